Context: an optimization exercise on an open-source flow, tuned for small area and a short achievable clock period. The choices shown serve that exercise and are no tape-out recipe.
Where RTL was checked, it was by simulation tests only, not by an equivalence proof against the original.
Order is by start time. A run may have started before the one above it ended, and the first run may already hold edits.
Not every run is shown, and edits may drop behaviour that the tests do not exercise.
For run 6, only the layout was checked, not whether the RTL still works.

## flow/config.mk

```make
export PLATFORM = sky130hd
export DESIGN_NAME = hdmi_mixer
export DESIGN_NICKNAME = hdmi_mixer
export VERILOG_FILES = /design/flow/design.v
export SDC_FILE = /design/flow/constraint.sdc
export NUM_CORES = 4
export LEC_CHECK = 0
export CAP_MARGIN = 20
export CORE_MARGIN = 2
export CORE_UTILIZATION = 40
export PLACE_DENSITY = 0.6
export SLEW_MARGIN = 20
```

## flow/constraint.sdc

```tcl
create_clock -name core_clock -period 11.0 [get_ports {clk}]
set_input_delay 2.2000 -clock core_clock [delete_from_list [all_inputs] [get_ports {clk}]]
set_output_delay 2.2000 -clock core_clock [all_outputs]
set_load 0.01 [all_outputs]
```

## flow/design.v

```verilog
module f16_enc8 (
    input  wire [7:0]  v,
    output reg  [15:0] f
);
    integer k, i;
    reg [17:0] frac;
    always @* begin
        k = 0;
        for (i = 0; i < 8; i = i + 1)
            if (v[i]) k = i;
        frac = ({10'd0, v} << (10 - k)) & 18'h3FF;
        if (v == 8'd0)
            f = 16'h0000;
        else
            f = {1'b0, k[4:0] + 5'd7, frac[9:0]};
    end
endmodule
module f16_gain (
    input  wire [8:0]  g,
    output reg  [15:0] f
);
    integer k, i;
    reg [18:0] frac;
    always @* begin
        k = 0;
        for (i = 0; i < 9; i = i + 1)
            if (g[i]) k = i;
        frac = ({10'd0, g} << (10 - k)) & 19'h3FF;
        if (g == 9'd0)
            f = 16'h0000;
        else
            f = {1'b0, k[4:0] + 5'd7, frac[9:0]};
    end
endmodule
module f16_mul (
    input  wire [15:0] a,
    input  wire [15:0] b,
    output reg  [15:0] p
);
    reg        s;
    reg [21:0] prod;
    reg [9:0]  mant;
    reg signed [7:0] e;
    always @* begin
        s    = a[15] ^ b[15];
        prod = {1'b1, a[9:0]} * {1'b1, b[9:0]};
        e    = $signed({3'b000, a[14:10]}) + $signed({3'b000, b[14:10]}) - 8'sd15;
        if (prod[21]) begin
            mant = prod[20:11];
            e    = e + 8'sd1;
        end else begin
            mant = prod[19:10];
        end
        if (a[14:10] == 5'd0 || b[14:10] == 5'd0 || e < 8'sd1)
            p = 16'h0000;
        else if (e > 8'sd30)
            p = {s, 5'd30, 10'h3FF};
        else
            p = {s, e[4:0], mant};
    end
endmodule
module f16_add (
    input  wire [15:0] a,
    input  wire [15:0] b,
    output reg  [15:0] y
);
    reg        az, bz, swap;
    reg [15:0] x, z;              
    reg [4:0]  d;
    reg [13:0] xs, zs;            
    reg [13:0] zsh;
    reg        sticky;
    reg [14:0] sum;
    reg [3:0]  lz;
    reg signed [7:0] e;
    integer i;
    always @* begin
        az   = (a[14:10] == 5'd0);
        bz   = (b[14:10] == 5'd0);
        swap = bz ? 1'b0 : (az ? 1'b1 : (b[14:0] > a[14:0]));
        x    = swap ? b : a;
        z    = swap ? a : b;
        d    = x[14:10] - z[14:10];
        xs   = (az && bz) ? 14'd0 : {1'b1, x[9:0], 3'b000};
        zs   = (az || bz) ? 14'd0 : {1'b1, z[9:0], 3'b000};
        if (d > 5'd13) begin
            zsh    = 14'd0;
            sticky = (zs != 14'd0);
        end else begin
            zsh    = zs >> d;
            sticky = 1'b0;
            for (i = 0; i < 14; i = i + 1)
                if (i < d && zs[i]) sticky = 1'b1;
        end
        zsh[0] = zsh[0] | sticky;
        e = $signed({3'b000, x[14:10]});
        if (x[15] == z[15] || az || bz)
            sum = {1'b0, xs} + {1'b0, zsh};
        else
            sum = {1'b0, xs} - {1'b0, zsh};
        lz = 4'd0;
        if (sum[14]) begin
            sum = {1'b0, sum[14:2], sum[1] | sum[0]};
            e   = e + 8'sd1;
        end else begin
            for (i = 0; i < 14; i = i + 1)
                if (sum[i]) lz = 4'd13 - i[3:0];
            sum = sum << lz;
            e   = e - $signed({4'b0000, lz});
        end
        if (sum[13:0] == 14'd0 || e < 8'sd1)
            y = 16'h0000;
        else if (e > 8'sd30)
            y = {x[15], 5'd30, 10'h3FF};
        else
            y = {x[15], e[4:0], sum[12:3]};
    end
endmodule
module f16_dec8 (
    input  wire [15:0] f,
    output reg  [7:0]  v
);
    reg [10:0] sig;
    reg [4:0]  sh;
    reg [10:0] q;
    always @* begin
        sig = {1'b1, f[9:0]};
        sh  = 5'd17 - f[14:10];
        q   = sig >> sh;
        if (f[15] || f[14:10] == 5'd0)
            v = 8'd0;
        else if (f[14:10] >= 5'd15)
            v = 8'd255;
        else
            v = q[7:0];
    end
endmodule
module ycbcr2rgb (
    input  wire [7:0] y,
    input  wire [7:0] cb,
    input  wire [7:0] cr,
    output wire [7:0] r,
    output wire [7:0] g,
    output wire [7:0] b
);
    wire signed [19:0] yp = $signed({12'd0, y})  - 20'sd16;
    wire signed [19:0] up = $signed({12'd0, cb}) - 20'sd128;
    wire signed [19:0] vp = $signed({12'd0, cr}) - 20'sd128;
    wire signed [19:0] r_acc = 20'sd298 * yp + 20'sd409 * vp + 20'sd128;
    wire signed [19:0] g_acc = 20'sd298 * yp - 20'sd100 * up - 20'sd208 * vp + 20'sd128;
    wire signed [19:0] b_acc = 20'sd298 * yp + 20'sd516 * up + 20'sd128;
    wire signed [11:0] r_sh = r_acc[19:8];    
    wire signed [11:0] g_sh = g_acc[19:8];    
    wire signed [11:0] b_sh = b_acc[19:8];    
    assign r = (r_sh < 0) ? 8'd0 : (r_sh > 12'sd255) ? 8'd255 : r_sh[7:0];
    assign g = (g_sh < 0) ? 8'd0 : (g_sh > 12'sd255) ? 8'd255 : g_sh[7:0];
    assign b = (b_sh < 0) ? 8'd0 : (b_sh > 12'sd255) ? 8'd255 : b_sh[7:0];
endmodule
module chroma_upsampler (
    input  wire       clk,
    input  wire       rst,
    input  wire       in_valid,
    input  wire       in_sop,
    input  wire [7:0] in_y,
    input  wire [7:0] in_c,
    output wire       out_valid,
    output wire       out_sop,
    output wire [7:0] out_y,
    output wire [7:0] out_cb,
    output wire [7:0] out_cr
);
    reg       par;
    reg       h_valid [0:2];
    reg       h_sop   [0:2];
    reg [7:0] h_y     [0:2];
    reg [7:0] h_c     [0:2];
    reg       h_par   [0:2];
    wire p = (in_valid && in_sop) ? 1'b0 : ~par;
    integer k;
    always @(posedge clk) begin
        par      <= p;
        h_y[0]   <= in_y;
        h_c[0]   <= in_c;
        h_par[0] <= p;
        for (k = 1; k < 3; k = k + 1) begin
            h_y[k]   <= h_y[k-1];
            h_c[k]   <= h_c[k-1];
            h_par[k] <= h_par[k-1];
        end
        if (rst) begin
            for (k = 0; k < 3; k = k + 1) begin
                h_valid[k] <= 1'b0;
                h_sop[k]   <= 1'b0;
            end
        end else begin
            h_valid[0] <= in_valid;
            h_sop[0]   <= in_sop;
            for (k = 1; k < 3; k = k + 1) begin
                h_valid[k] <= h_valid[k-1];
                h_sop[k]   <= h_sop[k-1];
            end
        end
    end
    assign out_valid = h_valid[1];
    assign out_sop   = h_sop[1];
    assign out_y     = h_y[1];
    assign out_cb    = h_par[1] ? h_c[2] : h_c[1];
    assign out_cr    = h_par[1] ? h_c[1] : h_c[0];
endmodule
module mixer_branch (
    input  wire        clk,
    input  wire        rst,
    input  wire        in_valid,
    input  wire        in_sop,
    input  wire [7:0]  in_y,
    input  wire [7:0]  in_c,
    input  wire [8:0]  gain_sync,
    output wire        out_valid,
    output wire        out_sop,
    output wire [15:0] out_r,
    output wire [15:0] out_g,
    output wire [15:0] out_b
);
    localparam L_CSC = 3;
    localparam L_MUL = 2;
    integer k;
    wire       ups_valid, ups_sop;
    wire [7:0] ups_y, ups_cb, ups_cr;
    chroma_upsampler u_ups (
        .clk(clk), .rst(rst),
        .in_valid(in_valid), .in_sop(in_sop), .in_y(in_y), .in_c(in_c),
        .out_valid(ups_valid), .out_sop(ups_sop),
        .out_y(ups_y), .out_cb(ups_cb), .out_cr(ups_cr)
    );
    wire [7:0] csc_r, csc_g, csc_b;
    ycbcr2rgb u_csc (
        .y(ups_y), .cb(ups_cb), .cr(ups_cr),
        .r(csc_r), .g(csc_g), .b(csc_b)
    );
    reg       cq_valid [0:L_CSC-1];
    reg       cq_sop   [0:L_CSC-1];
    reg [7:0] cq_r     [0:L_CSC-1];
    reg [7:0] cq_g     [0:L_CSC-1];
    reg [7:0] cq_b     [0:L_CSC-1];
    always @(posedge clk) begin
        cq_r[0] <= csc_r;
        cq_g[0] <= csc_g;
        cq_b[0] <= csc_b;
        for (k = 1; k < L_CSC; k = k + 1) begin
            cq_r[k] <= cq_r[k-1];
            cq_g[k] <= cq_g[k-1];
            cq_b[k] <= cq_b[k-1];
        end
        if (rst) begin
            for (k = 0; k < L_CSC; k = k + 1) begin
                cq_valid[k] <= 1'b0;
                cq_sop[k]   <= 1'b0;
            end
        end else begin
            cq_valid[0] <= ups_valid;
            cq_sop[0]   <= ups_sop;
            for (k = 1; k < L_CSC; k = k + 1) begin
                cq_valid[k] <= cq_valid[k-1];
                cq_sop[k]   <= cq_sop[k-1];
            end
        end
    end
    wire [15:0] fe_r, fe_g, fe_b;
    f16_enc8 u_enc_r (.v(cq_r[L_CSC-1]), .f(fe_r));
    f16_enc8 u_enc_g (.v(cq_g[L_CSC-1]), .f(fe_g));
    f16_enc8 u_enc_b (.v(cq_b[L_CSC-1]), .f(fe_b));
    reg        eq_valid, eq_sop;
    reg [15:0] eq_r, eq_g, eq_b;
    always @(posedge clk) begin
        eq_r <= fe_r;
        eq_g <= fe_g;
        eq_b <= fe_b;
        if (rst) begin
            eq_valid <= 1'b0;
            eq_sop   <= 1'b0;
        end else begin
            eq_valid <= cq_valid[L_CSC-1];
            eq_sop   <= cq_sop[L_CSC-1];
        end
    end
    reg  [8:0]  gain_act;
    wire [8:0]  gain_eff = (eq_valid && eq_sop) ? gain_sync : gain_act;
    wire [15:0] gain_f;
    always @(posedge clk) begin
        if (rst)
            gain_act <= 9'd128;
        else
            gain_act <= gain_eff;
    end
    f16_gain u_gain (.g(gain_eff), .f(gain_f));
    wire [15:0] fm_r, fm_g, fm_b;
    f16_mul u_mul_r (.a(eq_r), .b(gain_f), .p(fm_r));
    f16_mul u_mul_g (.a(eq_g), .b(gain_f), .p(fm_g));
    f16_mul u_mul_b (.a(eq_b), .b(gain_f), .p(fm_b));
    reg        mq_valid [0:L_MUL-1];
    reg        mq_sop   [0:L_MUL-1];
    reg [15:0] mq_r     [0:L_MUL-1];
    reg [15:0] mq_g     [0:L_MUL-1];
    reg [15:0] mq_b     [0:L_MUL-1];
    always @(posedge clk) begin
        mq_r[0] <= fm_r;
        mq_g[0] <= fm_g;
        mq_b[0] <= fm_b;
        for (k = 1; k < L_MUL; k = k + 1) begin
            mq_r[k] <= mq_r[k-1];
            mq_g[k] <= mq_g[k-1];
            mq_b[k] <= mq_b[k-1];
        end
        if (rst) begin
            for (k = 0; k < L_MUL; k = k + 1) begin
                mq_valid[k] <= 1'b0;
                mq_sop[k]   <= 1'b0;
            end
        end else begin
            mq_valid[0] <= eq_valid;
            mq_sop[0]   <= eq_sop;
            for (k = 1; k < L_MUL; k = k + 1) begin
                mq_valid[k] <= mq_valid[k-1];
                mq_sop[k]   <= mq_sop[k-1];
            end
        end
    end
    assign out_valid = mq_valid[L_MUL-1];
    assign out_sop   = mq_sop[L_MUL-1];
    assign out_r     = mq_r[L_MUL-1];
    assign out_g     = mq_g[L_MUL-1];
    assign out_b     = mq_b[L_MUL-1];
endmodule
module hdmi_mixer (
    input  wire        clk,
    input  wire        rst,
    input  wire [66:0] in_word,
    output wire        in_pop,
    input  wire        sel0,
    input  wire        sel1,
    input  wire [8:0]  gain0,
    input  wire [8:0]  gain1,
    output wire        out_hs,
    output wire        out_vs,
    output wire        out_de,
    output wire [7:0]  out_r,
    output wire [7:0]  out_g,
    output wire [7:0]  out_b
);
    localparam L_ADD = 2;
    localparam D_TA  = 11;
    integer k;
    reg       uc;
    reg [7:0] u_y  [0:1];
    reg [7:0] u_c  [0:1];
    reg       u_hs, u_vs, u_de, de_prev;
    assign in_pop = uc;
    always @(posedge clk) begin
        u_y[0] <= uc ? in_word[42:35] : in_word[10:3];
        u_c[0] <= uc ? in_word[50:43] : in_word[18:11];
        u_y[1] <= uc ? in_word[58:51] : in_word[26:19];
        u_c[1] <= uc ? in_word[66:59] : in_word[34:27];
        if (rst) begin
            uc      <= 1'b0;
            u_hs    <= 1'b0;
            u_vs    <= 1'b0;
            u_de    <= 1'b0;
            de_prev <= 1'b0;
        end else begin
            uc      <= ~uc;
            if (!uc) begin
                u_hs <= in_word[0];
                u_vs <= in_word[1];
                u_de <= in_word[2];
            end
            de_prev <= u_de;
        end
    end
    wire tok_valid = u_de;
    wire tok_sop   = u_de & ~de_prev;
    reg  sel_act0, sel_act1;
    wire s_eff0 = (tok_valid && tok_sop) ? sel0 : sel_act0;
    wire s_eff1 = (tok_valid && tok_sop) ? sel1 : sel_act1;
    always @(posedge clk) begin
        if (rst) begin
            sel_act0 <= 1'b0;
            sel_act1 <= 1'b0;
        end else begin
            sel_act0 <= s_eff0;
            sel_act1 <= s_eff1;
        end
    end
    wire        b0_valid, b0_sop, b1_valid, b1_sop;
    wire [15:0] b0_r, b0_g, b0_b, b1_r, b1_g, b1_b;
    mixer_branch u_br0 (
        .clk(clk), .rst(rst),
        .in_valid(tok_valid), .in_sop(tok_sop),
        .in_y(u_y[s_eff0]), .in_c(u_c[s_eff0]),
        .gain_sync(gain0),
        .out_valid(b0_valid), .out_sop(b0_sop),
        .out_r(b0_r), .out_g(b0_g), .out_b(b0_b)
    );
    mixer_branch u_br1 (
        .clk(clk), .rst(rst),
        .in_valid(tok_valid), .in_sop(tok_sop),
        .in_y(u_y[s_eff1]), .in_c(u_c[s_eff1]),
        .gain_sync(gain1),
        .out_valid(b1_valid), .out_sop(b1_sop),
        .out_r(b1_r), .out_g(b1_g), .out_b(b1_b)
    );
    wire        j_valid = b0_valid & b1_valid;
    wire        j_sop   = b0_sop & b1_sop;
    wire [15:0] fa_r, fa_g, fa_b;
    f16_add u_add_r (.a(b0_r), .b(b1_r), .y(fa_r));
    f16_add u_add_g (.a(b0_g), .b(b1_g), .y(fa_g));
    f16_add u_add_b (.a(b0_b), .b(b1_b), .y(fa_b));
    reg        aq_valid [0:L_ADD-1];
    reg        aq_sop   [0:L_ADD-1];
    reg [15:0] aq_r     [0:L_ADD-1];
    reg [15:0] aq_g     [0:L_ADD-1];
    reg [15:0] aq_b     [0:L_ADD-1];
    always @(posedge clk) begin
        aq_r[0] <= fa_r;
        aq_g[0] <= fa_g;
        aq_b[0] <= fa_b;
        for (k = 1; k < L_ADD; k = k + 1) begin
            aq_r[k] <= aq_r[k-1];
            aq_g[k] <= aq_g[k-1];
            aq_b[k] <= aq_b[k-1];
        end
        if (rst) begin
            for (k = 0; k < L_ADD; k = k + 1) begin
                aq_valid[k] <= 1'b0;
                aq_sop[k]   <= 1'b0;
            end
        end else begin
            aq_valid[0] <= j_valid;
            aq_sop[0]   <= j_sop;
            for (k = 1; k < L_ADD; k = k + 1) begin
                aq_valid[k] <= aq_valid[k-1];
                aq_sop[k]   <= aq_sop[k-1];
            end
        end
    end
    wire [7:0] fd_r, fd_g, fd_b;
    f16_dec8 u_dec_r (.f(aq_r[L_ADD-1]), .v(fd_r));
    f16_dec8 u_dec_g (.f(aq_g[L_ADD-1]), .v(fd_g));
    f16_dec8 u_dec_b (.f(aq_b[L_ADD-1]), .v(fd_b));
    reg [7:0] dq_r, dq_g, dq_b;
    always @(posedge clk) begin
        dq_r <= fd_r;
        dq_g <= fd_g;
        dq_b <= fd_b;
    end
    assign out_r = dq_r;
    assign out_g = dq_g;
    assign out_b = dq_b;
    reg ta_hs [0:D_TA-1];
    reg ta_vs [0:D_TA-1];
    reg ta_de [0:D_TA-1];
    always @(posedge clk) begin
        if (rst) begin
            for (k = 0; k < D_TA; k = k + 1) begin
                ta_hs[k] <= 1'b0;
                ta_vs[k] <= 1'b0;
                ta_de[k] <= 1'b0;
            end
        end else begin
            ta_hs[0] <= u_hs;
            ta_vs[0] <= u_vs;
            ta_de[0] <= u_de;
            for (k = 1; k < D_TA; k = k + 1) begin
                ta_hs[k] <= ta_hs[k-1];
                ta_vs[k] <= ta_vs[k-1];
                ta_de[k] <= ta_de[k-1];
            end
        end
    end
    assign out_hs = ta_hs[D_TA-1];
    assign out_vs = ta_vs[D_TA-1];
    assign out_de = ta_de[D_TA-1];
endmodule
```

## flow/run.sh

```bash
#!/bin/bash
# synth_recipe.tcl (not shown) runs the flow's synth.tcl, then flattens the netlist and writes it again
# the make line also repeats each setting of config.mk as NAME=value (left out here)
make -C /OpenROAD-flow-scripts/flow DESIGN_CONFIG=/design/flow/config.mk WORK_HOME=/design/flow/orfs CLKGATE_MAP_FILE= SYNTH_SCRIPT=/design/flow/synth_recipe.tcl finish
```

==> results.rst, run 1 <==
.. list-table::
   :header-rows: 1

   * - Metric
     - Value
   * - Number of global-route vias before repair
     - 55,100
   * - Least setup slack across all paths after layout
     - 0.601 ns
   * - Final-layout worst hold slack
     - 0.306 ns
   * - Worst Path Buf+Inv
     - 8
   * - Delay-heaviest family, CP
     - compound AO/OA/AOI/OAI gates
   * - Total CTS buffers
     - 80
   * - Post-detail-place hpwl
     - 141,000 µm
   * - Starting utilization of the core area
     - 40.3%
   * - Worst path max stage delay
     - 0.58 ns
   * - Share of final-layout standard cells stronger than drive strength 1
     - 8.50%
   * - Count of fill cells added during filler insertion
     - 16,800
   * - Vias/cell
     - 5.18
   * - Wire length of the first global-routing pass
     - 284,000 µm
   * - Proportion of register bits with asynchronous set or reset after synthesis
     - 0%
   * - Total via count after detailed routing
     - 53,600
   * - Worst Path Required
     - 11.54 ns
   * - I/O pin cnt
     - about 120
   * - Mapped Area
     - between 0.06 and 0.07 mm²
   * - Number of nets with antenna violations after detailed routing
     - 0
   * - Clock Skew
     - 0.0488 ns
   * - Maximum buffer depth of the clock tree
     - 3
   * - Gate count of the mapped netlist
     - 7,771
   * - Element type at the critical path start
     - primary input
   * - Uppermost routed layer
     - met4
   * - Total global routing track utilization
     - 19.7%
   * - Register cell area after layout
     - 0.0140 mm²
   * - Tightest Hold Check Type
     - flip-flop to flip-flop
   * - Most frequent CP cell
     - sky130_fd_sc_hd__ha_1
   * - Normalized max-slew margin
     - 31.5%
   * - Number of antenna cells inserted
     - 0
   * - Synthesis-stage register bit count
     - 701
   * - Met2 WL
     - 82,400 µm
   * - Instance area after placement
     - 0.0746 mm²
   * - Final hold violations
     - 0
   * - Top flip-flop cell by instance count after synthesis
     - sky130_fd_sc_hd__dfxtp_1
   * - Die height
     - 420 µm
   * - Die outline width
     - about 420 µm
   * - # DRC
     - 0
   * - Total area of multi-input combinational cells
     - 0.0505 mm²
   * - Detailed-route wire length on metal 1
     - 77,800 µm
   * - CP arrival
     - 10.94 ns
   * - Class of the most critical setup path
     - primary input to flip-flop
   * - Count of final max-slew check failures
     - 0
   * - Detailed Routing Iterations Pass 1
     - 5
   * - Final weighted congestion of routability-driven global placement
     - just under 0.9
   * - Cell with the largest stage delay on the worst path
     - sky130_fd_sc_hd__a2111oi_1
   * - Final Non-Filler Cells
     - 10,300
   * - Area growth from synthesis to layout
     - 12.0%
   * - Clock tree from TritonCTS
     - done
   * - Met3 WL
     - 5700 µm
   * - Post-synthesis area per instance
     - a little under 9 µm²
   * - Placement-stage worst setup slack
     - -0.328 ns
   * - Die area
     - 0.177 mm²
   * - Element type at the critical path end
     - flip-flop
   * - Total clock sinks
     - around 700
   * - H-tree levels
     - 3
   * - IO Port Bufs
     - approximately 120
   * - Root cell of the clock tree
     - sky130_fd_sc_hd__clkbuf_16
   * - Clock network latency to the later pin of the worst-skew pair
     - 0.71 ns
   * - CORE AREA
     - 0.172 mm²
   * - Number of standard-cell rows in the floorplan
     - 152
   * - Routed wire per std cell
     - 16.5 µm
   * - Count of final setup violators
     - 0
   * - Yosys synthesis warning count
     - 53
   * - Max-cap violations
     - 0
   * - Placed cell count
     - 10,200
   * - Fmax
     - 96.2 MHz
   * - Number of synthesized flops with an enable pin
     - 0
   * - Sequential-to-total area share from yosys stat
     - roughly 20%
   * - Post-layout minimum cycle time
     - 10.40 ns
   * - Post-cts hold buffer count
     - 0
   * - Measured slew at the worst slew-check pin
     - 1.02 ns
   * - Outcome
     - finished clean
   * - Total non-filler cell area in the finished layout
     - around 0.078 mm²
   * - Detailed-route wire length
     - about 170,000 µm
   * - Worst-path fanout max
     - 14
   * - Number of nets in the final layout
     - 9,632
   * - Initial detailed-routing violation count
     - 3,183
   * - Antenna violations before repair
     - 3
   * - Pin count of the biggest net entering global routing
     - 63
   * - Unique masters post-synth
     - between 100 and 150
   * - Remaining global-route overflow
     - 0
   * - Final worst-path cycle share
     - 94.5%
   * - Clock-pin slew on the worst setup and hold paths
     - 0.06 ns
==> registers in the layout, indices dropped and copies added, names as in the netlist, 24 cells and up <==
name and flops:
aq_b 30, aq_g 30, aq_r 30, u_br0.mq_b 30, u_br0.mq_g 30, u_br0.mq_r 30, u_br1.mq_b 30, u_br1.mq_g 30
u_br1.mq_r 30, u_br0.cq_b 24, u_br0.cq_g 24, u_br0.cq_r 24, u_br0.u_ups.h_c 24, u_br1.cq_b 24, u_br1.cq_g 24, u_br1.cq_r 24
u_br1.u_ups.h_c 24
==> worst paths after layout <==
check / startpoint / endpoint / slack [ns] / cells after the start
min: u_br1.cq_b[1][4] / u_br1.cq_b[2][4] / 0.31 / 0
min reg2reg: u_br1.cq_b[1][4] / u_br1.cq_b[2][4] / 0.31 / 0
max reg2reg: u_br0.mq_g[1][10] / aq_g[0][6] / 1.15 / 41
max: gain1[2] / u_br1.mq_b[0][14] / 0.60 / 40
==> routing by layer <==
layer	vias up	track usage [%]
li1	26600	-
met1	25700	25.3
met2	996	34.3
met3	255	2.07
met4	0	6.46
met5	-	0
==> cell usage in the layout (no fill, tap or decap), types with 48 or more instances in the layout <==
cell                              instances
sky130_fd_sc_hd__a31oi_1                 85
sky130_fd_sc_hd__inv_1                 1009
sky130_fd_sc_hd__ha_1                   948
sky130_fd_sc_hd__mux2_2                 114
sky130_fd_sc_hd__o31ai_1                 48
sky130_fd_sc_hd__o21bai_1                50
sky130_fd_sc_hd__nand2_1                572
sky130_fd_sc_hd__o21a_1                  76
sky130_fd_sc_hd__dfxtp_1                700
sky130_fd_sc_hd__a21o_1                  86
sky130_fd_sc_hd__nor2b_1                216
sky130_fd_sc_hd__buf_4                  278
sky130_fd_sc_hd__nand2b_1                53
sky130_fd_sc_hd__fa_1                   616
sky130_fd_sc_hd__nand3_1                104
sky130_fd_sc_hd__xor2_1                  85
sky130_fd_sc_hd__and2_1                 266
sky130_fd_sc_hd__clkdlybuf4s50_1        115
sky130_fd_sc_hd__nor2_1                 545
sky130_fd_sc_hd__nor3_1                 168
sky130_fd_sc_hd__o21ai_0                236
sky130_fd_sc_hd__a211oi_1                53
sky130_fd_sc_hd__clkbuf_16               80
sky130_fd_sc_hd__xnor2_1                208
sky130_fd_sc_hd__mux2i_1                201
sky130_fd_sc_hd__a21oi_1                397
==> Yosys cell counts, drive strengths merged, types with 51 or more instances <==
library cell	number	share of area [%]
mux2i	203	2.9
xnor2	209	2.6
nand2	574	3.1
o21bai	51	0.55
fa	616	18
o31ai	53	0.62
buf	91	0.60
a21o	86	0.93
and2	268	2.4
a21oi	413	3.1
a211oi	53	0.57
ha	950	17
nor3	173	1.3
xor2	88	1.1
nand2b	53	0.48
o21ai	252	1.8
nand3	105	0.78
o21a	76	0.82
a31oi	86	0.78
clkbuf	189	1.0
nor2	553	3.0
mux2	116	1.9
nor2b	216	1.9
inv	1010	5.5
dfxtp	701	20
==> per-stage QoR <==
stage,TNS (ns),util [%]
floorplan,0,-
global placement,-4.83,43.4
detailed placement,-11.96,43.4
CTS,0,45.1
global route,-0.00432,45.2
finish,0,45.2
==> worst reg2reg max path: cells and delay by family, from the launching register on <==
| family | cells | cell delay, ns |
|---|---|---|
| adders and majority gates | 5 | 1.62 |
| AOI/OAI and AO/OA | 15 | 2.77 |
| and+or+nand+nor | 13 | 3.70 |
| buffers and inverters | 6 | 0.91 |
| xor gates and xnor gates | 1 | 0.26 |
| muxes | 1 | 0.10 |
| DFF | 1 | 0.40 |
==> cell families after synthesis <==
family | Yosys count | share of synthesized area (%)
xor+xnor | 297 | 3.79
fa+ha+maj | 1566 | 34.9
buf+inv | 1295 | 7.12
mux | 330 | 5.18
flops | 701 | 20.2
simple gates | 2199 | 15.7
compound gates | 1383 | 13.1
==> layout make-up <==
class / instances / share of cell area (%)
Clock inverter: 49 / 1.06
Multi-Input combinational cell: 5775 / 65.0
Inverter: 1015 / 4.91
Timing Repair Buffer: 404 / 4.45
Clock buffer: 94 / 2.75
Tap cell: 2310 / 3.72
Sequential cell: 701 / 18.1
==> repair_timing <==
item                       4_1_cts  5_1_grt
gates resized for setup          0       13
setup buffers                    0        0
setup endpoints to repair        0       72
Power of run 1 is not shown: default switching activity piles up to over one toggle a cycle in this logic, so the estimate is an artifact.
==> run 2: changes to the inputs <==
==> flow/design.v (replaced) <==
module mix_sum (
    input  wire [16:0] p0,
    input  wire [16:0] p1,
    output wire [7:0]  v
);
    wire [16:0] t0, t1;
    f16_trunc u_t0 (.p(p0), .t(t0));
    f16_trunc u_t1 (.p(p1), .t(t1));
    wire [17:0] s = t0 + t1;
    assign v = (|s[17:16]) ? 8'd255 : s[15:8];
endmodule
module f16_trunc (
    input  wire [16:0] p,
    output wire [16:0] t
);
    wire [5:0] keep;
    genvar i;
    generate
        for (i = 0; i < 6; i = i + 1) begin : g_keep
            assign keep[i] = ~|p[16:11+i];
        end
    endgenerate
    wire tiny = ~|p[16:2];
    assign t = {p[16:6], p[5:2] & keep[5:2], p[1:0] & keep[1:0] & {2{~tiny}}};
endmodule
module ycbcr2rgb (
    input  wire [7:0] y,
    input  wire [7:0] cb,
    input  wire [7:0] cr,
    output wire [7:0] r,
    output wire [7:0] g,
    output wire [7:0] b
);
    wire signed [18:0] ys = $signed({11'd0, y});
    wire signed [18:0] us = $signed({11'd0, cb});
    wire signed [18:0] vs = $signed({11'd0, cr});
    wire signed [18:0] r_acc = 19'sd298 * ys + 19'sd409 * vs - 19'sd56992;
    wire signed [18:0] g_acc = 19'sd298 * ys - 19'sd100 * us - 19'sd208 * vs + 19'sd34784;
    wire signed [18:0] b_acc = 19'sd298 * ys + 19'sd516 * us - 19'sd70688;
    assign r = r_acc[18] ? 8'd0 : (|r_acc[17:16]) ? 8'd255 : r_acc[15:8];
    assign g = g_acc[18] ? 8'd0 : (|g_acc[17:16]) ? 8'd255 : g_acc[15:8];
    assign b = b_acc[18] ? 8'd0 : (|b_acc[17:16]) ? 8'd255 : b_acc[15:8];
endmodule
module hdmi_mixer (
    input  wire        clk,
    input  wire        rst,
    input  wire [66:0] in_word,
    output wire        in_pop,
    input  wire        sel0,
    input  wire        sel1,
    input  wire [8:0]  gain0,
    input  wire [8:0]  gain1,
    output wire        out_hs,
    output wire        out_vs,
    output wire        out_de,
    output wire [7:0]  out_r,
    output wire [7:0]  out_g,
    output wire [7:0]  out_b
);
    localparam D_TA = 11;
    integer k;
    reg        uc;
    reg [15:0] u_pix0, u_pix1;            
    reg        u_hs, u_vs, u_de;
    assign in_pop = uc;
    always @(posedge clk) begin
        u_pix0 <= uc ? in_word[50:35] : in_word[18:3];
        u_pix1 <= uc ? in_word[66:51] : in_word[34:19];
        if (rst) begin
            uc   <= 1'b0;
            u_hs <= 1'b0;
            u_vs <= 1'b0;
            u_de <= 1'b0;
        end else begin
            uc <= ~uc;
            if (!uc) begin
                u_hs <= in_word[0];
                u_vs <= in_word[1];
                u_de <= in_word[2];
            end
        end
    end
    reg ta_hs [0:D_TA-1];
    reg ta_vs [0:D_TA-1];
    reg ta_de [0:D_TA-1];
    always @(posedge clk) begin
        if (rst) begin
            for (k = 0; k < D_TA; k = k + 1) begin
                ta_hs[k] <= 1'b0;
                ta_vs[k] <= 1'b0;
                ta_de[k] <= 1'b0;
            end
        end else begin
            ta_hs[0] <= u_hs;
            ta_vs[0] <= u_vs;
            ta_de[0] <= u_de;
            for (k = 1; k < D_TA; k = k + 1) begin
                ta_hs[k] <= ta_hs[k-1];
                ta_vs[k] <= ta_vs[k-1];
                ta_de[k] <= ta_de[k-1];
            end
        end
    end
    assign out_hs = ta_hs[D_TA-1];
    assign out_vs = ta_vs[D_TA-1];
    assign out_de = ta_de[D_TA-1];
    wire sop = u_de & ~ta_de[0];
    reg  sel_act0, sel_act1;
    wire s_eff0 = sop ? sel0 : sel_act0;
    wire s_eff1 = sop ? sel1 : sel_act1;
    always @(posedge clk) begin
        if (rst) begin
            sel_act0 <= 1'b0;
            sel_act1 <= 1'b0;
        end else begin
            sel_act0 <= s_eff0;
            sel_act1 <= s_eff1;
        end
    end
    reg [15:0] ch0 [1:6];
    reg [15:0] ch1 [1:6];
    reg [7:0]  cc0, cc1;                  
    always @(posedge clk) begin
        ch0[1] <= s_eff0 ? u_pix1 : u_pix0;
        ch1[1] <= s_eff1 ? u_pix1 : u_pix0;
        for (k = 2; k <= 6; k = k + 1) begin
            ch0[k] <= ch0[k-1];
            ch1[k] <= ch1[k-1];
        end
        cc0 <= ch0[6][15:8];
        cc1 <= ch1[6][15:8];
    end
    wire par = ~uc;
    wire [7:0] cb0 = par ? cc0 : ch0[6][15:8];
    wire [7:0] cr0 = par ? ch0[6][15:8] : ch0[5][15:8];
    wire [7:0] cb1 = par ? cc1 : ch1[6][15:8];
    wire [7:0] cr1 = par ? ch1[6][15:8] : ch1[5][15:8];
    wire [7:0] c0r, c0g, c0b, c1r, c1g, c1b;
    ycbcr2rgb u_csc0 (.y(ch0[6][7:0]), .cb(cb0), .cr(cr0), .r(c0r), .g(c0g), .b(c0b));
    ycbcr2rgb u_csc1 (.y(ch1[6][7:0]), .cb(cb1), .cr(cr1), .r(c1r), .g(c1g), .b(c1b));
    reg [7:0] q0r, q0g, q0b, q1r, q1g, q1b;
    always @(posedge clk) begin
        q0r <= c0r; q0g <= c0g; q0b <= c0b;
        q1r <= c1r; q1g <= c1g; q1b <= c1b;
    end
    reg  [8:0] gain_act0, gain_act1;
    wire       gl = ta_de[5] & ~ta_de[6];
    always @(posedge clk) begin
        if (rst) begin
            gain_act0 <= 9'd128;
            gain_act1 <= 9'd128;
        end else if (gl) begin
            gain_act0 <= gain0;
            gain_act1 <= gain1;
        end
    end
    reg [16:0] p0r, p0g, p0b, p1r, p1g, p1b;
    always @(posedge clk) begin
        p0r <= q0r * gain_act0;
        p0g <= q0g * gain_act0;
        p0b <= q0b * gain_act0;
        p1r <= q1r * gain_act1;
        p1g <= q1g * gain_act1;
        p1b <= q1b * gain_act1;
    end
    wire [7:0] m_r, m_g, m_b;
    mix_sum u_sum_r (.p0(p0r), .p1(p1r), .v(m_r));
    mix_sum u_sum_g (.p0(p0g), .p1(p1g), .v(m_g));
    mix_sum u_sum_b (.p0(p0b), .p1(p1b), .v(m_b));
    reg [23:0] o1, o2, o3;
    always @(posedge clk) begin
        o1 <= {m_r, m_g, m_b};
        o2 <= o1;
        o3 <= o2;
    end
    assign out_r = o3[23:16];
    assign out_g = o3[15:8];
    assign out_b = o3[7:0];
endmodule
==> results.rst, run 2 <==
.. list-table::
   :header-rows: 1

   * - Metric
     - Value
   * - Top cell types by occurrence after synthesis
     - sky130_fd_sc_hd__ha_1, sky130_fd_sc_hd__inv_1, sky130_fd_sc_hd__dfxtp_1
   * - Unrepaired setup endpoints after global routing
     - false
   * - Proportion of register bits with asynchronous set or reset after synthesis
     - 0%
   * - Max-cap violations
     - 0
   * - Worst Path Required
     - 11.57 ns
   * - Remaining global-route overflow
     - 0
   * - Element type at the critical path start
     - flip-flop
   * - Class of the most critical setup path
     - flip-flop to flip-flop
   * - Number of synthesized flops with an enable pin
     - 0
   * - Yosys synthesis warning count
     - 11
   * - Post-layout minimum cycle time
     - slightly above 7 ns
   * - Number of nets with antenna violations after detailed routing
     - 0
   * - Post-detail-place hpwl
     - approximately 68,000 µm
   * - Reg2reg path depth
     - 23
   * - Antenna violations before repair
     - 0
   * - Count of final setup violators
     - 0
   * - Clock network latency to the later pin of the worst-skew pair
     - 0.62 ns
   * - Most frequent CP cell
     - sky130_fd_sc_hd__ha_1
   * - Delay-heaviest family, CP
     - adder cells
   * - Worst Hold Launch
     - ch0[3][14]
   * - Quantity of gates resized following cts
     - 0
   * - Placed cell count
     - ~5,400
   * - Clock tree from TritonCTS
     - done
   * - Routed wire per std cell
     - 15.3 µm
   * - Detailed Routing Iterations Pass 1
     - 5
   * - Maximum buffer depth of the clock tree
     - 3
   * - Area growth from synthesis to layout
     - 11.3%
   * - Vias/cell
     - 4.87
   * - Element type at the critical path end
     - flip-flop
   * - Number of global-route vias before repair
     - 27,200
   * - Fmax
     - approximately 140 MHz
   * - Die area
     - 0.101 mm²
   * - Cell depth of the worst min-delay path
     - 0
   * - Detailed-route wire length
     - between 80,000 and 90,000 µm
   * - End point of the worst hold path
     - ch0[4][14]
   * - Share of final-layout standard cells stronger than drive strength 1
     - 5.48%
   * - Normalized max-slew margin
     - 31.4%
   * - Leading post-synthesis cells by cell area
     - sky130_fd_sc_hd__dfxtp_1, sky130_fd_sc_hd__ha_1, sky130_fd_sc_hd__fa_1
   * - Reg-to-reg critical path endpoint
     - q0r[4]
   * - Most common library cell in the layout ignoring fill and taps
     - sky130_fd_sc_hd__ha_1
   * - Number of standard-cell rows in the floorplan
     - 115
   * - Top library cells by usage in the layout, fill and taps aside
     - sky130_fd_sc_hd__ha_1, sky130_fd_sc_hd__inv_1, sky130_fd_sc_hd__dfxtp_1
   * - Levels on crit path
     - 23
   * - Unique masters post-synth
     - ~80
   * - Total via count after detailed routing
     - 26,700
   * - Sequential-to-total area share from yosys stat
     - a little over a quarter
   * - Die height
     - 318 µm
   * - CORE AREA
     - 0.0980 mm²
   * - Post-cts hold buffer count
     - 0
   * - I/O pin cnt
     - about 120
   * - Tightest Hold Check Type
     - flip-flop to flip-flop
   * - Pin count of the biggest net entering global routing
     - 58
   * - Root cell of the clock tree
     - sky130_fd_sc_hd__clkbuf_16
   * - Wire length of the first global-routing pass
     - about 140,000 µm
   * - Final worst-path cycle share
     - 64.0%
   * - Die outline width
     - between 300 and 400 µm
   * - CP arrival
     - 7.61 ns
   * - Internal reg-to-reg setup slack
     - 3.96 ns
   * - Starting utilization of the core area
     - 40.2%
   * - Worst path max stage delay
     - 0.61 ns
   * - Outcome
     - finished clean
   * - Buffer count from post-CTS setup fixing
     - 0
   * - Final Non-Filler Cells
     - 5,468
   * - Cell with the most instances after synthesis
     - sky130_fd_sc_hd__ha_1
   * - Clock-pin slew on the worst setup and hold paths
     - 0.07 ns
   * - TNS Setup
     - 0 ns
   * - Largest registers
     - ch0: 96 flops, ch1: 96 flops
   * - Post-synth top area share
     - 26.4%
   * - Measured slew at the worst slew-check pin
     - 1.03 ns
   * - H-tree levels
     - 2
   * - Total clock sinks
     - 519
   * - IO Port Bufs
     - 116
   * - Gate count of the mapped netlist
     - 4,026
   * - Post-synthesis area per instance
     - 9.79 µm²
   * - Count of final max-slew check failures
     - 0
   * - Worst Path Buf+Inv
     - 2
   * - Number of antenna cells inserted
     - 0
   * - Number of nets in the final layout
     - roughly 5,200
   * - Total CTS buffers
     - 53
   * - Final weighted congestion of routability-driven global placement
     - 0.860
   * - Final hold violations
     - 0
   * - Top flip-flop cell by instance count after synthesis
     - sky130_fd_sc_hd__dfxtp_1
   * - CP cell instances
     - buf_4, mux2i_1, inv_1, ha_1, fa_1, fa_1, fa_1, ha_1, a21oi_1, o21bai_1, a21oi_1, o21bai_1, a21oi_1, nor3_1, a311o_1, ha_1, ha_1, o21a_1, nor2_1, a31oi_1, mux2i_2, nor2_1, nor2_1
   * - Post-Route Utilization
     - ~45%
   * - Clock Skew
     - 0.0153 ns
   * - # DRC
     - 0
   * - Initial detailed-routing violation count
     - 1,064
   * - Count of fill cells added during filler insertion
     - 9,304
   * - Cell with the largest stage delay on the worst path
     - sky130_fd_sc_hd__buf_4
   * - Total global routing track utilization
     - 16.8%
   * - CP startpoint
     - uc
   * - Worst-path fanout max
     - 53
   * - Mapped Area
     - 0.0394 mm²
   * - Synthesis-stage register bit count
     - 519
   * - Top cell type by total area after synthesis
     - sky130_fd_sc_hd__dfxtp_1
   * - Start of the worst register-to-register path
     - uc
[run 2: cell count changes in the layout (fill, tap and decap cells not counted), moves of 144 or more]
cell and change:
sky130_fd_sc_hd__a21oi_1 -236, sky130_fd_sc_hd__buf_4 -258, sky130_fd_sc_hd__dfxtp_1 -182, sky130_fd_sc_hd__fa_1 -286, sky130_fd_sc_hd__ha_1 -262, sky130_fd_sc_hd__inv_1 -412, sky130_fd_sc_hd__mux2i_1 -176, sky130_fd_sc_hd__nand2_1 -241
sky130_fd_sc_hd__nor2_1 -390, sky130_fd_sc_hd__nor2b_1 -144, sky130_fd_sc_hd__o21ai_0 -155
[run 2: area by class of cell]
cell class | instances | area [µm²] | area share [%]
Multi-Input combinational cell | 2832 | 26500 | 60.4
Clock inverter | 32 | 383 | 0.873
Sequential cell | 519 | 10400 | 23.7
Inverter | 597 | 2240 | 5.11
Tap cell | 1287 | 1610 | 3.67
Timing Repair Buffer | 136 | 1310 | 2.98
Clock buffer | 65 | 1430 | 3.26
[run 2: routing by layer]
metal / track usage [%] / wire, µm
met5: 0 / 0
met4: 3.48 / 1450
met3: 2.36 / 3370
met2: 28.5 / 38000
met1: 22.9 / 40800
[run 2: cells by family after synthesis]
family          synth area share [%]
compound gates                  8.43
mux                             2.91
simple gates                    12.9
flops                           26.4
xor+xnor                        4.38
buf+inv                         6.43
fa+ha+maj                       38.5
[run 2: through the flow]
stage               worst slack (ns)  hold WS [ns]  area [µm²]
detailed placement              4.05         0.312       42000
CTS                             4.02         0.317       43900
global placement                4.06         0.310       42000
floorplan                       4.30         0.310       39400
finish                          3.96         0.320       43900
global route                    3.44         0.324       43900
[run 2: worst max-delay path by stage]
stage	to	slack, ns
after global routing	q0g[4]	3.44
after floorplan	q1g[0]	4.30
after detailed placement	q0r[4]	4.05
after CTS	q0r[0]	4.02
after global placement	q0g[6]	4.06
final	q0r[4]	3.96
[run 2: worst register-to-register path: stages (launching register included)]
cell and delay [ns]:
sky130_fd_sc_hd__dfxtp_4 0.50, sky130_fd_sc_hd__buf_4 0.61, sky130_fd_sc_hd__mux2i_1 0.47, sky130_fd_sc_hd__inv_1 0.14, sky130_fd_sc_hd__ha_1 0.27, sky130_fd_sc_hd__fa_1 0.53
sky130_fd_sc_hd__fa_1 0.45, sky130_fd_sc_hd__fa_1 0.49, sky130_fd_sc_hd__ha_1 0.34, sky130_fd_sc_hd__a21oi_1 0.23, sky130_fd_sc_hd__o21bai_1 0.09, sky130_fd_sc_hd__a21oi_1 0.26
sky130_fd_sc_hd__o21bai_1 0.09, sky130_fd_sc_hd__a21oi_1 0.28, sky130_fd_sc_hd__nor3_1 0.09, sky130_fd_sc_hd__a311o_1 0.32, sky130_fd_sc_hd__ha_1 0.31, sky130_fd_sc_hd__ha_1 0.34
sky130_fd_sc_hd__o21a_1 0.14, sky130_fd_sc_hd__nor2_1 0.04, sky130_fd_sc_hd__a31oi_1 0.36, sky130_fd_sc_hd__mux2i_2 0.43, sky130_fd_sc_hd__nor2_1 0.10, sky130_fd_sc_hd__nor2_1 0.09
Power of run 2 is left out for the same reason.
==> run 3: changes to the inputs <==
--- a/flow/design.v
+++ b/flow/design.v
@@ -1,3 +1,22 @@
+module fa (
+    input  wire a,
+    input  wire b,
+    input  wire c,
+    output wire s,
+    output wire co
+);
+    assign s  = a ^ b ^ c;
+    assign co = (a & b) | (c & (a ^ b));
+endmodule
+module ha (
+    input  wire a,
+    input  wire b,
+    output wire s,
+    output wire co
+);
+    assign s  = a ^ b;
+    assign co = a & b;
+endmodule
 module mix_sum (
     input  wire [16:0] p0,
     input  wire [16:0] p1,
@@ -23,22 +42,292 @@
     wire tiny = ~|p[16:2];
     assign t = {p[16:6], p[5:2] & keep[5:2], p[1:0] & keep[1:0] & {2{~tiny}}};
 endmodule
+module umul8x9 (
+    input  wire [7:0]  a,
+    input  wire [8:0]  g,
+    input  wire [10:0] g3,
+    output wire [16:0] p
+);
+    wire d01 = a[0] & ~a[1];
+    wire d02 = ~a[0] & a[1];
+    wire d03 = a[0] & a[1];
+    wire [10:0] v0 = ({11{d01}} & {2'b00, g}) | ({11{d02}} & {1'b0, g, 1'b0}) | ({11{d03}} & g3);
+    wire d11 = a[2] & ~a[3];
+    wire d12 = ~a[2] & a[3];
+    wire d13 = a[2] & a[3];
+    wire [10:0] v1 = ({11{d11}} & {2'b00, g}) | ({11{d12}} & {1'b0, g, 1'b0}) | ({11{d13}} & g3);
+    wire d21 = a[4] & ~a[5];
+    wire d22 = ~a[4] & a[5];
+    wire d23 = a[4] & a[5];
+    wire [10:0] v2 = ({11{d21}} & {2'b00, g}) | ({11{d22}} & {1'b0, g, 1'b0}) | ({11{d23}} & g3);
+    wire d31 = a[6] & ~a[7];
+    wire d32 = ~a[6] & a[7];
+    wire d33 = a[6] & a[7];
+    wire [10:0] v3 = ({11{d31}} & {2'b00, g}) | ({11{d32}} & {1'b0, g, 1'b0}) | ({11{d33}} & g3);
+    wire m_1, m_2;
+    ha m_u2 (.a(v0[6]), .b(v1[4]), .s(m_1), .co(m_2));
+    wire m_3, m_4;
+    fa m_u4 (.a(v0[7]), .b(v1[5]), .c(v2[3]), .s(m_3), .co(m_4));
+    wire m_5, m_6;
+    fa m_u6 (.a(v0[8]), .b(v1[6]), .c(v2[4]), .s(m_5), .co(m_6));
+    wire m_7, m_8;
+    fa m_u8 (.a(v0[9]), .b(v1[7]), .c(v2[5]), .s(m_7), .co(m_8));
+    wire m_9, m_10;
+    fa m_u10 (.a(v0[10]), .b(v1[8]), .c(v2[6]), .s(m_9), .co(m_10));
+    wire m_11, m_12;
+    ha m_u12 (.a(v1[9]), .b(v2[7]), .s(m_11), .co(m_12));
+    wire m_13, m_14;
+    ha m_u14 (.a(v1[10]), .b(v2[8]), .s(m_13), .co(m_14));
+    wire m_15, m_16;
+    ha m_u16 (.a(v0[4]), .b(v1[2]), .s(m_15), .co(m_16));
+    wire m_17, m_18;
+    fa m_u18 (.a(v0[5]), .b(v1[3]), .c(v2[1]), .s(m_17), .co(m_18));
+    wire m_19, m_20;
+    fa m_u20 (.a(v2[2]), .b(v3[0]), .c(m_1), .s(m_19), .co(m_20));
+    wire m_21, m_22;
+    fa m_u22 (.a(v3[1]), .b(m_2), .c(m_3), .s(m_21), .co(m_22));
+    wire m_23, m_24;
+    fa m_u24 (.a(v3[2]), .b(m_4), .c(m_5), .s(m_23), .co(m_24));
+    wire m_25, m_26;
+    fa m_u26 (.a(v3[3]), .b(m_6), .c(m_7), .s(m_25), .co(m_26));
+    wire m_27, m_28;
+    fa m_u28 (.a(v3[4]), .b(m_8), .c(m_9), .s(m_27), .co(m_28));
+    wire m_29, m_30;
+    fa m_u30 (.a(v3[5]), .b(m_10), .c(m_11), .s(m_29), .co(m_30));
+    wire m_31, m_32;
+    fa m_u32 (.a(v3[6]), .b(m_12), .c(m_13), .s(m_31), .co(m_32));
+    wire m_33, m_34;
+    fa m_u34 (.a(v2[9]), .b(v3[7]), .c(m_14), .s(m_33), .co(m_34));
+    wire m_35, m_36;
+    ha m_u36 (.a(v2[10]), .b(v3[8]), .s(m_35), .co(m_36));
+    wire [16:0] m_a = {v3[10], v3[9], m_34, m_32, m_30, m_28, m_26, m_24, m_22, m_20, m_18, m_16, v2[0], v0[3], v0[2], v0[1], v0[0]};
+    wire [16:0] m_b = {1'b0, m_36, m_35, m_33, m_31, m_29, m_27, m_25, m_23, m_21, m_19, m_17, m_15, v1[1], v1[0], 1'b0, 1'b0};
+    assign p = m_a + m_b;
+endmodule
+module csc_pre (
+    input  wire [7:0]  y,
+    input  wire [7:0]  cb,
+    input  wire [7:0]  cr,
+    output wire [16:0] y298,
+    output wire [9:0]  cb3,
+    output wire [9:0]  cr3
+);
+    wire p_1, p_2;
+    ha p_u2 (.a(y[7]), .b(y[5]), .s(p_1), .co(p_2));
+    wire p_3, p_4;
+    ha p_u4 (.a(y[6]), .b(y[4]), .s(p_3), .co(p_4));
+    wire p_5, p_6;
+    ha p_u6 (.a(y[7]), .b(y[5]), .s(p_5), .co(p_6));
+    wire p_7, p_8;
+    ha p_u8 (.a(y[4]), .b(y[2]), .s(p_7), .co(p_8));
+    wire p_9, p_10;
+    fa p_u10 (.a(y[5]), .b(y[3]), .c(y[1]), .s(p_9), .co(p_10));
+    wire p_11, p_12;
+    fa p_u12 (.a(y[6]), .b(y[4]), .c(y[2]), .s(p_11), .co(p_12));
+    wire p_13, p_14;
+    fa p_u14 (.a(y[3]), .b(y[0]), .c(p_1), .s(p_13), .co(p_14));
+    wire p_15, p_16;
+    fa p_u16 (.a(y[1]), .b(p_2), .c(p_3), .s(p_15), .co(p_16));
+    wire p_17, p_18;
+    fa p_u18 (.a(y[2]), .b(p_4), .c(p_5), .s(p_17), .co(p_18));
+    wire p_19, p_20;
+    fa p_u20 (.a(y[6]), .b(y[3]), .c(p_6), .s(p_19), .co(p_20));
+    wire p_21, p_22;
+    ha p_u22 (.a(y[7]), .b(y[4]), .s(p_21), .co(p_22));
+    wire [16:0] p_a = {1'b0, y[7], y[6], y[5], p_20, p_18, p_16, p_14, p_12, p_10, p_8, y[0], y[3], y[2], y[1], y[0], 1'b0};
+    wire [16:0] p_b = {1'b0, 1'b0, 1'b0, p_22, p_21, p_19, p_17, p_15, p_13, p_11, p_9, p_7, y[1], y[0], 1'b0, 1'b0, 1'b0};
+    assign y298 = p_a + p_b;
+    assign cb3 = {2'b00, cb} + {1'b0, cb, 1'b0};
+    assign cr3 = {2'b00, cr} + {1'b0, cr, 1'b0};
+endmodule
 module ycbcr2rgb (
-    input  wire [7:0] y,
-    input  wire [7:0] cb,
-    input  wire [7:0] cr,
-    output wire [7:0] r,
-    output wire [7:0] g,
-    output wire [7:0] b
-);
-    wire signed [18:0] ys = $signed({11'd0, y});
-    wire signed [18:0] us = $signed({11'd0, cb});
-    wire signed [18:0] vs = $signed({11'd0, cr});
-    wire signed [18:0] r_acc = 19'sd298 * ys + 19'sd409 * vs - 19'sd56992;
-    wire signed [18:0] g_acc = 19'sd298 * ys - 19'sd100 * us - 19'sd208 * vs + 19'sd34784;
-    wire signed [18:0] b_acc = 19'sd298 * ys + 19'sd516 * us - 19'sd70688;
+    input  wire [16:0] y298,
+    input  wire [7:0]  cb,
+    input  wire [7:0]  cr,
+    input  wire [9:0]  cb3,
+    input  wire [9:0]  cr3,
+    output wire [7:0]  r,
+    output wire [7:0]  g,
+    output wire [7:0]  b
+);
+    wire [18:0] r_acc;
+    wire r_1, r_2;
+    ha r_u2 (.a(y298[5]), .b(cr3[2]), .s(r_1), .co(r_2));
+    wire r_3, r_4;
+    fa r_u4 (.a(y298[6]), .b(cr3[3]), .c(cr[6]), .s(r_3), .co(r_4));
+    wire r_5, r_6;
+    fa r_u6 (.a(y298[7]), .b(cr3[0]), .c(cr3[4]), .s(r_5), .co(r_6));
+    wire r_7, r_8;
+    fa r_u8 (.a(y298[8]), .b(cr3[1]), .c(cr3[5]), .s(r_7), .co(r_8));
+    wire r_9, r_10;
+    ha r_u10 (.a(y298[9]), .b(cr3[2]), .s(r_9), .co(r_10));
+    wire r_11, r_12;
+    ha r_u12 (.a(y298[10]), .b(cr3[3]), .s(r_11), .co(r_12));
+    wire r_13, r_14;
+    ha r_u14 (.a(y298[11]), .b(cr3[4]), .s(r_13), .co(r_14));
+    wire r_15, r_16;
+    ha r_u16 (.a(y298[12]), .b(cr3[5]), .s(r_15), .co(r_16));
+    wire r_17, r_18;
+    ha r_u18 (.a(y298[13]), .b(cr3[6]), .s(r_17), .co(r_18));
+    wire r_19, r_20;
+    ha r_u20 (.a(y298[3]), .b(cr3[0]), .s(r_19), .co(r_20));
+    wire r_21, r_22;
+    fa r_u22 (.a(y298[4]), .b(cr3[1]), .c(cr[4]), .s(r_21), .co(r_22));
+    wire r_23, r_24;
+    assign r_23 = ~(cr[5] ^ r_1);
+    assign r_24 = cr[5] | r_1;
+    wire r_25, r_26;
+    assign r_25 = ~(r_2 ^ r_3);
+    assign r_26 = r_2 | r_3;
+    wire r_27, r_28;
+    fa r_u28 (.a(cr[7]), .b(r_4), .c(r_5), .s(r_27), .co(r_28));
+    wire r_29, r_30;
+    assign r_29 = ~(r_6 ^ r_7);
+    assign r_30 = r_6 | r_7;
+    wire r_31, r_32;
+    fa r_u32 (.a(cr3[6]), .b(r_8), .c(r_9), .s(r_31), .co(r_32));
+    wire r_33, r_34;
+    fa r_u34 (.a(cr3[7]), .b(r_10), .c(r_11), .s(r_33), .co(r_34));
+    wire r_35, r_36;
+    fa r_u36 (.a(cr3[8]), .b(r_12), .c(r_13), .s(r_35), .co(r_36));
+    wire r_37, r_38;
+    fa r_u38 (.a(cr3[9]), .b(r_14), .c(r_15), .s(r_37), .co(r_38));
+    wire r_39, r_40;
+    assign r_39 = ~(r_16 ^ r_17);
+    assign r_40 = r_16 | r_17;
+    wire r_41, r_42;
+    fa r_u42 (.a(y298[14]), .b(cr3[7]), .c(r_18), .s(r_41), .co(r_42));
+    wire r_43, r_44;
+    ha r_u44 (.a(y298[15]), .b(cr3[8]), .s(r_43), .co(r_44));
+    wire r_45, r_46;
+    assign r_45 = ~(y298[16] ^ cr3[9]);
+    assign r_46 = y298[16] | cr3[9];
+    wire [18:0] r_a = {1'b1, 1'b1, r_44, r_42, r_40, r_38, r_36, r_34, r_32, r_30, r_28, r_26, r_24, r_22, r_20, cr[3], y298[2], y298[1], y298[0]};
+    wire [18:0] r_b = {1'b0, r_46, r_45, r_43, r_41, r_39, r_37, r_35, r_33, r_31, r_29, r_27, r_25, r_23, r_21, r_19, cr[2], cr[1], cr[0]};
+    assign r_acc = r_a + r_b;
     assign r = r_acc[18] ? 8'd0 : (|r_acc[17:16]) ? 8'd255 : r_acc[15:8];
+    wire [18:0] g_acc;
+    wire g_1, g_2;
+    fa g_u2 (.a(y298[6]), .b(~cb3[1]), .c(~cb[4]), .s(g_1), .co(g_2));
+    wire g_3, g_4;
+    fa g_u4 (.a(y298[7]), .b(~cb3[2]), .c(~cb[5]), .s(g_3), .co(g_4));
+    wire g_5, g_6;
+    fa g_u6 (.a(y298[8]), .b(~cb3[3]), .c(~cb[6]), .s(g_5), .co(g_6));
+    wire g_7, g_8;
+    fa g_u8 (.a(y298[9]), .b(~cb3[4]), .c(~cb[7]), .s(g_7), .co(g_8));
+    wire g_9, g_10;
+    fa g_u10 (.a(y298[10]), .b(~cb3[5]), .c(~cr3[4]), .s(g_9), .co(g_10));
+    wire g_11, g_12;
+    ha g_u12 (.a(y298[11]), .b(~cb3[6]), .s(g_11), .co(g_12));
+    wire g_13, g_14;
+    ha g_u14 (.a(y298[12]), .b(~cb3[7]), .s(g_13), .co(g_14));
+    wire g_15, g_16;
+    ha g_u16 (.a(y298[13]), .b(~cb3[8]), .s(g_15), .co(g_16));
+    wire g_17, g_18;
+    ha g_u18 (.a(y298[14]), .b(~cb3[9]), .s(g_17), .co(g_18));
+    wire g_19, g_20;
+    ha g_u20 (.a(y298[4]), .b(~cb[2]), .s(g_19), .co(g_20));
+    wire g_21, g_22;
+    fa g_u22 (.a(y298[5]), .b(~cb3[0]), .c(~cb[3]), .s(g_21), .co(g_22));
+    wire g_23, g_24;
+    fa g_u24 (.a(~cr3[0]), .b(~cr[2]), .c(g_1), .s(g_23), .co(g_24));
+    wire g_25, g_26;
+    fa g_u26 (.a(~cr3[1]), .b(~cr[3]), .c(g_2), .s(g_25), .co(g_26));
+    wire g_27, g_28;
+    fa g_u28 (.a(~cr3[2]), .b(~cr[4]), .c(g_4), .s(g_27), .co(g_28));
+    wire g_29, g_30;
+    fa g_u30 (.a(~cr3[3]), .b(~cr[5]), .c(g_6), .s(g_29), .co(g_30));
+    wire g_31, g_32;
+    fa g_u32 (.a(~cr[6]), .b(g_8), .c(g_9), .s(g_31), .co(g_32));
+    wire g_33, g_34;
+    fa g_u34 (.a(~cr3[5]), .b(~cr[7]), .c(g_10), .s(g_33), .co(g_34));
+    wire g_35, g_36;
+    fa g_u36 (.a(~cr3[6]), .b(g_12), .c(g_13), .s(g_35), .co(g_36));
+    wire g_37, g_38;
+    fa g_u38 (.a(~cr3[7]), .b(g_14), .c(g_15), .s(g_37), .co(g_38));
+    wire g_39, g_40;
+    fa g_u40 (.a(~cr3[8]), .b(g_16), .c(g_17), .s(g_39), .co(g_40));
+    wire g_41, g_42;
+    fa g_u42 (.a(y298[15]), .b(~cr3[9]), .c(g_18), .s(g_41), .co(g_42));
+    wire g_43, g_44;
+    ha g_u44 (.a(y298[2]), .b(~cb[0]), .s(g_43), .co(g_44));
+    wire g_45, g_46;
+    ha g_u46 (.a(y298[3]), .b(~cb[1]), .s(g_45), .co(g_46));
+    wire g_47, g_48;
+    assign g_47 = ~(~cr[0] ^ g_19);
+    assign g_48 = ~cr[0] | g_19;
+    wire g_49, g_50;
+    fa g_u50 (.a(~cr[1]), .b(g_20), .c(g_21), .s(g_49), .co(g_50));
+    wire g_51, g_52;
+    assign g_51 = ~(g_22 ^ g_23);
+    assign g_52 = g_22 | g_23;
+    wire g_53, g_54;
+    fa g_u54 (.a(g_3), .b(g_24), .c(g_25), .s(g_53), .co(g_54));
+    wire g_55, g_56;
+    fa g_u56 (.a(g_5), .b(g_26), .c(g_27), .s(g_55), .co(g_56));
+    wire g_57, g_58;
+    fa g_u58 (.a(g_7), .b(g_28), .c(g_29), .s(g_57), .co(g_58));
+    wire g_59, g_60;
+    assign g_59 = ~(g_30 ^ g_31);
+    assign g_60 = g_30 | g_31;
+    wire g_61, g_62;
+    fa g_u62 (.a(g_11), .b(g_32), .c(g_33), .s(g_61), .co(g_62));
+    wire g_63, g_64;
+    assign g_63 = ~(g_34 ^ g_35);
+    assign g_64 = g_34 | g_35;
+    wire g_65, g_66;
+    assign g_65 = ~(g_36 ^ g_37);
+    assign g_66 = g_36 | g_37;
+    wire g_67, g_68;
+    assign g_67 = ~(g_38 ^ g_39);
+    assign g_68 = g_38 | g_39;
+    wire g_69, g_70;
+    assign g_69 = ~(g_40 ^ g_41);
+    assign g_70 = g_40 | g_41;
+    wire g_71, g_72;
+    ha g_u72 (.a(y298[16]), .b(g_42), .s(g_71), .co(g_72));
+    wire [18:0] g_a = {1'b1, 1'b1, g_70, g_68, g_66, g_64, g_62, g_60, g_58, g_56, g_54, g_52, g_50, g_48, g_46, g_44, 1'b1, y298[1], y298[0]};
+    wire [18:0] g_b = {1'b0, g_72, g_71, g_69, g_67, g_65, g_63, g_61, g_59, g_57, g_55, g_53, g_51, g_49, g_47, g_45, g_43, 1'b0, 1'b0};
+    assign g_acc = g_a + g_b;
     assign g = g_acc[18] ? 8'd0 : (|g_acc[17:16]) ? 8'd255 : g_acc[15:8];
+    wire [18:0] b_acc;
+    wire b_1, b_2;
+    ha b_u2 (.a(y298[9]), .b(cb[0]), .s(b_1), .co(b_2));
+    wire b_3, b_4;
+    ha b_u4 (.a(y298[5]), .b(cb[3]), .s(b_3), .co(b_4));
+    wire b_5, b_6;
+    assign b_5 = ~(y298[6] ^ cb[4]);
+    assign b_6 = y298[6] | cb[4];
+    wire b_7, b_8;
+    assign b_7 = ~(y298[7] ^ cb[5]);
+    assign b_8 = y298[7] | cb[5];
+    wire b_9, b_10;
+    assign b_9 = ~(y298[8] ^ cb[6]);
+    assign b_10 = y298[8] | cb[6];
+    wire b_11, b_12;
+    assign b_11 = ~(cb[7] ^ b_1);
+    assign b_12 = cb[7] | b_1;
+    wire b_13, b_14;
+    fa b_u14 (.a(y298[10]), .b(cb[1]), .c(b_2), .s(b_13), .co(b_14));
+    wire b_15, b_16;
+    assign b_15 = ~(y298[11] ^ cb[2]);
+    assign b_16 = y298[11] | cb[2];
+    wire b_17, b_18;
+    ha b_u18 (.a(y298[12]), .b(cb[3]), .s(b_17), .co(b_18));
+    wire b_19, b_20;
+    assign b_19 = ~(y298[13] ^ cb[4]);
+    assign b_20 = y298[13] | cb[4];
+    wire b_21, b_22;
+    assign b_21 = ~(y298[14] ^ cb[5]);
+    assign b_22 = y298[14] | cb[5];
+    wire b_23, b_24;
+    assign b_23 = ~(y298[15] ^ cb[6]);
+    assign b_24 = y298[15] | cb[6];
+    wire b_25, b_26;
+    ha b_u26 (.a(y298[16]), .b(cb[7]), .s(b_25), .co(b_26));
+    wire [18:0] b_a = {1'b1, 1'b1, b_24, b_22, b_20, b_18, b_16, b_14, b_12, b_10, b_8, b_6, b_4, 1'b1, y298[4], y298[3], y298[2], y298[1], y298[0]};
+    wire [18:0] b_b = {1'b0, b_26, b_25, b_23, b_21, b_19, b_17, b_15, b_13, b_11, b_9, b_7, b_5, b_3, cb[2], cb[1], cb[0], 1'b0, 1'b0};
+    assign b_acc = b_a + b_b;
     assign b = b_acc[18] ? 8'd0 : (|b_acc[17:16]) ? 8'd255 : b_acc[15:8];
 endmodule
 module hdmi_mixer (
@@ -59,20 +348,22 @@
 );
     localparam D_TA = 11;
     integer k;
-    reg        uc;
+    reg        uc, pop_q;
     reg [15:0] u_pix0, u_pix1;            
     reg        u_hs, u_vs, u_de;
-    assign in_pop = uc;
+    assign in_pop = pop_q;
     always @(posedge clk) begin
         u_pix0 <= uc ? in_word[50:35] : in_word[18:3];
         u_pix1 <= uc ? in_word[66:51] : in_word[34:19];
         if (rst) begin
-            uc   <= 1'b0;
-            u_hs <= 1'b0;
-            u_vs <= 1'b0;
-            u_de <= 1'b0;
+            uc    <= 1'b0;
+            pop_q <= 1'b0;
+            u_hs  <= 1'b0;
+            u_vs  <= 1'b0;
+            u_de  <= 1'b0;
         end else begin
-            uc <= ~uc;
+            uc    <= ~uc;
+            pop_q <= ~pop_q;
             if (!uc) begin
                 u_hs <= in_word[0];
                 u_vs <= in_word[1];
@@ -117,51 +408,71 @@
             sel_act1 <= s_eff1;
         end
     end
-    reg [15:0] ch0 [1:6];
-    reg [15:0] ch1 [1:6];
+    reg [15:0] ch0 [1:5];
+    reg [15:0] ch1 [1:5];
     reg [7:0]  cc0, cc1;                  
     always @(posedge clk) begin
         ch0[1] <= s_eff0 ? u_pix1 : u_pix0;
         ch1[1] <= s_eff1 ? u_pix1 : u_pix0;
-        for (k = 2; k <= 6; k = k + 1) begin
+        for (k = 2; k <= 5; k = k + 1) begin
             ch0[k] <= ch0[k-1];
             ch1[k] <= ch1[k-1];
         end
-        cc0 <= ch0[6][15:8];
-        cc1 <= ch1[6][15:8];
+        cc0 <= ch0[5][15:8];
+        cc1 <= ch1[5][15:8];
+    end
+    wire par = uc;
+    wire [7:0] cb0 = par ? cc0 : ch0[5][15:8];
+    wire [7:0] cr0 = par ? ch0[5][15:8] : ch0[4][15:8];
+    wire [7:0] cb1 = par ? cc1 : ch1[5][15:8];
+    wire [7:0] cr1 = par ? ch1[5][15:8] : ch1[4][15:8];
+    wire [16:0] y298_0, y298_1;
+    wire [9:0] cb3_0, cr3_0;
+    csc_pre u_pre0 (.y(ch0[5][7:0]), .cb(cb0), .cr(cr0), .y298(y298_0), .cb3(cb3_0), .cr3(cr3_0));
+    wire [9:0] cb3_1, cr3_1;
+    csc_pre u_pre1 (.y(ch1[5][7:0]), .cb(cb1), .cr(cr1), .y298(y298_1), .cb3(cb3_1), .cr3(cr3_1));
+    reg [16:0] a0_y, a1_y;
+    reg [7:0]  a0_cb, a0_cr, a1_cb, a1_cr;
+    reg [9:0]  a0_cb3, a0_cr3, a1_cb3, a1_cr3;
+    always @(posedge clk) begin
+        a0_y <= y298_0; a0_cb <= cb0; a0_cr <= cr0; a0_cb3 <= cb3_0; a0_cr3 <= cr3_0;
+        a1_y <= y298_1; a1_cb <= cb1; a1_cr <= cr1; a1_cb3 <= cb3_1; a1_cr3 <= cr3_1;
     end
-    wire par = ~uc;
-    wire [7:0] cb0 = par ? cc0 : ch0[6][15:8];
-    wire [7:0] cr0 = par ? ch0[6][15:8] : ch0[5][15:8];
-    wire [7:0] cb1 = par ? cc1 : ch1[6][15:8];
-    wire [7:0] cr1 = par ? ch1[6][15:8] : ch1[5][15:8];
     wire [7:0] c0r, c0g, c0b, c1r, c1g, c1b;
-    ycbcr2rgb u_csc0 (.y(ch0[6][7:0]), .cb(cb0), .cr(cr0), .r(c0r), .g(c0g), .b(c0b));
-    ycbcr2rgb u_csc1 (.y(ch1[6][7:0]), .cb(cb1), .cr(cr1), .r(c1r), .g(c1g), .b(c1b));
+    ycbcr2rgb u_csc0 (.y298(a0_y), .cb(a0_cb), .cr(a0_cr), .cb3(a0_cb3), .cr3(a0_cr3), .r(c0r), .g(c0g), .b(c0b));
+    ycbcr2rgb u_csc1 (.y298(a1_y), .cb(a1_cb), .cr(a1_cr), .cb3(a1_cb3), .cr3(a1_cr3), .r(c1r), .g(c1g), .b(c1b));
     reg [7:0] q0r, q0g, q0b, q1r, q1g, q1b;
     always @(posedge clk) begin
         q0r <= c0r; q0g <= c0g; q0b <= c0b;
         q1r <= c1r; q1g <= c1g; q1b <= c1b;
     end
-    reg  [8:0] gain_act0, gain_act1;
-    wire       gl = ta_de[5] & ~ta_de[6];
+    reg  [8:0]  gain_act0, gain_act1;
+    reg  [10:0] g3_act0, g3_act1;
+    wire        gl = ta_de[5] & ~ta_de[6];
     always @(posedge clk) begin
         if (rst) begin
             gain_act0 <= 9'd128;
             gain_act1 <= 9'd128;
+            g3_act0   <= 11'd384;
+            g3_act1   <= 11'd384;
         end else if (gl) begin
             gain_act0 <= gain0;
             gain_act1 <= gain1;
+            g3_act0   <= {2'b00, gain0} + {1'b0, gain0, 1'b0};
+            g3_act1   <= {2'b00, gain1} + {1'b0, gain1, 1'b0};
         end
     end
+    wire [16:0] m0r, m0g, m0b, m1r, m1g, m1b;
+    umul8x9 u_m0r (.a(q0r), .g(gain_act0), .g3(g3_act0), .p(m0r));
+    umul8x9 u_m0g (.a(q0g), .g(gain_act0), .g3(g3_act0), .p(m0g));
+    umul8x9 u_m0b (.a(q0b), .g(gain_act0), .g3(g3_act0), .p(m0b));
+    umul8x9 u_m1r (.a(q1r), .g(gain_act1), .g3(g3_act1), .p(m1r));
+    umul8x9 u_m1g (.a(q1g), .g(gain_act1), .g3(g3_act1), .p(m1g));
+    umul8x9 u_m1b (.a(q1b), .g(gain_act1), .g3(g3_act1), .p(m1b));
     reg [16:0] p0r, p0g, p0b, p1r, p1g, p1b;
     always @(posedge clk) begin
-        p0r <= q0r * gain_act0;
-        p0g <= q0g * gain_act0;
-        p0b <= q0b * gain_act0;
-        p1r <= q1r * gain_act1;
-        p1g <= q1g * gain_act1;
-        p1b <= q1b * gain_act1;
+        p0r <= m0r; p0g <= m0g; p0b <= m0b;
+        p1r <= m1r; p1g <= m1g; p1b <= m1b;
     end
     wire [7:0] m_r, m_g, m_b;
     mix_sum u_sum_r (.p0(p0r), .p1(p1r), .v(m_r));
--- a/flow/config.mk
+++ b/flow/config.mk
@@ -10,3 +10,5 @@
 export CORE_UTILIZATION = 40
 export PLACE_DENSITY = 0.6
 export SLEW_MARGIN = 20
+export SYNTH_HIERARCHICAL = 1
+export SYNTH_MINIMUM_KEEP_SIZE = 0
==> results.rst, run 3 <==
.. list-table::
   :header-rows: 1

   * - Metric
     - Value
   * - Die area
     - 0.103 mm²
   * - Gate count of the mapped netlist
     - 4,001
   * - Post-synthesis area per instance
     - 10.0 µm²
   * - I/O pin cnt
     - 117
   * - Outcome
     - finished clean
   * - Quantity of gates resized following cts
     - 0
   * - Proportion of register bits with asynchronous set or reset after synthesis
     - 0%
   * - Count of fill cells added during filler insertion
     - 9,453
   * - Maximum buffer depth of the clock tree
     - 3
   * - Share of final-layout standard cells stronger than drive strength 1
     - 14.4%
   * - Worst Path Required
     - 11.49 ns
   * - Cell with the most instances after synthesis
     - sky130_fd_sc_hd__dfxtp_1
   * - Yosys synthesis warning count
     - 17
   * - Number of synthesized flops with an enable pin
     - 0
   * - Post-detail-place hpwl
     - 72,800 µm
   * - Normalized max-slew margin
     - 26.3%
   * - Top cell types by occurrence after synthesis
     - sky130_fd_sc_hd__dfxtp_1, sky130_fd_sc_hd__ha_1, sky130_fd_sc_hd__inv_1
   * - Detailed-route wire length on metal 1
     - 45,900 µm
   * - Top cell type by total area after synthesis
     - sky130_fd_sc_hd__dfxtp_1
   * - Worst-path fanout max
     - 12
   * - Max-cap violations
     - 0
   * - Number of standard-cell rows in the floorplan
     - between 100 and 150
   * - TNS Setup
     - 0 ns
   * - Sequential-to-total area share from yosys stat
     - 30.7%
   * - Total CTS buffers
     - 66
   * - Least setup slack across all paths after layout
     - 6.94 ns
   * - Antenna violations before repair
     - 1
   * - Leading post-synthesis cells by cell area
     - sky130_fd_sc_hd__dfxtp_1, sky130_fd_sc_hd__ha_1, sky130_fd_sc_hd__fa_1
   * - CORE AREA
     - approximately 0.1 mm²
   * - Clock Skew
     - 0.0369 ns
   * - Largest registers
     - ch0: 80 flops, ch1: 80 flops
   * - Unrepaired setup endpoints after global routing
     - false
   * - Total via count after detailed routing
     - 28,700
   * - Vias/cell
     - 5.38
   * - Final weighted congestion of routability-driven global placement
     - 0.875
   * - Count of final setup violators
     - 0
   * - Pin count of the biggest net entering global routing
     - 48
   * - # DRC
     - 0
   * - Wire length of the first global-routing pass
     - between 150,000 and 200,000 µm
   * - Met3 WL
     - about 4600 µm
   * - Fmax
     - 246 MHz
   * - Area growth from synthesis to layout
     - 10.0%
   * - Post-synth top area share
     - a little under a third
   * - Element type at the critical path end
     - flip-flop
   * - Number of global-route vias before repair
     - 28,100
   * - Post-layout minimum cycle time
     - around 4.1 ns
   * - Measured slew at the worst slew-check pin
     - roughly 1.1 ns
   * - Unique masters post-synth
     - 95
   * - Clock-pin slew on the worst setup and hold paths
     - 0.06 ns
   * - IO Port Bufs
     - around 120
   * - H-tree levels
     - 3
   * - Count of final max-slew check failures
     - 0
   * - Routed wire per std cell
     - 17.8 µm
   * - Post-cts hold buffer count
     - 0
   * - Number of nets in the final layout
     - around 4,700
   * - Top library cells by usage in the layout, fill and taps aside
     - sky130_fd_sc_hd__dfxtp_1, sky130_fd_sc_hd__ha_1, sky130_fd_sc_hd__inv_1
   * - Number of nets with antenna violations after detailed routing
     - 0
   * - Detailed Routing Iterations Pass 1
     - 5
   * - Mapped Area
     - about 0.04 mm²
   * - Total global routing track utilization
     - a little under a fifth
   * - Initial detailed-routing violation count
     - about 1,700
   * - Class of the most critical setup path
     - flip-flop to flip-flop
   * - Final worst-path cycle share
     - 36.9%
   * - Die outline width
     - 321 µm
   * - Most common library cell in the layout ignoring fill and taps
     - sky130_fd_sc_hd__dfxtp_1
   * - Placement-stage worst setup slack
     - between 6 and 7 ns
   * - Synthesis-stage register bit count
     - 614
   * - Clock tree from TritonCTS
     - done
   * - Die height
     - 321 µm
   * - Detailed-route wire length
     - 94,700 µm
   * - Number of antenna cells inserted
     - 0
   * - Top flip-flop cell by instance count after synthesis
     - sky130_fd_sc_hd__dfxtp_1
   * - Buffer count from post-CTS setup fixing
     - 0
   * - Uppermost routed layer
     - met4
   * - Final hold violations
     - 0
   * - CP arrival
     - 4.55 ns
   * - Remaining global-route overflow
     - 0
   * - Root cell of the clock tree
     - sky130_fd_sc_hd__clkbuf_16
   * - Met2 WL
     - 42,200 µm
   * - Clock network latency to the later pin of the worst-skew pair
     - 0.64 ns
   * - Starting utilization of the core area
     - 40.2%
   * - Total clock sinks
     - 614
   * - Element type at the critical path start
     - flip-flop
   * - Tightest Hold Check Type
     - flip-flop to flip-flop
## run 3: cell types whose count changed after synthesis, sizes merged, moves of 111 or more
cell and change:
a21oi +111, and2 -232, a22o +191, mux2 +216, buf +128, nand2 -142, ha -270, fa -162
inv -280
## run 3: layer usage
metal | vias up | track usage (%)
met2 | 687 | 29.3
met5 | - | 0
met4 | 0 | 4.78
met3 | 121 | 2.84
met1 | 13700 | 25.7
li1 | 14200 | -
## run 3: final timing paths
kind | from | end | slack [ns] | cells past startpoint
setup / recovery | q0r[2] | p0r[16] | 6.94 | 10
hold / removal | ch0[2][11] | ch0[3][11] | 0.32 | 0
setup reg to reg | q0r[2] | p0r[16] | 6.94 | 10
hold reg to reg | ch0[2][11] | ch0[3][11] | 0.32 | 0
## run 3: stage by stage
| stage | utilization (%) | instances | area (µm²) | hold WS [ns] |
|---|---|---|---|---|
| floorplan | - | 4001 | 40100 | 0.310 |
| global placement | 41.8 | 5214 | 41700 | 0.310 |
| detailed placement | 41.8 | 5214 | 41700 | 0.312 |
| CTS | 44.2 | 5334 | 44100 | 0.319 |
| global route | 44.2 | 5334 | 44100 | 0.324 |
| finish | 44.2 | 5334 | 44100 | 0.322 |
## run 3: kinds of logic (layout without fill, tap and decap cells)
kind of cell	Yosys count	after routing	share of synthesized area (%)
adders and majority gates	584	584	21.4
DFF	614	614	30.7
other	2	2	0.0187
buffers and inverters	534	569	6.23
and+or+nand+nor	842	842	11.2
xor gates and xnor gates	135	135	2.95
AOI/OAI and AO/OA	935	935	17.5
muxes	355	355	10.0
## run 3: critical path, stage by stage (launching register included)
cell                       delay [ns]
sky130_fd_sc_hd__dfxtp_1         0.69
sky130_fd_sc_hd__nor2b_1         0.62
sky130_fd_sc_hd__a22o_1          0.28
sky130_fd_sc_hd__fa_1            0.46
sky130_fd_sc_hd__fa_1            0.45
sky130_fd_sc_hd__ha_1            0.39
sky130_fd_sc_hd__nand2_1         0.09
sky130_fd_sc_hd__a211oi_1        0.46
sky130_fd_sc_hd__o21ai_0         0.28
sky130_fd_sc_hd__nand3_1         0.12
sky130_fd_sc_hd__o211ai_1        0.08
## run 3: cell type report
type	instances	area, µm²	share of cell area (%)
multi-input cells	2853	25300	57.4
flip-flops and latches	614	12300	27.9
clock buffers	82	1790	4.06
well taps	1298	1620	3.68
repair buffers	132	1280	2.89
inverters	317	1190	2.70
clock inverters	38	623	1.41
## run 3: modules after synthesis, one instance, submodules excluded, a selection
module	cell area (µm²)	copies in the design
f16_trunc	175	6
ha	12.5	80
hdmi_mixer	15100	1
mix_sum	823	3
umul8x9	1570	6
ycbcr2rgb	2580	2
Power of run 3 is not shown: the default activity estimate is doubtful for this run.
==> run 4: changes to the inputs <==
--- a/flow/design.v
+++ b/flow/design.v
@@ -108,9 +108,7 @@
     input  wire [7:0]  y,
     input  wire [7:0]  cb,
     input  wire [7:0]  cr,
-    output wire [16:0] y298,
-    output wire [9:0]  cb3,
-    output wire [9:0]  cr3
+    output wire [16:0] y298
 );
     wire p_1, p_2;
     ha p_u2 (.a(y[7]), .b(y[5]), .s(p_1), .co(p_2));
@@ -137,162 +135,211 @@
     wire [16:0] p_a = {1'b0, y[7], y[6], y[5], p_20, p_18, p_16, p_14, p_12, p_10, p_8, y[0], y[3], y[2], y[1], y[0], 1'b0};
     wire [16:0] p_b = {1'b0, 1'b0, 1'b0, p_22, p_21, p_19, p_17, p_15, p_13, p_11, p_9, p_7, y[1], y[0], 1'b0, 1'b0, 1'b0};
     assign y298 = p_a + p_b;
-    assign cb3 = {2'b00, cb} + {1'b0, cb, 1'b0};
-    assign cr3 = {2'b00, cr} + {1'b0, cr, 1'b0};
 endmodule
 module ycbcr2rgb (
     input  wire [16:0] y298,
     input  wire [7:0]  cb,
     input  wire [7:0]  cr,
-    input  wire [9:0]  cb3,
-    input  wire [9:0]  cr3,
     output wire [7:0]  r,
     output wire [7:0]  g,
     output wire [7:0]  b
 );
     wire [18:0] r_acc;
     wire r_1, r_2;
-    ha r_u2 (.a(y298[5]), .b(cr3[2]), .s(r_1), .co(r_2));
+    ha r_u2 (.a(y298[5]), .b(cr[5]), .s(r_1), .co(r_2));
     wire r_3, r_4;
-    fa r_u4 (.a(y298[6]), .b(cr3[3]), .c(cr[6]), .s(r_3), .co(r_4));
+    fa r_u4 (.a(y298[6]), .b(cr[6]), .c(cr[3]), .s(r_3), .co(r_4));
     wire r_5, r_6;
-    fa r_u6 (.a(y298[7]), .b(cr3[0]), .c(cr3[4]), .s(r_5), .co(r_6));
+    fa r_u6 (.a(y298[7]), .b(cr[7]), .c(cr[4]), .s(r_5), .co(r_6));
     wire r_7, r_8;
-    fa r_u8 (.a(y298[8]), .b(cr3[1]), .c(cr3[5]), .s(r_7), .co(r_8));
+    fa r_u8 (.a(y298[8]), .b(cr[5]), .c(cr[4]), .s(r_7), .co(r_8));
     wire r_9, r_10;
-    ha r_u10 (.a(y298[9]), .b(cr3[2]), .s(r_9), .co(r_10));
+    ha r_u10 (.a(cr[1]), .b(cr[0]), .s(r_9), .co(r_10));
     wire r_11, r_12;
-    ha r_u12 (.a(y298[10]), .b(cr3[3]), .s(r_11), .co(r_12));
+    fa r_u12 (.a(y298[9]), .b(cr[6]), .c(cr[5]), .s(r_11), .co(r_12));
     wire r_13, r_14;
-    ha r_u14 (.a(y298[11]), .b(cr3[4]), .s(r_13), .co(r_14));
+    ha r_u14 (.a(cr[2]), .b(cr[1]), .s(r_13), .co(r_14));
     wire r_15, r_16;
-    ha r_u16 (.a(y298[12]), .b(cr3[5]), .s(r_15), .co(r_16));
+    fa r_u16 (.a(y298[10]), .b(cr[7]), .c(cr[6]), .s(r_15), .co(r_16));
     wire r_17, r_18;
-    ha r_u18 (.a(y298[13]), .b(cr3[6]), .s(r_17), .co(r_18));
+    ha r_u18 (.a(cr[3]), .b(cr[2]), .s(r_17), .co(r_18));
     wire r_19, r_20;
-    ha r_u20 (.a(y298[3]), .b(cr3[0]), .s(r_19), .co(r_20));
+    fa r_u20 (.a(y298[11]), .b(cr[7]), .c(cr[4]), .s(r_19), .co(r_20));
     wire r_21, r_22;
-    fa r_u22 (.a(y298[4]), .b(cr3[1]), .c(cr[4]), .s(r_21), .co(r_22));
+    ha r_u22 (.a(y298[4]), .b(cr[4]), .s(r_21), .co(r_22));
     wire r_23, r_24;
-    assign r_23 = ~(cr[5] ^ r_1);
-    assign r_24 = cr[5] | r_1;
+    fa r_u24 (.a(cr[2]), .b(cr[1]), .c(r_1), .s(r_23), .co(r_24));
     wire r_25, r_26;
-    assign r_25 = ~(r_2 ^ r_3);
-    assign r_26 = r_2 | r_3;
+    fa r_u26 (.a(cr[2]), .b(r_2), .c(r_3), .s(r_25), .co(r_26));
     wire r_27, r_28;
-    fa r_u28 (.a(cr[7]), .b(r_4), .c(r_5), .s(r_27), .co(r_28));
+    fa r_u28 (.a(cr[3]), .b(cr[0]), .c(r_4), .s(r_27), .co(r_28));
     wire r_29, r_30;
-    assign r_29 = ~(r_6 ^ r_7);
-    assign r_30 = r_6 | r_7;
+    fa r_u30 (.a(r_6), .b(r_7), .c(r_9), .s(r_29), .co(r_30));
     wire r_31, r_32;
-    fa r_u32 (.a(cr3[6]), .b(r_8), .c(r_9), .s(r_31), .co(r_32));
+    fa r_u32 (.a(r_8), .b(r_10), .c(r_11), .s(r_31), .co(r_32));
     wire r_33, r_34;
-    fa r_u34 (.a(cr3[7]), .b(r_10), .c(r_11), .s(r_33), .co(r_34));
+    fa r_u34 (.a(r_12), .b(r_14), .c(r_15), .s(r_33), .co(r_34));
     wire r_35, r_36;
-    fa r_u36 (.a(cr3[8]), .b(r_12), .c(r_13), .s(r_35), .co(r_36));
+    fa r_u36 (.a(cr[3]), .b(r_16), .c(r_18), .s(r_35), .co(r_36));
     wire r_37, r_38;
-    fa r_u38 (.a(cr3[9]), .b(r_14), .c(r_15), .s(r_37), .co(r_38));
+    fa r_u38 (.a(y298[12]), .b(cr[5]), .c(cr[4]), .s(r_37), .co(r_38));
     wire r_39, r_40;
-    assign r_39 = ~(r_16 ^ r_17);
-    assign r_40 = r_16 | r_17;
+    fa r_u40 (.a(y298[13]), .b(cr[6]), .c(cr[5]), .s(r_39), .co(r_40));
     wire r_41, r_42;
-    fa r_u42 (.a(y298[14]), .b(cr3[7]), .c(r_18), .s(r_41), .co(r_42));
+    ha r_u42 (.a(y298[14]), .b(cr[7]), .s(r_41), .co(r_42));
     wire r_43, r_44;
-    ha r_u44 (.a(y298[15]), .b(cr3[8]), .s(r_43), .co(r_44));
+    ha r_u44 (.a(y298[3]), .b(cr[3]), .s(r_43), .co(r_44));
     wire r_45, r_46;
-    assign r_45 = ~(y298[16] ^ cr3[9]);
-    assign r_46 = y298[16] | cr3[9];
-    wire [18:0] r_a = {1'b1, 1'b1, r_44, r_42, r_40, r_38, r_36, r_34, r_32, r_30, r_28, r_26, r_24, r_22, r_20, cr[3], y298[2], y298[1], y298[0]};
-    wire [18:0] r_b = {1'b0, r_46, r_45, r_43, r_41, r_39, r_37, r_35, r_33, r_31, r_29, r_27, r_25, r_23, r_21, r_19, cr[2], cr[1], cr[0]};
+    fa r_u46 (.a(cr[1]), .b(cr[0]), .c(r_21), .s(r_45), .co(r_46));
+    wire r_47, r_48;
+    assign r_47 = ~(r_22 ^ r_23);
+    assign r_48 = r_22 | r_23;
+    wire r_49, r_50;
+    assign r_49 = ~(r_24 ^ r_25);
+    assign r_50 = r_24 | r_25;
+    wire r_51, r_52;
+    fa r_u52 (.a(r_5), .b(r_26), .c(r_27), .s(r_51), .co(r_52));
+    wire r_53, r_54;
+    assign r_53 = ~(r_28 ^ r_29);
+    assign r_54 = r_28 | r_29;
+    wire r_55, r_56;
+    fa r_u56 (.a(r_13), .b(r_30), .c(r_31), .s(r_55), .co(r_56));
+    wire r_57, r_58;
+    fa r_u58 (.a(r_17), .b(r_32), .c(r_33), .s(r_57), .co(r_58));
+    wire r_59, r_60;
+    fa r_u60 (.a(r_19), .b(r_34), .c(r_35), .s(r_59), .co(r_60));
+    wire r_61, r_62;
+    fa r_u62 (.a(r_20), .b(r_36), .c(r_37), .s(r_61), .co(r_62));
+    wire r_63, r_64;
+    assign r_63 = ~(r_38 ^ r_39);
+    assign r_64 = r_38 | r_39;
+    wire r_65, r_66;
+    fa r_u66 (.a(cr[6]), .b(r_40), .c(r_41), .s(r_65), .co(r_66));
+    wire r_67, r_68;
+    fa r_u68 (.a(y298[15]), .b(cr[7]), .c(r_42), .s(r_67), .co(r_68));
+    wire r_69, r_70;
+    assign r_69 = ~y298[16];
+    assign r_70 = y298[16];
+    wire [18:0] r_a = {1'b1, 1'b1, r_68, r_66, r_64, r_62, r_60, r_58, r_56, r_54, r_52, r_50, r_48, r_46, r_44, cr[0], y298[2], y298[1], y298[0]};
+    wire [18:0] r_b = {1'b0, r_70, r_69, r_67, r_65, r_63, r_61, r_59, r_57, r_55, r_53, r_51, r_49, r_47, r_45, r_43, cr[2], cr[1], cr[0]};
     assign r_acc = r_a + r_b;
     assign r = r_acc[18] ? 8'd0 : (|r_acc[17:16]) ? 8'd255 : r_acc[15:8];
     wire [18:0] g_acc;
     wire g_1, g_2;
-    fa g_u2 (.a(y298[6]), .b(~cb3[1]), .c(~cb[4]), .s(g_1), .co(g_2));
+    ha g_u2 (.a(y298[7]), .b(~cb[5]), .s(g_1), .co(g_2));
     wire g_3, g_4;
-    fa g_u4 (.a(y298[7]), .b(~cb3[2]), .c(~cb[5]), .s(g_3), .co(g_4));
+    fa g_u4 (.a(y298[8]), .b(~cb[6]), .c(~cb[3]), .s(g_3), .co(g_4));
     wire g_5, g_6;
-    fa g_u6 (.a(y298[8]), .b(~cb3[3]), .c(~cb[6]), .s(g_5), .co(g_6));
+    ha g_u6 (.a(~cb[2]), .b(~cr[4]), .s(g_5), .co(g_6));
     wire g_7, g_8;
-    fa g_u8 (.a(y298[9]), .b(~cb3[4]), .c(~cb[7]), .s(g_7), .co(g_8));
+    fa g_u8 (.a(y298[9]), .b(~cb[7]), .c(~cb[4]), .s(g_7), .co(g_8));
     wire g_9, g_10;
-    fa g_u10 (.a(y298[10]), .b(~cb3[5]), .c(~cr3[4]), .s(g_9), .co(g_10));
+    ha g_u10 (.a(~cb[3]), .b(~cr[5]), .s(g_9), .co(g_10));
     wire g_11, g_12;
-    ha g_u12 (.a(y298[11]), .b(~cb3[6]), .s(g_11), .co(g_12));
+    fa g_u12 (.a(y298[10]), .b(~cb[5]), .c(~cb[4]), .s(g_11), .co(g_12));
     wire g_13, g_14;
-    ha g_u14 (.a(y298[12]), .b(~cb3[7]), .s(g_13), .co(g_14));
+    ha g_u14 (.a(~cr[6]), .b(~cr[4]), .s(g_13), .co(g_14));
     wire g_15, g_16;
-    ha g_u16 (.a(y298[13]), .b(~cb3[8]), .s(g_15), .co(g_16));
+    fa g_u16 (.a(y298[11]), .b(~cb[6]), .c(~cb[5]), .s(g_15), .co(g_16));
     wire g_17, g_18;
-    ha g_u18 (.a(y298[14]), .b(~cb3[9]), .s(g_17), .co(g_18));
+    ha g_u18 (.a(y298[12]), .b(~cb[7]), .s(g_17), .co(g_18));
     wire g_19, g_20;
-    ha g_u20 (.a(y298[4]), .b(~cb[2]), .s(g_19), .co(g_20));
+    fa g_u20 (.a(y298[6]), .b(~cb[4]), .c(~cb[1]), .s(g_19), .co(g_20));
     wire g_21, g_22;
-    fa g_u22 (.a(y298[5]), .b(~cb3[0]), .c(~cb[3]), .s(g_21), .co(g_22));
+    fa g_u22 (.a(~cb[2]), .b(~cb[1]), .c(~cr[3]), .s(g_21), .co(g_22));
     wire g_23, g_24;
-    fa g_u24 (.a(~cr3[0]), .b(~cr[2]), .c(g_1), .s(g_23), .co(g_24));
+    ha g_u24 (.a(~cr[1]), .b(~cr[0]), .s(g_23), .co(g_24));
     wire g_25, g_26;
-    fa g_u26 (.a(~cr3[1]), .b(~cr[3]), .c(g_2), .s(g_25), .co(g_26));
+    fa g_u26 (.a(~cr[2]), .b(~cr[1]), .c(g_2), .s(g_25), .co(g_26));
     wire g_27, g_28;
-    fa g_u28 (.a(~cr3[2]), .b(~cr[4]), .c(g_4), .s(g_27), .co(g_28));
+    assign g_27 = ~(g_3 ^ g_5);
+    assign g_28 = g_3 | g_5;
     wire g_29, g_30;
-    fa g_u30 (.a(~cr3[3]), .b(~cr[5]), .c(g_6), .s(g_29), .co(g_30));
+    fa g_u30 (.a(~cr[3]), .b(~cr[2]), .c(g_4), .s(g_29), .co(g_30));
     wire g_31, g_32;
-    fa g_u32 (.a(~cr[6]), .b(g_8), .c(g_9), .s(g_31), .co(g_32));
+    fa g_u32 (.a(g_6), .b(g_7), .c(g_9), .s(g_31), .co(g_32));
     wire g_33, g_34;
-    fa g_u34 (.a(~cr3[5]), .b(~cr[7]), .c(g_10), .s(g_33), .co(g_34));
+    fa g_u34 (.a(~cr[3]), .b(g_8), .c(g_10), .s(g_33), .co(g_34));
     wire g_35, g_36;
-    fa g_u36 (.a(~cr3[6]), .b(g_12), .c(g_13), .s(g_35), .co(g_36));
+    assign g_35 = ~(g_11 ^ g_13);
+    assign g_36 = g_11 | g_13;
     wire g_37, g_38;
-    fa g_u38 (.a(~cr3[7]), .b(g_14), .c(g_15), .s(g_37), .co(g_38));
+    fa g_u38 (.a(~cr[7]), .b(~cr[5]), .c(~cr[4]), .s(g_37), .co(g_38));
     wire g_39, g_40;
-    fa g_u40 (.a(~cr3[8]), .b(g_16), .c(g_17), .s(g_39), .co(g_40));
+    fa g_u40 (.a(g_12), .b(g_14), .c(g_15), .s(g_39), .co(g_40));
     wire g_41, g_42;
-    fa g_u42 (.a(y298[15]), .b(~cr3[9]), .c(g_18), .s(g_41), .co(g_42));
+    fa g_u42 (.a(~cb[6]), .b(~cr[6]), .c(~cr[5]), .s(g_41), .co(g_42));
     wire g_43, g_44;
-    ha g_u44 (.a(y298[2]), .b(~cb[0]), .s(g_43), .co(g_44));
+    assign g_43 = ~(g_16 ^ g_17);
+    assign g_44 = g_16 | g_17;
     wire g_45, g_46;
-    ha g_u46 (.a(y298[3]), .b(~cb[1]), .s(g_45), .co(g_46));
+    fa g_u46 (.a(y298[13]), .b(~cb[7]), .c(~cr[7]), .s(g_45), .co(g_46));
     wire g_47, g_48;
-    assign g_47 = ~(~cr[0] ^ g_19);
-    assign g_48 = ~cr[0] | g_19;
+    ha g_u48 (.a(~cr[6]), .b(g_18), .s(g_47), .co(g_48));
     wire g_49, g_50;
-    fa g_u50 (.a(~cr[1]), .b(g_20), .c(g_21), .s(g_49), .co(g_50));
+    ha g_u50 (.a(y298[14]), .b(~cr[7]), .s(g_49), .co(g_50));
     wire g_51, g_52;
-    assign g_51 = ~(g_22 ^ g_23);
-    assign g_52 = g_22 | g_23;
+    ha g_u52 (.a(y298[4]), .b(~cb[2]), .s(g_51), .co(g_52));
     wire g_53, g_54;
-    fa g_u54 (.a(g_3), .b(g_24), .c(g_25), .s(g_53), .co(g_54));
+    fa g_u54 (.a(y298[5]), .b(~cb[3]), .c(~cb[0]), .s(g_53), .co(g_54));
     wire g_55, g_56;
-    fa g_u56 (.a(g_5), .b(g_26), .c(g_27), .s(g_55), .co(g_56));
+    fa g_u56 (.a(~cb[0]), .b(~cr[2]), .c(~cr[0]), .s(g_55), .co(g_56));
     wire g_57, g_58;
-    fa g_u58 (.a(g_7), .b(g_28), .c(g_29), .s(g_57), .co(g_58));
+    fa g_u58 (.a(g_1), .b(g_20), .c(g_21), .s(g_57), .co(g_58));
     wire g_59, g_60;
-    assign g_59 = ~(g_30 ^ g_31);
-    assign g_60 = g_30 | g_31;
+    fa g_u60 (.a(g_22), .b(g_24), .c(g_25), .s(g_59), .co(g_60));
     wire g_61, g_62;
-    fa g_u62 (.a(g_11), .b(g_32), .c(g_33), .s(g_61), .co(g_62));
+    fa g_u62 (.a(g_26), .b(g_28), .c(g_29), .s(g_61), .co(g_62));
     wire g_63, g_64;
-    assign g_63 = ~(g_34 ^ g_35);
-    assign g_64 = g_34 | g_35;
+    fa g_u64 (.a(g_30), .b(g_32), .c(g_33), .s(g_63), .co(g_64));
     wire g_65, g_66;
-    assign g_65 = ~(g_36 ^ g_37);
-    assign g_66 = g_36 | g_37;
+    fa g_u66 (.a(g_34), .b(g_36), .c(g_37), .s(g_65), .co(g_66));
     wire g_67, g_68;
-    assign g_67 = ~(g_38 ^ g_39);
-    assign g_68 = g_38 | g_39;
+    fa g_u68 (.a(g_38), .b(g_40), .c(g_41), .s(g_67), .co(g_68));
     wire g_69, g_70;
-    assign g_69 = ~(g_40 ^ g_41);
-    assign g_70 = g_40 | g_41;
+    fa g_u70 (.a(g_42), .b(g_44), .c(g_45), .s(g_69), .co(g_70));
     wire g_71, g_72;
-    ha g_u72 (.a(y298[16]), .b(g_42), .s(g_71), .co(g_72));
-    wire [18:0] g_a = {1'b1, 1'b1, g_70, g_68, g_66, g_64, g_62, g_60, g_58, g_56, g_54, g_52, g_50, g_48, g_46, g_44, 1'b1, y298[1], y298[0]};
-    wire [18:0] g_b = {1'b0, g_72, g_71, g_69, g_67, g_65, g_63, g_61, g_59, g_57, g_55, g_53, g_51, g_49, g_47, g_45, g_43, 1'b0, 1'b0};
+    fa g_u72 (.a(g_46), .b(g_48), .c(g_49), .s(g_71), .co(g_72));
+    wire g_73, g_74;
+    ha g_u74 (.a(y298[2]), .b(~cb[0]), .s(g_73), .co(g_74));
+    wire g_75, g_76;
+    ha g_u76 (.a(y298[3]), .b(~cb[1]), .s(g_75), .co(g_76));
+    wire g_77, g_78;
+    assign g_77 = ~(~cr[0] ^ g_51);
+    assign g_78 = ~cr[0] | g_51;
+    wire g_79, g_80;
+    fa g_u80 (.a(~cr[1]), .b(g_52), .c(g_53), .s(g_79), .co(g_80));
+    wire g_81, g_82;
+    fa g_u82 (.a(g_19), .b(g_54), .c(g_55), .s(g_81), .co(g_82));
+    wire g_83, g_84;
+    fa g_u84 (.a(g_23), .b(g_56), .c(g_57), .s(g_83), .co(g_84));
+    wire g_85, g_86;
+    fa g_u86 (.a(g_27), .b(g_58), .c(g_59), .s(g_85), .co(g_86));
+    wire g_87, g_88;
+    fa g_u88 (.a(g_31), .b(g_60), .c(g_61), .s(g_87), .co(g_88));
+    wire g_89, g_90;
+    fa g_u90 (.a(g_35), .b(g_62), .c(g_63), .s(g_89), .co(g_90));
+    wire g_91, g_92;
+    fa g_u92 (.a(g_39), .b(g_64), .c(g_65), .s(g_91), .co(g_92));
+    wire g_93, g_94;
+    fa g_u94 (.a(g_43), .b(g_66), .c(g_67), .s(g_93), .co(g_94));
+    wire g_95, g_96;
+    fa g_u96 (.a(g_47), .b(g_68), .c(g_69), .s(g_95), .co(g_96));
+    wire g_97, g_98;
+    assign g_97 = ~(g_70 ^ g_71);
+    assign g_98 = g_70 | g_71;
+    wire g_99, g_100;
+    fa g_u100 (.a(y298[15]), .b(g_50), .c(g_72), .s(g_99), .co(g_100));
+    wire g_101, g_102;
+    assign g_101 = ~y298[16];
+    assign g_102 = y298[16];
+    wire [18:0] g_a = {1'b1, 1'b1, g_100, g_98, g_96, g_94, g_92, g_90, g_88, g_86, g_84, g_82, g_80, g_78, g_76, g_74, 1'b1, y298[1], y298[0]};
+    wire [18:0] g_b = {1'b0, g_102, g_101, g_99, g_97, g_95, g_93, g_91, g_89, g_87, g_85, g_83, g_81, g_79, g_77, g_75, g_73, 1'b0, 1'b0};
     assign g_acc = g_a + g_b;
     assign g = g_acc[18] ? 8'd0 : (|g_acc[17:16]) ? 8'd255 : g_acc[15:8];
     wire [18:0] b_acc;
     wire b_1, b_2;
-    ha b_u2 (.a(y298[9]), .b(cb[0]), .s(b_1), .co(b_2));
+    ha b_u2 (.a(y298[9]), .b(cb[7]), .s(b_1), .co(b_2));
     wire b_3, b_4;
     ha b_u4 (.a(y298[5]), .b(cb[3]), .s(b_3), .co(b_4));
     wire b_5, b_6;
@@ -305,8 +352,8 @@
     assign b_9 = ~(y298[8] ^ cb[6]);
     assign b_10 = y298[8] | cb[6];
     wire b_11, b_12;
-    assign b_11 = ~(cb[7] ^ b_1);
-    assign b_12 = cb[7] | b_1;
+    assign b_11 = ~(cb[0] ^ b_1);
+    assign b_12 = cb[0] | b_1;
     wire b_13, b_14;
     fa b_u14 (.a(y298[10]), .b(cb[1]), .c(b_2), .s(b_13), .co(b_14));
     wire b_15, b_16;
@@ -427,20 +474,17 @@
     wire [7:0] cb1 = par ? cc1 : ch1[5][15:8];
     wire [7:0] cr1 = par ? ch1[5][15:8] : ch1[4][15:8];
     wire [16:0] y298_0, y298_1;
-    wire [9:0] cb3_0, cr3_0;
-    csc_pre u_pre0 (.y(ch0[5][7:0]), .cb(cb0), .cr(cr0), .y298(y298_0), .cb3(cb3_0), .cr3(cr3_0));
-    wire [9:0] cb3_1, cr3_1;
-    csc_pre u_pre1 (.y(ch1[5][7:0]), .cb(cb1), .cr(cr1), .y298(y298_1), .cb3(cb3_1), .cr3(cr3_1));
+    csc_pre u_pre0 (.y(ch0[5][7:0]), .cb(cb0), .cr(cr0), .y298(y298_0));
+    csc_pre u_pre1 (.y(ch1[5][7:0]), .cb(cb1), .cr(cr1), .y298(y298_1));
     reg [16:0] a0_y, a1_y;
     reg [7:0]  a0_cb, a0_cr, a1_cb, a1_cr;
-    reg [9:0]  a0_cb3, a0_cr3, a1_cb3, a1_cr3;
     always @(posedge clk) begin
-        a0_y <= y298_0; a0_cb <= cb0; a0_cr <= cr0; a0_cb3 <= cb3_0; a0_cr3 <= cr3_0;
-        a1_y <= y298_1; a1_cb <= cb1; a1_cr <= cr1; a1_cb3 <= cb3_1; a1_cr3 <= cr3_1;
+        a0_y <= y298_0; a0_cb <= cb0; a0_cr <= cr0;
+        a1_y <= y298_1; a1_cb <= cb1; a1_cr <= cr1;
     end
     wire [7:0] c0r, c0g, c0b, c1r, c1g, c1b;
-    ycbcr2rgb u_csc0 (.y298(a0_y), .cb(a0_cb), .cr(a0_cr), .cb3(a0_cb3), .cr3(a0_cr3), .r(c0r), .g(c0g), .b(c0b));
-    ycbcr2rgb u_csc1 (.y298(a1_y), .cb(a1_cb), .cr(a1_cr), .cb3(a1_cb3), .cr3(a1_cr3), .r(c1r), .g(c1g), .b(c1b));
+    ycbcr2rgb u_csc0 (.y298(a0_y), .cb(a0_cb), .cr(a0_cr), .r(c0r), .g(c0g), .b(c0b));
+    ycbcr2rgb u_csc1 (.y298(a1_y), .cb(a1_cb), .cr(a1_cr), .r(c1r), .g(c1g), .b(c1b));
     reg [7:0] q0r, q0g, q0b, q1r, q1g, q1b;
     always @(posedge clk) begin
         q0r <= c0r; q0g <= c0g; q0b <= c0b;
==> results.rst, run 4 <==
.. list-table::
   :header-rows: 1

   * - Metric
     - Value
   * - Clock Skew
     - 0.0444 ns
   * - Top flip-flop cell by instance count after synthesis
     - sky130_fd_sc_hd__dfxtp_1
   * - Post-detail-place hpwl
     - about 70,000 µm
   * - Post-synth top area share
     - between 20% and 30%
   * - Element type at the critical path start
     - flip-flop
   * - Top cell type by total area after synthesis
     - sky130_fd_sc_hd__dfxtp_1
   * - Gate count of the mapped netlist
     - 3,783
   * - Buffer count from post-CTS setup fixing
     - 0
   * - Normalized max-slew margin
     - between 20 and 30%
   * - Post-cts hold buffer count
     - 0
   * - Total via count after detailed routing
     - ~27,000
   * - Worst-path fanout max
     - 8
   * - Total CTS buffers
     - 58
   * - Cell with the most instances after synthesis
     - sky130_fd_sc_hd__dfxtp_1
   * - Proportion of register bits with asynchronous set or reset after synthesis
     - 0%
   * - Root cell of the clock tree
     - sky130_fd_sc_hd__clkbuf_16
   * - Number of global-route vias before repair
     - 26,900
   * - Yosys synthesis warning count
     - 17
   * - Synthesis-stage register bit count
     - between 500 and 600
   * - Die height
     - 314 µm
   * - Final weighted congestion of routability-driven global placement
     - around 0.86
   * - Number of standard-cell rows in the floorplan
     - approximately 110
   * - Wire length of the first global-routing pass
     - 147,000 µm
   * - Detailed-route wire length
     - 91,200 µm
   * - Top library cells by usage in the layout, fill and taps aside
     - sky130_fd_sc_hd__dfxtp_1, sky130_fd_sc_hd__ha_1, sky130_fd_sc_hd__mux2_2
   * - Number of nets with antenna violations after detailed routing
     - 0
   * - Total clock sinks
     - 574
   * - Worst Path Required
     - 11.48 ns
   * - Delay-heaviest family, CP
     - adder cells
   * - Post-synthesis area per instance
     - 10.2 µm²
   * - Pin count of the biggest net entering global routing
     - 78
   * - Starting utilization of the core area
     - about two fifths
   * - CORE AREA
     - 0.0952 mm²
   * - CP startpoint
     - a0_cb[7]
   * - Max-cap violations
     - 0
   * - Post-layout minimum cycle time
     - between 4 and 5 ns
   * - Start of the worst register-to-register path
     - a0_cb[7]
   * - Die outline width
     - about 310 µm
   * - Tightest Hold Check Type
     - flip-flop to flip-flop
   * - Mapped Area
     - 0.0385 mm²
   * - Number of synthesized flops with an enable pin
     - 0
   * - Total global routing track utilization
     - 18.3%
   * - Unique masters post-synth
     - 87
   * - Fmax
     - about 220 MHz
   * - Number of nets in the final layout
     - 4,445
   * - # DRC
     - 0
   * - Count of fill cells added during filler insertion
     - roughly 9,000
   * - Most frequent CP cell
     - sky130_fd_sc_hd__fa_1
   * - Share of final-layout standard cells stronger than drive strength 1
     - 13.5%
   * - Post-Route Utilization
     - 44.3%
   * - Outcome
     - finished clean
   * - Leading post-synthesis cells by cell area
     - sky130_fd_sc_hd__dfxtp_1, sky130_fd_sc_hd__ha_1, sky130_fd_sc_hd__fa_1
   * - Clock network latency to the later pin of the worst-skew pair
     - 0.67 ns
   * - Worst Path Buf+Inv
     - 1
   * - Antenna violations before repair
     - 4
   * - Class of the most critical setup path
     - flip-flop to flip-flop
   * - Sequential-to-total area share from yosys stat
     - around 30%
   * - Quantity of gates resized following cts
     - 0
   * - Final worst-path cycle share
     - 41.2%
   * - Final hold violations
     - 0
   * - Cell with the largest stage delay on the worst path
     - sky130_fd_sc_hd__fa_1
   * - Vias/cell
     - 5.37
   * - Measured slew at the worst slew-check pin
     - between 1 and 1.5 ns
   * - Detailed Routing Iterations Pass 1
     - 5
   * - CP arrival
     - around 5 ns
   * - Remaining global-route overflow
     - 0
   * - Clock-pin slew on the worst setup and hold paths
     - 0.06 ns
   * - Element type at the critical path end
     - flip-flop
   * - IO Port Bufs
     - 116
   * - Most common library cell in the layout ignoring fill and taps
     - sky130_fd_sc_hd__dfxtp_1
   * - Initial detailed-routing violation count
     - between 1,500 and 2,000
   * - TNS Setup
     - 0 ns
   * - Clock tree from TritonCTS
     - done
   * - Count of final max-slew check failures
     - 0
   * - H-tree levels
     - 2
   * - Die area
     - 0.0986 mm²
   * - Unrepaired setup endpoints after global routing
     - false
   * - Area growth from synthesis to layout
     - 9.55%
   * - Worst Hold Launch
     - o2[3]
   * - Top cell types by occurrence after synthesis
     - sky130_fd_sc_hd__dfxtp_1, sky130_fd_sc_hd__ha_1, sky130_fd_sc_hd__mux2_2
   * - Worst path max stage delay
     - ~0.57 ns
   * - Routed wire per std cell
     - 18.0 µm
   * - Largest registers
     - ch0: 80 flops, ch1: 80 flops
   * - Maximum buffer depth of the clock tree
     - 3
   * - I/O pin cnt
     - about 120
   * - CP cell instances
     - inv_1, fa_1, fa_1, fa_1, fa_1, ha_1, a2111oi_0, a31oi_1, o22ai_1, mux2i_1, a21oi_1
   * - Count of final setup violators
     - 0
==> run 4: cell types whose count changed after synthesis, sizes merged, moves of 8 or more <==
cell / previous run / this run
a21o: 65 / 55
fa: 168 / 216
nand3: 78 / 60
o21ai: 117 / 101
xor2: 53 / 27
o211ai: 53 / 43
ha: 416 / 382
dfxtp: 614 / 574
xnor2: 82 / 92
nand2b: 24 / 32
inv: 317 / 253
a21oi: 272 / 250
nand2: 189 / 155
==> run 4: logic make-up after synthesis <==
group / Yosys count / share of synthesized area, %
other cells: 2 / 0.0195
xor+xnor: 119 / 2.71
mux: 351 / 10.3
simple gates: 804 / 11.3
compound gates: 869 / 16.4
fa+ha+maj: 598 / 23.7
flops: 574 / 29.9
buf+inv: 466 / 5.71
==> run 4: area by class of cell <==
class                   instances  area, µm²  share of cell area [%]
diodes                          2       5.00                  0.0119
clock buffers                  71       1580                    3.75
clock inverters                38        489                    1.16
inverters                     253        950                    2.25
multi-input cells            2743      24800                    58.8
flip-flops and latches        574      11500                    27.3
well taps                    1265       1580                    3.76
repair buffers                128       1250                    2.96
==> run 4: Yosys stat by module, one instance, submodules excluded <==
module	copies in the design	flip-flops and latches	cells inside
csc_pre	2	0	85
hdmi_mixer	1	574	943
umul8x9	6	0	196
mix_sum	3	0	120
ycbcr2rgb	2	0	353
ha	84	0	1
f16_trunc	6	0	23
fa	206	0	1
==> run 4: worst paths after layout <==
check        depth (start not counted)      to  slack (ns)
max                                 11  q0g[2]        6.47
min reg2reg                          0   o3[3]        0.32
min                                  0   o3[3]        0.32
max reg2reg                         11  q0g[2]        6.47
==> run 4: layer usage <==
metal | global-route usage, % | routed length [µm]
met2 | 29.2 | 40500
met1 | 25.4 | 43900
met3 | 3.37 | 4910
met5 | 0 | 13
met4 | 4.69 | 1900
==> run 4: worst register-to-register path: cells and delay by family (launching register included) <==
kind            cells  cell delay [ns]
flops               1             0.38
fa+ha+maj           5             2.27
buf+inv             1             0.12
compound gates      4             1.02
mux                 1             0.57
==> run 4: through the flow <==
step,setup WS (ns),hold slack [ns],std cells,instance area (µm²)
detailed placement,6.52,0.312,4963,40100
finish,6.47,0.324,5074,42100
floorplan,7.00,0.310,3783,38500
global route,6.17,0.327,5072,42100
global placement,6.49,0.310,4963,40100
CTS,6.47,0.325,5072,42100
Power of run 4 is not shown: the default activity estimate is doubtful for this run.
==> run 5: changes to the inputs <==
==> flow/design.v: back to that of run 3 <==
--- a/flow/config.mk
+++ b/flow/config.mk
@@ -9,6 +9,6 @@
 export CORE_MARGIN = 2
 export CORE_UTILIZATION = 40
 export PLACE_DENSITY = 0.6
-export SLEW_MARGIN = 20
+export SLEW_MARGIN = 80
 export SYNTH_HIERARCHICAL = 1
 export SYNTH_MINIMUM_KEEP_SIZE = 0
==> results.rst, run 5 <==
.. list-table::
   :header-rows: 1

   * - Metric
     - Value
   * - Clock-pin slew on the worst setup and hold paths
     - 0.07 ns
   * - Gate count of the mapped netlist
     - approximately 4,000
   * - Pin count of the biggest net entering global routing
     - 38
   * - Number of nets in the final layout
     - 4,721
   * - Starting utilization of the core area
     - 40.2%
   * - Top library cells by usage in the layout, fill and taps aside
     - sky130_fd_sc_hd__dfxtp_1, sky130_fd_sc_hd__ha_1, sky130_fd_sc_hd__inv_1
   * - Wire length of the first global-routing pass
     - approximately 150,000 µm
   * - Top flip-flop cell by instance count after synthesis
     - sky130_fd_sc_hd__dfxtp_1
   * - Number of antenna cells inserted
     - 0
   * - Yosys synthesis warning count
     - 17
   * - Area growth from synthesis to layout
     - 14.4%
   * - Number of global-route vias before repair
     - 28,700
   * - Proportion of register bits with asynchronous set or reset after synthesis
     - 0%
   * - Final hold violations
     - 0
   * - Post-synth top area share
     - 30.7%
   * - Fmax
     - 235 MHz
   * - Remaining global-route overflow
     - 0
   * - Synthesis-stage register bit count
     - 614
   * - Root cell of the clock tree
     - sky130_fd_sc_hd__clkbuf_16
   * - Sequential-to-total area share from yosys stat
     - a little under a third
   * - Initial detailed-routing violation count
     - 1,548
   * - Buffer count from post-CTS setup fixing
     - 0
   * - Element type at the critical path end
     - flip-flop
   * - # DRC
     - 0
   * - Number of synthesized flops with an enable pin
     - 0
   * - Post-cts hold buffer count
     - 0
   * - Detailed Routing Iterations Pass 1
     - 5
   * - Die area
     - between 0.1 and 0.15 mm²
   * - Count of final max-slew check failures
     - 0
   * - Element type at the critical path start
     - flip-flop
   * - Post-layout minimum cycle time
     - around 4.3 ns
   * - Antenna violations before repair
     - 2
   * - TNS Setup
     - 0 ns
   * - Die outline width
     - between 300 and 400 µm
   * - Cell with the most instances after synthesis
     - sky130_fd_sc_hd__dfxtp_1
   * - Total CTS buffers
     - 61
   * - Total via count after detailed routing
     - 28,900
   * - Routed wire per std cell
     - 17.8 µm
   * - Clock network latency to the later pin of the worst-skew pair
     - 0.67 ns
   * - IO Port Bufs
     - between 100 and 150
   * - Final worst-path cycle share
     - 38.7%
   * - Unrepaired setup endpoints after global routing
     - false
   * - Class of the most critical setup path
     - flip-flop to flip-flop
   * - Leading post-synthesis cells by cell area
     - sky130_fd_sc_hd__dfxtp_1, sky130_fd_sc_hd__ha_1, sky130_fd_sc_hd__fa_1
   * - Post-synthesis area per instance
     - 10.0 µm²
   * - H-tree levels
     - 2
   * - Top cell type by total area after synthesis
     - sky130_fd_sc_hd__dfxtp_1
   * - Largest registers
     - ch0: 80 flops, ch1: 80 flops
   * - Clock Skew
     - around 0.039 ns
   * - Number of standard-cell rows in the floorplan
     - 116
   * - Total clock sinks
     - between 600 and 700
   * - Number of nets with antenna violations after detailed routing
     - 0
   * - Worst-path fanout max
     - 5
   * - CP arrival
     - roughly 4.8 ns
   * - CORE AREA
     - 0.0997 mm²
   * - Worst Path Required
     - 11.53 ns
   * - Tightest Hold Check Type
     - flip-flop to flip-flop
   * - Clock tree from TritonCTS
     - done
   * - Vias/cell
     - 5.36
   * - Die height
     - 321 µm
   * - Unique masters post-synth
     - 95
   * - Maximum buffer depth of the clock tree
     - 3
   * - Most common library cell in the layout ignoring fill and taps
     - sky130_fd_sc_hd__dfxtp_1
   * - Max-cap violations
     - 0
   * - Detailed-route wire length
     - 96,200 µm
   * - Post-detail-place hpwl
     - 74,300 µm
   * - Count of final setup violators
     - 0
   * - Top cell types by occurrence after synthesis
     - sky130_fd_sc_hd__dfxtp_1, sky130_fd_sc_hd__ha_1, sky130_fd_sc_hd__inv_1
   * - Share of final-layout standard cells stronger than drive strength 1
     - 20.4%
   * - Final weighted congestion of routability-driven global placement
     - 0.875
   * - Outcome
     - finished clean
   * - I/O pin cnt
     - 117
   * - Mapped Area
     - 0.0401 mm²
   * - Total global routing track utilization
     - 18.4%
   * - Quantity of gates resized following cts
     - 0
run 5: kinds of logic after synthesis:
family	share of synthesized area (%)
AOI/OAI and AO/OA	17.5
and+or+nand+nor	11.2
DFF	30.7
adders and majority gates	21.4
buffers and inverters	6.23
muxes	10.0
xor gates and xnor gates	2.95
other	0.0187
run 5: metal layers:
layer  up-vias  wire length (µm)  track usage [%]  share of wire [%]
met4         0              2820             6.17                2.9
met3       146              4860             3.54                5.0
met5         -                 0                0                  0
li1      14300                 -                -                  -
met2       649             42700             29.2                 44
met1     13800             45900             25.1                 48
run 5: final timing paths:
path | endpoint | slack (ns) | depth (start not counted) | start
setup / recovery | q0g[4] | 6.74 | 15 | a0_cb[4]
setup reg to reg | q0g[4] | 6.74 | 15 | a0_cb[4]
hold reg to reg | ch1[5][3] | 0.32 | 0 | ch1[4][3]
hold / removal | ch1[5][3] | 0.32 | 0 | ch1[4][3]
run 5: area by class of cell:
class / instances / area, µm²
clock buffer: 83 / 1750
clock inverter: 33 / 377
fill: 9236 / 53900
inverter: 317 / 1190
multi-input combinational: 2853 / 26400
sequential: 614 / 12600
tap: 1298 / 1620
timing repair buffer: 201 / 1870
run 5: metrics by stage:
stage               std cells  instance area (µm²)  hold WS [ns]  util (%)  setup slack [ns]
floorplan                4001                40100         0.310         -              7.35
global placement         5214                41700         0.310      41.8              6.63
detailed placement       5274                43200         0.312      43.3              6.70
CTS                      5390                45300         0.326      45.4              6.69
global route             5399                45900         0.328      46.0              6.54
finish                   5399                45900         0.323      46.0              6.74
run 5: per-module statistics from Yosys (local to each module, per instance):
module	flip-flops and latches	cell area, µm²
umul8x9	0	1570
mix_sum	0	823
hdmi_mixer	614	15100
ycbcr2rgb	0	2580
ha	0	12.5
fa	0	20.0
csc_pre	0	1390
f16_trunc	0	175
run 5: worst max-delay path, stage by stage, from the launching register on:
cell	delay (ns)
sky130_fd_sc_hd__dfxtp_1	0.30
sky130_fd_sc_hd__inv_1	0.16
sky130_fd_sc_hd__fa_1	0.48
sky130_fd_sc_hd__fa_1	0.43
sky130_fd_sc_hd__fa_1	0.48
sky130_fd_sc_hd__ha_1	0.24
sky130_fd_sc_hd__nor3_2	0.18
sky130_fd_sc_hd__o211ai_1	0.11
sky130_fd_sc_hd__buf_1	0.14
sky130_fd_sc_hd__buf_1	0.14
sky130_fd_sc_hd__clkdlybuf4s25_1	0.29
sky130_fd_sc_hd__a221oi_4	0.36
sky130_fd_sc_hd__a21oi_2	0.14
sky130_fd_sc_hd__a211oi_4	0.33
sky130_fd_sc_hd__buf_1	0.26
sky130_fd_sc_hd__a21oi_2	0.09
Power of run 5 is not shown: the default activity estimate is doubtful for this run.
==> run 6: changes to the inputs <==
--- a/flow/design.v
+++ b/flow/design.v
@@ -51,59 +51,145 @@
     wire d01 = a[0] & ~a[1];
     wire d02 = ~a[0] & a[1];
     wire d03 = a[0] & a[1];
-    wire [10:0] v0 = ({11{d01}} & {2'b00, g}) | ({11{d02}} & {1'b0, g, 1'b0}) | ({11{d03}} & g3);
+    wire [10:0] nv0;
+    assign nv0[0] = ~((d01 | d03) & g[0]);
+    ppsel u_s0_1 (.d1(d01), .d2(d02), .d3(d03), .x1(g[1]), .x2(g[0]), .x3(g3[1]), .n(nv0[1]));
+    ppsel u_s0_2 (.d1(d01), .d2(d02), .d3(d03), .x1(g[2]), .x2(g[1]), .x3(g3[2]), .n(nv0[2]));
+    ppsel u_s0_3 (.d1(d01), .d2(d02), .d3(d03), .x1(g[3]), .x2(g[2]), .x3(g3[3]), .n(nv0[3]));
+    ppsel u_s0_4 (.d1(d01), .d2(d02), .d3(d03), .x1(g[4]), .x2(g[3]), .x3(g3[4]), .n(nv0[4]));
+    ppsel u_s0_5 (.d1(d01), .d2(d02), .d3(d03), .x1(g[5]), .x2(g[4]), .x3(g3[5]), .n(nv0[5]));
+    ppsel u_s0_6 (.d1(d01), .d2(d02), .d3(d03), .x1(g[6]), .x2(g[5]), .x3(g3[6]), .n(nv0[6]));
+    ppsel u_s0_7 (.d1(d01), .d2(d02), .d3(d03), .x1(g[7]), .x2(g[6]), .x3(g3[7]), .n(nv0[7]));
+    ppsel u_s0_8 (.d1(d01), .d2(d02), .d3(d03), .x1(g[8]), .x2(g[7]), .x3(g3[8]), .n(nv0[8]));
+    ppsel u_s0_9 (.d1(d01), .d2(d02), .d3(d03), .x1(1'b0), .x2(g[8]), .x3(g3[9]), .n(nv0[9]));
+    assign nv0[10] = ~(d03 & g3[10]);
     wire d11 = a[2] & ~a[3];
     wire d12 = ~a[2] & a[3];
     wire d13 = a[2] & a[3];
-    wire [10:0] v1 = ({11{d11}} & {2'b00, g}) | ({11{d12}} & {1'b0, g, 1'b0}) | ({11{d13}} & g3);
+    wire [10:0] nv1;
+    assign nv1[0] = ~((d11 | d13) & g[0]);
+    ppsel u_s1_1 (.d1(d11), .d2(d12), .d3(d13), .x1(g[1]), .x2(g[0]), .x3(g3[1]), .n(nv1[1]));
+    ppsel u_s1_2 (.d1(d11), .d2(d12), .d3(d13), .x1(g[2]), .x2(g[1]), .x3(g3[2]), .n(nv1[2]));
+    ppsel u_s1_3 (.d1(d11), .d2(d12), .d3(d13), .x1(g[3]), .x2(g[2]), .x3(g3[3]), .n(nv1[3]));
+    ppsel u_s1_4 (.d1(d11), .d2(d12), .d3(d13), .x1(g[4]), .x2(g[3]), .x3(g3[4]), .n(nv1[4]));
+    ppsel u_s1_5 (.d1(d11), .d2(d12), .d3(d13), .x1(g[5]), .x2(g[4]), .x3(g3[5]), .n(nv1[5]));
+    ppsel u_s1_6 (.d1(d11), .d2(d12), .d3(d13), .x1(g[6]), .x2(g[5]), .x3(g3[6]), .n(nv1[6]));
+    ppsel u_s1_7 (.d1(d11), .d2(d12), .d3(d13), .x1(g[7]), .x2(g[6]), .x3(g3[7]), .n(nv1[7]));
+    ppsel u_s1_8 (.d1(d11), .d2(d12), .d3(d13), .x1(g[8]), .x2(g[7]), .x3(g3[8]), .n(nv1[8]));
+    ppsel u_s1_9 (.d1(d11), .d2(d12), .d3(d13), .x1(1'b0), .x2(g[8]), .x3(g3[9]), .n(nv1[9]));
+    assign nv1[10] = ~(d13 & g3[10]);
     wire d21 = a[4] & ~a[5];
     wire d22 = ~a[4] & a[5];
     wire d23 = a[4] & a[5];
-    wire [10:0] v2 = ({11{d21}} & {2'b00, g}) | ({11{d22}} & {1'b0, g, 1'b0}) | ({11{d23}} & g3);
+    wire [10:0] nv2;
+    assign nv2[0] = ~((d21 | d23) & g[0]);
+    ppsel u_s2_1 (.d1(d21), .d2(d22), .d3(d23), .x1(g[1]), .x2(g[0]), .x3(g3[1]), .n(nv2[1]));
+    ppsel u_s2_2 (.d1(d21), .d2(d22), .d3(d23), .x1(g[2]), .x2(g[1]), .x3(g3[2]), .n(nv2[2]));
+    ppsel u_s2_3 (.d1(d21), .d2(d22), .d3(d23), .x1(g[3]), .x2(g[2]), .x3(g3[3]), .n(nv2[3]));
+    ppsel u_s2_4 (.d1(d21), .d2(d22), .d3(d23), .x1(g[4]), .x2(g[3]), .x3(g3[4]), .n(nv2[4]));
+    ppsel u_s2_5 (.d1(d21), .d2(d22), .d3(d23), .x1(g[5]), .x2(g[4]), .x3(g3[5]), .n(nv2[5]));
+    ppsel u_s2_6 (.d1(d21), .d2(d22), .d3(d23), .x1(g[6]), .x2(g[5]), .x3(g3[6]), .n(nv2[6]));
+    ppsel u_s2_7 (.d1(d21), .d2(d22), .d3(d23), .x1(g[7]), .x2(g[6]), .x3(g3[7]), .n(nv2[7]));
+    ppsel u_s2_8 (.d1(d21), .d2(d22), .d3(d23), .x1(g[8]), .x2(g[7]), .x3(g3[8]), .n(nv2[8]));
+    ppsel u_s2_9 (.d1(d21), .d2(d22), .d3(d23), .x1(1'b0), .x2(g[8]), .x3(g3[9]), .n(nv2[9]));
+    assign nv2[10] = ~(d23 & g3[10]);
     wire d31 = a[6] & ~a[7];
     wire d32 = ~a[6] & a[7];
     wire d33 = a[6] & a[7];
-    wire [10:0] v3 = ({11{d31}} & {2'b00, g}) | ({11{d32}} & {1'b0, g, 1'b0}) | ({11{d33}} & g3);
+    wire [10:0] nv3;
+    assign nv3[0] = ~((d31 | d33) & g[0]);
+    ppsel u_s3_1 (.d1(d31), .d2(d32), .d3(d33), .x1(g[1]), .x2(g[0]), .x3(g3[1]), .n(nv3[1]));
+    ppsel u_s3_2 (.d1(d31), .d2(d32), .d3(d33), .x1(g[2]), .x2(g[1]), .x3(g3[2]), .n(nv3[2]));
+    ppsel u_s3_3 (.d1(d31), .d2(d32), .d3(d33), .x1(g[3]), .x2(g[2]), .x3(g3[3]), .n(nv3[3]));
+    ppsel u_s3_4 (.d1(d31), .d2(d32), .d3(d33), .x1(g[4]), .x2(g[3]), .x3(g3[4]), .n(nv3[4]));
+    ppsel u_s3_5 (.d1(d31), .d2(d32), .d3(d33), .x1(g[5]), .x2(g[4]), .x3(g3[5]), .n(nv3[5]));
+    ppsel u_s3_6 (.d1(d31), .d2(d32), .d3(d33), .x1(g[6]), .x2(g[5]), .x3(g3[6]), .n(nv3[6]));
+    ppsel u_s3_7 (.d1(d31), .d2(d32), .d3(d33), .x1(g[7]), .x2(g[6]), .x3(g3[7]), .n(nv3[7]));
+    ppsel u_s3_8 (.d1(d31), .d2(d32), .d3(d33), .x1(g[8]), .x2(g[7]), .x3(g3[8]), .n(nv3[8]));
+    ppsel u_s3_9 (.d1(d31), .d2(d32), .d3(d33), .x1(1'b0), .x2(g[8]), .x3(g3[9]), .n(nv3[9]));
+    assign nv3[10] = ~(d33 & g3[10]);
     wire m_1, m_2;
-    ha m_u2 (.a(v0[6]), .b(v1[4]), .s(m_1), .co(m_2));
+    ha m_u2 (.a(nv0[6]), .b(nv1[4]), .s(m_1), .co(m_2));
     wire m_3, m_4;
-    fa m_u4 (.a(v0[7]), .b(v1[5]), .c(v2[3]), .s(m_3), .co(m_4));
+    ha m_u4 (.a(nv0[7]), .b(nv1[5]), .s(m_3), .co(m_4));
     wire m_5, m_6;
-    fa m_u6 (.a(v0[8]), .b(v1[6]), .c(v2[4]), .s(m_5), .co(m_6));
+    ha m_u6 (.a(nv0[8]), .b(nv1[6]), .s(m_5), .co(m_6));
     wire m_7, m_8;
-    fa m_u8 (.a(v0[9]), .b(v1[7]), .c(v2[5]), .s(m_7), .co(m_8));
+    ha m_u8 (.a(nv0[9]), .b(nv1[7]), .s(m_7), .co(m_8));
     wire m_9, m_10;
-    fa m_u10 (.a(v0[10]), .b(v1[8]), .c(v2[6]), .s(m_9), .co(m_10));
+    ha m_u10 (.a(nv0[10]), .b(nv1[8]), .s(m_9), .co(m_10));
     wire m_11, m_12;
-    ha m_u12 (.a(v1[9]), .b(v2[7]), .s(m_11), .co(m_12));
+    ha m_u12 (.a(nv1[9]), .b(nv2[7]), .s(m_11), .co(m_12));
     wire m_13, m_14;
-    ha m_u14 (.a(v1[10]), .b(v2[8]), .s(m_13), .co(m_14));
+    ha m_u14 (.a(nv1[10]), .b(nv2[8]), .s(m_13), .co(m_14));
     wire m_15, m_16;
-    ha m_u16 (.a(v0[4]), .b(v1[2]), .s(m_15), .co(m_16));
+    ha m_u16 (.a(nv0[4]), .b(nv1[2]), .s(m_15), .co(m_16));
     wire m_17, m_18;
-    fa m_u18 (.a(v0[5]), .b(v1[3]), .c(v2[1]), .s(m_17), .co(m_18));
+    ha m_u18 (.a(nv0[5]), .b(nv1[3]), .s(m_17), .co(m_18));
     wire m_19, m_20;
-    fa m_u20 (.a(v2[2]), .b(v3[0]), .c(m_1), .s(m_19), .co(m_20));
+    fa m_u20 (.a(nv2[2]), .b(nv3[0]), .c(m_1), .s(m_19), .co(m_20));
     wire m_21, m_22;
-    fa m_u22 (.a(v3[1]), .b(m_2), .c(m_3), .s(m_21), .co(m_22));
+    fa m_u22 (.a(nv2[3]), .b(nv3[1]), .c(m_2), .s(m_21), .co(m_22));
     wire m_23, m_24;
-    fa m_u24 (.a(v3[2]), .b(m_4), .c(m_5), .s(m_23), .co(m_24));
+    fa m_u24 (.a(nv2[4]), .b(nv3[2]), .c(m_4), .s(m_23), .co(m_24));
     wire m_25, m_26;
-    fa m_u26 (.a(v3[3]), .b(m_6), .c(m_7), .s(m_25), .co(m_26));
+    fa m_u26 (.a(nv2[5]), .b(nv3[3]), .c(m_6), .s(m_25), .co(m_26));
     wire m_27, m_28;
-    fa m_u28 (.a(v3[4]), .b(m_8), .c(m_9), .s(m_27), .co(m_28));
+    fa m_u28 (.a(nv2[6]), .b(nv3[4]), .c(m_8), .s(m_27), .co(m_28));
     wire m_29, m_30;
-    fa m_u30 (.a(v3[5]), .b(m_10), .c(m_11), .s(m_29), .co(m_30));
+    fa m_u30 (.a(nv3[5]), .b(m_10), .c(m_11), .s(m_29), .co(m_30));
     wire m_31, m_32;
-    fa m_u32 (.a(v3[6]), .b(m_12), .c(m_13), .s(m_31), .co(m_32));
+    fa m_u32 (.a(nv3[6]), .b(m_12), .c(m_13), .s(m_31), .co(m_32));
     wire m_33, m_34;
-    fa m_u34 (.a(v2[9]), .b(v3[7]), .c(m_14), .s(m_33), .co(m_34));
+    ha m_u34 (.a(nv2[9]), .b(nv3[7]), .s(m_33), .co(m_34));
     wire m_35, m_36;
-    ha m_u36 (.a(v2[10]), .b(v3[8]), .s(m_35), .co(m_36));
-    wire [16:0] m_a = {v3[10], v3[9], m_34, m_32, m_30, m_28, m_26, m_24, m_22, m_20, m_18, m_16, v2[0], v0[3], v0[2], v0[1], v0[0]};
-    wire [16:0] m_b = {1'b0, m_36, m_35, m_33, m_31, m_29, m_27, m_25, m_23, m_21, m_19, m_17, m_15, v1[1], v1[0], 1'b0, 1'b0};
+    ha m_u36 (.a(nv2[10]), .b(nv3[8]), .s(m_35), .co(m_36));
+    wire m_37, m_38;
+    ha m_u38 (.a(nv2[0]), .b(m_15), .s(m_37), .co(m_38));
+    wire m_39, m_40;
+    fa m_u40 (.a(nv2[1]), .b(m_16), .c(m_17), .s(m_39), .co(m_40));
+    wire m_41, m_42;
+    assign m_41 = ~(m_18 ^ m_19);
+    assign m_42 = m_18 | m_19;
+    wire m_43, m_44;
+    fa m_u44 (.a(m_3), .b(m_20), .c(m_21), .s(m_43), .co(m_44));
+    wire m_45, m_46;
+    fa m_u46 (.a(m_5), .b(m_22), .c(m_23), .s(m_45), .co(m_46));
+    wire m_47, m_48;
+    fa m_u48 (.a(m_7), .b(m_24), .c(m_25), .s(m_47), .co(m_48));
+    wire m_49, m_50;
+    fa m_u50 (.a(m_9), .b(m_26), .c(m_27), .s(m_49), .co(m_50));
+    wire m_51, m_52;
+    assign m_51 = ~(m_28 ^ m_29);
+    assign m_52 = m_28 | m_29;
+    wire m_53, m_54;
+    assign m_53 = ~(m_30 ^ m_31);
+    assign m_54 = m_30 | m_31;
+    wire m_55, m_56;
+    fa m_u56 (.a(m_14), .b(m_32), .c(m_33), .s(m_55), .co(m_56));
+    wire m_57, m_58;
+    assign m_57 = ~(m_34 ^ m_35);
+    assign m_58 = m_34 | m_35;
+    wire m_59, m_60;
+    ha m_u60 (.a(nv3[9]), .b(m_36), .s(m_59), .co(m_60));
+    wire m_61, m_62;
+    assign m_61 = ~nv3[10];
+    assign m_62 = nv3[10];
+    wire [16:0] m_a = {~m_60, ~m_58, ~m_56, ~m_54, ~m_52, ~m_50, ~m_48, ~m_46, ~m_44, ~m_42, ~m_40, ~m_38, 1'b0, ~nv0[3], ~nv0[2], ~nv0[1], ~nv0[0]};
+    wire [16:0] m_b = {~m_61, ~m_59, ~m_57, ~m_55, ~m_53, ~m_51, ~m_49, ~m_47, ~m_45, ~m_43, ~m_41, ~m_39, ~m_37, ~nv1[1], ~nv1[0], 1'b0, 1'b0};
     assign p = m_a + m_b;
 endmodule
+module ppsel (
+    input  wire d1,
+    input  wire d2,
+    input  wire d3,
+    input  wire x1,
+    input  wire x2,
+    input  wire x3,
+    output wire n
+);
+    assign n = ~((d1 & x1) | (d2 & x2) | (d3 & x3));
+endmodule
 module csc_pre (
     input  wire [7:0]  y,
     input  wire [7:0]  cb,
==> flow/flow/run.sh (new file) <==
#!/bin/bash
# Standard layout with timing repair aimed below the clock period: repair_timing
# treats paths with less than SETUP_SLACK_MARGIN ns of slack at the 11 ns clock
# as failing, so it sizes up and buffers the slow ones. The clock and the
# constraints are the design's own. Port buffers are buf_4 cells.
set -euo pipefail
bash standard.sh SETUP_SLACK_MARGIN=7.6 'BUFFER_PORTS_ARGS=-buffer_cell sky130_fd_sc_hd__buf_4' finish > standard_make.log 2>&1
==> flow/standard.sh (new file) <==
#!/bin/bash
# synth_recipe.tcl (not shown) runs the flow's synth.tcl, then flattens the netlist and writes it again
# the make line also repeats each setting of config.mk as NAME=value (left out here)
make -C /OpenROAD-flow-scripts/flow DESIGN_CONFIG=/design/flow/config.mk WORK_HOME=/design/flow/orfs CLKGATE_MAP_FILE= SYNTH_SCRIPT=/design/flow/synth_recipe.tcl "${@:-finish}"
--- a/flow/config.mk
+++ b/flow/config.mk
@@ -9,6 +9,6 @@
 export CORE_MARGIN = 2
 export CORE_UTILIZATION = 40
 export PLACE_DENSITY = 0.6
-export SLEW_MARGIN = 80
+export SLEW_MARGIN = 20
 export SYNTH_HIERARCHICAL = 1
 export SYNTH_MINIMUM_KEEP_SIZE = 0
removed: flow/run.sh
==> results.rst, run 6 <==
.. list-table::
   :header-rows: 1

   * - Metric
     - Value
   * - Outcome
     - finished clean
   * - Starting utilization of the core area
     - about 40%
   * - Number of global-route vias before repair
     - between 20,000 and 30,000
   * - Normalized max-slew margin
     - 29.4%
   * - Area growth from synthesis to layout
     - 18.3%
   * - Die height
     - 314 µm
   * - Clock tree from TritonCTS
     - done
   * - Number of nets in the final layout
     - 4,789
   * - Worst Hold Launch
     - ch1[1][7]
   * - Total CTS buffers
     - a little under 70
   * - Class of the most critical setup path
     - flip-flop to flip-flop
   * - Initial detailed-routing violation count
     - approximately 3,100
   * - Worst path max stage delay
     - roughly 0.5 ns
   * - Vias/cell
     - about 5.5
   * - Clock-pin slew on the worst setup and hold paths
     - approximately 0.060 ns
   * - Number of nets with antenna violations after detailed routing
     - 0
   * - Number of antenna cells inserted
     - 0
   * - Post-detail-place hpwl
     - 70,500 µm
   * - Delay-heaviest family, CP
     - adder cells
   * - H-tree levels
     - 3
   * - Max-cap violations
     - 0
   * - # DRC
     - 0
   * - Worst-path fanout max
     - 7
   * - Total non-filler cell area in the finished layout
     - 0.0455 mm²
   * - Pin count of the biggest net entering global routing
     - 45
   * - Final-layout worst hold slack
     - 0.321 ns
   * - Final weighted congestion of routability-driven global placement
     - 0.899
   * - Instance area after placement
     - between 0.04 and 0.05 mm²
   * - CORE AREA
     - roughly 0.095 mm²
   * - Die area
     - 0.0986 mm²
   * - Internal reg-to-reg setup slack
     - between 7 and 8 ns
   * - Root cell of the clock tree
     - sky130_fd_sc_hd__clkbuf_16
   * - Post-cts hold buffer count
     - 0
   * - Detailed-route wire length
     - 95,100 µm
   * - Mapped Area
     - 0.0385 mm²
   * - TNS Setup
     - 0 ns
   * - Wire length of the first global-routing pass
     - 150,000 µm
   * - Final hold violations
     - 0
   * - Worst Path Buf+Inv
     - 1
   * - Element type at the critical path end
     - flip-flop
   * - Count of final max-slew check failures
     - 0
   * - Cell with the largest stage delay on the worst path
     - sky130_fd_sc_hd__fa_2
   * - Remaining global-route overflow
     - 0
   * - Total clock sinks
     - just over 600
   * - Top library cells by usage in the layout, fill and taps aside
     - sky130_fd_sc_hd__dfxtp_1, sky130_fd_sc_hd__inv_1, sky130_fd_sc_hd__ha_1
   * - Total global routing track utilization
     - 18.6%
   * - Die outline width
     - ~310 µm
   * - Detailed Routing Iterations Pass 1
     - 22
   * - CP startpoint
     - a0_cr3[4]
   * - Post-synth top area share
     - 32.0%
   * - Unique masters post-synth
     - slightly below 100
   * - Placed cell count
     - 5,151
   * - Clock network latency to the later pin of the worst-skew pair
     - between 0.6 and 0.7 ns
   * - IO Port Bufs
     - about 120
   * - CP arrival
     - 4.16 ns
   * - Number of synthesized flops with an enable pin
     - 0
   * - Top cell types by occurrence after synthesis
     - sky130_fd_sc_hd__dfxtp_1, sky130_fd_sc_hd__ha_1, sky130_fd_sc_hd__inv_1
   * - Sequential-to-total area share from yosys stat
     - 32.0%
   * - Most common library cell in the layout ignoring fill and taps
     - sky130_fd_sc_hd__dfxtp_1
   * - Worst Path Required
     - 11.54 ns
   * - Leading post-synthesis cells by cell area
     - sky130_fd_sc_hd__dfxtp_1, sky130_fd_sc_hd__ha_1, sky130_fd_sc_hd__fa_1
   * - Element type at the critical path start
     - flip-flop
   * - Tightest Hold Check Type
     - flip-flop to flip-flop
   * - Share of final-layout standard cells stronger than drive strength 1
     - 23.9%
   * - Post-synthesis area per instance
     - 9.93 µm²
   * - I/O pin cnt
     - 117
   * - Routed wire per std cell
     - 17.7 µm
   * - Total via count after detailed routing
     - 29,400
   * - Yosys synthesis warning count
     - 17
   * - Top flip-flop cell by instance count after synthesis
     - sky130_fd_sc_hd__dfxtp_1
   * - Count of final setup violators
     - 0
   * - Gate count of the mapped netlist
     - roughly 3,900
   * - Largest registers
     - ch0: 80 flops, ch1: 80 flops
   * - Final worst-path cycle share
     - about a third
   * - Antenna violations before repair
     - 2
   * - Number of standard-cell rows in the floorplan
     - 113
   * - CP cell instances
     - inv_4, fa_2, fa_2, fa_2, ha_4, nand3_4, a2111oi_4, a221oi_2, a21oi_2, mux2_4, o21a_4, a21oi_2
   * - Synthesis-stage register bit count
     - 614
   * - Unrepaired setup endpoints after global routing
     - true
   * - Top cell type by total area after synthesis
     - sky130_fd_sc_hd__dfxtp_1
   * - Final Non-Filler Cells
     - 5,367
   * - Clock Skew
     - 0.0427 ns
   * - Most frequent CP cell
     - sky130_fd_sc_hd__fa_2
   * - Measured slew at the worst slew-check pin
     - 1.06 ns
   * - Start of the worst register-to-register path
     - a0_cr3[4]
   * - Post-layout minimum cycle time
     - between 3 and 4 ns
   * - Maximum buffer depth of the clock tree
     - 3
   * - Fmax
     - about 280 MHz
   * - Proportion of register bits with asynchronous set or reset after synthesis
     - 0%
   * - Cell with the most instances after synthesis
     - sky130_fd_sc_hd__dfxtp_1
-- run 6: changes by cell type after synthesis, moves of 48 or more --
cell and delta:
sky130_fd_sc_hd__mux2_2 -192, sky130_fd_sc_hd__inv_1 +156, sky130_fd_sc_hd__mux2i_1 -48, sky130_fd_sc_hd__ha_1 +66, sky130_fd_sc_hd__a22o_1 -192, sky130_fd_sc_hd__nand2_1 +60
sky130_fd_sc_hd__clkbuf_1 -54, sky130_fd_sc_hd__xor2_1 +66, sky130_fd_sc_hd__a222oi_1 +216
-- run 6: cell type report --
type	instances	area (µm²)
clock buffers	85	1930
clock inverters	37	551
fillers	8772	49600
inverters	473	1780
multi-input cells	2689	25600
flip-flops and latches	614	12500
well taps	1265	1580
repair buffers	204	1580
-- run 6: repair_timing --
item,4_1_cts,5_1_grt
endpoints found under the setup margin,76,83
resized for setup,272,266
setup buffers,35,49
gates cloned,2,8
pin swaps,81,193
-- run 6: cells by family (layout without fill, tap and decap cells) --
group	count (synthesis)	after routing	share of synthesized area (%)
adder cells (fa/ha/maj)	650	650	24.4
flip-flops	614	614	32.0
other	8	26	0.0781
AND/OR/NAND/NOR	818	828	11.1
buffers and inverters	600	799	6.94
multiplexers	115	115	3.59
XOR/XNOR	165	165	3.76
AO/OA/AOI/OAI	905	905	18.1
-- run 6: stage by stage --
stage                     setup WS [ns]  util, %
final                              7.38     47.8
after global routing               7.27     47.8
after CTS                          7.45     46.1
after detailed placement           7.10     42.3
after global placement             7.12     42.3
after floorplan                    7.51        -
-- run 6: path summary, 6_finish.rpt --
kind	cells after the start	end
hold reg to reg	0	ch1[2][7]
hold / removal	0	ch1[2][7]
setup / recovery	12	q0g[1]
setup reg to reg	12	q0g[1]
-- run 6: layer usage --
layer	GRT usage [%]	wire [µm]	vias to the layer above
met5	0	26	-
met4	5.25	2610	4
met3	3.20	5870	216
met2	31.3	44300	1113
met1	24.4	42300	13800
li1	-	-	14300
-- run 6: worst reg2reg max path, cell delays in order, from the launching register on --
cell,delay [ns]
sky130_fd_sc_hd__dfxtp_4,0.38
sky130_fd_sc_hd__inv_4,0.04
sky130_fd_sc_hd__fa_2,0.45
sky130_fd_sc_hd__fa_2,0.42
sky130_fd_sc_hd__fa_2,0.50
sky130_fd_sc_hd__ha_4,0.32
sky130_fd_sc_hd__nand3_4,0.09
sky130_fd_sc_hd__a2111oi_4,0.36
sky130_fd_sc_hd__a221oi_2,0.14
sky130_fd_sc_hd__a21oi_2,0.20
sky130_fd_sc_hd__mux2_4,0.33
sky130_fd_sc_hd__o21a_4,0.16
sky130_fd_sc_hd__a21oi_2,0.15
-- run 6: modules after synthesis (local to each module, per instance), excerpt --
module	flops+latches	cells	copies in the design	area [µm²]
umul8x9	0	131	6	841
ycbcr2rgb	0	374	2	2580
csc_pre	0	181	2	1390
f16_trunc	0	23	6	175
hdmi_mixer	614	983	1	15100
ha	0	1	128	12.5
fa	0	1	154	20.0
ppsel	0	1	216	10.0
Power of run 6 is not shown: default switching activity piles up to over one toggle a cycle in this logic, so the estimate is an artifact.
==> run 7: changes to the inputs <==
==> flow/design.v (replaced) <==
module fa (
    input  wire a,
    input  wire b,
    input  wire c,
    output wire s,
    output wire co
);
    assign s  = a ^ b ^ c;
    assign co = (a & b) | (c & (a ^ b));
endmodule
module ha (
    input  wire a,
    input  wire b,
    output wire s,
    output wire co
);
    assign s  = a ^ b;
    assign co = a & b;
endmodule
module mix_sum (
    input  wire [16:0] p0,
    input  wire [16:0] p1,
    output wire [7:0]  v
);
    wire [16:0] t0, t1;
    f16_trunc u_t0 (.p(p0), .t(t0));
    f16_trunc u_t1 (.p(p1), .t(t1));
    wire [17:0] s = t0 + t1;
    assign v = (|s[17:16]) ? 8'd255 : s[15:8];
endmodule
module f16_trunc (
    input  wire [16:0] p,
    output wire [16:0] t
);
    wire [5:0] keep;
    genvar i;
    generate
        for (i = 0; i < 6; i = i + 1) begin : g_keep
            assign keep[i] = ~|p[16:11+i];
        end
    endgenerate
    wire tiny = ~|p[16:2];
    assign t = {p[16:6], p[5:2] & keep[5:2], p[1:0] & keep[1:0] & {2{~tiny}}};
endmodule
module umul8x9 (
    input  wire [11:0] d,
    input  wire [8:0]  g,
    input  wire [10:0] g3,
    output wire [16:0] p
);
    wire d01 = d[0];
    wire d02 = d[1];
    wire d03 = d[2];
    wire [10:0] nv0;
    assign nv0[0] = ((d01 | d03) & g[0]);
    ppsel u_s0_1 (.d1(d01), .d2(d02), .d3(d03), .x1(g[1]), .x2(g[0]), .x3(g3[1]), .n(nv0[1]));
    ppsel u_s0_2 (.d1(d01), .d2(d02), .d3(d03), .x1(g[2]), .x2(g[1]), .x3(g3[2]), .n(nv0[2]));
    ppsel u_s0_3 (.d1(d01), .d2(d02), .d3(d03), .x1(g[3]), .x2(g[2]), .x3(g3[3]), .n(nv0[3]));
    ppsel u_s0_4 (.d1(d01), .d2(d02), .d3(d03), .x1(g[4]), .x2(g[3]), .x3(g3[4]), .n(nv0[4]));
    ppsel u_s0_5 (.d1(d01), .d2(d02), .d3(d03), .x1(g[5]), .x2(g[4]), .x3(g3[5]), .n(nv0[5]));
    ppsel u_s0_6 (.d1(d01), .d2(d02), .d3(d03), .x1(g[6]), .x2(g[5]), .x3(g3[6]), .n(nv0[6]));
    ppsel u_s0_7 (.d1(d01), .d2(d02), .d3(d03), .x1(g[7]), .x2(g[6]), .x3(g3[7]), .n(nv0[7]));
    ppsel u_s0_8 (.d1(d01), .d2(d02), .d3(d03), .x1(g[8]), .x2(g[7]), .x3(g3[8]), .n(nv0[8]));
    ppsel u_s0_9 (.d1(d01), .d2(d02), .d3(d03), .x1(1'b0), .x2(g[8]), .x3(g3[9]), .n(nv0[9]));
    assign nv0[10] = (d03 & g3[10]);
    wire d11 = d[3];
    wire d12 = d[4];
    wire d13 = d[5];
    wire [10:0] nv1;
    assign nv1[0] = ((d11 | d13) & g[0]);
    ppsel u_s1_1 (.d1(d11), .d2(d12), .d3(d13), .x1(g[1]), .x2(g[0]), .x3(g3[1]), .n(nv1[1]));
    ppsel u_s1_2 (.d1(d11), .d2(d12), .d3(d13), .x1(g[2]), .x2(g[1]), .x3(g3[2]), .n(nv1[2]));
    ppsel u_s1_3 (.d1(d11), .d2(d12), .d3(d13), .x1(g[3]), .x2(g[2]), .x3(g3[3]), .n(nv1[3]));
    ppsel u_s1_4 (.d1(d11), .d2(d12), .d3(d13), .x1(g[4]), .x2(g[3]), .x3(g3[4]), .n(nv1[4]));
    ppsel u_s1_5 (.d1(d11), .d2(d12), .d3(d13), .x1(g[5]), .x2(g[4]), .x3(g3[5]), .n(nv1[5]));
    ppsel u_s1_6 (.d1(d11), .d2(d12), .d3(d13), .x1(g[6]), .x2(g[5]), .x3(g3[6]), .n(nv1[6]));
    ppsel u_s1_7 (.d1(d11), .d2(d12), .d3(d13), .x1(g[7]), .x2(g[6]), .x3(g3[7]), .n(nv1[7]));
    ppsel u_s1_8 (.d1(d11), .d2(d12), .d3(d13), .x1(g[8]), .x2(g[7]), .x3(g3[8]), .n(nv1[8]));
    ppsel u_s1_9 (.d1(d11), .d2(d12), .d3(d13), .x1(1'b0), .x2(g[8]), .x3(g3[9]), .n(nv1[9]));
    assign nv1[10] = (d13 & g3[10]);
    wire d21 = d[6];
    wire d22 = d[7];
    wire d23 = d[8];
    wire [10:0] nv2;
    assign nv2[0] = ((d21 | d23) & g[0]);
    ppsel u_s2_1 (.d1(d21), .d2(d22), .d3(d23), .x1(g[1]), .x2(g[0]), .x3(g3[1]), .n(nv2[1]));
    ppsel u_s2_2 (.d1(d21), .d2(d22), .d3(d23), .x1(g[2]), .x2(g[1]), .x3(g3[2]), .n(nv2[2]));
    ppsel u_s2_3 (.d1(d21), .d2(d22), .d3(d23), .x1(g[3]), .x2(g[2]), .x3(g3[3]), .n(nv2[3]));
    ppsel u_s2_4 (.d1(d21), .d2(d22), .d3(d23), .x1(g[4]), .x2(g[3]), .x3(g3[4]), .n(nv2[4]));
    ppsel u_s2_5 (.d1(d21), .d2(d22), .d3(d23), .x1(g[5]), .x2(g[4]), .x3(g3[5]), .n(nv2[5]));
    ppsel u_s2_6 (.d1(d21), .d2(d22), .d3(d23), .x1(g[6]), .x2(g[5]), .x3(g3[6]), .n(nv2[6]));
    ppsel u_s2_7 (.d1(d21), .d2(d22), .d3(d23), .x1(g[7]), .x2(g[6]), .x3(g3[7]), .n(nv2[7]));
    ppsel u_s2_8 (.d1(d21), .d2(d22), .d3(d23), .x1(g[8]), .x2(g[7]), .x3(g3[8]), .n(nv2[8]));
    ppsel u_s2_9 (.d1(d21), .d2(d22), .d3(d23), .x1(1'b0), .x2(g[8]), .x3(g3[9]), .n(nv2[9]));
    assign nv2[10] = (d23 & g3[10]);
    wire d31 = d[9];
    wire d32 = d[10];
    wire d33 = d[11];
    wire [10:0] nv3;
    assign nv3[0] = ((d31 | d33) & g[0]);
    ppsel u_s3_1 (.d1(d31), .d2(d32), .d3(d33), .x1(g[1]), .x2(g[0]), .x3(g3[1]), .n(nv3[1]));
    ppsel u_s3_2 (.d1(d31), .d2(d32), .d3(d33), .x1(g[2]), .x2(g[1]), .x3(g3[2]), .n(nv3[2]));
    ppsel u_s3_3 (.d1(d31), .d2(d32), .d3(d33), .x1(g[3]), .x2(g[2]), .x3(g3[3]), .n(nv3[3]));
    ppsel u_s3_4 (.d1(d31), .d2(d32), .d3(d33), .x1(g[4]), .x2(g[3]), .x3(g3[4]), .n(nv3[4]));
    ppsel u_s3_5 (.d1(d31), .d2(d32), .d3(d33), .x1(g[5]), .x2(g[4]), .x3(g3[5]), .n(nv3[5]));
    ppsel u_s3_6 (.d1(d31), .d2(d32), .d3(d33), .x1(g[6]), .x2(g[5]), .x3(g3[6]), .n(nv3[6]));
    ppsel u_s3_7 (.d1(d31), .d2(d32), .d3(d33), .x1(g[7]), .x2(g[6]), .x3(g3[7]), .n(nv3[7]));
    ppsel u_s3_8 (.d1(d31), .d2(d32), .d3(d33), .x1(g[8]), .x2(g[7]), .x3(g3[8]), .n(nv3[8]));
    ppsel u_s3_9 (.d1(d31), .d2(d32), .d3(d33), .x1(1'b0), .x2(g[8]), .x3(g3[9]), .n(nv3[9]));
    assign nv3[10] = (d33 & g3[10]);
    wire m_1, m_2;
    ha m_u2 (.a(nv0[6]), .b(nv1[4]), .s(m_1), .co(m_2));
    wire m_3, m_4;
    fa m_u4 (.a(nv0[7]), .b(nv1[5]), .c(nv2[3]), .s(m_3), .co(m_4));
    wire m_5, m_6;
    fa m_u6 (.a(nv0[8]), .b(nv1[6]), .c(nv2[4]), .s(m_5), .co(m_6));
    wire m_7, m_8;
    fa m_u8 (.a(nv0[9]), .b(nv1[7]), .c(nv2[5]), .s(m_7), .co(m_8));
    wire m_9, m_10;
    fa m_u10 (.a(nv0[10]), .b(nv1[8]), .c(nv2[6]), .s(m_9), .co(m_10));
    wire m_11, m_12;
    ha m_u12 (.a(nv1[9]), .b(nv2[7]), .s(m_11), .co(m_12));
    wire m_13, m_14;
    ha m_u14 (.a(nv1[10]), .b(nv2[8]), .s(m_13), .co(m_14));
    wire m_15, m_16;
    ha m_u16 (.a(nv0[4]), .b(nv1[2]), .s(m_15), .co(m_16));
    wire m_17, m_18;
    fa m_u18 (.a(nv0[5]), .b(nv1[3]), .c(nv2[1]), .s(m_17), .co(m_18));
    wire m_19, m_20;
    fa m_u20 (.a(nv2[2]), .b(nv3[0]), .c(m_1), .s(m_19), .co(m_20));
    wire m_21, m_22;
    fa m_u22 (.a(nv3[1]), .b(m_2), .c(m_3), .s(m_21), .co(m_22));
    wire m_23, m_24;
    fa m_u24 (.a(nv3[2]), .b(m_4), .c(m_5), .s(m_23), .co(m_24));
    wire m_25, m_26;
    fa m_u26 (.a(nv3[3]), .b(m_6), .c(m_7), .s(m_25), .co(m_26));
    wire m_27, m_28;
    fa m_u28 (.a(nv3[4]), .b(m_8), .c(m_9), .s(m_27), .co(m_28));
    wire m_29, m_30;
    fa m_u30 (.a(nv3[5]), .b(m_10), .c(m_11), .s(m_29), .co(m_30));
    wire m_31, m_32;
    fa m_u32 (.a(nv3[6]), .b(m_12), .c(m_13), .s(m_31), .co(m_32));
    wire m_33, m_34;
    fa m_u34 (.a(nv2[9]), .b(nv3[7]), .c(m_14), .s(m_33), .co(m_34));
    wire m_35, m_36;
    ha m_u36 (.a(nv2[10]), .b(nv3[8]), .s(m_35), .co(m_36));
    wire [16:0] m_a = {nv3[10], nv3[9], m_34, m_32, m_30, m_28, m_26, m_24, m_22, m_20, m_18, m_16, nv2[0], nv0[3], nv0[2], nv0[1], nv0[0]};
    wire [16:0] m_b = {1'b0, m_36, m_35, m_33, m_31, m_29, m_27, m_25, m_23, m_21, m_19, m_17, m_15, nv1[1], nv1[0], 1'b0, 1'b0};
    assign p = m_a + m_b;
endmodule
module ppsel (
    input  wire d1,
    input  wire d2,
    input  wire d3,
    input  wire x1,
    input  wire x2,
    input  wire x3,
    output wire n
);
    assign n = ((d1 & x1) | (d2 & x2) | (d3 & x3));
endmodule
module csc_pre (
    input  wire [7:0]  y,
    input  wire [7:0]  cb,
    input  wire [7:0]  cr,
    output wire [16:0] y298,
    output wire [16:0] rc,
    output wire [16:0] gc
);
    wire p_1, p_2;
    ha p_u2 (.a(y[7]), .b(y[5]), .s(p_1), .co(p_2));
    wire p_3, p_4;
    ha p_u4 (.a(y[6]), .b(y[4]), .s(p_3), .co(p_4));
    wire p_5, p_6;
    ha p_u6 (.a(y[7]), .b(y[5]), .s(p_5), .co(p_6));
    wire p_7, p_8;
    ha p_u8 (.a(y[4]), .b(y[2]), .s(p_7), .co(p_8));
    wire p_9, p_10;
    fa p_u10 (.a(y[5]), .b(y[3]), .c(y[1]), .s(p_9), .co(p_10));
    wire p_11, p_12;
    fa p_u12 (.a(y[6]), .b(y[4]), .c(y[2]), .s(p_11), .co(p_12));
    wire p_13, p_14;
    fa p_u14 (.a(y[3]), .b(y[0]), .c(p_1), .s(p_13), .co(p_14));
    wire p_15, p_16;
    fa p_u16 (.a(y[1]), .b(p_2), .c(p_3), .s(p_15), .co(p_16));
    wire p_17, p_18;
    fa p_u18 (.a(y[2]), .b(p_4), .c(p_5), .s(p_17), .co(p_18));
    wire p_19, p_20;
    fa p_u20 (.a(y[6]), .b(y[3]), .c(p_6), .s(p_19), .co(p_20));
    wire p_21, p_22;
    ha p_u22 (.a(y[7]), .b(y[4]), .s(p_21), .co(p_22));
    wire [16:0] p_a = {1'b0, y[7], y[6], y[5], p_20, p_18, p_16, p_14, p_12, p_10, p_8, y[0], y[3], y[2], y[1], y[0], 1'b0};
    wire [16:0] p_b = {1'b0, 1'b0, 1'b0, p_22, p_21, p_19, p_17, p_15, p_13, p_11, p_9, p_7, y[1], y[0], 1'b0, 1'b0, 1'b0};
    assign y298 = p_a + p_b;
    wire rc_1, rc_2;
    ha rc_u2 (.a(cr[7]), .b(cr[4]), .s(rc_1), .co(rc_2));
    wire rc_3, rc_4;
    fa rc_u4 (.a(cr[5]), .b(cr[4]), .c(cr[1]), .s(rc_3), .co(rc_4));
    wire rc_5, rc_6;
    fa rc_u6 (.a(cr[6]), .b(cr[5]), .c(cr[2]), .s(rc_5), .co(rc_6));
    wire rc_7, rc_8;
    fa rc_u8 (.a(cr[7]), .b(cr[6]), .c(cr[3]), .s(rc_7), .co(rc_8));
    wire rc_9, rc_10;
    ha rc_u10 (.a(cr[7]), .b(cr[4]), .s(rc_9), .co(rc_10));
    wire rc_11, rc_12;
    ha rc_u12 (.a(cr[4]), .b(cr[1]), .s(rc_11), .co(rc_12));
    wire rc_13, rc_14;
    fa rc_u14 (.a(cr[5]), .b(cr[2]), .c(cr[1]), .s(rc_13), .co(rc_14));
    wire rc_15, rc_16;
    fa rc_u16 (.a(cr[6]), .b(cr[3]), .c(cr[2]), .s(rc_15), .co(rc_16));
    wire rc_17, rc_18;
    fa rc_u18 (.a(cr[3]), .b(cr[0]), .c(rc_1), .s(rc_17), .co(rc_18));
    wire rc_19, rc_20;
    fa rc_u20 (.a(cr[0]), .b(rc_2), .c(rc_3), .s(rc_19), .co(rc_20));
    wire rc_21, rc_22;
    fa rc_u22 (.a(cr[1]), .b(rc_4), .c(rc_5), .s(rc_21), .co(rc_22));
    wire rc_23, rc_24;
    fa rc_u24 (.a(cr[2]), .b(rc_6), .c(rc_7), .s(rc_23), .co(rc_24));
    wire rc_25, rc_26;
    fa rc_u26 (.a(cr[3]), .b(rc_8), .c(rc_9), .s(rc_25), .co(rc_26));
    wire rc_27, rc_28;
    fa rc_u28 (.a(cr[5]), .b(cr[4]), .c(rc_10), .s(rc_27), .co(rc_28));
    wire rc_29, rc_30;
    ha rc_u30 (.a(cr[6]), .b(cr[5]), .s(rc_29), .co(rc_30));
    wire rc_31, rc_32;
    ha rc_u32 (.a(cr[7]), .b(cr[6]), .s(rc_31), .co(rc_32));
    wire [16:0] rc_a = {1'b0, cr[7], rc_30, rc_28, rc_26, rc_24, rc_22, rc_20, rc_18, rc_16, rc_14, rc_12, cr[0], cr[3], cr[2], cr[1], cr[0]};
    wire [16:0] rc_b = {1'b0, rc_32, rc_31, rc_29, rc_27, rc_25, rc_23, rc_21, rc_19, rc_17, rc_15, rc_13, rc_11, cr[0], 1'b0, 1'b0, 1'b0};
    assign rc = rc_a + rc_b;
    wire gc_1, gc_2;
    ha gc_u2 (.a(cb[4]), .b(cb[1]), .s(gc_1), .co(gc_2));
    wire gc_3, gc_4;
    fa gc_u4 (.a(cb[5]), .b(cb[2]), .c(cb[1]), .s(gc_3), .co(gc_4));
    wire gc_5, gc_6;
    ha gc_u6 (.a(cr[3]), .b(cr[1]), .s(gc_5), .co(gc_6));
    wire gc_7, gc_8;
    fa gc_u8 (.a(cb[6]), .b(cb[3]), .c(cb[2]), .s(gc_7), .co(gc_8));
    wire gc_9, gc_10;
    fa gc_u10 (.a(cr[4]), .b(cr[2]), .c(cr[1]), .s(gc_9), .co(gc_10));
    wire gc_11, gc_12;
    fa gc_u12 (.a(cb[7]), .b(cb[4]), .c(cb[3]), .s(gc_11), .co(gc_12));
    wire gc_13, gc_14;
    fa gc_u14 (.a(cr[5]), .b(cr[3]), .c(cr[2]), .s(gc_13), .co(gc_14));
    wire gc_15, gc_16;
    fa gc_u16 (.a(cb[5]), .b(cb[4]), .c(cr[6]), .s(gc_15), .co(gc_16));
    wire gc_17, gc_18;
    ha gc_u18 (.a(cr[4]), .b(cr[3]), .s(gc_17), .co(gc_18));
    wire gc_19, gc_20;
    fa gc_u20 (.a(cb[6]), .b(cb[5]), .c(cr[7]), .s(gc_19), .co(gc_20));
    wire gc_21, gc_22;
    ha gc_u22 (.a(cr[5]), .b(cr[4]), .s(gc_21), .co(gc_22));
    wire gc_23, gc_24;
    fa gc_u24 (.a(cb[7]), .b(cb[6]), .c(cr[6]), .s(gc_23), .co(gc_24));
    wire gc_25, gc_26;
    ha gc_u26 (.a(cb[0]), .b(cr[2]), .s(gc_25), .co(gc_26));
    wire gc_27, gc_28;
    fa gc_u28 (.a(cr[0]), .b(gc_2), .c(gc_3), .s(gc_27), .co(gc_28));
    wire gc_29, gc_30;
    fa gc_u30 (.a(gc_4), .b(gc_6), .c(gc_7), .s(gc_29), .co(gc_30));
    wire gc_31, gc_32;
    fa gc_u32 (.a(gc_8), .b(gc_10), .c(gc_11), .s(gc_31), .co(gc_32));
    wire gc_33, gc_34;
    fa gc_u34 (.a(gc_12), .b(gc_14), .c(gc_15), .s(gc_33), .co(gc_34));
    wire gc_35, gc_36;
    fa gc_u36 (.a(gc_16), .b(gc_18), .c(gc_19), .s(gc_35), .co(gc_36));
    wire gc_37, gc_38;
    fa gc_u38 (.a(cr[5]), .b(gc_20), .c(gc_22), .s(gc_37), .co(gc_38));
    wire gc_39, gc_40;
    fa gc_u40 (.a(cb[7]), .b(cr[7]), .c(cr[6]), .s(gc_39), .co(gc_40));
    wire gc_41, gc_42;
    ha gc_u42 (.a(cb[3]), .b(cb[0]), .s(gc_41), .co(gc_42));
    wire gc_43, gc_44;
    fa gc_u44 (.a(cr[0]), .b(gc_1), .c(gc_25), .s(gc_43), .co(gc_44));
    wire gc_45, gc_46;
    fa gc_u46 (.a(gc_5), .b(gc_26), .c(gc_27), .s(gc_45), .co(gc_46));
    wire gc_47, gc_48;
    fa gc_u48 (.a(gc_9), .b(gc_28), .c(gc_29), .s(gc_47), .co(gc_48));
    wire gc_49, gc_50;
    fa gc_u50 (.a(gc_13), .b(gc_30), .c(gc_31), .s(gc_49), .co(gc_50));
    wire gc_51, gc_52;
    fa gc_u52 (.a(gc_17), .b(gc_32), .c(gc_33), .s(gc_51), .co(gc_52));
    wire gc_53, gc_54;
    fa gc_u54 (.a(gc_21), .b(gc_34), .c(gc_35), .s(gc_53), .co(gc_54));
    wire gc_55, gc_56;
    fa gc_u56 (.a(gc_23), .b(gc_36), .c(gc_37), .s(gc_55), .co(gc_56));
    wire gc_57, gc_58;
    fa gc_u58 (.a(gc_24), .b(gc_38), .c(gc_39), .s(gc_57), .co(gc_58));
    wire gc_59, gc_60;
    ha gc_u60 (.a(cr[7]), .b(gc_40), .s(gc_59), .co(gc_60));
    wire [16:0] gc_a = {1'b0, gc_60, gc_58, gc_56, gc_54, gc_52, gc_50, gc_48, gc_46, gc_44, gc_42, cr[1], cb[2], cb[1], cb[0], 1'b0, 1'b0};
    wire [16:0] gc_b = {1'b0, 1'b0, gc_59, gc_57, gc_55, gc_53, gc_51, gc_49, gc_47, gc_45, gc_43, gc_41, cr[0], 1'b0, 1'b0, 1'b0, 1'b0};
    assign gc = gc_a + gc_b;
endmodule
module ycbcr2rgb (
    input  wire [16:0] y298,
    input  wire [7:0]  cb,
    input  wire [16:0] rc,
    input  wire [16:0] gc,
    output wire [7:0]  r,
    output wire [7:0]  g,
    output wire [7:0]  b
);
    wire [18:0] r_acc;
    wire r_1, r_2;
    ha r_u2 (.a(y298[5]), .b(rc[5]), .s(r_1), .co(r_2));
    wire r_3, r_4;
    assign r_3 = ~(y298[6] ^ rc[6]);
    assign r_4 = y298[6] | rc[6];
    wire r_5, r_6;
    ha r_u6 (.a(y298[7]), .b(rc[7]), .s(r_5), .co(r_6));
    wire r_7, r_8;
    assign r_7 = ~(y298[8] ^ rc[8]);
    assign r_8 = y298[8] | rc[8];
    wire r_9, r_10;
    ha r_u10 (.a(y298[9]), .b(rc[9]), .s(r_9), .co(r_10));
    wire r_11, r_12;
    ha r_u12 (.a(y298[10]), .b(rc[10]), .s(r_11), .co(r_12));
    wire r_13, r_14;
    ha r_u14 (.a(y298[11]), .b(rc[11]), .s(r_13), .co(r_14));
    wire r_15, r_16;
    ha r_u16 (.a(y298[12]), .b(rc[12]), .s(r_15), .co(r_16));
    wire r_17, r_18;
    assign r_17 = ~(y298[13] ^ rc[13]);
    assign r_18 = y298[13] | rc[13];
    wire r_19, r_20;
    ha r_u20 (.a(y298[14]), .b(rc[14]), .s(r_19), .co(r_20));
    wire r_21, r_22;
    ha r_u22 (.a(y298[15]), .b(rc[15]), .s(r_21), .co(r_22));
    wire r_23, r_24;
    assign r_23 = ~(y298[16] ^ rc[16]);
    assign r_24 = y298[16] | rc[16];
    wire [18:0] r_a = {1'b1, 1'b1, r_22, r_20, r_18, r_16, r_14, r_12, r_10, r_8, r_6, r_4, r_2, 1'b1, y298[4], y298[3], y298[2], y298[1], y298[0]};
    wire [18:0] r_b = {1'b0, r_24, r_23, r_21, r_19, r_17, r_15, r_13, r_11, r_9, r_7, r_5, r_3, r_1, rc[4], rc[3], rc[2], rc[1], rc[0]};
    assign r_acc = r_a + r_b;
    assign r = r_acc[18] ? 8'd0 : (|r_acc[17:16]) ? 8'd255 : r_acc[15:8];
    wire [18:0] g_acc;
    wire g_1, g_2;
    ha g_u2 (.a(y298[0]), .b(~gc[0]), .s(g_1), .co(g_2));
    wire g_3, g_4;
    ha g_u4 (.a(y298[1]), .b(~gc[1]), .s(g_3), .co(g_4));
    wire g_5, g_6;
    ha g_u6 (.a(y298[2]), .b(~gc[2]), .s(g_5), .co(g_6));
    wire g_7, g_8;
    ha g_u8 (.a(y298[3]), .b(~gc[3]), .s(g_7), .co(g_8));
    wire g_9, g_10;
    ha g_u10 (.a(y298[4]), .b(~gc[4]), .s(g_9), .co(g_10));
    wire g_11, g_12;
    assign g_11 = ~(y298[5] ^ ~gc[5]);
    assign g_12 = y298[5] | ~gc[5];
    wire g_13, g_14;
    assign g_13 = ~(y298[6] ^ ~gc[6]);
    assign g_14 = y298[6] | ~gc[6];
    wire g_15, g_16;
    assign g_15 = ~(y298[7] ^ ~gc[7]);
    assign g_16 = y298[7] | ~gc[7];
    wire g_17, g_18;
    assign g_17 = ~(y298[8] ^ ~gc[8]);
    assign g_18 = y298[8] | ~gc[8];
    wire g_19, g_20;
    assign g_19 = ~(y298[9] ^ ~gc[9]);
    assign g_20 = y298[9] | ~gc[9];
    wire g_21, g_22;
    assign g_21 = ~(y298[10] ^ ~gc[10]);
    assign g_22 = y298[10] | ~gc[10];
    wire g_23, g_24;
    ha g_u24 (.a(y298[11]), .b(~gc[11]), .s(g_23), .co(g_24));
    wire g_25, g_26;
    ha g_u26 (.a(y298[12]), .b(~gc[12]), .s(g_25), .co(g_26));
    wire g_27, g_28;
    ha g_u28 (.a(y298[13]), .b(~gc[13]), .s(g_27), .co(g_28));
    wire g_29, g_30;
    ha g_u30 (.a(y298[14]), .b(~gc[14]), .s(g_29), .co(g_30));
    wire g_31, g_32;
    assign g_31 = ~(y298[15] ^ ~gc[15]);
    assign g_32 = y298[15] | ~gc[15];
    wire g_33, g_34;
    ha g_u34 (.a(y298[16]), .b(~gc[16]), .s(g_33), .co(g_34));
    wire [18:0] g_a = {1'b1, 1'b1, g_32, g_30, g_28, g_26, g_24, g_22, g_20, g_18, g_16, g_14, g_12, g_10, g_8, g_6, g_4, g_2, 1'b1};
    wire [18:0] g_b = {1'b0, g_34, g_33, g_31, g_29, g_27, g_25, g_23, g_21, g_19, g_17, g_15, g_13, g_11, g_9, g_7, g_5, g_3, g_1};
    assign g_acc = g_a + g_b;
    assign g = g_acc[18] ? 8'd0 : (|g_acc[17:16]) ? 8'd255 : g_acc[15:8];
    wire [18:0] b_acc;
    wire b_1, b_2;
    ha b_u2 (.a(y298[9]), .b(cb[0]), .s(b_1), .co(b_2));
    wire b_3, b_4;
    ha b_u4 (.a(y298[5]), .b(cb[3]), .s(b_3), .co(b_4));
    wire b_5, b_6;
    assign b_5 = ~(y298[6] ^ cb[4]);
    assign b_6 = y298[6] | cb[4];
    wire b_7, b_8;
    assign b_7 = ~(y298[7] ^ cb[5]);
    assign b_8 = y298[7] | cb[5];
    wire b_9, b_10;
    assign b_9 = ~(y298[8] ^ cb[6]);
    assign b_10 = y298[8] | cb[6];
    wire b_11, b_12;
    assign b_11 = ~(cb[7] ^ b_1);
    assign b_12 = cb[7] | b_1;
    wire b_13, b_14;
    fa b_u14 (.a(y298[10]), .b(cb[1]), .c(b_2), .s(b_13), .co(b_14));
    wire b_15, b_16;
    assign b_15 = ~(y298[11] ^ cb[2]);
    assign b_16 = y298[11] | cb[2];
    wire b_17, b_18;
    ha b_u18 (.a(y298[12]), .b(cb[3]), .s(b_17), .co(b_18));
    wire b_19, b_20;
    assign b_19 = ~(y298[13] ^ cb[4]);
    assign b_20 = y298[13] | cb[4];
    wire b_21, b_22;
    assign b_21 = ~(y298[14] ^ cb[5]);
    assign b_22 = y298[14] | cb[5];
    wire b_23, b_24;
    assign b_23 = ~(y298[15] ^ cb[6]);
    assign b_24 = y298[15] | cb[6];
    wire b_25, b_26;
    ha b_u26 (.a(y298[16]), .b(cb[7]), .s(b_25), .co(b_26));
    wire [18:0] b_a = {1'b1, 1'b1, b_24, b_22, b_20, b_18, b_16, b_14, b_12, b_10, b_8, b_6, b_4, 1'b1, y298[4], y298[3], y298[2], y298[1], y298[0]};
    wire [18:0] b_b = {1'b0, b_26, b_25, b_23, b_21, b_19, b_17, b_15, b_13, b_11, b_9, b_7, b_5, b_3, cb[2], cb[1], cb[0], 1'b0, 1'b0};
    assign b_acc = b_a + b_b;
    assign b = b_acc[18] ? 8'd0 : (|b_acc[17:16]) ? 8'd255 : b_acc[15:8];
endmodule
module hdmi_mixer (
    input  wire        clk,
    input  wire        rst,
    input  wire [66:0] in_word,
    output wire        in_pop,
    input  wire        sel0,
    input  wire        sel1,
    input  wire [8:0]  gain0,
    input  wire [8:0]  gain1,
    output wire        out_hs,
    output wire        out_vs,
    output wire        out_de,
    output wire [7:0]  out_r,
    output wire [7:0]  out_g,
    output wire [7:0]  out_b
);
    localparam D_TA = 11;
    integer k;
    reg        uc, pop_q;
    reg [15:0] u_pix0, u_pix1;            
    reg        u_hs, u_vs, u_de;
    assign in_pop = pop_q;
    always @(posedge clk) begin
        u_pix0 <= uc ? in_word[50:35] : in_word[18:3];
        u_pix1 <= uc ? in_word[66:51] : in_word[34:19];
        if (rst) begin
            uc    <= 1'b0;
            pop_q <= 1'b0;
            u_hs  <= 1'b0;
            u_vs  <= 1'b0;
            u_de  <= 1'b0;
        end else begin
            uc    <= ~uc;
            pop_q <= ~pop_q;
            if (!uc) begin
                u_hs <= in_word[0];
                u_vs <= in_word[1];
                u_de <= in_word[2];
            end
        end
    end
    reg ta_hs [0:D_TA-1];
    reg ta_vs [0:D_TA-1];
    reg ta_de [0:D_TA-1];
    always @(posedge clk) begin
        if (rst) begin
            for (k = 0; k < D_TA; k = k + 1) begin
                ta_hs[k] <= 1'b0;
                ta_vs[k] <= 1'b0;
                ta_de[k] <= 1'b0;
            end
        end else begin
            ta_hs[0] <= u_hs;
            ta_vs[0] <= u_vs;
            ta_de[0] <= u_de;
            for (k = 1; k < D_TA; k = k + 1) begin
                ta_hs[k] <= ta_hs[k-1];
                ta_vs[k] <= ta_vs[k-1];
                ta_de[k] <= ta_de[k-1];
            end
        end
    end
    assign out_hs = ta_hs[D_TA-1];
    assign out_vs = ta_vs[D_TA-1];
    assign out_de = ta_de[D_TA-1];
    wire sop = u_de & ~ta_de[0];
    reg  sel_act0, sel_act1;
    wire s_eff0 = sop ? sel0 : sel_act0;
    wire s_eff1 = sop ? sel1 : sel_act1;
    always @(posedge clk) begin
        if (rst) begin
            sel_act0 <= 1'b0;
            sel_act1 <= 1'b0;
        end else begin
            sel_act0 <= s_eff0;
            sel_act1 <= s_eff1;
        end
    end
    reg [15:0] ch0 [1:4];
    reg [15:0] ch1 [1:4];
    reg [7:0]  cc0, cc1;                  
    always @(posedge clk) begin
        ch0[1] <= s_eff0 ? u_pix1 : u_pix0;
        ch1[1] <= s_eff1 ? u_pix1 : u_pix0;
        for (k = 2; k <= 4; k = k + 1) begin
            ch0[k] <= ch0[k-1];
            ch1[k] <= ch1[k-1];
        end
        cc0 <= ch0[4][15:8];
        cc1 <= ch1[4][15:8];
    end
    wire par = ~uc;
    reg [7:0] y0, cb0, cr0, y1, cb1, cr1;
    always @(posedge clk) begin
        y0  <= ch0[4][7:0];
        cb0 <= par ? cc0 : ch0[4][15:8];
        cr0 <= par ? ch0[4][15:8] : ch0[3][15:8];
        y1  <= ch1[4][7:0];
        cb1 <= par ? cc1 : ch1[4][15:8];
        cr1 <= par ? ch1[4][15:8] : ch1[3][15:8];
    end
    wire [16:0] y298_0, y298_1;
    wire [16:0] rc_0, gc_0;
    csc_pre u_pre0 (.y(y0), .cb(cb0), .cr(cr0), .y298(y298_0), .rc(rc_0), .gc(gc_0));
    wire [16:0] rc_1, gc_1;
    csc_pre u_pre1 (.y(y1), .cb(cb1), .cr(cr1), .y298(y298_1), .rc(rc_1), .gc(gc_1));
    reg [16:0] a0_y, a1_y;
    reg [7:0]  a0_cb, a1_cb;
    reg [16:0] a0_rc, a0_gc, a1_rc, a1_gc;
    always @(posedge clk) begin
        a0_y <= y298_0; a0_cb <= cb0; a0_rc <= rc_0; a0_gc <= gc_0;
        a1_y <= y298_1; a1_cb <= cb1; a1_rc <= rc_1; a1_gc <= gc_1;
    end
    wire [7:0] c0r, c0g, c0b, c1r, c1g, c1b;
    ycbcr2rgb u_csc0 (.y298(a0_y), .cb(a0_cb), .rc(a0_rc), .gc(a0_gc), .r(c0r), .g(c0g), .b(c0b));
    ycbcr2rgb u_csc1 (.y298(a1_y), .cb(a1_cb), .rc(a1_rc), .gc(a1_gc), .r(c1r), .g(c1g), .b(c1b));
    function [11:0] onehot4;
        input [7:0] v;
        integer i;
        begin
            for (i = 0; i < 4; i = i + 1)
                onehot4[3*i +: 3] = {v[2*i+1] & v[2*i], v[2*i+1] & ~v[2*i], ~v[2*i+1] & v[2*i]};
        end
    endfunction
    reg [11:0] q0r, q0g, q0b, q1r, q1g, q1b;
    always @(posedge clk) begin
        q0r <= onehot4(c0r); q0g <= onehot4(c0g); q0b <= onehot4(c0b);
        q1r <= onehot4(c1r); q1g <= onehot4(c1g); q1b <= onehot4(c1b);
    end
    reg  [8:0]  gain_act0, gain_act1;
    reg  [10:0] g3_act0, g3_act1;
    wire        gl = ta_de[5] & ~ta_de[6];
    always @(posedge clk) begin
        if (rst) begin
            gain_act0 <= 9'd128;
            gain_act1 <= 9'd128;
            g3_act0   <= 11'd384;
            g3_act1   <= 11'd384;
        end else if (gl) begin
            gain_act0 <= gain0;
            gain_act1 <= gain1;
            g3_act0   <= {2'b00, gain0} + {1'b0, gain0, 1'b0};
            g3_act1   <= {2'b00, gain1} + {1'b0, gain1, 1'b0};
        end
    end
    wire [16:0] m0r, m0g, m0b, m1r, m1g, m1b;
    umul8x9 u_m0r (.d(q0r), .g(gain_act0), .g3(g3_act0), .p(m0r));
    umul8x9 u_m0g (.d(q0g), .g(gain_act0), .g3(g3_act0), .p(m0g));
    umul8x9 u_m0b (.d(q0b), .g(gain_act0), .g3(g3_act0), .p(m0b));
    umul8x9 u_m1r (.d(q1r), .g(gain_act1), .g3(g3_act1), .p(m1r));
    umul8x9 u_m1g (.d(q1g), .g(gain_act1), .g3(g3_act1), .p(m1g));
    umul8x9 u_m1b (.d(q1b), .g(gain_act1), .g3(g3_act1), .p(m1b));
    reg [16:0] p0r, p0g, p0b, p1r, p1g, p1b;
    always @(posedge clk) begin
        p0r <= m0r; p0g <= m0g; p0b <= m0b;
        p1r <= m1r; p1g <= m1g; p1b <= m1b;
    end
    wire [7:0] m_r, m_g, m_b;
    mix_sum u_sum_r (.p0(p0r), .p1(p1r), .v(m_r));
    mix_sum u_sum_g (.p0(p0g), .p1(p1g), .v(m_g));
    mix_sum u_sum_b (.p0(p0b), .p1(p1b), .v(m_b));
    reg [23:0] o1, o2, o3;
    always @(posedge clk) begin
        o1 <= {m_r, m_g, m_b};
        o2 <= o1;
        o3 <= o2;
    end
    assign out_r = o3[23:16];
    assign out_g = o3[15:8];
    assign out_b = o3[7:0];
endmodule
==> flow/run.sh (new file) <==
#!/bin/bash
# synth_recipe.tcl (not shown) runs the flow's synth.tcl, then flattens the netlist and writes it again
# the make line also repeats each setting of config.mk as NAME=value (left out here)
make -C /OpenROAD-flow-scripts/flow DESIGN_CONFIG=/design/flow/config.mk WORK_HOME=/design/flow/orfs CLKGATE_MAP_FILE= SYNTH_SCRIPT=/design/flow/synth_recipe.tcl finish
removed: flow/flow/run.sh
removed: flow/standard.sh
==> results.rst, run 7 <==
.. list-table::
   :header-rows: 1

   * - Metric
     - Value
   * - Wire length of the first global-routing pass
     - 157,000 µm
   * - Top library cells by usage in the layout, fill and taps aside
     - sky130_fd_sc_hd__dfxtp_1, sky130_fd_sc_hd__inv_1, sky130_fd_sc_hd__ha_1
   * - Max-cap violations
     - 0
   * - Die area
     - 0.105 mm²
   * - Start of the worst register-to-register path
     - gain_act1[5]
   * - Clock-pin slew on the worst setup and hold paths
     - 0.06 ns
   * - Synthesis-stage register bit count
     - 666
   * - H-tree levels
     - 3
   * - Post-synthesis area per instance
     - 9.94 µm²
   * - Cell depth of the worst min-delay path
     - 0
   * - Maximum buffer depth of the clock tree
     - 3
   * - Yosys synthesis warning count
     - 12
   * - Area growth from synthesis to layout
     - 10.9%
   * - Number of antenna cells inserted
     - 0
   * - End point of the worst hold path
     - o2[7]
   * - Total CTS buffers
     - 72
   * - Unrepaired setup endpoints after global routing
     - false
   * - Post-cts hold buffer count
     - 0
   * - I/O pin cnt
     - between 100 and 150
   * - Outcome
     - finished clean
   * - Normalized max-slew margin
     - between 20% and 30%
   * - Largest registers
     - ch0: 64 flops, ch1: 64 flops
   * - Tightest Hold Check Type
     - flip-flop to flip-flop
   * - Quantity of gates resized following cts
     - 0
   * - Count of final max-slew check failures
     - 0
   * - Number of nets with antenna violations after detailed routing
     - 0
   * - Total clock sinks
     - roughly 670
   * - Die height
     - 324 µm
   * - Reg-to-reg critical path endpoint
     - p1r[16]
   * - Initial detailed-routing violation count
     - 3,629
   * - Routed wire per std cell
     - 17.3 µm
   * - Element type at the critical path end
     - flip-flop
   * - Clock network latency to the later pin of the worst-skew pair
     - 0.65 ns
   * - Top flip-flop cell by instance count after synthesis
     - sky130_fd_sc_hd__dfxtp_1
   * - CORE AREA
     - around 0.1 mm²
   * - Final hold violations
     - 0
   * - Share of final-layout standard cells stronger than drive strength 1
     - approximately 8.7%
   * - Vias/cell
     - 5.40
   * - Number of standard-cell rows in the floorplan
     - 117
   * - Leading post-synthesis cells by cell area
     - sky130_fd_sc_hd__dfxtp_1, sky130_fd_sc_hd__ha_1, sky130_fd_sc_hd__fa_1
   * - Top cell type by total area after synthesis
     - sky130_fd_sc_hd__dfxtp_1
   * - Final worst-path cycle share
     - 34.6%
   * - Post-layout minimum cycle time
     - around 3.8 ns
   * - Worst Hold Launch
     - o1[7]
   * - Mapped Area
     - 0.0410 mm²
   * - Number of nets in the final layout
     - 4,910
   * - Count of final setup violators
     - 0
   * - Cell with the most instances after synthesis
     - sky130_fd_sc_hd__dfxtp_1
   * - Post-detail-place hpwl
     - 73,800 µm
   * - # DRC
     - 0
   * - Starting utilization of the core area
     - 40.3%
   * - Clock tree from TritonCTS
     - done
   * - Unique masters post-synth
     - between 90 and 100
   * - Internal reg-to-reg setup slack
     - 7.19 ns
   * - Gate count of the mapped netlist
     - slightly above 4,000
   * - Worst Path Required
     - 11.54 ns
   * - Total via count after detailed routing
     - 30,300
   * - Proportion of register bits with asynchronous set or reset after synthesis
     - 0%
   * - Total global routing track utilization
     - 18.5%
   * - Most common library cell in the layout ignoring fill and taps
     - sky130_fd_sc_hd__dfxtp_1
   * - Detailed Routing Iterations Pass 1
     - 14
   * - CP arrival
     - 4.35 ns
   * - Number of synthesized flops with an enable pin
     - 0
   * - Detailed-route wire length
     - 97,200 µm
   * - Antenna violations before repair
     - 0
   * - Pin count of the biggest net entering global routing
     - 69
   * - Root cell of the clock tree
     - sky130_fd_sc_hd__clkbuf_16
   * - TNS Setup
     - 0 ns
   * - IO Port Bufs
     - 116
   * - Remaining global-route overflow
     - 0
   * - Buffer count from post-CTS setup fixing
     - 0
   * - Reg2reg path depth
     - 10
   * - Class of the most critical setup path
     - flip-flop to flip-flop
   * - Sequential-to-total area share from yosys stat
     - 32.5%
   * - Post-synth top area share
     - 32.5%
   * - Clock Skew
     - 0.0461 ns
   * - Die outline width
     - roughly 320 µm
   * - Fmax
     - 263 MHz
   * - Top cell types by occurrence after synthesis
     - sky130_fd_sc_hd__dfxtp_1, sky130_fd_sc_hd__inv_1, sky130_fd_sc_hd__ha_1
   * - Number of global-route vias before repair
     - 29,400
   * - Element type at the critical path start
     - flip-flop
   * - Measured slew at the worst slew-check pin
     - 1.08 ns
   * - Worst-path fanout max
     - 25
   * - Final weighted congestion of routability-driven global placement
     - 0.887
## run 7: changes by cell type after synthesis, moves of 32 or more
cell	delta
sky130_fd_sc_hd__o21a_1	+58
sky130_fd_sc_hd__dfxtp_1	+52
sky130_fd_sc_hd__xor2_1	-60
sky130_fd_sc_hd__xnor2_1	+58
sky130_fd_sc_hd__a21o_1	+52
sky130_fd_sc_hd__nand2_1	-32
sky130_fd_sc_hd__nor2_1	+48
## run 7: kinds of logic after synthesis
group	after synthesis	share of synthesized area (%)
flip-flops	666	32.5
AND/OR/NAND/NOR	870	11.1
AO/OA/AOI/OAI	1049	19.9
multiplexers	119	3.49
XOR/XNOR	167	3.64
buffers and inverters	612	6.77
other	8	0.0733
adder cells (fa/ha/maj)	630	22.4
## run 7: metrics by stage
| stage | hold slack [ns] | cell area, µm² | std cells | util (%) | setup WS, ns |
|---|---|---|---|---|---|
| floorplan | 0.310 | 41100 | 4143 | - | 7.35 |
| global placement | 0.310 | 43000 | 5485 | 42.2 | 6.56 |
| detailed placement | 0.312 | 43000 | 5485 | 42.2 | 6.56 |
| CTS | 0.296 | 45400 | 5614 | 44.7 | 7.16 |
| global route | 0.294 | 45400 | 5614 | 44.7 | 7.01 |
| finish | 0.302 | 45400 | 5614 | 44.7 | 7.19 |
## run 7: area by class of cell
type,count,area [µm²]
clock buffers,94,2000
well taps,1368,1710
flip-flops and latches,666,13300
clock inverters,35,467
inverters,457,1720
fillers,9709,56300
repair buffers,129,1260
multi-input cells,2865,25000
## run 7: Yosys stat by module (local to each module, per instance)
| module | cell area [µm²] | flops+latches | cells inside |
|---|---|---|---|
| hdmi_mixer | 16600 | 666 | 1107 |
| ycbcr2rgb | 2400 | 0 | 318 |
| csc_pre | 1870 | 0 | 260 |
| mix_sum | 823 | 0 | 120 |
| umul8x9 | 796 | 0 | 110 |
| f16_trunc | 175 | 0 | 23 |
| fa | 20.0 | 0 | 1 |
| ppsel | 13.8 | 0 | 2 |
| ha | 12.5 | 0 | 1 |
## run 7: metal layers
metal  track usage (%)  vias to the layer above  share of wire (%)
met3              3.00                      161                6.5
met2              29.6                     1012                 44
met4              5.51                        0                2.3
li1                  -                    15000                  -
met1              25.6                    14200                 47
met5                 0                        -                  0
## run 7: how the worst max path moves through the flow
stage                 start          to  cells past startpoint
5_1_grt        gain_act1[5]     p1r[16]                     10
3_5_place_dp       gain0[1]  g3_act0[7]                      9
4_1_cts               pop_q      in_pop                      1
6_report       gain_act1[5]     p1r[16]                     10
2_1_floorplan      gain0[0]  g3_act0[7]                      8
3_3_place_gp       gain0[1]  g3_act0[7]                      9
## run 7: worst max-delay path: stages (launching register included)
cell and delay [ns]:
sky130_fd_sc_hd__dfxtp_1 0.99, sky130_fd_sc_hd__a222oi_1 0.26, sky130_fd_sc_hd__inv_1 0.15, sky130_fd_sc_hd__fa_1 0.45, sky130_fd_sc_hd__fa_1 0.46, sky130_fd_sc_hd__ha_1 0.40
sky130_fd_sc_hd__a21oi_2 0.30, sky130_fd_sc_hd__o21bai_4 0.08, sky130_fd_sc_hd__a221oi_2 0.28, sky130_fd_sc_hd__o31ai_2 0.11, sky130_fd_sc_hd__xnor2_1 0.21
Power of run 7 is not shown: the default activity estimate is doubtful for this run.
==> run 8: changes to the inputs <==
--- a/flow/design.v
+++ b/flow/design.v
@@ -435,7 +435,6 @@
     output wire [7:0]  out_g,
     output wire [7:0]  out_b
 );
-    localparam D_TA = 11;
     integer k;
     reg        uc, pop_q;
     reg [15:0] u_pix0, u_pix1;            
@@ -460,42 +459,28 @@
             end
         end
     end
-    reg ta_hs [0:D_TA-1];
-    reg ta_vs [0:D_TA-1];
-    reg ta_de [0:D_TA-1];
+    reg [6:1] ta_hs, ta_vs, ta_de;
     always @(posedge clk) begin
         if (rst) begin
-            for (k = 0; k < D_TA; k = k + 1) begin
-                ta_hs[k] <= 1'b0;
-                ta_vs[k] <= 1'b0;
-                ta_de[k] <= 1'b0;
-            end
-        end else begin
-            ta_hs[0] <= u_hs;
-            ta_vs[0] <= u_vs;
-            ta_de[0] <= u_de;
-            for (k = 1; k < D_TA; k = k + 1) begin
-                ta_hs[k] <= ta_hs[k-1];
-                ta_vs[k] <= ta_vs[k-1];
-                ta_de[k] <= ta_de[k-1];
-            end
+            ta_hs <= 6'd0;
+            ta_vs <= 6'd0;
+            ta_de <= 6'd0;
+        end else if (uc) begin
+            ta_hs <= {ta_hs[5:1], u_hs};
+            ta_vs <= {ta_vs[5:1], u_vs};
+            ta_de <= {ta_de[5:1], u_de};
         end
     end
-    assign out_hs = ta_hs[D_TA-1];
-    assign out_vs = ta_vs[D_TA-1];
-    assign out_de = ta_de[D_TA-1];
-    wire sop = u_de & ~ta_de[0];
+    assign out_hs = ta_hs[6];
+    assign out_vs = ta_vs[6];
+    assign out_de = ta_de[6];
+    wire sop = uc & u_de & ~ta_de[1];
     reg  sel_act0, sel_act1;
     wire s_eff0 = sop ? sel0 : sel_act0;
     wire s_eff1 = sop ? sel1 : sel_act1;
     always @(posedge clk) begin
-        if (rst) begin
-            sel_act0 <= 1'b0;
-            sel_act1 <= 1'b0;
-        end else begin
-            sel_act0 <= s_eff0;
-            sel_act1 <= s_eff1;
-        end
+        sel_act0 <= s_eff0;
+        sel_act1 <= s_eff1;
     end
     reg [15:0] ch0 [1:4];
     reg [15:0] ch1 [1:4];
@@ -550,14 +535,9 @@
     end
     reg  [8:0]  gain_act0, gain_act1;
     reg  [10:0] g3_act0, g3_act1;
-    wire        gl = ta_de[5] & ~ta_de[6];
+    wire        gl = uc & ta_de[3] & ~ta_de[4];
     always @(posedge clk) begin
-        if (rst) begin
-            gain_act0 <= 9'd128;
-            gain_act1 <= 9'd128;
-            g3_act0   <= 11'd384;
-            g3_act1   <= 11'd384;
-        end else if (gl) begin
+        if (gl) begin
             gain_act0 <= gain0;
             gain_act1 <= gain1;
             g3_act0   <= {2'b00, gain0} + {1'b0, gain0, 1'b0};
==> flow/flow/run.sh (new file) <==
#!/bin/bash
# The standard layout (standard.sh), with two changes to how it is made:
# - timing repair aims below the clock period: repair_timing treats paths with
#   less than SETUP_SLACK_MARGIN ns of slack at the design's 11 ns clock as
#   failing, so it sizes up and buffers the slowest ones. The clock, the SDC
#   and every constraint are the design's own.
# - every input and output port gets a buf_2 cell as its port buffer
#   (buffer_ports otherwise picks clkdlybuf4s50_1, a delay cell).
# make's whole output goes to standard_make.log; ORFS keeps each step's log
# under orfs/logs/.
set -euo pipefail
bash standard.sh SETUP_SLACK_MARGIN=7.5 'BUFFER_PORTS_ARGS=-buffer_cell sky130_fd_sc_hd__buf_2' finish > standard_make.log 2>&1
==> flow/standard.sh (new file) <==
#!/bin/bash
# synth_recipe.tcl (not shown) runs the flow's synth.tcl, then flattens the netlist and writes it again
# the make line also repeats each setting of config.mk as NAME=value (left out here)
make -C /OpenROAD-flow-scripts/flow DESIGN_CONFIG=/design/flow/config.mk WORK_HOME=/design/flow/orfs CLKGATE_MAP_FILE= SYNTH_SCRIPT=/design/flow/synth_recipe.tcl "${@:-finish}"
--- a/flow/config.mk
+++ b/flow/config.mk
@@ -8,6 +8,9 @@
 export CAP_MARGIN = 20
 export CORE_MARGIN = 2
 export CORE_UTILIZATION = 40
+export CTS_BUF_LIST = sky130_fd_sc_hd__clkbuf_16
+export CTS_CLUSTER_DIAMETER = 100
+export CTS_CLUSTER_SIZE = 30
 export PLACE_DENSITY = 0.6
 export SLEW_MARGIN = 20
 export SYNTH_HIERARCHICAL = 1
removed: flow/run.sh
==> results.rst, run 8 <==
.. list-table::
   :header-rows: 1

   * - Metric
     - Value
   * - Start of the worst register-to-register path
     - gain_act1[7]
   * - Post-cts hold buffer count
     - 0
   * - Largest registers
     - ch0: 64 flops, ch1: 64 flops
   * - Post-layout minimum cycle time
     - 3.39 ns
   * - Final worst-path cycle share
     - between 30% and 40%
   * - I/O pin cnt
     - 117
   * - Total global routing track utilization
     - 17.8%
   * - Total via count after detailed routing
     - 29,500
   * - Post-synth top area share
     - 30.4%
   * - Fmax
     - 295 MHz
   * - Share of final-layout standard cells stronger than drive strength 1
     - approximately 13%
   * - Post-detail-place hpwl
     - 71,200 µm
   * - Detailed-route wire length
     - around 95,000 µm
   * - Unrepaired setup endpoints after global routing
     - true
   * - Number of global-route vias before repair
     - 28,500
   * - Worst-path fanout max
     - 13
   * - # DRC
     - 0
   * - Die outline width
     - around 320 µm
   * - End point of the worst hold path
     - y0[5]
   * - Proportion of register bits with asynchronous set or reset after synthesis
     - 0%
   * - Tightest Hold Check Type
     - flip-flop to flip-flop
   * - Reg2reg path depth
     - 12
   * - CORE AREA
     - 0.100 mm²
   * - Sequential-to-total area share from yosys stat
     - 33.2%
   * - Yosys synthesis warning count
     - 9
   * - H-tree levels
     - 1
   * - Mapped Area
     - 0.0404 mm²
   * - Number of nets in the final layout
     - around 4,800
   * - Number of nets with antenna violations after detailed routing
     - 0
   * - CP arrival
     - between 3 and 4 ns
   * - Worst Hold Launch
     - ch0[4][5]
   * - Clock network latency to the later pin of the worst-skew pair
     - 0.67 ns
   * - Clock tree from TritonCTS
     - done
   * - Worst Path Required
     - 11.57 ns
   * - Number of standard-cell rows in the floorplan
     - 116
   * - Unique masters post-synth
     - 97
   * - Element type at the critical path end
     - flip-flop
   * - Cell with the most instances after synthesis
     - sky130_fd_sc_hd__dfxtp_1
   * - Most common library cell in the layout ignoring fill and taps
     - sky130_fd_sc_hd__dfxtp_1
   * - Top cell types by occurrence after synthesis
     - sky130_fd_sc_hd__dfxtp_1, sky130_fd_sc_hd__inv_1, sky130_fd_sc_hd__ha_1
   * - Cell depth of the worst min-delay path
     - 0
   * - Max-cap violations
     - 0
   * - Count of final max-slew check failures
     - 0
   * - Wire length of the first global-routing pass
     - 151,000 µm
   * - Gate count of the mapped netlist
     - 3,985
   * - Element type at the critical path start
     - flip-flop
   * - Post-synthesis area per instance
     - between 10 and 15 µm²
   * - Leading post-synthesis cells by cell area
     - sky130_fd_sc_hd__dfxtp_1, sky130_fd_sc_hd__ha_1, sky130_fd_sc_hd__fa_1
   * - Top cell type by total area after synthesis
     - sky130_fd_sc_hd__dfxtp_1
   * - Die area
     - 0.104 mm²
   * - Reg-to-reg critical path endpoint
     - p1b[16]
   * - Normalized max-slew margin
     - around a third
   * - Vias/cell
     - 5.47
   * - Root cell of the clock tree
     - sky130_fd_sc_hd__clkbuf_16
   * - Outcome
     - finished clean
   * - Remaining global-route overflow
     - 0
   * - Pin count of the biggest net entering global routing
     - 49
   * - Top library cells by usage in the layout, fill and taps aside
     - sky130_fd_sc_hd__dfxtp_1, sky130_fd_sc_hd__inv_1, sky130_fd_sc_hd__ha_1
   * - Maximum buffer depth of the clock tree
     - 3
   * - Detailed Routing Iterations Pass 1
     - 13
   * - Clock Skew
     - 0.0463 ns
   * - Top flip-flop cell by instance count after synthesis
     - sky130_fd_sc_hd__dfxtp_1
   * - Synthesis-stage register bit count
     - 651
   * - Routed wire per std cell
     - 17.6 µm
   * - Internal reg-to-reg setup slack
     - between 7 and 8 ns
   * - Clock-pin slew on the worst setup and hold paths
     - 0.11 ns
   * - Measured slew at the worst slew-check pin
     - 0.995 ns
   * - Number of synthesized flops with an enable pin
     - 38
   * - Final weighted congestion of routability-driven global placement
     - 0.912
   * - Count of final setup violators
     - 0
   * - Initial detailed-routing violation count
     - 2,999
   * - Starting utilization of the core area
     - 40.4%
   * - IO Port Bufs
     - around 120
   * - Class of the most critical setup path
     - flip-flop to flip-flop
   * - Die height
     - 322 µm
   * - Total clock sinks
     - 651
   * - Antenna violations before repair
     - 12
   * - Total CTS buffers
     - 30
   * - TNS Setup
     - 0 ns
   * - Area growth from synthesis to layout
     - 8.02%
   * - Final hold violations
     - 0
run 8: worst max path at each step:
stage	startpoint	to	slack, ns	depth (start not counted)
3_5_place_dp	gain0[3]	g3_act0[10]	7.10	7
5_1_grt	gain_act0[6]	p0r[15]	7.46	12
3_3_place_gp	gain0[3]	g3_act0[10]	7.10	7
4_1_cts	gain_act1[3]	p1b[16]	7.49	10
2_1_floorplan	gain0[3]	g3_act0[10]	7.33	6
6_report	gain_act1[7]	p1b[16]	7.61	12
run 8: layout make-up:
cell class	instances	area [µm²]
multi-input cells	2757	24800
diodes	2	5.00
well taps	1298	1620
fillers	9625	56500
clock inverters	19	248
clock buffers	30	751
repair buffers	181	1120
flip-flops and latches	651	13400
inverters	458	1720
run 8: metrics by stage:
stage                     utilization [%]  setup slack (ns)  hold slack [ns]  cell area (µm²)  std cells
after global placement               41.8              7.10            0.310            41900       5286
after global routing                 43.6              7.46            0.337            43700       5394
final                                43.6              7.61            0.328            43700       5396
after CTS                            43.1              7.49            0.332            43200       5373
after floorplan                         -              7.33            0.310            40600       4007
after detailed placement             41.8              7.10            0.312            41900       5286
run 8: repair_timing:
item | 4_1_cts | 5_1_grt
endpoints found under the setup margin | 40 | 44
setup buffers | 38 | 21
pin swaps | 0 | 13
resized for setup | 2 | 84
run 8: cells by family after synthesis:
kind of cell / synth area share, %
buffers and inverters: 6.67
xor gates and xnor gates: 3.84
and+or+nand+nor: 10.2
muxes: 3.54
adders and majority gates: 22.7
DFF: 33.2
other: 0.0743
AOI/OAI and AO/OA: 19.8
run 8: layer usage:
layer / global-route usage [%] / wire (µm)
met3: 2.68 / 6530
met2: 29.8 / 43400
met4: 4.06 / 1830
met1: 24.1 / 43100
met5: 0 / 53
run 8: worst max-delay path, cell delays in order (launching register included):
cell                       delay (ns)
sky130_fd_sc_hd__edfxtp_1        0.38
sky130_fd_sc_hd__buf_4           0.21
sky130_fd_sc_hd__buf_6           0.17
sky130_fd_sc_hd__a222oi_1        0.34
sky130_fd_sc_hd__inv_1           0.09
sky130_fd_sc_hd__ha_1            0.30
sky130_fd_sc_hd__fa_1            0.51
sky130_fd_sc_hd__ha_2            0.31
sky130_fd_sc_hd__a21o_1          0.21
sky130_fd_sc_hd__o21bai_4        0.17
sky130_fd_sc_hd__a221oi_2        0.29
sky130_fd_sc_hd__o31ai_2         0.12
sky130_fd_sc_hd__xnor2_1         0.19
run 8: per-module statistics from Yosys, one instance, submodules excluded:
| module | cells inside | times used | flip-flops and latches |
|---|---|---|---|
| csc_pre | 260 | 2 | 0 |
| ppsel | 2 | 216 | 0 |
| mix_sum | 120 | 3 | 0 |
| ycbcr2rgb | 318 | 2 | 0 |
| umul8x9 | 110 | 6 | 0 |
| fa | 1 | 160 | 0 |
| f16_trunc | 23 | 6 | 0 |
| hdmi_mixer | 971 | 1 | 651 |
| ha | 1 | 108 | 0 |
Power of run 8 is left out: the tool's default activity adds up to more than one toggle a clock period on the data nets, which glitch-free logic cannot reach.
==> run 9: changes to the inputs <==
--- a/flow/flow/run.sh
+++ b/flow/flow/run.sh
@@ -9,4 +9,4 @@
 # make's whole output goes to standard_make.log; ORFS keeps each step's log
 # under orfs/logs/.
 set -euo pipefail
-bash standard.sh SETUP_SLACK_MARGIN=7.5 'BUFFER_PORTS_ARGS=-buffer_cell sky130_fd_sc_hd__buf_2' finish > standard_make.log 2>&1
+bash standard.sh SETUP_SLACK_MARGIN=7.6 'BUFFER_PORTS_ARGS=-buffer_cell sky130_fd_sc_hd__buf_2' finish > standard_make.log 2>&1
--- a/flow/config.mk
+++ b/flow/config.mk
@@ -7,11 +7,11 @@
 export LEC_CHECK = 0
 export CAP_MARGIN = 20
 export CORE_MARGIN = 2
-export CORE_UTILIZATION = 40
+export CORE_UTILIZATION = 55
 export CTS_BUF_LIST = sky130_fd_sc_hd__clkbuf_16
 export CTS_CLUSTER_DIAMETER = 100
 export CTS_CLUSTER_SIZE = 30
-export PLACE_DENSITY = 0.6
+export PLACE_DENSITY = 0.7
 export SLEW_MARGIN = 20
 export SYNTH_HIERARCHICAL = 1
 export SYNTH_MINIMUM_KEEP_SIZE = 0
==> results.rst, run 9 <==
.. list-table::
   :header-rows: 1

   * - Metric
     - Value
   * - Outcome
     - finished clean
   * - Clock-pin slew on the worst setup and hold paths
     - 0.10 ns
   * - Number of standard-cell rows in the floorplan
     - 99
   * - Routed wire per std cell
     - 17.9 µm
   * - Area growth from synthesis to layout
     - 7.95%
   * - Die area
     - ~0.076 mm²
   * - Global-route track usage on met3
     - 3.33%
   * - Cell with the most instances after synthesis
     - sky130_fd_sc_hd__dfxtp_1
   * - Total CTS buffers
     - 29
   * - Fmax
     - 298 MHz
   * - Top flip-flop cell by instance count after synthesis
     - sky130_fd_sc_hd__dfxtp_1
   * - Die outline width
     - between 200 and 300 µm
   * - Post-synthesis area per instance
     - 10.1 µm²
   * - GR peak layer
     - met2
   * - Worst Path Required
     - 11.50 ns
   * - Max-cap violations
     - 0
   * - Element type at the critical path end
     - flip-flop
   * - Number of synthesized flops with an enable pin
     - 38
   * - Antenna violations before repair
     - 8
   * - Clock Skew
     - about 0.022 ns
   * - Final weighted congestion of routability-driven global placement
     - 0.910
   * - Yosys synthesis warning count
     - 9
   * - Root cell of the clock tree
     - sky130_fd_sc_hd__clkbuf_16
   * - Number of global-route vias before repair
     - 28,400
   * - CORE AREA
     - 0.0728 mm²
   * - Unique masters post-synth
     - slightly below 100
   * - Number of nets with antenna violations after detailed routing
     - 0
   * - Tightest Hold Check Type
     - flip-flop to flip-flop
   * - Start of the worst register-to-register path
     - cb1[5]
   * - Maximum buffer depth of the clock tree
     - 3
   * - H-tree levels
     - 1
   * - Clock network latency to the later pin of the worst-skew pair
     - 0.66 ns
   * - Starting utilization of the core area
     - 55.5%
   * - Leading post-synthesis cells by cell area
     - sky130_fd_sc_hd__dfxtp_1, sky130_fd_sc_hd__ha_1, sky130_fd_sc_hd__fa_1
   * - Normalized max-slew margin
     - 37.8%
   * - Sequential-to-total area share from yosys stat
     - 33.2%
   * - Placement-stage worst setup slack
     - between 7 and 8 ns
   * - Final worst-path cycle share
     - slightly above 30%
   * - Top library cells by usage in the layout, fill and taps aside
     - sky130_fd_sc_hd__dfxtp_1, sky130_fd_sc_hd__inv_1, sky130_fd_sc_hd__ha_1
   * - Top cell type by total area after synthesis
     - sky130_fd_sc_hd__dfxtp_1
   * - Measured slew at the worst slew-check pin
     - 0.933 ns
   * - Initial detailed-routing violation count
     - 3,405
   * - Post-cts hold buffer count
     - 0
   * - Met1 global-route usage
     - 31.2%
   * - CP startpoint
     - cb1[5]
   * - Detailed Routing Iterations Pass 1
     - 17
   * - TNS Setup
     - 0 ns
   * - Met2 usage in global routing
     - 39.9%
   * - Total clock sinks
     - 651
   * - Post-layout minimum cycle time
     - between 3 and 4 ns
   * - Worst Hold Launch
     - ch0[2][5]
   * - Final hold violations
     - 0
   * - Pin count of the biggest net entering global routing
     - between 70 and 80
   * - Share of final-layout standard cells stronger than drive strength 1
     - 14.5%
   * - Class of the most critical setup path
     - flip-flop to flip-flop
   * - Gate count of the mapped netlist
     - 3,985
   * - Wire length of the first global-routing pass
     - 146,000 µm
   * - I/O pin cnt
     - 117
   * - Clock tree from TritonCTS
     - done
   * - Detailed-route wire length
     - 90,800 µm
   * - CP arrival
     - about 3.9 ns
   * - Die height
     - 275 µm
   * - Count of final max-slew check failures
     - 0
   * - Count of fill cells added during filler insertion
     - 6,230
   * - Post-synth top area share
     - 30.4%
   * - Vias/cell
     - 5.89
   * - Largest registers
     - ch0: 64 flops, ch1: 64 flops
   * - Number of nets in the final layout
     - roughly 4,800
   * - Most common library cell in the layout ignoring fill and taps
     - sky130_fd_sc_hd__dfxtp_1
   * - IO Port Bufs
     - 116
   * - Total via count after detailed routing
     - 29,800
   * - Remaining global-route overflow
     - 0
   * - Least setup slack across all paths after layout
     - 7.65 ns
   * - Count of final setup violators
     - 0
   * - Worst-path fanout max
     - 7
   * - Post-detail-place hpwl
     - 67,400 µm
   * - Element type at the critical path start
     - flip-flop
   * - Total global routing track utilization
     - 23.5%
   * - Mapped Area
     - 0.0404 mm²
   * - Synthesis-stage register bit count
     - 651
   * - Proportion of register bits with asynchronous set or reset after synthesis
     - 0%
   * - Top cell types by occurrence after synthesis
     - sky130_fd_sc_hd__dfxtp_1, sky130_fd_sc_hd__inv_1, sky130_fd_sc_hd__ha_1
   * - # DRC
     - 0
   * - Unrepaired setup endpoints after global routing
     - true
==> run 9: cell types whose count changed in the layout (fill, tap and decap cells not counted), moves of 4 or more <==
| cell | delta |
|---|---|
| sky130_fd_sc_hd__o21ai_0 | -4 |
| sky130_fd_sc_hd__dfxtp_4 | +4 |
| sky130_fd_sc_hd__dfxtp_1 | -7 |
| sky130_fd_sc_hd__fa_2 | +14 |
| sky130_fd_sc_hd__ha_1 | -18 |
| sky130_fd_sc_hd__a21oi_1 | -8 |
| sky130_fd_sc_hd__fa_1 | -14 |
| sky130_fd_sc_hd__nand2_1 | -4 |
| sky130_fd_sc_hd__buf_6 | +5 |
| sky130_fd_sc_hd__ha_2 | +5 |
| sky130_fd_sc_hd__ha_4 | +13 |
| sky130_fd_sc_hd__a21oi_4 | +5 |
| sky130_fd_sc_hd__buf_4 | +6 |
==> run 9: metrics by stage <==
step	util, %	instance area, µm²	instances	hold slack (ns)
final	59.9	43600	5063	0.316
after global routing	59.9	43600	5062	0.319
after CTS	58.8	42800	5042	0.316
after detailed placement	56.9	41400	4945	0.312
after global placement	56.9	41400	4945	0.310
after floorplan	-	40600	4007	0.310
==> run 9: final timing paths <==
check	endpoint	slack, ns	depth (start not counted)
hold reg to reg	ch0[3][5]	0.32	0
setup / recovery	a1_gc[13]	7.65	8
hold / removal	ch0[3][5]	0.32	0
setup reg to reg	a1_gc[13]	7.65	8
==> run 9: logic make-up (layout without fill, tap and decap cells) <==
kind of cell | after synthesis | after routing | share of synthesized area [%]
xor+xnor | 174 | 174 | 3.84
compound gates | 1019 | 1019 | 19.8
buf+inv | 599 | 694 | 6.67
simple gates | 778 | 778 | 10.2
flops | 651 | 651 | 33.2
fa+ha+maj | 630 | 630 | 22.7
mux | 126 | 126 | 3.54
other cells | 8 | 32 | 0.0743
==> run 9: layout make-up <==
type	count	area (µm²)	share of cell area (%)
timing repair buffer	191	1200	2.75
clock buffer	30	751	1.72
clock inverter	15	183	0.419
multi-input combinational	2757	25100	57.6
sequential	651	13500	30.8
tap	959	1200	2.75
antenna	2	5.00	0.0115
inverter	458	1720	3.94
==> run 9: worst max-delay path, stage by stage (launching register included) <==
cell and delay (ns):
sky130_fd_sc_hd__dfxtp_2 0.39, sky130_fd_sc_hd__fa_1 0.47, sky130_fd_sc_hd__fa_1 0.59, sky130_fd_sc_hd__fa_1 0.43, sky130_fd_sc_hd__ha_2 0.23, sky130_fd_sc_hd__or4_1 0.53
sky130_fd_sc_hd__o22ai_2 0.16, sky130_fd_sc_hd__mux2i_1 0.23, sky130_fd_sc_hd__o2111ai_1 0.18
==> run 9: routing by layer <==
layer / part of all wire [%] / vias up / wire, µm
met2: 46 / 1108 / 42100
met3: 7.0 / 182 / 6330
met4: 2.9 / 8 / 2600
met5: 0.050 / - / 45
met1: 44 / 13900 / 39700
li1: - / 14600 / -
==> run 9: timing repair <==
| item | 4_1_cts | 5_1_grt |
|---|---|---|
| gates resized for setup | 21 | 155 |
| endpoints found under the hold margin | 0 | 0 |
| setup buffers | 52 | 19 |
| pin swaps | 1 | 54 |
| endpoints found under the setup margin | 50 | 72 |
==> run 9: per-module statistics from Yosys, one instance, submodules excluded <==
| module | cell area [µm²] | flip-flops and latches | copies in the design | cells inside |
|---|---|---|---|---|
| mix_sum | 823 | 0 | 3 | 120 |
| ha | 12.5 | 0 | 108 | 1 |
| f16_trunc | 175 | 0 | 6 | 23 |
| hdmi_mixer | 16100 | 651 | 1 | 971 |
| ppsel | 13.8 | 0 | 216 | 2 |
| csc_pre | 1870 | 0 | 2 | 260 |
| fa | 20.0 | 0 | 160 | 1 |
| umul8x9 | 796 | 0 | 6 | 110 |
| ycbcr2rgb | 2400 | 0 | 2 | 318 |
Power of run 9 is left out for the same reason.
==> run 10: changes to the inputs <==
--- a/flow/design.v
+++ b/flow/design.v
@@ -537,7 +537,12 @@
     reg  [10:0] g3_act0, g3_act1;
     wire        gl = uc & ta_de[3] & ~ta_de[4];
     always @(posedge clk) begin
-        if (gl) begin
+        if (rst) begin
+            gain_act0 <= 9'd128;
+            gain_act1 <= 9'd128;
+            g3_act0   <= 11'd384;
+            g3_act1   <= 11'd384;
+        end else if (gl) begin
             gain_act0 <= gain0;
             gain_act1 <= gain1;
             g3_act0   <= {2'b00, gain0} + {1'b0, gain0, 1'b0};
==> results.rst, run 10 <==
.. list-table::
   :header-rows: 1

   * - Metric
     - Value
   * - Mapped Area
     - approximately 0.041 mm²
   * - Final weighted congestion of routability-driven global placement
     - 0.888
   * - TNS Setup
     - 0 ns
   * - Number of global-route vias before repair
     - 28,800
   * - CORE AREA
     - 0.0731 mm²
   * - H-tree levels
     - 1
   * - Die outline width
     - ~280 µm
   * - Largest registers
     - ch0: 64 flops, ch1: 64 flops
   * - Die height
     - 276 µm
   * - Detailed-route wire length
     - 91,600 µm
   * - Element type at the critical path start
     - flip-flop
   * - Root cell of the clock tree
     - sky130_fd_sc_hd__clkbuf_16
   * - Top cell type by total area after synthesis
     - sky130_fd_sc_hd__dfxtp_1
   * - Remaining global-route overflow
     - 0
   * - Final hold violations
     - 0
   * - Number of nets with antenna violations after detailed routing
     - 0
   * - Share of final-layout standard cells stronger than drive strength 1
     - 14.1%
   * - Post-cts hold buffer count
     - 0
   * - Antenna violations before repair
     - 8
   * - Final worst-path cycle share
     - 30.4%
   * - Die area
     - 0.0762 mm²
   * - Worst Path Required
     - between 8 and 9 ns
   * - Top flip-flop cell by instance count after synthesis
     - sky130_fd_sc_hd__dfxtp_1
   * - Count of final setup violators
     - 0
   * - Max-cap violations
     - 0
   * - Top library cells by usage in the layout, fill and taps aside
     - sky130_fd_sc_hd__dfxtp_1, sky130_fd_sc_hd__inv_1, sky130_fd_sc_hd__ha_1
   * - Worst Path Buf+Inv
     - 1
   * - Unique masters post-synth
     - between 90 and 100
   * - Total CTS buffers
     - 28
   * - Number of nets in the final layout
     - 4,886
   * - Top cell types by occurrence after synthesis
     - sky130_fd_sc_hd__dfxtp_1, sky130_fd_sc_hd__inv_1, sky130_fd_sc_hd__ha_1
   * - Worst path max stage delay
     - roughly 0.36 ns
   * - IO Port Bufs
     - 116
   * - Post-synth top area share
     - approximately 32%
   * - CP arrival
     - 1.15 ns
   * - Sequential-to-total area share from yosys stat
     - 32.0%
   * - Proportion of register bits with asynchronous set or reset after synthesis
     - 0%
   * - Total clock sinks
     - 651
   * - Vias/cell
     - approximately 5.9
   * - Count of final max-slew check failures
     - 0
   * - Yosys synthesis warning count
     - 9
   * - Post-synthesis area per instance
     - roughly 10 µm²
   * - Total via count after detailed routing
     - 30,300
   * - Most common library cell in the layout ignoring fill and taps
     - sky130_fd_sc_hd__dfxtp_1
   * - Class of the most critical setup path
     - flip-flop to output port
   * - Wire length of the first global-routing pass
     - 147,000 µm
   * - Clock tree from TritonCTS
     - done
   * - Pin count of the biggest net entering global routing
     - 83
   * - Routed wire per std cell
     - 17.8 µm
   * - Starting utilization of the core area
     - 55.7%
   * - Measured slew at the worst slew-check pin
     - around 1.0 ns
   * - Cell with the largest stage delay on the worst path
     - sky130_fd_sc_hd__dfxtp_2
   * - Total global routing track utilization
     - a little under a quarter
   * - Area growth from synthesis to layout
     - 6.58%
   * - Unrepaired setup endpoints after global routing
     - true
   * - Count of fill cells added during filler insertion
     - about 6,300
   * - CP cell instances
     - buf_6
   * - Cell with the most instances after synthesis
     - sky130_fd_sc_hd__dfxtp_1
   * - Element type at the critical path end
     - output port
   * - Post-detail-place hpwl
     - 69,400 µm
   * - Maximum buffer depth of the clock tree
     - 3
   * - Initial detailed-routing violation count
     - 3,978
   * - Leading post-synthesis cells by cell area
     - sky130_fd_sc_hd__dfxtp_1, sky130_fd_sc_hd__ha_1, sky130_fd_sc_hd__fa_1
   * - # DRC
     - 0
   * - Number of standard-cell rows in the floorplan
     - a little under 100
   * - Worst-path fanout max
     - 2
   * - Delay-heaviest family, CP
     - flip-flops
   * - Outcome
     - finished clean
   * - Post-layout minimum cycle time
     - between 3 and 4 ns
   * - Clock-pin slew on the worst setup and hold paths
     - 0.11 ns
   * - I/O pin cnt
     - roughly 120
   * - Clock Skew
     - 0.0542 ns
   * - Clock network latency to the later pin of the worst-skew pair
     - ~0.66 ns
   * - Synthesis-stage register bit count
     - 651
   * - Detailed Routing Iterations Pass 1
     - 22
   * - Gate count of the mapped netlist
     - 4,120
   * - Tightest Hold Check Type
     - flip-flop to flip-flop
   * - Fmax
     - roughly 300 MHz
   * - Number of synthesized flops with an enable pin
     - 0
   * - Normalized max-slew margin
     - a little under a third
==> run 10: cell families after synthesis <==
| logic type | share of synthesized area, % |
|---|---|
| buffers and inverters | 6.78 |
| adder cells (fa/ha/maj) | 22.6 |
| XOR/XNOR | 3.67 |
| multiplexers | 3.68 |
| AO/OA/AOI/OAI | 20.2 |
| AND/OR/NAND/NOR | 11.0 |
| flip-flops | 32.0 |
| other | 0.0738 |
==> run 10: per-layer routing <==
metal / share of wire [%] / global-route usage [%] / vias up
met5: 0.050 / 0 / -
met2: 46 / 38.9 / 1127
met4: 3.0 / 6.81 / 8
met1: 44 / 31.4 / 14100
met3: 7.0 / 3.60 / 186
li1: - / - / 14900
==> run 10: stage by stage <==
| step | util (%) | cells | hold WS (ns) | setup slack [ns] | cell area, µm² |
|---|---|---|---|---|---|
| CTS | 58.4 | 5112 | 0.322 | 7.60 | 42700 |
| finish | 59.3 | 5142 | 0.324 | 7.65 | 43400 |
| floorplan | - | 4142 | 0.310 | 7.55 | 40800 |
| global route | 59.3 | 5138 | 0.330 | 7.56 | 43400 |
| detailed placement | 57.0 | 5070 | 0.312 | 7.23 | 41600 |
| global placement | 57.0 | 5070 | 0.310 | 7.24 | 41600 |
==> run 10: cell type report <==
| class | instances | area (µm²) | area share, % |
|---|---|---|---|
| clock buffer | 28 | 701 | 1.62 |
| tap | 959 | 1200 | 2.77 |
| multi-input combinational | 2878 | 25500 | 58.7 |
| inverter | 459 | 1720 | 3.97 |
| antenna | 4 | 10.0 | 0.0231 |
| timing repair buffer | 149 | 890 | 2.05 |
| sequential | 651 | 13200 | 30.4 |
| clock inverter | 14 | 188 | 0.433 |
==> run 10: repair_timing <==
item / in CTS / in global routing
endpoints found under the setup margin: 53 / 73
gates resized for setup: 54 / 142
setup buffers: 0 / 26
pin swaps: 1 / 35
gates cloned: 0 / 0
==> run 10: final timing paths <==
kind | startpoint | endpoint | slack (ns) | depth (start not counted)
max reg2reg | cb0[5] | a0_gc[13] | 7.65 | 8
min | o1[15] | o2[15] | 0.32 | 0
min reg2reg | o1[15] | o2[15] | 0.32 | 0
max | ta_de[6] | out_de | 7.65 | 1
==> run 10: Yosys stat by module, one instance, submodules excluded <==
module,copies in the design,cell area (µm²)
ycbcr2rgb,2,2400
fa,160,20.0
ppsel,216,13.8
umul8x9,6,796
hdmi_mixer,1,16300
mix_sum,3,823
csc_pre,2,1870
f16_trunc,6,175
ha,108,12.5
Power of run 10 is not shown: the default activity estimate is doubtful for this run.

## static timing again, ports no longer ideal
The flow's constraints put no driver on any port. The routed layouts listed below were extracted and timed again, unchanged, in two steps.
Step 1, drivers: a clkbuf_16 drives clk and a buf_2 each remaining input, both assumed.
Step 2 moves the port delays by t, midway between the first and last clock arrival at a register: inputs arrive t later, outputs are due t later. That takes back most of the time a late clock gives input paths.
a / b / c = ideal / step 1 / step 2; a / b = the first two.
run | t, ns | slack for setup (ns) | latest minus earliest clock arrival (ns) | worst register clock-pin slew, ns
run 1 | 0.761 | 0.601 / 0.649 / -0.112 | 0.049 / 0.050 | 0.07 / 0.07
run 2 | 0.684 | 3.960 / 3.960 / 3.960 | 0.023 / 0.023 | 0.07 / 0.07
run 3 | 0.693 | 6.941 / 6.941 / 6.599 | 0.041 / 0.041 | 0.07 / 0.07
run 4 | 0.714 | 6.466 / 6.466 / 6.459 | 0.044 / 0.044 | 0.07 / 0.07
run 5 | 0.722 | 6.745 / 6.745 / 6.689 | 0.041 / 0.041 | 0.07 / 0.07
run 6 | 0.694 | 7.383 / 7.383 / 7.238 | 0.043 / 0.043 | 0.07 / 0.07
run 7 | 0.694 | 7.194 / 7.160 / 6.544 | 0.054 / 0.054 | 0.07 / 0.07
run 8 | 0.718 | 7.606 / 7.586 / 7.035 | 0.052 / 0.053 | 0.12 / 0.12
run 9 | 0.707 | 7.645 / 7.623 / 6.969 | 0.028 / 0.028 | 0.11 / 0.11
run 10 | 0.695 | 7.651 / 7.587 / 7.187 | 0.059 / 0.060 | 0.11 / 0.11
With both steps, setup timing fails in run 1, where it was met with ideal ports. For run 1, which loses most, drivers alone change the setup slack by +0.048 ns; drivers and shift together by -0.713 ns.
